Source: an optimization exercise on an open RTL-to-GDS flow (aim: small area). Production flows keep margins and buffers that such runs may drop. At most, simulation tests tie the RTL to the original design; equivalence was not proved. Order is by start time. A run may have started before the one above it ended, and the first run may already hold edits. Some runs may be left out. An edit can pass the tests and still lose a function that they never use. The RTL of runs 2 to 8 was laid out without a check of its function. Power is estimated from default activity; no workload was simulated.

**design/flow/run.sh**
```bash
#!/bin/bash
# synth_recipe.tcl (not shown) runs the flow's synth.tcl, then flattens the netlist and writes it again
# the make line also repeats each setting of config.mk as NAME=value (left out here)
make -C /OpenROAD-flow-scripts/flow DESIGN_CONFIG=/design/flow/config.mk WORK_HOME=/design/flow/orfs CLKGATE_MAP_FILE= SYNTH_SCRIPT=/design/flow/synth_recipe.tcl finish
```
**design/flow/design.v**
```verilog
module ts0710_crc_step (
    input  wire [7:0] crc_in,
    input  wire [7:0] data,
    output reg  [7:0] crc_out
);
    integer k;
    always @* begin
        crc_out = crc_in ^ data;
        for (k = 0; k < 8; k = k + 1) begin
            if (crc_out[0])
                crc_out = (crc_out >> 1) ^ 8'hE0;
            else
                crc_out = crc_out >> 1;
        end
    end
endmodule
module ts0710_rx #(
    parameter [15:0] ACC_CAP = 16'd32774
) (
    input  wire        clk,
    input  wire        rst,
    input  wire        compat,      
    input  wire        flush,       
    input  wire        rx_valid,
    input  wire [7:0]  rx_data,
    output reg         code_valid,
    output reg  [3:0]  code,
    output reg  [7:0]  frm_addr,
    output reg  [7:0]  frm_ctrl,
    output reg  [15:0] frm_len,
    output reg  [7:0]  frm_fcs,
    output reg         pay_valid,
    output reg  [7:0]  pay_data,
    output reg         in_frame,
    output reg  [15:0] acc_len
);
    localparam [7:0] FLAG = 8'hF9;
    localparam [3:0] C_DROPPED      = 4'd0,
                     C_STARTED      = 4'd1,
                     C_APPENDED     = 4'd2,
                     C_COLLAPSED    = 4'd3,
                     C_FRAME_OK     = 4'd4,
                     C_FRAME_BAD    = 4'd5,
                     C_FRAME_CSUM   = 4'd6,
                     C_OVF_DROPPED  = 4'd7,
                     C_OVF_RESTART  = 4'd8;
    reg  [7:0]  addr_r;
    reg  [7:0]  ctrl_r;
    reg  [7:0]  len0_r;      
    reg  [14:0] len_r;       
    reg         long_r;      
    reg  [7:0]  crc_r;       
    reg  [7:0]  prev1;       
    reg  [7:0]  prev2;       
    wire [7:0] crc_next;
    ts0710_crc_step u_crc (.crc_in(crc_r), .data(rx_data), .crc_out(crc_next));
    wire        cur_in_frame = in_frame & ~flush;
    wire [15:0] idx          = flush ? 16'd0 : acc_len;    
    wire        is_flag  = (rx_data == FLAG);
    wire        overflow = cur_in_frame && (idx == ACC_CAP);
    wire        idle     = !cur_in_frame || overflow;
    wire [1:0]  hlen     = long_r ? 2'd2 : 2'd1;
    wire        ctrl_uih = ((ctrl_r & 8'hEF) == 8'hEF);
    wire        ctrl_ua  = ((ctrl_r & 8'hEF) == 8'h63);
    wire        quirk_len = (len0_r == 8'hFF);
    wire [16:0] hdr_end = 17'd2 + {15'd0, hlen};
    wire [16:0] pay_end = hdr_end + {2'd0, len_r};
    wire [16:0] last_idx = pay_end + 17'd2;
    wire [16:0] idx17 = {1'b0, idx};
    wire covered = (idx <= 16'd3) || (idx17 <= hdr_end) ||
                   (!ctrl_uih && (idx17 <= pay_end));
    wire complete  = is_flag && (idx >= 16'd5) && (idx17 >= last_idx);
    wire exact     = (idx17 == last_idx);
    wire quirk     = compat && quirk_len;
    wire fcs_ok    = (compat && ctrl_ua) || ((~crc_r) == prev1);
    wire std_payload = !quirk_len && (idx >= 16'd4) &&
                       (idx17 > hdr_end) && (idx17 <= pay_end);
    wire qrk_payload = quirk_len && (idx >= 16'd6);
    always @(posedge clk) begin
        if (rst) begin
            code_valid <= 1'b0;
            code       <= 4'd0;
            frm_addr   <= 8'd0;
            frm_ctrl   <= 8'd0;
            frm_len    <= 16'd0;
            frm_fcs    <= 8'd0;
            pay_valid  <= 1'b0;
            pay_data   <= 8'd0;
            in_frame   <= 1'b0;
            acc_len    <= 16'd0;
            addr_r     <= 8'd0;
            ctrl_r     <= 8'd0;
            len0_r     <= 8'd0;
            len_r      <= 15'd0;
            long_r     <= 1'b0;
            crc_r      <= 8'hFF;
            prev1      <= 8'd0;
            prev2      <= 8'd0;
        end else begin
            code_valid <= 1'b0;
            pay_valid  <= 1'b0;
            if (flush) begin
                in_frame <= 1'b0;
                acc_len  <= 16'd0;
            end
            if (rx_valid) begin
                code_valid <= 1'b1;
                if (idle) begin
                    if (is_flag) begin
                        in_frame <= 1'b1;
                        acc_len  <= 16'd1;
                        crc_r    <= 8'hFF;
                        long_r   <= 1'b0;
                        len_r    <= 15'd0;
                        len0_r   <= 8'd0;
                        code     <= overflow ? C_OVF_RESTART : C_STARTED;
                    end else begin
                        in_frame <= 1'b0;
                        acc_len  <= 16'd0;
                        code     <= overflow ? C_OVF_DROPPED : C_DROPPED;
                    end
                end else if (is_flag && idx == 16'd1) begin
                    code <= C_COLLAPSED;
                end else begin
                    acc_len <= idx + 16'd1;
                    prev1   <= rx_data;
                    prev2   <= prev1;
                    case (idx)
                        16'd1: addr_r <= rx_data;
                        16'd2: ctrl_r <= rx_data;
                        16'd3: begin
                            len0_r <= rx_data;
                            long_r <= ~rx_data[0];
                            len_r  <= {8'd0, rx_data[7:1]};
                        end
                        16'd4: if (long_r) len_r <= {rx_data, len0_r[7:1]};
                        default: ;
                    endcase
                    if (covered)
                        crc_r <= crc_next;
                    if (std_payload) begin
                        pay_valid <= 1'b1;
                        pay_data  <= rx_data;
                    end else if (qrk_payload) begin
                        pay_valid <= 1'b1;
                        pay_data  <= prev2;
                    end
                    if (complete) begin
                        in_frame <= 1'b0;
                        acc_len  <= 16'd0;
                        frm_addr <= addr_r;
                        frm_ctrl <= ctrl_r;
                        frm_fcs  <= prev1;
                        frm_len  <= quirk ? (idx - 16'd5) : {1'b0, len_r};
                        if (quirk)
                            code <= C_FRAME_OK;
                        else if (!exact)
                            code <= C_FRAME_BAD;
                        else if (fcs_ok)
                            code <= C_FRAME_OK;
                        else
                            code <= C_FRAME_CSUM;
                    end else begin
                        code <= C_APPENDED;
                    end
                end
            end
        end
    end
endmodule
module ts0710_tx (
    input  wire        clk,
    input  wire        rst,
    input  wire        tx_start,
    input  wire [7:0]  tx_addr,
    input  wire [7:0]  tx_ctrl,
    input  wire [15:0] tx_len,
    output wire        tx_ready,
    input  wire        tx_pl_valid,
    input  wire [7:0]  tx_pl_data,
    output wire        tx_pl_ready,
    output reg         tx_valid,
    output reg  [7:0]  tx_data,
    output reg         len_err      
);
    localparam [7:0] FLAG = 8'hF9;
    localparam [2:0] S_IDLE  = 3'd0,
                     S_ADDR  = 3'd1,
                     S_CTRL  = 3'd2,
                     S_LEN0  = 3'd3,
                     S_LEN1  = 3'd4,
                     S_PAY   = 3'd5,
                     S_FCS   = 3'd6,
                     S_CLOSE = 3'd7;
    reg [2:0]  state;
    reg [7:0]  addr_r;
    reg [7:0]  ctrl_r;
    reg [14:0] len_r;
    reg [14:0] cnt;         
    reg [7:0]  crc_r;
    wire       ctrl_uih = ((ctrl_r & 8'hEF) == 8'hEF);
    wire       short_len = (len_r <= 15'd127);
    wire [7:0] len_b0 = short_len ? {len_r[6:0], 1'b1} : {len_r[6:0], 1'b0};
    wire [7:0] len_b1 = len_r[14:7];
    assign tx_ready    = (state == S_IDLE);
    assign tx_pl_ready = (state == S_PAY);
    reg  [7:0] out_byte;
    reg        out_en;
    reg        out_cov;
    always @* begin
        out_byte = 8'd0;
        out_en   = 1'b0;
        out_cov  = 1'b0;
        case (state)
            S_ADDR:  begin out_byte = addr_r; out_en = 1'b1; out_cov = 1'b1; end
            S_CTRL:  begin out_byte = ctrl_r; out_en = 1'b1; out_cov = 1'b1; end
            S_LEN0:  begin out_byte = len_b0; out_en = 1'b1; out_cov = 1'b1; end
            S_LEN1:  begin out_byte = len_b1; out_en = 1'b1; out_cov = 1'b1; end
            S_PAY:   begin out_byte = tx_pl_data; out_en = tx_pl_valid; out_cov = !ctrl_uih; end
            S_FCS:   begin out_byte = ~crc_r; out_en = 1'b1; end
            S_CLOSE: begin out_byte = FLAG; out_en = 1'b1; end
            default: ;
        endcase
    end
    wire [7:0] crc_next;
    ts0710_crc_step u_crc (.crc_in(crc_r), .data(out_byte), .crc_out(crc_next));
    always @(posedge clk) begin
        if (rst) begin
            state    <= S_IDLE;
            addr_r   <= 8'd0;
            ctrl_r   <= 8'd0;
            len_r    <= 15'd0;
            cnt      <= 15'd0;
            crc_r    <= 8'hFF;
            tx_valid <= 1'b0;
            tx_data  <= 8'd0;
            len_err  <= 1'b0;
        end else begin
            tx_valid <= out_en;
            tx_data  <= out_byte;
            len_err  <= 1'b0;
            if (out_en && out_cov)
                crc_r <= crc_next;
            case (state)
                S_IDLE: begin
                    if (tx_start) begin
                        if (tx_len > 16'd32767) begin
                            len_err <= 1'b1;
                        end else begin
                            addr_r   <= tx_addr | 8'h01;
                            ctrl_r   <= tx_ctrl;
                            len_r    <= tx_len[14:0];
                            cnt      <= 15'd0;
                            crc_r    <= 8'hFF;
                            tx_valid <= 1'b1;
                            tx_data  <= FLAG;
                            state    <= S_ADDR;
                        end
                    end
                end
                S_ADDR: state <= S_CTRL;
                S_CTRL: state <= S_LEN0;
                S_LEN0: state <= short_len ? ((len_r == 15'd0) ? S_FCS : S_PAY) : S_LEN1;
                S_LEN1: state <= S_PAY;
                S_PAY: begin
                    if (tx_pl_valid) begin
                        cnt <= cnt + 15'd1;
                        if (cnt + 15'd1 == len_r)
                            state <= S_FCS;
                    end
                end
                S_FCS:   state <= S_CLOSE;
                S_CLOSE: state <= S_IDLE;
                default: state <= S_IDLE;
            endcase
        end
    end
endmodule
module ts0710_codec (
    input  wire        clk,
    input  wire        rst,           
    input  wire        compat,        
    input  wire        stat_clr,      
    input  wire        rx_valid,
    input  wire [7:0]  rx_data,
    input  wire        rx_flush,      
    output wire        rx_code_valid,
    output wire [3:0]  rx_code,
    output wire [7:0]  frm_addr,
    output wire [7:0]  frm_ctrl,
    output wire [15:0] frm_len,
    output wire [7:0]  frm_fcs,
    output wire        pay_valid,
    output wire [7:0]  pay_data,
    output wire        in_frame,
    output wire [15:0] acc_len,
    input  wire        tx_start,
    input  wire [7:0]  tx_addr,
    input  wire [7:0]  tx_ctrl,
    input  wire [15:0] tx_len,
    output wire        tx_ready,
    input  wire        tx_pl_valid,
    input  wire [7:0]  tx_pl_data,
    output wire        tx_pl_ready,
    output wire        tx_valid,
    output wire [7:0]  tx_data,
    output reg  [31:0] cnt_ok,
    output reg  [31:0] cnt_framing,
    output reg  [31:0] cnt_checksum,
    output reg  [31:0] cnt_overflow,
    output reg  [3:0]  err_flags      
);
    wire tx_len_err;
    ts0710_rx u_rx (
        .clk        (clk),
        .rst        (rst),
        .compat     (compat),
        .flush      (rx_flush),
        .rx_valid   (rx_valid),
        .rx_data    (rx_data),
        .code_valid (rx_code_valid),
        .code       (rx_code),
        .frm_addr   (frm_addr),
        .frm_ctrl   (frm_ctrl),
        .frm_len    (frm_len),
        .frm_fcs    (frm_fcs),
        .pay_valid  (pay_valid),
        .pay_data   (pay_data),
        .in_frame   (in_frame),
        .acc_len    (acc_len)
    );
    ts0710_tx u_tx (
        .clk         (clk),
        .rst         (rst),
        .tx_start    (tx_start),
        .tx_addr     (tx_addr),
        .tx_ctrl     (tx_ctrl),
        .tx_len      (tx_len),
        .tx_ready    (tx_ready),
        .tx_pl_valid (tx_pl_valid),
        .tx_pl_data  (tx_pl_data),
        .tx_pl_ready (tx_pl_ready),
        .tx_valid    (tx_valid),
        .tx_data     (tx_data),
        .len_err     (tx_len_err)
    );
    wire ev_ok   = rx_code_valid && (rx_code == 4'd4);
    wire ev_bad  = rx_code_valid && (rx_code == 4'd5);
    wire ev_csum = rx_code_valid && (rx_code == 4'd6);
    wire ev_ovf  = rx_code_valid && ((rx_code == 4'd7) || (rx_code == 4'd8));
    reg clr_d;
    always @(posedge clk) begin
        if (rst) clr_d <= 1'b0;
        else     clr_d <= stat_clr;
    end
    wire [31:0] ok_base   = clr_d ? 32'd0 : cnt_ok;
    wire [31:0] bad_base  = clr_d ? 32'd0 : cnt_framing;
    wire [31:0] csum_base = clr_d ? 32'd0 : cnt_checksum;
    wire [31:0] ovf_base  = clr_d ? 32'd0 : cnt_overflow;
    wire [3:0]  err_base  = clr_d ? 4'd0  : err_flags;
    always @(posedge clk) begin
        if (rst) begin
            cnt_ok       <= 32'd0;
            cnt_framing  <= 32'd0;
            cnt_checksum <= 32'd0;
            cnt_overflow <= 32'd0;
            err_flags    <= 4'd0;
        end else begin
            cnt_ok       <= ok_base   + {31'd0, ev_ok};
            cnt_framing  <= bad_base  + {31'd0, ev_bad};
            cnt_checksum <= csum_base + {31'd0, ev_csum};
            cnt_overflow <= ovf_base  + {31'd0, ev_ovf};
            err_flags    <= err_base  | {tx_len_err, ev_ovf, ev_csum, ev_bad};
        end
    end
endmodule
```
**design/flow/config.mk**
```make
export PLATFORM = sky130hd
export DESIGN_NAME = ts0710_codec
export DESIGN_NICKNAME = ts0710_codec
export VERILOG_FILES = /design/flow/design.v
export SDC_FILE = /design/flow/constraint.sdc
export NUM_CORES = 4
export LEC_CHECK = 0
export CAP_MARGIN = 20
export CORE_MARGIN = 2
export CORE_UTILIZATION = 40
export SLEW_MARGIN = 20
```
**design/flow/constraint.sdc**
```tcl
create_clock -name core_clock -period 10.0 [get_ports {clk}]
set_input_delay 2.0000 -clock core_clock [delete_from_list [all_inputs] [get_ports {clk}]]
set_output_delay 2.0000 -clock core_clock [all_outputs]
set_load 0.01 [all_outputs]
```
==> results of run 1 <==
==> logic make-up (layout without fill, tap and decap cells) <==
kind of cell | count (synthesis) | after routing | synth area share (%)
AO/OA/AOI/OAI | 368 | 368 | 13.4
XOR/XNOR | 195 | 195 | 9.99
adder cells (fa/ha/maj) | 54 | 54 | 3.96
buffers and inverters | 141 | 384 | 3.40
flip-flops | 335 | 335 | 38.9
multiplexers | 66 | 66 | 3.95
AND/OR/NAND/NOR | 914 | 914 | 26.4
==> worst max-delay path, stage by stage (launching register included) <==
cell,delay (ns)
dfxtp_1,0.37
inv_1,0.25
ha_1,0.23
inv_1,0.06
fa_1,0.39
nand2b_1,0.18
a21oi_1,0.33
nand2_1,0.11
xor2_1,0.20
or3_1,0.45
nor3_2,0.33
nand3_1,0.16
xnor2_1,0.18
ha_1,0.32
nand4_1,0.16
nor4_1,0.12
a2111oi_0,0.84
a21o_1,0.65
nand2_1,0.56
a2111oi_0,0.50
==> per-stage QoR <==
step | hold slack [ns] | setup WS (ns) | area (sq um) | instances | total power, W
6_report | 0.436 | 3.48 | 21500 | 2862 | 0.00308
5_1_grt | 0.445 | 2.88 | 21500 | 2862 | 0.00320
4_1_cts | 0.440 | 3.58 | 21500 | 2862 | 0.00312
3_5_place_dp | 0.427 | 3.43 | 20300 | 2794 | 0.00170
3_3_place_gp | 0.423 | 3.56 | 20300 | 2794 | 0.00169
2_1_floorplan | 0.413 | 4.96 | 17200 | 2073 | 0.00160
==> worst min-delay path by stage <==
stage | endpoint | start
after floorplan | err_flags[3]$_SDFF_PP0_ | u_tx.len_err$_SDFF_PP0_
after global routing | err_flags[3]$_SDFF_PP0_ | u_tx.len_err$_SDFF_PP0_
after CTS | err_flags[3]$_SDFF_PP0_ | u_tx.len_err$_SDFF_PP0_
after detailed placement | err_flags[3]$_SDFF_PP0_ | u_tx.len_err$_SDFF_PP0_
after global placement | err_flags[3]$_SDFF_PP0_ | u_tx.len_err$_SDFF_PP0_
final | err_flags[3]$_SDFF_PP0_ | u_tx.len_err$_SDFF_PP0_
==> power breakdown <==
group | total, W | switching (W) | internal (W)
Clock | 0.00141 | 0.000583 | 0.000826
Combinational | 0.000276 | 0.000160 | 0.000116
Sequential | 0.00139 | 0.0000309 | 0.00136
==> per-layer routing <==
layer | routed length, microns | track usage (%) | up-vias
li1 | - | - | 7664
met5 | 0 | 0 | -
met1 | 24300 | 31.2 | 7441
met2 | 23000 | 35.4 | 412
met4 | 1150 | 6.95 | 0
met3 | 3010 | 4.24 | 68
==> layout make-up <==
class	instances	area, sq um	share of cell area [%]
clock buffer	61	1160	5.39
clock inverter	7	90.1	0.419
inverter	32	120	0.558
multi-input combinational	1597	9950	46.3
sequential	335	6710	31.2
tap	546	683	3.17
timing repair buffer	284	2810	13.0
==> sequential cells by signal (all words and copies together) (netlist names), 16 cells and up <==
signal / count
cnt_checksum: 32
cnt_framing: 32
cnt_ok: 32
cnt_overflow: 32
u_rx.acc_len: 16
u_rx.frm_len: 16
==> cell usage after synthesis (8+ instances only) <==
master      n
ha_1       53
o31ai_1    12
nor3b_1    10
nor4_1     11
nand2_1   246
or4_1       8
nor2b_1    65
and2_1      9
nand2b_1   25
xnor2_1   112
or2_2       8
nand3_1    90
a22o_1     10
xor2_1     82
nand4_1    46
o21ai_0    77
a21o_1     20
mux2_2     16
nor2_1    243
clkbuf_1   88
and3_1     21
nand3b_1   14
a211oi_1   20
dfxtp_1   335
nor3_1     40
inv_1      30
mux2i_1    50
o211ai_1   19
a21oi_1   144
buf_2       9
or3_1      37
==> summary.md, run 1 <==
| Metric | Value |
|---|---|
| Total vias in the final route | 15585 |
| Most frequent cells in the layout | dfxtp_1 (334), clkdlybuf4s50_1 (267), nand2_1 (246) |
| Setup TNS Final | 0 ns |
| Port bufs | 268 |
| Clock Path Buffers | 3 |
| CP max FO | 18 |
| Avg Cell Area, Syn | 8.32 sq um |
| Grt total ovfl | 0 |
| Measured slew at the worst slew-check pin | 0.972 ns |
| Clk_skew | 0.0214 ns |
| Crit. End Element | flop |
| Worst Setup EP | u_rx.acc_len[14]$_SDFF_PP0_ |
| I/O pin count | 270 |
| Most common cell after layout, fill and taps aside | dfxtp_1 |
| RSZ-0062 raised after global routing | false |
| Cells resized by post-CTS repair | 0 |
| Critical Path Source | u_rx.long_r$_SDFFE_PP0P_ |
| Vias in the first global route | 14562 |
| Post-CTS setup buffers | 0 |
| Die H | 212 microns |
| Syn nets | 2183 |
| # hold bufs at CTS | 0 |
| Wirelength, routed | 51500 microns |
| DRT antenna net count | 0 |
| CTS tree | done |
| Yosys top cell area share | 38.9% |
| Worst-path clk slew | 0.06 ns |
| Mapped cell area | 17200 sq um |
| Crit path launch type | flop |
| Type of the worst setup path | reg -> reg |
| H-tree level count | 2 |
| Routed length per instance | 18.0 microns |
| Sequential fraction of the synthesis area | 38.9% |
| Layout fillers | 4090 |
| Worst R2R Path Depth | 19 |
| Gr usage total | 22.5% |
| Ys Warns | 4 |
| P per Cell Area | 143 nW/um^2 |
| Main flop type after synthesis | dfxtp_1 |
| Area grow syn2layout | 24.8% |
| GP Congestion | 0.902 |
| Final Cycle Share | 65.2% |
| Max-Cap Viols | 0 |
| Die width | 212 microns |
| Flop2flop setup slack | 3.48 ns |
| Yosys top cell by area | dfxtp_1 |
| Area contributors post-synth | dfxtp_1 (39%), xnor2_1 (5.7%), nand2_1 (5.4%), nor2_1 (5.3%), a21oi_1 (4.2%) |
| Drt via density | 5.45 |
| Slew Viols, Final | 0 |
| Post-synth EDFFs | 0 |
| Ant. Diodes | 0 |
| Core area | 42800 sq um |
| Status | complete, no violations |
| Reg2reg start | u_rx.long_r$_SDFFE_PP0P_ |
| P_leak | 7.57 nW |
| Final setup violation count | 0 |
| VDD IR max | 86.1 uV |
| Synth async-reset ratio | 0% |
| WHS Path Cells | 2 |
| Post-synthesis sequential element count | 335 |
| CTS buffer count | 40 |
| Critical R2R Capture | u_rx.acc_len[14]$_SDFF_PP0_ |
| Post-DP HPWL | 36600 microns |
| Drc violations | 0 |
| CTS Sinks | 335 |
| Initial antenna violation count | 0 |
| Clock Latency Late Sink | 0.57 ns |
| Die area | 44800 sq um |
| Arrival @ worst endpoint | 6.95 ns |
| First-pass GRT wire length | 80700 microns |
| Final hold violations | 0 |
| Final net count | 2400 |
| Row count | 76 |
| Fmax | 0.153 GHz |
| Final design utilization | 50.3% |
| Mapped Cells | 2073 |
| Root Buffer | clkbuf_16 |
| Req. time, crit path | 10.43 ns |
| DRT Pass-1 Iters | 5 |
| Netlist cell types | 84 |
| Share of layout cells above drive strength 1 | 5.35% |
| Detailed Route Iter0 Violations | 1014 |
| Hold Crit Class | reg -> reg |
| Slew HR | 33.6% |
| Tmin final | 6.52 ns |
| Largest net degree at the start of global routing | 144 |
| Starting Density | 40.3% |
==> inputs of run 2 (changes only) <==
==> design/flow/design.v (replaced) <==
module ts0710_crc_step (
    input  wire [7:0] crc_in,
    input  wire [7:0] data,
    output reg  [7:0] crc_out
);
    integer k;
    always @* begin
        crc_out = crc_in ^ data;
        for (k = 0; k < 8; k = k + 1) begin
            if (crc_out[0])
                crc_out = (crc_out >> 1) ^ 8'hE0;
            else
                crc_out = crc_out >> 1;
        end
    end
endmodule
module ts0710_rx (
    input  wire        clk,
    input  wire        rst,
    input  wire        compat,      
    input  wire        flush,       
    input  wire        rx_valid,
    input  wire [7:0]  rx_data,
    output reg         code_valid,
    output reg  [3:0]  code,
    output wire [7:0]  frm_addr,
    output wire [7:0]  frm_ctrl,
    output wire [15:0] frm_len,
    output wire [7:0]  frm_fcs,
    output reg         pay_valid,
    output wire [7:0]  pay_data,
    output reg         in_frame,
    output reg  [15:0] acc_len
);
    localparam [7:0] FLAG = 8'hF9;
    localparam [7:0] CRC_INIT = 8'hEB;
    localparam [7:0] CRC_RES  = 8'hCF;
    reg  [7:0]  addr_r;
    reg  [7:0]  ctrl_r;
    reg  [15:0] len_r;       
    reg         long_r;      
    reg         ff_r;        
    reg         past_r;      
    reg  [7:0]  crc_r;
    reg  [7:0]  b1;          
    reg  [7:0]  b2;          
    assign frm_addr = addr_r;
    assign frm_ctrl = ctrl_r;
    assign frm_len  = len_r;
    assign frm_fcs  = b2;
    assign pay_data = b2;
    wire [7:0] crc_next;
    ts0710_crc_step u_crc (.crc_in(crc_r), .data(b1), .crc_out(crc_next));
    wire is_flag  = (rx_data == FLAG);
    wire at_cap   = acc_len[15] & acc_len[2] & acc_len[1];
    wire overflow = in_frame & ~flush & at_cap;
    wire inf      = in_frame & ~flush & ~at_cap;    
    wire idx1     = (acc_len == 16'd1);
    wire idx2     = (acc_len == 16'd2);
    wire idx3     = (acc_len == 16'd3);
    wire idx4     = (acc_len == 16'd4);
    wire idx5     = (acc_len == 16'd5);
    wire collapse = is_flag & idx1;
    wire [15:0] flen = acc_len - (long_r ? 16'd6 : 16'd5);
    wire exact    = (flen == len_r);
    wire complete = is_flag & (exact | past_r);
    wire ctrl_uih = ((ctrl_r & 8'hEF) == 8'hEF);
    wire ctrl_ua  = ((ctrl_r & 8'hEF) == 8'h63);
    wire quirk    = compat & ff_r;
    wire fcs_ok   = (compat & ctrl_ua) | (crc_next == CRC_RES);
    wire append   = rx_valid & inf & ~collapse;
    wire hdr_cov  = (acc_len[15:3] == 13'd0) &
                    (~acc_len[2] | (~acc_len[1] & (~acc_len[0] | long_r)));
    wire pay_pos  = ~(acc_len[15:3] == 13'd0) | (acc_len[2] & acc_len[0] & ~long_r)
                  | (acc_len[2] & acc_len[1]);
    always @(posedge clk) begin
        if (rx_valid) begin
            b1 <= rx_data;
            b2 <= b1;
        end
        if (idx1) addr_r <= rx_data;
        if (idx2) ctrl_r <= rx_data;
        if (idx3) begin
            len_r  <= {9'd0, rx_data[7:1]};
            long_r <= ~rx_data[0];
            ff_r   <= (rx_data == 8'hFF);
        end
        if (idx4 && long_r) len_r[14:7] <= rx_data;
        if (append && complete) len_r <= flen;
        if (rst) len_r[15] <= 1'b0;
        if (!inf)
            crc_r <= CRC_INIT;
        else if (append && (!ctrl_uih || hdr_cov))
            crc_r <= crc_next;
        if (!inf)
            past_r <= 1'b0;
        else if (append && exact)
            past_r <= 1'b1;
        code <= 4'd2;
        if (!inf)
            code <= overflow ? (is_flag ? 4'd8 : 4'd7) : {3'd0, is_flag};
        else if (collapse)
            code <= 4'd3;
        else if (complete) begin
            if (quirk)
                code <= 4'd4;
            else if (!exact)
                code <= 4'd5;
            else if (fcs_ok)
                code <= 4'd4;
            else
                code <= 4'd6;
        end
        if (rst) begin
            code_valid <= 1'b0;
            pay_valid  <= 1'b0;
            in_frame   <= 1'b0;
            acc_len    <= 16'd0;
        end else begin
            code_valid <= rx_valid;
            pay_valid  <= append & ~complete & pay_pos;
            if (rx_valid) begin
                if (!inf) begin
                    in_frame <= is_flag;
                    acc_len  <= {15'd0, is_flag};
                end else if (complete && !collapse) begin
                    in_frame <= 1'b0;
                    acc_len  <= 16'd0;
                end else if (!collapse) begin
                    acc_len  <= acc_len + 16'd1;
                end
            end else if (flush) begin
                in_frame <= 1'b0;
                acc_len  <= 16'd0;
            end
        end
    end
endmodule
module ts0710_tx (
    input  wire        clk,
    input  wire        rst,
    input  wire        tx_start,
    input  wire [7:0]  tx_addr,
    input  wire [7:0]  tx_ctrl,
    input  wire [15:0] tx_len,
    output wire        tx_ready,
    input  wire        tx_pl_valid,
    input  wire [7:0]  tx_pl_data,
    output wire        tx_pl_ready,
    output reg         tx_valid,
    output reg  [7:0]  tx_data,
    output reg         len_err      
);
    localparam [7:0] FLAG = 8'hF9;
    localparam [2:0] S_IDLE  = 3'd0,
                     S_ADDR  = 3'd1,
                     S_CTRL  = 3'd2,
                     S_LEN0  = 3'd3,
                     S_LEN1  = 3'd4,
                     S_PAY   = 3'd5,
                     S_FCS   = 3'd6,
                     S_CLOSE = 3'd7;
    reg [2:0]  state;
    reg [7:1]  addr_r;
    reg [7:0]  ctrl_r;
    reg [14:0] len_r;
    reg [7:0]  crc_r;
    wire       ctrl_uih  = ((ctrl_r & 8'hEF) == 8'hEF);
    wire       short_len = (len_r[14:7] == 8'd0);
    wire       hi_zero   = (len_r[14:1] == 14'd0);
    wire [7:0] len_b0    = {len_r[6:0], short_len};
    wire [7:0] len_b1    = len_r[14:7];
    assign tx_ready    = (state == S_IDLE);
    assign tx_pl_ready = (state == S_PAY);
    reg  [7:0] out_byte;
    reg        out_en;
    reg        out_cov;
    always @* begin
        out_byte = FLAG;
        out_en   = 1'b0;
        out_cov  = 1'b0;
        case (state)
            S_IDLE:  begin out_en = tx_start & ~tx_len[15]; end
            S_ADDR:  begin out_byte = {addr_r, 1'b1}; out_en = 1'b1; out_cov = 1'b1; end
            S_CTRL:  begin out_byte = ctrl_r; out_en = 1'b1; out_cov = 1'b1; end
            S_LEN0:  begin out_byte = len_b0; out_en = 1'b1; out_cov = 1'b1; end
            S_LEN1:  begin out_byte = len_b1; out_en = 1'b1; out_cov = 1'b1; end
            S_PAY:   begin out_byte = tx_pl_data; out_en = tx_pl_valid; out_cov = !ctrl_uih; end
            S_FCS:   begin out_byte = ~crc_r; out_en = 1'b1; end
            S_CLOSE: begin out_en = 1'b1; end
            default: ;
        endcase
    end
    wire [7:0] crc_next;
    ts0710_crc_step u_crc (.crc_in(crc_r), .data(out_byte), .crc_out(crc_next));
    always @(posedge clk) begin
        tx_data <= out_byte;
        if (state == S_IDLE) begin
            addr_r <= tx_addr[7:1];
            ctrl_r <= tx_ctrl;
            len_r  <= tx_len[14:0];
            crc_r  <= 8'hFF;
        end else begin
            if (out_en && out_cov)
                crc_r <= crc_next;
            if (state == S_PAY && tx_pl_valid)
                len_r <= len_r - 15'd1;
        end
        if (rst) begin
            state    <= S_IDLE;
            tx_valid <= 1'b0;
            len_err  <= 1'b0;
        end else begin
            tx_valid <= out_en;
            len_err  <= (state == S_IDLE) & tx_start & tx_len[15];
            case (state)
                S_IDLE:  if (tx_start && !tx_len[15]) state <= S_ADDR;
                S_ADDR:  state <= S_CTRL;
                S_CTRL:  state <= S_LEN0;
                S_LEN0:  state <= !short_len ? S_LEN1 : (hi_zero && !len_r[0]) ? S_FCS : S_PAY;
                S_LEN1:  state <= S_PAY;
                S_PAY:   if (tx_pl_valid && hi_zero && len_r[0]) state <= S_FCS;
                S_FCS:   state <= S_CLOSE;
                S_CLOSE: state <= S_IDLE;
                default: state <= S_IDLE;
            endcase
        end
    end
endmodule
module ts0710_codec (
    input  wire        clk,
    input  wire        rst,           
    input  wire        compat,        
    input  wire        stat_clr,      
    input  wire        rx_valid,
    input  wire [7:0]  rx_data,
    input  wire        rx_flush,      
    output wire        rx_code_valid,
    output wire [3:0]  rx_code,
    output wire [7:0]  frm_addr,
    output wire [7:0]  frm_ctrl,
    output wire [15:0] frm_len,
    output wire [7:0]  frm_fcs,
    output wire        pay_valid,
    output wire [7:0]  pay_data,
    output wire        in_frame,
    output wire [15:0] acc_len,
    input  wire        tx_start,
    input  wire [7:0]  tx_addr,
    input  wire [7:0]  tx_ctrl,
    input  wire [15:0] tx_len,
    output wire        tx_ready,
    input  wire        tx_pl_valid,
    input  wire [7:0]  tx_pl_data,
    output wire        tx_pl_ready,
    output wire        tx_valid,
    output wire [7:0]  tx_data,
    output reg  [31:0] cnt_ok,
    output reg  [31:0] cnt_framing,
    output reg  [31:0] cnt_checksum,
    output reg  [31:0] cnt_overflow,
    output reg  [3:0]  err_flags      
);
    wire tx_len_err;
    ts0710_rx u_rx (
        .clk        (clk),
        .rst        (rst),
        .compat     (compat),
        .flush      (rx_flush),
        .rx_valid   (rx_valid),
        .rx_data    (rx_data),
        .code_valid (rx_code_valid),
        .code       (rx_code),
        .frm_addr   (frm_addr),
        .frm_ctrl   (frm_ctrl),
        .frm_len    (frm_len),
        .frm_fcs    (frm_fcs),
        .pay_valid  (pay_valid),
        .pay_data   (pay_data),
        .in_frame   (in_frame),
        .acc_len    (acc_len)
    );
    ts0710_tx u_tx (
        .clk         (clk),
        .rst         (rst),
        .tx_start    (tx_start),
        .tx_addr     (tx_addr),
        .tx_ctrl     (tx_ctrl),
        .tx_len      (tx_len),
        .tx_ready    (tx_ready),
        .tx_pl_valid (tx_pl_valid),
        .tx_pl_data  (tx_pl_data),
        .tx_pl_ready (tx_pl_ready),
        .tx_valid    (tx_valid),
        .tx_data     (tx_data),
        .len_err     (tx_len_err)
    );
    wire ev_ok   = rx_code_valid && (rx_code == 4'd4);
    wire ev_bad  = rx_code_valid && (rx_code == 4'd5);
    wire ev_csum = rx_code_valid && (rx_code == 4'd6);
    wire ev_ovf  = rx_code_valid && ((rx_code == 4'd7) || (rx_code == 4'd8));
    reg clr_d;
    always @(posedge clk) begin
        if (rst) clr_d <= 1'b0;
        else     clr_d <= stat_clr;
    end
    wire keep = ~(rst | clr_d);
    function automatic [31:0] cnt_next(input [31:0] cnt, input ev, input keep, input rst);
        integer i;
        reg c;
        begin
            c = ev;
            cnt_next[0] = ~rst & ((cnt[0] & keep) ^ ev);
            for (i = 1; i < 32; i = i + 1) begin
                c = c & cnt[i-1];
                cnt_next[i] = keep & (cnt[i] ^ c);
            end
        end
    endfunction
    always @(posedge clk) begin
        cnt_ok       <= cnt_next(cnt_ok,       ev_ok,   keep, rst);
        cnt_framing  <= cnt_next(cnt_framing,  ev_bad,  keep, rst);
        cnt_checksum <= cnt_next(cnt_checksum, ev_csum, keep, rst);
        cnt_overflow <= cnt_next(cnt_overflow, ev_ovf,  keep, rst);
        err_flags    <= ({4{keep}} & err_flags) |
                        ({4{~rst}} & {tx_len_err, ev_ovf, ev_csum, ev_bad});
    end
endmodule
--- a/design/flow/config.mk
+++ b/design/flow/config.mk
@@ -8,4 +8,6 @@
 export CAP_MARGIN = 20
 export CORE_MARGIN = 2
 export CORE_UTILIZATION = 40
+export CTS_BUF_LIST = sky130_fd_sc_hd__clkbuf_4
+export CTS_CLUSTER_SIZE = 40
 export SLEW_MARGIN = 20
==> summary.md, run 2 <==
| Metric | Value |
|---|---|
| Most instantiated cells after synthesis | dfxtp_1 (187), ha_1 (130), and2_1 (126) |
| Final setup violation count | 0 |
| Measured slew at the worst slew-check pin | 1.06 ns |
| Core area | 31500 sq um |
| Synth async-reset ratio | 0% |
| Hold Crit Class | reg -> reg |
| CP max FO | 3 |
| Type of the worst setup path | reg -> reg |
| CTS buffer count | 76 |
| Initial antenna violation count | 2 |
| Netlist cell types | 75 |
| Overall power | 0.00246 W |
| Hold slack | 0.434 ns |
| Grt total ovfl | 0 |
| Crit path launch type | flop |
| Final net count | 1662 |
| Area contributors post-synth | dfxtp_1 (29%), edfxtp_1 (19%), ha_1 (13%), and2_1 (6.2%), xnor2_1 (4.7%) |
| RSZ-0062 raised after global routing | false |
| Most frequent cells in the layout | clkdlybuf4s50_1 (268), dfxtp_1 (187), ha_1 (130) |
| Arrival @ worst endpoint | 7.48 ns |
| Cells resized by post-CTS repair | 0 |
| Reg2reg start | u_rx.code[2]$_DFF_P_ |
| Row count | 65 |
| Status | complete, no violations |
| Sequential fraction of the synthesis area | 48.0% |
| Syn nets | 1373 |
| Fmax | 0.145 GHz |
| Post-CTS setup buffers | 0 |
| Req. time, crit path | 10.57 ns |
| CP most frequent cell | ha_1 |
| Final Cycle Share | 69.0% |
| Share of layout cells above drive strength 1 | 9.78% |
| Die area | 33300 sq um |
| Slew HR | 29.0% |
| DRT antenna net count | 0 |
| Critical Path Source | u_rx.code[2]$_DFF_P_ |
| H-tree level count | 3 |
| Avg Cell Area, Syn | 10.8 sq um |
| Yosys top cell area share | 29.4% |
| Critical R2R Capture | cnt_overflow[30]$_DFF_P_ |
| Int Power | 0.00184 W |
| First-pass GRT wire length | 50400 microns |
| Starting Density | 40.5% |
| CTS Sinks | 266 |
| Gr usage total | 19.1% |
| Post-synthesis sequential element count | 266 |
| Slew Viols, Final | 0 |
| Routed length per instance | 16.6 microns |
| Tmin final | 6.90 ns |
| Die H | 183 microns |
| GP Congestion | 0.897 |
| Mapped cell area | 12700 sq um |
| Most common cell after layout, fill and taps aside | clkdlybuf4s50_1 |
| Clk_skew | 0.0292 ns |
| Worst R2R Path Depth | 35 |
| Root Buffer | clkbuf_4 |
| Total vias in the final route | 9666 |
| Main flop type after synthesis | dfxtp_1 |
| Area grow syn2layout | 30.9% |
| # hold bufs at CTS | 0 |
| DRT Pass-1 Iters | 5 |
| Worst-path clk slew | 0.06 ns |
| Ys Warns | 4 |
| I/O pin count | 270 |
| Post-synth EDFFs | 79 |
| Clock Latency Late Sink | 0.69 ns |
| Comb power frac | 10.0% |
| Worst Setup EP | cnt_overflow[30]$_DFF_P_ |
| Switching portion of total power | 25.4% |
| Wirelength, routed | 32200 microns |
| Final hold violations | 0 |
| CTS tree | done |
| Cell with the most instances after synthesis | dfxtp_1 |
| Flop2flop setup slack | 3.10 ns |
| Register share of total power | 48.5% |
| Crit path largest cell delay | 0.44 ns |
| Max-Cap Viols | 0 |
| P per Cell Area | 148 nW/um^2 |
| Clock power share | 41.5% |
| Detailed Route Iter0 Violations | 526 |
| Mapped Cells | 1186 |
| VDD IR max | 78.9 uV |
| Vias in the first global route | 9349 |
| Sw power | 0.000626 W |
| Setup TNS Final | 0 ns |
| Post-DP HPWL | 23400 microns |
| Crit. End Element | flop |
| Largest net degree at the start of global routing | 122 |
| Critical path's slowest cell | o21ai_0 |
| Finished Cell Area | 16700 sq um |
| Clock Path Buffers | 3 |
| Placed cell count | 1799 |
| Drt via density | 4.99 |
| Drc violations | 0 |
| Port bufs | 268 |
| Cell Count, Final, Fillers Out | 1936 |
| Post-Place Cell Area | 15700 sq um |
| P_leak | 7.10 nW |
| Yosys top cell by area | dfxtp_1 |
| Die width | 183 microns |
==> run 2: cell count changes after synthesis, moves of 41 or more <==
cell and change:
and2_1 +117, ha_1 +77, clkbuf_1 -44, dfxtp_1 -148, nor2_1 -192, edfxtp_1 +79, nand3_1 -71, xor2_1 -52
nand2_1 -173, nor2b_1 -41, a21oi_1 -119, xnor2_1 -43
==> run 2: cell families (layout without fill, tap and decap cells) <==
kind of cell / after synthesis / after routing / share of synthesized area, %
xor gates and xnor gates: 104 / 104 / 7.70
adders and majority gates: 131 / 131 / 12.9
other: 0 / 1 / 0
muxes: 21 / 21 / 1.81
and+or+nand+nor: 420 / 420 / 18.4
buffers and inverters: 95 / 442 / 3.25
DFF: 266 / 266 / 48.0
AOI/OAI and AO/OA: 149 / 149 / 7.96
==> run 2: cell type report <==
type / instances / area, sq um
antenna: 1 / 2.50
clock inverter: 17 / 95.1
clock buffer: 119 / 893
tap: 402 / 503
sequential: 266 / 6120
fill: 2898 / 14800
inverter: 31 / 116
multi-input combinational: 825 / 6230
timing repair buffer: 275 / 2740
==> run 2: per-layer routing <==
layer / share of wire (%) / global-route usage, %
met2: 45 / 30.3
met5: 0.050 / 0
met3: 7.3 / 5.41
met4: 2.3 / 7.19
met1: 45 / 24.7
==> run 2: worst min path at each step <==
stage | startpoint | end | slack [ns] | cells past startpoint
final | u_tx.len_err$_SDFF_PP0_ | err_flags[3]$_DFF_P_ | 0.43 | 2
after floorplan | u_tx.len_err$_SDFF_PP0_ | err_flags[3]$_DFF_P_ | 0.41 | 2
after CTS | u_tx.len_err$_SDFF_PP0_ | err_flags[3]$_DFF_P_ | 0.44 | 2
after global routing | u_rx.b1[6]$_DFFE_PP_ | u_rx.b2[6]$_DFFE_PP_ | 0.48 | 0
after global placement | u_tx.len_err$_SDFF_PP0_ | err_flags[3]$_DFF_P_ | 0.42 | 2
after detailed placement | u_tx.len_err$_SDFF_PP0_ | err_flags[3]$_DFF_P_ | 0.44 | 2
==> run 2: through the flow <==
stage | utilization [%] | worst slack (ns)
floorplan | - | 3.55
finish | 53.0 | 3.10
CTS | 53.0 | 2.97
global route | 53.0 | 2.66
detailed placement | 49.9 | 3.00
global placement | 49.9 | 3.02
==> run 2: critical path: cells and delay by family, from the launching register on <==
kind	cells	cell delay, ns
compound gates	1	0.44
simple gates	4	0.54
flops	1	0.32
fa+ha+maj	30	5.52
==> run 2: power by group through the flow <==
stage	sequential, W	clock [W]	combinational [W]
2_1_floorplan	0.00120	0	0.000171
3_3_place_gp	0.00122	0	0.000242
3_5_place_dp	0.00122	0	0.000245
4_1_cts	0.00119	0.00107	0.000246
5_1_grt	0.00120	0.00113	0.000272
6_report	0.00120	0.00102	0.000245
==> inputs of run 3 (changes only) <==
--- a/design/flow/config.mk
+++ b/design/flow/config.mk
@@ -8,6 +8,4 @@
 export CAP_MARGIN = 20
 export CORE_MARGIN = 2
 export CORE_UTILIZATION = 40
-export CTS_BUF_LIST = sky130_fd_sc_hd__clkbuf_4
-export CTS_CLUSTER_SIZE = 40
 export SLEW_MARGIN = 20
==> summary.md, run 3 <==
| Metric | Value |
|---|---|
| Grt total ovfl | 0 |
| Final setup violation count | 0 |
| Avg Cell Area, Syn | 10.8 sq um |
| Final net count | 1617 |
| DRT antenna net count | 0 |
| Worst-path clk slew | 0.06 ns |
| Slew Viols, Final | 0 |
| Mapped Cells | 1186 |
| Arrival @ worst endpoint | 7.36 ns |
| Die H | 183 microns |
| Ant. Diodes | 0 |
| Post-synthesis sequential element count | 266 |
| Critical path's slowest cell | o21ai_0 |
| CP max FO | 3 |
| Core area | 31500 sq um |
| Type of the worst setup path | reg -> reg |
| Initial antenna violation count | 1 |
| Crit. End Element | flop |
| Gr usage total | 18.5% |
| Fmax | 0.145 GHz |
| Ys Warns | 4 |
| Area grow syn2layout | 31.0% |
| GP Congestion | 0.897 |
| P per Cell Area | 152 nW/um^2 |
| Wirelength, routed | 31800 microns |
| Detailed Route Iter0 Violations | 545 |
| I/O pin count | 270 |
| Clock Path Buffers | 3 |
| First-pass GRT wire length | 49500 microns |
| CTS tree | done |
| Tmin final | 6.90 ns |
| Routed length per instance | 17.1 microns |
| Clk_skew | 0.0158 ns |
| Port bufs | 268 |
| Die area | 33300 sq um |
| Most common cell after layout, fill and taps aside | clkdlybuf4s50_1 |
| Max-Cap Viols | 0 |
| Yosys top cell by area | dfxtp_1 |
| Measured slew at the worst slew-check pin | 1.06 ns |
| Crit path largest cell delay | 0.44 ns |
| Total vias in the final route | 9437 |
| Most frequent cells in the layout | clkdlybuf4s50_1 (268), dfxtp_1 (187), ha_1 (130) |
| CTS Sinks | 266 |
| Share of layout cells above drive strength 1 | 5.23% |
| Largest net degree at the start of global routing | 122 |
| P_leak | 7.01 nW |
| Area contributors post-synth | dfxtp_1 (29%), edfxtp_1 (19%), ha_1 (13%), and2_1 (6.2%), xnor2_1 (4.7%) |
| Yosys top cell area share | 29.4% |
| DRT Pass-1 Iters | 5 |
| Syn nets | 1373 |
| Drt via density | 5.08 |
| Hold slack | 0.446 ns |
| VDD IR max | 116 uV |
| Starting Density | 40.5% |
| Crit path launch type | flop |
| CTS buffer count | 31 |
| Req. time, crit path | 10.46 ns |
| Most instantiated cells after synthesis | dfxtp_1 (187), ha_1 (130), and2_1 (126) |
| Synth async-reset ratio | 0% |
| Clock Latency Late Sink | 0.56 ns |
| Final Cycle Share | 69.0% |
| Vias in the first global route | 8963 |
| Netlist cell types | 75 |
| Slew HR | 29.0% |
| H-tree level count | 1 |
| Die width | 183 microns |
| Status | complete, no violations |
| Post-synth EDFFs | 79 |
| Cell with the most instances after synthesis | dfxtp_1 |
| CP most frequent cell | ha_1 |
| # hold bufs at CTS | 0 |
| Post-CTS setup buffers | 0 |
| Root Buffer | clkbuf_16 |
| Row count | 65 |
| Setup TNS Final | 0 ns |
| RSZ-0062 raised after global routing | false |
| Sequential fraction of the synthesis area | 48.0% |
| Final hold violations | 0 |
| Post-DP HPWL | 23400 microns |
| Hold Crit Class | reg -> reg |
| Drc violations | 0 |
| Mapped cell area | 12700 sq um |
| Main flop type after synthesis | dfxtp_1 |
| Cells resized by post-CTS repair | 0 |
run 3: changes by cell type in the layout (fill, tap and decap cells not counted), sizes merged:
| cell | change |
|---|---|
| clkbuf | -74 |
| clkinv | -4 |
| diode | -1 |
| clkinvlp | -1 |
run 3: layout make-up:
type	instances	area (sq um)
clock inverters	12	88.8
flip-flops and latches	266	6120
clock buffers	45	911
fillers	2843	14800
inverters	31	116
repair buffers	275	2740
multi-input cells	825	6230
well taps	402	503
run 3: where the power goes:
part,internal [W],switching (W),total (W)
Combinational,0.000119,0.000126,0.000246
Sequential,0.00115,0.0000425,0.00120
Clock,0.000654,0.000447,0.00110
Total,0.00193,0.000616,0.00254
run 3: worst paths after layout:
path                      startpoint  cells after the start                       end  slack, ns
max             u_rx.code[2]$_DFF_P_                     35  cnt_overflow[30]$_DFF_P_       3.10
min          u_tx.len_err$_SDFF_PP0_                      2      err_flags[3]$_DFF_P_       0.45
max reg2reg     u_rx.code[2]$_DFF_P_                     35  cnt_overflow[30]$_DFF_P_       3.10
min reg2reg  u_tx.len_err$_SDFF_PP0_                      2      err_flags[3]$_DFF_P_       0.45
run 3: per-stage QoR:
| step | std cells | utilization, % | setup slack, ns | total power, W | area (sq um) |
|---|---|---|---|---|---|
| global placement | 1799 | 49.9 | 3.02 | 0.00146 | 15700 |
| global route | 1856 | 53.1 | 2.69 | 0.00265 | 16700 |
| floorplan | 1186 | - | 3.55 | 0.00137 | 12700 |
| detailed placement | 1799 | 49.9 | 3.00 | 0.00146 | 15700 |
| CTS | 1856 | 53.1 | 2.99 | 0.00257 | 16700 |
| finish | 1856 | 53.1 | 3.10 | 0.00254 | 16700 |
run 3: routing by layer:
layer | wire, microns | GRT usage, % | vias up
met4 | 602 | 4.26 | 2
li1 | - | - | 4677
met5 | 16 | 0 | -
met1 | 14700 | 25.0 | 4417
met3 | 2070 | 3.77 | 52
met2 | 14400 | 30.4 | 289
run 3: worst max-delay path, delay by kind of cell, from the launching register on:
family          cells  cell delay (ns)
flops               1             0.32
simple gates        4             0.54
compound gates      1             0.44
fa+ha+maj          30             5.51
run 3: kinds of logic after synthesis:
| group | share of synthesized area [%] |
|---|---|
| multiplexers | 1.81 |
| buffers and inverters | 3.25 |
| XOR/XNOR | 7.70 |
| AND/OR/NAND/NOR | 18.4 |
| flip-flops | 48.0 |
| AO/OA/AOI/OAI | 7.96 |
| adder cells (fa/ha/maj) | 12.9 |
==> inputs of run 4 (changes only) <==
--- a/design/flow/config.mk
+++ b/design/flow/config.mk
@@ -8,4 +8,7 @@
 export CAP_MARGIN = 20
 export CORE_MARGIN = 2
 export CORE_UTILIZATION = 40
+export CTS_BUF_LIST = sky130_fd_sc_hd__clkbuf_8
+export CTS_CLUSTER_DIAMETER = 60
+export CTS_CLUSTER_SIZE = 14
 export SLEW_MARGIN = 20
==> summary.md, run 4 <==
| Metric | Value |
|---|---|
| Die H | 183 microns |
| Die width | 183 microns |
| CTS buffer count | 27 |
| Ant. Diodes | 0 |
| P_leak | 6.82 nW |
| Post-synth EDFFs | 79 |
| Post-place setup slack | 3.00 ns |
| RSZ-0062 raised after global routing | false |
| CTS Sinks | 266 |
| Fmax | 0.144 GHz |
| Status | complete, no violations |
| Clock Path Buffers | 3 |
| DRT Pass-1 Iters | 5 |
| Hold Crit Class | reg -> reg |
| Crit. End Element | flop |
| Crit path largest cell delay | 0.45 ns |
| Worst-path clk slew | 0.10 ns |
| Tmin final | 6.92 ns |
| Switching portion of total power | 26.2% |
| First-pass GRT wire length | 49200 microns |
| Req. time, crit path | 10.45 ns |
| DRT antenna net count | 0 |
| Port bufs | 268 |
| Cell with the most instances after synthesis | dfxtp_1 |
| Largest net degree at the start of global routing | 122 |
| Setup TNS Final | 0 ns |
| Main flop type after synthesis | dfxtp_1 |
| Reg2reg start | u_rx.code[2]$_DFF_P_ |
| Starting Density | 40.5% |
| Final hold violations | 0 |
| Met1 WL | 14400 microns |
| Detailed Route Iter0 Violations | 451 |
| Gr usage total | 18.4% |
| Root Buffer | clkbuf_8 |
| Sw power | 0.000572 W |
| Finished Cell Area | 16300 sq um |
| Slew HR | 28.3% |
| DR top layer | met5 |
| Comb power frac | 11.2% |
| Avg Cell Area, Syn | 10.8 sq um |
| Most instantiated cells after synthesis | dfxtp_1 (187), ha_1 (130), and2_1 (126) |
| Critical Path Source | u_rx.code[2]$_DFF_P_ |
| Post-DP HPWL | 23400 microns |
| Type of the worst setup path | reg -> reg |
| Register share of total power | 54.6% |
| Crit path launch type | flop |
| Wirelength, routed | 31600 microns |
| Total vias in the final route | 9380 |
| Measured slew at the worst slew-check pin | 1.07 ns |
| Cells resized by post-CTS repair | 0 |
| Drc violations | 0 |
| Vias in the first global route | 8845 |
| VDD IR max | 82.7 uV |
| CTS tree | done |
| GP Congestion | 0.897 |
| CP most frequent cell | ha_1 |
| Placed cell count | 1799 |
| Routed length on met2 | 14300 microns |
| Most common cell after layout, fill and taps aside | clkdlybuf4s50_1 |
| Final setup violation count | 0 |
| Final net count | 1613 |
| Post-CTS setup buffers | 0 |
| Crit path setup slack, layout | 3.08 ns |
| Area grow syn2layout | 27.6% |
| Most frequent cells in the layout | clkdlybuf4s50_1 (268), dfxtp_1 (187), ha_1 (130) |
| Cell Count, Final, Fillers Out | 1847 |
| Mapped cell area | 12700 sq um |
| Synth async-reset ratio | 0% |
| Hold Startpoint | u_tx.len_err$_SDFF_PP0_ |
| Max-Cap Viols | 0 |
| Row count | 65 |
| Clock power share | 34.1% |
| Layout fillers | 2901 |
| P per Cell Area | 134 nW/um^2 |
| Post-synthesis sequential element count | 266 |
| Die area | 33300 sq um |
| Wire length on met3 | 2070 microns |
| Arrival @ worst endpoint | 7.38 ns |
| Mapped Cells | 1186 |
| Clock Latency Late Sink | 0.58 ns |
| Drt via density | 5.08 |
| Core area | 31500 sq um |
| Syn nets | 1373 |
| Final Cycle Share | 69.2% |
| Routed length per instance | 17.1 microns |
| Share of layout cells above drive strength 1 | 4.64% |
| Critical path's slowest cell | o21ai_0 |
| CP max FO | 3 |
| I/O pin count | 270 |
| Yosys top cell area share | 29.4% |
| Post-Place Cell Area | 15700 sq um |
| Ys Warns | 4 |
| Grt total ovfl | 0 |
| Initial antenna violation count | 1 |
| # hold bufs at CTS | 0 |
| Area contributors post-synth | dfxtp_1 (29%), edfxtp_1 (19%), ha_1 (13%), and2_1 (6.2%), xnor2_1 (4.7%) |
| H-tree level count | 1 |
| Sequential fraction of the synthesis area | 48.0% |
| Int Power | 0.00161 W |
| Clk_skew | 0.0266 ns |
| Netlist cell types | 75 |
| Slew Viols, Final | 0 |
| Yosys top cell by area | dfxtp_1 |
==> run 4: cell counts after synthesis <==
Identical to the previous run, type by type.
==> run 4: worst max-delay path: cells and delay by family, from the launching register on <==
kind                       cells  cell delay (ns)
DFF                            1             0.33
adders and majority gates     30             5.43
xor gates and xnor gates       1             0.15
and+or+nand+nor                4             0.46
AOI/OAI and AO/OA              1             0.45
==> run 4: cell families after synthesis <==
group	share of synthesized area (%)
simple gates	18.4
flops	48.0
compound gates	7.96
fa+ha+maj	12.9
xor+xnor	7.70
buf+inv	3.25
mux	1.81
==> run 4: layout make-up <==
type	instances	area [sq um]	area share, %
clock inverter	21	198	1.22
clock buffer	27	372	2.28
sequential	266	6120	37.6
multi-input combinational	825	6230	38.3
tap	402	503	3.09
timing repair buffer	275	2740	16.8
inverter	31	116	0.715
==> run 4: stage by stage <==
step           utilization, %  power [W]  hold slack [ns]
3_3_place_gp             49.9    0.00146            0.420
2_1_floorplan               -    0.00137            0.413
4_1_cts                  51.7    0.00222            0.458
3_5_place_dp             49.9    0.00146            0.435
5_1_grt                  51.7    0.00229            0.491
6_report                 51.7    0.00218            0.451
==> run 4: routing by layer <==
layer	up-vias	track usage [%]
met1	4376	24.9
met2	303	30.2
met4	2	4.52
met5	-	0
li1	4653	-
met3	46	3.49
==> run 4: worst paths after layout <==
path,to,slack [ns],cells past startpoint
min reg2reg,err_flags[3]$_DFF_P_,0.45,2
max reg2reg,cnt_overflow[31]$_DFF_P_,3.08,36
max,cnt_overflow[31]$_DFF_P_,3.08,36
min,err_flags[3]$_DFF_P_,0.45,2
==> run 4: power by group through the flow <==
stage	Clock (W)	Combinational, W	Sequential [W]
after floorplan	0	0.000171	0.00120
after global placement	0	0.000242	0.00122
after detailed placement	0	0.000245	0.00122
after CTS	0.000781	0.000246	0.00119
after global routing	0.000817	0.000272	0.00120
final	0.000745	0.000245	0.00119
==> inputs of run 5 (changes only) <==
--- a/design/flow/config.mk
+++ b/design/flow/config.mk
@@ -8,7 +8,7 @@
 export CAP_MARGIN = 20
 export CORE_MARGIN = 2
 export CORE_UTILIZATION = 40
-export CTS_BUF_LIST = sky130_fd_sc_hd__clkbuf_8
+export CTS_BUF_LIST = sky130_fd_sc_hd__clkbuf_16
 export CTS_CLUSTER_DIAMETER = 60
-export CTS_CLUSTER_SIZE = 14
+export CTS_CLUSTER_SIZE = 22
 export SLEW_MARGIN = 20
==> summary.md, run 5 <==
| Metric | Value |
|---|---|
| Status | complete, no violations |
| Layout fillers | 2868 |
| Total vias in the final route | 9370 |
| Die width | 183 microns |
| Clock Latency Late Sink | 0.56 ns |
| Cells resized by post-CTS repair | 0 |
| Cell Count, Final, Fillers Out | 1849 |
| Area grow syn2layout | 30.4% |
| Crit path launch type | flop |
| WHS Path Cells | 2 |
| Most frequent cells in the layout | clkdlybuf4s50_1 (268), dfxtp_1 (187), ha_1 (130) |
| CTS Sinks | 266 |
| Critical R2R Capture | cnt_overflow[31]$_DFF_P_ |
| Ant. Diodes | 0 |
| GP Congestion | 0.897 |
| Mapped Cells | 1186 |
| Vias in the first global route | 8825 |
| Hold Crit Class | reg -> reg |
| Setup TNS Final | 0 ns |
| Sequential fraction of the synthesis area | 48.0% |
| Area contributors post-synth | dfxtp_1 (29%), edfxtp_1 (19%), ha_1 (13%), and2_1 (6.2%), xnor2_1 (4.7%) |
| Netlist cell types | 75 |
| Arrival @ worst endpoint | 7.33 ns |
| Max-Cap Viols | 0 |
| Yosys top cell area share | 29.4% |
| P per Cell Area | 150 nW/um^2 |
| H-tree level count | 1 |
| Most common cell after layout, fill and taps aside | clkdlybuf4s50_1 |
| Gr usage total | 18.4% |
| Post-DP HPWL | 23400 microns |
| Initial antenna violation count | 1 |
| I/O pin count | 270 |
| Fmax | 0.145 GHz |
| Final design utilization | 52.8% |
| Reg2reg start | u_rx.code[2]$_DFF_P_ |
| Crit path largest cell delay | 0.46 ns |
| Wirelength, routed | 31600 microns |
| Type of the worst setup path | reg -> reg |
| Post-CTS setup buffers | 0 |
| Routed length per instance | 17.1 microns |
| Main flop type after synthesis | dfxtp_1 |
| Root Buffer | clkbuf_16 |
| Share of layout cells above drive strength 1 | 5.11% |
| Row count | 65 |
| Tmin final | 6.92 ns |
| Critical path's slowest cell | o21ai_0 |
| DRT antenna net count | 0 |
| Detailed Route Iter0 Violations | 512 |
| Most instantiated cells after synthesis | dfxtp_1 (187), ha_1 (130), and2_1 (126) |
| Drc violations | 0 |
| RSZ-0062 raised after global routing | false |
| Grt total ovfl | 0 |
| CTS buffer count | 27 |
| Ys Warns | 4 |
| Req. time, crit path | 10.42 ns |
| VDD IR max | 124 uV |
| Yosys top cell by area | dfxtp_1 |
| Worst hold endpoint | err_flags[3]$_DFF_P_ |
| Largest net degree at the start of global routing | 122 |
| Hold Startpoint | u_tx.len_err$_SDFF_PP0_ |
| Mapped cell area | 12700 sq um |
| Post-synthesis sequential element count | 266 |
| Worst-path clk slew | 0.08 ns |
| Avg Cell Area, Syn | 10.8 sq um |
| Synth async-reset ratio | 0% |
| P_leak | 6.96 nW |
| Flop2flop setup slack | 3.08 ns |
| Final hold violations | 0 |
| Slew Viols, Final | 0 |
| # hold bufs at CTS | 0 |
| Worst R2R Path Depth | 36 |
| DRT Pass-1 Iters | 5 |
| Slew HR | 28.8% |
| Die H | 183 microns |
| Cell with the most instances after synthesis | dfxtp_1 |
| Drt via density | 5.07 |
| CP most frequent cell | ha_1 |
| Final setup violation count | 0 |
| Final net count | 1613 |
| Starting Density | 40.5% |
| Clk_skew | 0.0305 ns |
| Measured slew at the worst slew-check pin | 1.06 ns |
| Clock Path Buffers | 3 |
| First-pass GRT wire length | 49300 microns |
| Final Cycle Share | 69.2% |
| Placed cell count | 1799 |
| Post-synth EDFFs | 79 |
| Core area | 31500 sq um |
| Crit. End Element | flop |
| CTS tree | done |
| Die area | 33300 sq um |
| CP max FO | 3 |
| Port bufs | 268 |
| Syn nets | 1373 |
[run 5: worst max-delay path, delay by kind of cell (launching register included)]
family / cells / cell delay, ns
adder cells (fa/ha/maj): 30 / 5.43
AND/OR/NAND/NOR: 4 / 0.46
AO/OA/AOI/OAI: 1 / 0.46
flip-flops: 1 / 0.32
XOR/XNOR: 1 / 0.15
[run 5: through the flow]
step / hold slack [ns] / area [sq um] / worst slack (ns) / total power [W]
floorplan: 0.413 / 12700 / 3.55 / 0.00137
finish: 0.445 / 16600 / 3.08 / 0.00249
global route: 0.487 / 16600 / 2.67 / 0.00260
global placement: 0.420 / 15700 / 3.02 / 0.00146
detailed placement: 0.435 / 15700 / 3.00 / 0.00146
CTS: 0.453 / 16600 / 2.98 / 0.00252
[run 5: where the power goes]
group / switching, W / leakage, nW / internal [W]
Sequential: 0.0000422 / 2.29 / 0.00115
Clock: 0.000479 / 0.451 / 0.000569
Combinational: 0.000126 / 4.22 / 0.000119
[run 5: final cells by class]
class | count | area, sq um | area share, %
Multi-Input combinational cell | 825 | 6230 | 37.5
Sequential cell | 266 | 6120 | 36.8
Timing Repair Buffer | 275 | 2740 | 16.4
Clock buffer | 27 | 676 | 4.06
Tap cell | 402 | 503 | 3.03
Clock inverter | 23 | 254 | 1.53
Inverter | 31 | 116 | 0.700
[run 5: routing by layer]
| layer | vias to the layer above | GRT usage, % | share of wire, % |
|---|---|---|---|
| met5 | - | 0 | 0.051 |
| met4 | 2 | 3.97 | 2.0 |
| met3 | 35 | 3.71 | 6.7 |
| met2 | 293 | 30.2 | 46 |
| met1 | 4367 | 25.1 | 46 |
| li1 | 4673 | - | - |
[run 5: kinds of logic after synthesis]
family                   share of synthesized area (%)
AO/OA/AOI/OAI                                     7.96
flip-flops                                        48.0
XOR/XNOR                                          7.70
AND/OR/NAND/NOR                                   18.4
buffers and inverters                             3.25
adder cells (fa/ha/maj)                           12.9
multiplexers                                      1.81
[run 5: how the worst max path moves through the flow]
stage / start / endpoint / slack [ns] / depth (start not counted)
CTS: u_rx.code[2]$_DFF_P_ / cnt_overflow[31]$_DFF_P_ / 2.98 / 36
global route: u_rx.code[2]$_DFF_P_ / cnt_overflow[31]$_DFF_P_ / 2.67 / 36
finish: u_rx.code[2]$_DFF_P_ / cnt_overflow[31]$_DFF_P_ / 3.08 / 36
global placement: u_rx.code[2]$_DFF_P_ / cnt_overflow[31]$_DFF_P_ / 3.02 / 36
floorplan: u_rx.code[2]$_DFF_P_ / cnt_overflow[30]$_DFF_P_ / 3.55 / 35
detailed placement: u_rx.code[2]$_DFF_P_ / cnt_overflow[30]$_DFF_P_ / 3.00 / 35
==> inputs of run 6 (changes only) <==
==> design/flow/flow/run.sh (new file) <==
#!/bin/bash
# The standard layout, with plain buf_1 cells as the port buffers.
set -euo pipefail
bash standard.sh finish "BUFFER_PORTS_ARGS=-buffer_cell sky130_fd_sc_hd__buf_1" > standard.log 2>&1
==> design/flow/standard.sh (new file) <==
#!/bin/bash
# synth_recipe.tcl (not shown) runs the flow's synth.tcl, then flattens the netlist and writes it again
# the make line also repeats each setting of config.mk as NAME=value (left out here)
make -C /OpenROAD-flow-scripts/flow DESIGN_CONFIG=/design/flow/config.mk WORK_HOME=/design/flow/orfs CLKGATE_MAP_FILE= SYNTH_SCRIPT=/design/flow/synth_recipe.tcl "${@:-finish}"
--- a/design/flow/config.mk
+++ b/design/flow/config.mk
@@ -8,7 +8,4 @@
 export CAP_MARGIN = 20
 export CORE_MARGIN = 2
 export CORE_UTILIZATION = 40
-export CTS_BUF_LIST = sky130_fd_sc_hd__clkbuf_16
-export CTS_CLUSTER_DIAMETER = 60
-export CTS_CLUSTER_SIZE = 22
 export SLEW_MARGIN = 20
removed: design/flow/run.sh
==> summary.md, run 6 <==
| Metric | Value |
|---|---|
| Worst R2R Path Depth | 35 |
| Fmax | 0.144 GHz |
| Largest net degree at the start of global routing | 122 |
| Most instantiated cells after synthesis | dfxtp_1 (187), ha_1 (130), and2_1 (126) |
| Crit path launch type | flop |
| Critical path's slowest cell | o21ai_0 |
| Area contributors post-synth | dfxtp_1 (29%), edfxtp_1 (19%), ha_1 (13%), and2_1 (6.2%), xnor2_1 (4.7%) |
| Clk_skew | 0.0155 ns |
| Largest family of logic cells by synthesized area | simple AND/OR/NAND/NOR gates |
| Root Buffer | clkbuf_16 |
| Status | complete, no violations |
| CTS Sinks | 266 |
| P_leak | 6.37 nW |
| Starting Density | 40.5% |
| Avg Cell Area, Syn | 10.8 sq um |
| XOR/XNOR Fraction of Synth Area | 7.70% |
| H-tree level count | 1 |
| Type of the worst setup path | reg -> reg |
| Measured slew at the worst slew-check pin | 1.01 ns |
| Clock power share | 44.4% |
| Share of layout cells above drive strength 1 | 5.37% |
| Comb power frac | 8.7% |
| GP Congestion | 0.853 |
| Initial antenna violation count | 0 |
| Finished Cell Area | 15000 sq um |
| Final hold violations | 0 |
| Area grow syn2layout | 18.0% |
| Req. time, crit path | 10.43 ns |
| Total vias in the final route | 9330 |
| Netlist cell types | 75 |
| Clock Path Buffers | 3 |
| CP most frequent cell | ha_1 |
| Int Power | 0.00194 W |
| Row count | 65 |
| Cells resized by post-CTS repair | 0 |
| RSZ-0062 raised after global routing | false |
| Ys Warns | 4 |
| Arrival @ worst endpoint | 7.38 ns |
| Die H | 183 microns |
| Final design utilization | 47.8% |
| Simple-gate share of the synthesized area | 18.4% |
| Max-Cap Viols | 0 |
| Core area | 31500 sq um |
| Setup TNS Final | 0 ns |
| Worst-path clk slew | 0.06 ns |
| Reg2reg start | u_rx.code[2]$_DFF_P_ |
| Layout fillers | 3019 |
| Final setup violation count | 0 |
| Sw power | 0.000610 W |
| Final net count | 1616 |
| Clock Latency Late Sink | 0.55 ns |
| # hold bufs at CTS | 0 |
| Die width | 183 microns |
| P per Cell Area | 169 nW/um^2 |
| Cell with the most instances after synthesis | dfxtp_1 |
| Post-synthesis compound-gate area fraction | 7.96% |
| Cell Count, Final, Fillers Out | 1854 |
| VDD IR max | 145 uV |
| Drt via density | 5.03 |
| Critical R2R Capture | cnt_overflow[30]$_DFF_P_ |
| Drc violations | 0 |
| Yosys top cell area share | 29.4% |
| Detailed Route Iter0 Violations | 552 |
| Synth async-reset ratio | 0% |
| Hold Startpoint | u_tx.len_err$_SDFF_PP0_ |
| Mapped cell area | 12700 sq um |
| Placed cell count | 1799 |
| Ant. Diodes | 0 |
| Port bufs | 268 |
| Crit. End Element | flop |
| Switching portion of total power | 23.9% |
| CP max FO | 3 |
| Grt total ovfl | 0 |
| Tmin final | 6.94 ns |
| Crit path largest cell delay | 0.47 ns |
| Most frequent cells in the layout | buf_1 (267), dfxtp_1 (187), ha_1 (130) |
| Die area | 33300 sq um |
| Register share of total power | 46.9% |
| Yosys top cell by area | dfxtp_1 |
| WHS Path Cells | 2 |
| CTS buffer count | 30 |
| Flop2flop setup slack | 3.06 ns |
| Gr usage total | 18.1% |
| Mapped Cells | 1186 |
| Hold Crit Class | reg -> reg |
| Post-CTS setup buffers | 0 |
| Main flop type after synthesis | dfxtp_1 |
| Wirelength, routed | 30700 microns |
| Area taken by multi-input logic gates | 6230 sq um |
| DRT Pass-1 Iters | 4 |
| Routed length per instance | 16.6 microns |
| Syn nets | 1373 |
| Vias in the first global route | 9080 |
| Slew HR | 32.5% |
| Post-Place Cell Area | 14000 sq um |
| Post-synthesis mux area share | 1.81% |
| CTS tree | done |
| Post-synthesis sequential element count | 266 |
| Register area | 6120 sq um |
| Sequential fraction of the synthesis area | 48.0% |
| DRT antenna net count | 0 |
| Final Cycle Share | 69.4% |
| Slew Viols, Final | 0 |
| Most common cell after layout, fill and taps aside | buf_1 |
| First-pass GRT wire length | 48600 microns |
| I/O pin count | 270 |
| Post-DP HPWL | 22700 microns |
| Synthesized-area fraction occupied by adder cells | 12.9% |
| Worst hold endpoint | err_flags[3]$_DFF_P_ |
| Post-synth EDFFs | 79 |
run 6: worst max-delay path: cells and delay by family, from the launching register on:
kind,cells,cell delay [ns]
adder cells (fa/ha/maj),30,5.51
AO/OA/AOI/OAI,1,0.47
flip-flops,1,0.32
AND/OR/NAND/NOR,4,0.53
run 6: logic make-up (layout without fill, tap and decap cells):
logic type / Yosys count / count (layout)
muxes: 21 / 21
buffers and inverters: 95 / 361
and+or+nand+nor: 420 / 420
DFF: 266 / 266
xor gates and xnor gates: 104 / 104
AOI/OAI and AO/OA: 149 / 149
adders and majority gates: 131 / 131
run 6: metrics by stage:
stage / total power, W / setup WS [ns] / hold WS, ns
finish: 0.00255 / 3.06 / 0.444
global route: 0.00265 / 2.47 / 0.487
CTS: 0.00258 / 2.93 / 0.453
detailed placement: 0.00144 / 2.98 / 0.439
global placement: 0.00144 / 3.00 / 0.423
floorplan: 0.00137 / 3.55 / 0.413
run 6: area by class of cell:
class,count,area share [%]
Tap cell,402,3.34
Clock buffer,38,5.53
Timing Repair Buffer,275,7.04
Inverter,31,0.773
Multi-Input combinational cell,825,41.4
Clock inverter,17,1.29
Sequential cell,266,40.6
run 6: power groups by stage:
stage | Clock (W) | Sequential (W) | Combinational (W)
floorplan | 0 | 0.00120 | 0.000171
global placement | 0 | 0.00122 | 0.000219
detailed placement | 0 | 0.00122 | 0.000222
CTS | 0.00117 | 0.00119 | 0.000223
global route | 0.00121 | 0.00120 | 0.000248
finish | 0.00113 | 0.00120 | 0.000221
run 6: worst max path at each step:
| stage | from | endpoint | depth (start not counted) |
|---|---|---|---|
| floorplan | u_rx.code[2]$_DFF_P_ | cnt_overflow[30]$_DFF_P_ | 35 |
| global route | u_rx.code[2]$_DFF_P_ | cnt_overflow[31]$_DFF_P_ | 36 |
| global placement | u_rx.code[2]$_DFF_P_ | cnt_overflow[31]$_DFF_P_ | 36 |
| finish | u_rx.code[2]$_DFF_P_ | cnt_overflow[30]$_DFF_P_ | 35 |
| CTS | u_rx.code[2]$_DFF_P_ | cnt_overflow[31]$_DFF_P_ | 36 |
| detailed placement | u_rx.code[2]$_DFF_P_ | cnt_overflow[30]$_DFF_P_ | 35 |
run 6: metal layers:
layer,up-vias,GRT usage [%],wire [microns]
met3,42,3.57,2220
met2,321,29.9,14100
met1,4294,24.4,13900
met4,0,4.39,565
met5,-,0,0
li1,4673,-,-
==> inputs of run 7 (changes only) <==
==> design/flow/flow/run.sh (replaced) <==
#!/bin/bash
# The standard layout, with plain buf_1 cells as the port buffers and a
# clock tree of clkbuf_4 cells.
set -euo pipefail
bash standard.sh finish "BUFFER_PORTS_ARGS=-buffer_cell sky130_fd_sc_hd__buf_1" \
  "CTS_ARGS=-sink_clustering_enable -repair_clock_nets -sink_clustering_size 8 -sink_clustering_max_diameter 40 -buf_list sky130_fd_sc_hd__clkbuf_4" > standard.log 2>&1
==> summary.md, run 7 <==
| Metric | Value |
|---|---|
| Status | complete, no violations |
| I/O pin count | 270 |
| Crit path largest cell delay | 0.44 ns |
| Setup TNS Final | 0 ns |
| P_leak | 6.26 nW |
| Drc violations | 0 |
| Vias in the first global route | 9205 |
| Routed length per instance | 16.5 microns |
| Starting Density | 40.5% |
| RSZ-0062 raised after global routing | false |
| Final Cycle Share | 69.3% |
| Post-DP HPWL | 22700 microns |
| Crit. End Element | flop |
| Post-CTS setup buffers | 0 |
| Simple-gate share of the synthesized area | 18.4% |
| Port bufs | 268 |
| Die H | 183 microns |
| Post-synthesis compound-gate area fraction | 7.96% |
| Total vias in the final route | 9482 |
| Avg Cell Area, Syn | 10.8 sq um |
| Wirelength, routed | 30900 microns |
| Synth async-reset ratio | 0% |
| Post-synthesis mux area share | 1.81% |
| Ys Warns | 4 |
| Yosys top cell by area | dfxtp_1 |
| Clk_skew | 0.0553 ns |
| Final hold violations | 0 |
| Req. time, crit path | 10.58 ns |
| Cell with the most instances after synthesis | dfxtp_1 |
| Finished Cell Area | 14700 sq um |
| VDD IR max | 101 uV |
| Most instantiated cells after synthesis | dfxtp_1 (187), ha_1 (130), and2_1 (126) |
| Most common cell after layout, fill and taps aside | buf_1 |
| Grt total ovfl | 0 |
| Cells resized by post-CTS repair | 0 |
| Detailed Route Iter0 Violations | 571 |
| Delay-heaviest family, CP | adder cells |
| Met3 GRT Util | 4.73% |
| Type of the worst setup path | reg -> reg |
| Crit path launch type | flop |
| Gr usage total | 18.5% |
| Max-Cap Viols | 0 |
| # hold bufs at CTS | 0 |
| P per Cell Area | 154 nW/um^2 |
| CP most frequent cell | ha_1 |
| CTS buffer count | 47 |
| First-pass GRT wire length | 49100 microns |
| Post-synthesis sequential element count | 266 |
| Worst-path clk slew | 0.09 ns |
| Slew HR | 31.2% |
| Largest net degree at the start of global routing | 122 |
| Die width | 183 microns |
| H-tree level count | 2 |
| DRT antenna net count | 0 |
| Worst path bufs/invs | 0 |
| CP max FO | 3 |
| Synthesized-area fraction occupied by adder cells | 12.9% |
| Root Buffer | clkbuf_4 |
| Sequential fraction of the synthesis area | 48.0% |
| Mapped Cells | 1186 |
| Fmax | 0.144 GHz |
| CTS tree | done |
| Area contributors post-synth | dfxtp_1 (29%), edfxtp_1 (19%), ha_1 (13%), and2_1 (6.2%), xnor2_1 (4.7%) |
| Gr busiest metal | met2 |
| Drt via density | 5.05 |
| DRT Pass-1 Iters | 6 |
| XOR/XNOR Fraction of Synth Area | 7.70% |
| Syn nets | 1373 |
| Slew Viols, Final | 0 |
| GP Congestion | 0.853 |
| Clock Latency Late Sink | 0.71 ns |
| Final net count | 1633 |
| Mapped cell area | 12700 sq um |
| Critical path's slowest cell | o21ai_0 |
| Tmin final | 6.93 ns |
| Hold Crit Class | reg -> reg |
| Clock Path Buffers | 3 |
| Largest family of logic cells by synthesized area | simple AND/OR/NAND/NOR gates |
| Most frequent cells in the layout | buf_1 (267), dfxtp_1 (187), ha_1 (130) |
| Yosys top cell area share | 29.4% |
| Core area | 31500 sq um |
| Met2 GRT Util | 29.5% |
| Final setup violation count | 0 |
| Row count | 65 |
| Die area | 33300 sq um |
| Initial antenna violation count | 1 |
| CTS Sinks | 266 |
| Routing usage on met1 | 24.5% |
| Main flop type after synthesis | dfxtp_1 |
| Post-Place Cell Area | 14000 sq um |
| Post-synth EDFFs | 79 |
| Measured slew at the worst slew-check pin | 1.02 ns |
| Area grow syn2layout | 15.4% |
| Share of layout cells above drive strength 1 | 6.92% |
| Netlist cell types | 75 |
| Arrival @ worst endpoint | 7.51 ns |
-- run 7: area by class of cell --
type,count,area [sq um]
repair buffers,275,1060
diodes,1,2.50
clock buffers,59,443
flip-flops and latches,266,6120
clock inverters,18,243
fillers,3068,16800
well taps,402,503
inverters,31,116
multi-input cells,825,6230
-- run 7: routing by layer --
metal | vias up | share of wire [%]
met5 | - | 0
met4 | 0 | 2.3
met3 | 56 | 7.2
met2 | 336 | 45
met1 | 4379 | 46
li1 | 4711 | -
-- run 7: path summary, 6_finish.rpt --
check,depth (start not counted),from,slack [ns],end
worst max-delay path,35,u_rx.code[2]$_DFF_P_,3.07,cnt_overflow[30]$_DFF_P_
worst min-delay path,2,u_tx.len_err$_SDFF_PP0_,0.45,err_flags[3]$_DFF_P_
worst max register to register,35,u_rx.code[2]$_DFF_P_,3.07,cnt_overflow[30]$_DFF_P_
worst min register to register,2,u_tx.len_err$_SDFF_PP0_,0.45,err_flags[3]$_DFF_P_
-- run 7: worst min-delay path, delay by kind of cell, from the launching register on --
family          cells  cell delay [ns]
compound gates      1             0.04
flops               1             0.32
simple gates        1             0.07
-- run 7: through the flow --
stage	hold WS [ns]	total power [W]	cells	setup slack [ns]	utilization (%)
3_5_place_dp	0.439	0.00144	1799	2.98	44.6
4_1_cts	0.460	0.00230	1876	2.94	46.7
2_1_floorplan	0.413	0.00137	1186	3.55	-
5_1_grt	0.484	0.00238	1877	2.47	46.7
3_3_place_gp	0.423	0.00144	1799	3.00	44.6
6_report	0.452	0.00227	1877	3.07	46.7
-- run 7: kinds of logic after synthesis --
group                      after synthesis
AOI/OAI and AO/OA                      149
xor gates and xnor gates               104
adders and majority gates              131
buffers and inverters                   95
DFF                                    266
muxes                                   21
and+or+nand+nor                        420
-- run 7: power breakdown --
part           internal [W]  total (W)  switching [W]
Combinational     0.0000962   0.000223       0.000127
Clock              0.000436   0.000851       0.000414
Sequential          0.00115    0.00119      0.0000421
Total               0.00168    0.00227       0.000583
==> inputs of run 8 (changes only) <==
==> design/flow/flow/run.sh (replaced) <==
#!/bin/bash
# The standard layout, with plain buf_1 cells as the port buffers and a
# clock tree of clkbuf_8 cells on clusters of up to 14 flip-flops.
set -euo pipefail
bash standard.sh finish "BUFFER_PORTS_ARGS=-buffer_cell sky130_fd_sc_hd__buf_1" \
  "CTS_ARGS=-sink_clustering_enable -repair_clock_nets -sink_clustering_size 14 -sink_clustering_max_diameter 60 -buf_list sky130_fd_sc_hd__clkbuf_8 -dont_use_dummy_load" > standard.log 2>&1
==> summary.md, run 8 <==
| Metric | Value |
|---|---|
| Syn nets | 1373 |
| Final hold violations | 0 |
| Yosys top cell by area | dfxtp_1 |
| Post-synthesis sequential element count | 266 |
| CP max FO | 3 |
| Setup TNS Final | 0 ns |
| Most frequent cells in the layout | buf_1 (267), dfxtp_1 (187), ha_1 (130) |
| Drc violations | 0 |
| CTS buffer count | 29 |
| Starting Density | 40.5% |
| Netlist cell types | 75 |
| First-pass GRT wire length | 48300 microns |
| Gr usage total | 18.0% |
| Detailed Route Iter0 Violations | 556 |
| Fmax | 0.144 GHz |
| Root Buffer | clkbuf_8 |
| P per Cell Area | 140 nW/um^2 |
| Crit path launch type | flop |
| Post-DP HPWL | 22700 microns |
| Final Cycle Share | 69.3% |
| Req. time, crit path | 10.45 ns |
| Finished Cell Area | 14400 sq um |
| Row count | 65 |
| Placed cell count | 1799 |
| Post-place setup slack | 2.98 ns |
| Area grow syn2layout | 13.1% |
| Share of layout cells above drive strength 1 | 4.00% |
| Largest net degree at the start of global routing | 122 |
| Final setup violation count | 0 |
| Clock Latency Late Sink | 0.58 ns |
| P_leak | 6.07 nW |
| Area contributors post-synth | dfxtp_1 (29%), edfxtp_1 (19%), ha_1 (13%), and2_1 (6.2%), xnor2_1 (4.7%) |
| Int Power | 0.00150 W |
| Status | complete, no violations |
| Clock power share | 29.9% |
| Cell Count, Final, Fillers Out | 1828 |
| Arrival @ worst endpoint | 7.38 ns |
| Ys Warns | 4 |
| Routed length per instance | 16.7 microns |
| I/O pin count | 270 |
| Total vias in the final route | 9258 |
| Die H | 183 microns |
| Sw power | 0.000517 W |
| Main flop type after synthesis | dfxtp_1 |
| Ant. Diodes | 0 |
| Vias in the first global route | 9028 |
| Port bufs | 268 |
| Clk_skew | 0.0773 ns |
| Register share of total power | 59.1% |
| CP most frequent cell | ha_1 |
| Slew HR | 32.0% |
| Most common cell after layout, fill and taps aside | buf_1 |
| Cells resized by post-CTS repair | 0 |
| Hold Crit Class | reg -> reg |
| Drt via density | 5.06 |
| Initial antenna violation count | 0 |
| Post-CTS setup buffers | 0 |
| Switching portion of total power | 25.6% |
| Final net count | 1615 |
| Max-Cap Viols | 0 |
| Type of the worst setup path | reg -> reg |
| Die area | 33300 sq um |
| Core area | 31500 sq um |
| Slew Viols, Final | 0 |
| # hold bufs at CTS | 0 |
| Worst-path clk slew | 0.09 ns |
| Most instantiated cells after synthesis | dfxtp_1 (187), ha_1 (130), and2_1 (126) |
| Synth async-reset ratio | 0% |
| GP Congestion | 0.853 |
| Cell with the most instances after synthesis | dfxtp_1 |
| RSZ-0062 raised after global routing | false |
| Die width | 183 microns |
| Delay-heaviest family, CP | adder cells |
| DRT Pass-1 Iters | 5 |
| H-tree level count | 1 |
| Sequential fraction of the synthesis area | 48.0% |
| Post-synth EDFFs | 79 |
| Crit path setup slack, layout | 3.07 ns |
| Comb power frac | 11.0% |
| CTS Sinks | 266 |
| Avg Cell Area, Syn | 10.8 sq um |
| Post-Place Cell Area | 14000 sq um |
| DRT antenna net count | 0 |
| CTS tree | done |
| Grt total ovfl | 0 |
| Measured slew at the worst slew-check pin | 1.01 ns |
| Wirelength, routed | 30500 microns |
| Mapped Cells | 1186 |
| Mapped cell area | 12700 sq um |
| Tmin final | 6.93 ns |
| Crit. End Element | flop |
| Yosys top cell area share | 29.4% |
| Critical path's slowest cell | o21ai_0 |
| Hold slack | 0.445 ns |
| Worst path bufs/invs | 0 |
| Crit path largest cell delay | 0.44 ns |
| VDD IR max | 97.4 uV |
| Clock Path Buffers | 3 |
==> run 8: cells by family (layout without fill, tap and decap cells) <==
| kind of cell | after synthesis | after routing | synth area share, % |
|---|---|---|---|
| AOI/OAI and AO/OA | 149 | 149 | 7.96 |
| muxes | 21 | 21 | 1.81 |
| and+or+nand+nor | 420 | 420 | 18.4 |
| adders and majority gates | 131 | 131 | 12.9 |
| DFF | 266 | 266 | 48.0 |
| buffers and inverters | 95 | 335 | 3.25 |
| xor gates and xnor gates | 104 | 104 | 7.70 |
==> run 8: final timing paths <==
| check | startpoint | end | slack [ns] | cells after the start |
|---|---|---|---|---|
| max | u_rx.code[2]$_DFF_P_ | cnt_overflow[30]$_DFF_P_ | 3.07 | 35 |
| min reg2reg | u_tx.len_err$_SDFF_PP0_ | err_flags[3]$_DFF_P_ | 0.45 | 2 |
| max reg2reg | u_rx.code[2]$_DFF_P_ | cnt_overflow[30]$_DFF_P_ | 3.07 | 35 |
| min | u_tx.len_err$_SDFF_PP0_ | err_flags[3]$_DFF_P_ | 0.45 | 2 |
==> run 8: per-stage QoR <==
| step | total power (W) | utilization [%] |
|---|---|---|
| floorplan | 0.00137 | - |
| global placement | 0.00144 | 44.6 |
| detailed placement | 0.00144 | 44.6 |
| CTS | 0.00206 | 45.8 |
| global route | 0.00213 | 45.8 |
| finish | 0.00202 | 45.8 |
==> run 8: final cells by class <==
cell class,count,area [sq um]
inverter,31,116
clock buffer,29,399
fill,3074,17100
timing repair buffer,275,1060
multi-input combinational,825,6230
sequential,266,6120
tap,402,503
==> run 8: power by group through the flow <==
stage / Sequential [W] / Combinational (W) / Clock, W
after floorplan: 0.00120 / 0.000171 / 0
after global placement: 0.00122 / 0.000219 / 0
after detailed placement: 0.00122 / 0.000222 / 0
after CTS: 0.00119 / 0.000223 / 0.000639
after global routing: 0.00120 / 0.000248 / 0.000679
final: 0.00119 / 0.000222 / 0.000604
==> run 8: tightest hold or removal path: stages, from the launching register on <==
cell and delay, ns:
dfxtp_1 0.31, a21oi_1 0.04, nor2_1 0.06
==> run 8: routing by layer <==
layer  up-vias  routed length, microns  GRT usage (%)  part of all wire, %
met5         -                       0              0                    0
met4         0                     451           3.74                  1.5
met3        38                    2250           3.71                  7.4
met2       312                   14000           29.6                   46
met1      4273                   13800           24.5                   45
li1       4635                       -              -                    -
==> inputs of run 9 (changes only) <==
--- a/design/flow/design.v
+++ b/design/flow/design.v
@@ -39,7 +39,6 @@
     reg  [7:0]  ctrl_r;
     reg  [15:0] len_r;       
     reg         long_r;      
-    reg         ff_r;        
     reg         past_r;      
     reg  [7:0]  crc_r;
     reg  [7:0]  b1;          
@@ -66,7 +65,8 @@
     wire complete = is_flag & (exact | past_r);
     wire ctrl_uih = ((ctrl_r & 8'hEF) == 8'hEF);
     wire ctrl_ua  = ((ctrl_r & 8'hEF) == 8'h63);
-    wire quirk    = compat & ff_r;
+    wire ff       = ~long_r & (&len_r[6:0]);
+    wire quirk    = compat & ff;
     wire fcs_ok   = (compat & ctrl_ua) | (crc_next == CRC_RES);
     wire append   = rx_valid & inf & ~collapse;
     wire hdr_cov  = (acc_len[15:3] == 13'd0) &
@@ -83,7 +83,6 @@
         if (idx3) begin
             len_r  <= {9'd0, rx_data[7:1]};
             long_r <= ~rx_data[0];
-            ff_r   <= (rx_data == 8'hFF);
         end
         if (idx4 && long_r) len_r[14:7] <= rx_data;
         if (append && complete) len_r <= flen;
==> summary.md, run 9 <==
| Metric | Value |
|---|---|
| Status | complete, no violations |
| Slew HR | 38.6% |
| Row count | 64 |
| Largest net degree at the start of global routing | 121 |
| Gr usage total | 17.4% |
| Critical path's slowest cell | o21ai_0 |
| Ant. Diodes | 0 |
| Die H | 180 microns |
| # hold bufs at CTS | 0 |
| Cell with the most instances after synthesis | dfxtp_1 |
| Yosys top cell by area | dfxtp_1 |
| Root Buffer | clkbuf_8 |
| CTS Sinks | 265 |
| Final hold violations | 0 |
| DRT antenna net count | 0 |
| Worst-path clk slew | 0.09 ns |
| CTS buffer count | 26 |
| Final setup violation count | 0 |
| Post-DP HPWL | 21300 microns |
| Max-Cap Viols | 0 |
| Routed length per instance | 15.9 microns |
| Starting Density | 40.5% |
| Drt via density | 4.95 |
| Cell Count, Final, Fillers Out | 1788 |
| Measured slew at the worst slew-check pin | 0.914 ns |
| Crit path launch type | flop |
| VDD IR max | 103 uV |
| I/O pin count | 270 |
| Syn nets | 1333 |
| Yosys top cell area share | 30.3% |
| Core area | 30500 sq um |
| Mapped cell area | 12400 sq um |
| Arrival @ worst endpoint | 7.36 ns |
| Detailed Route Iter0 Violations | 436 |
| Hold Crit Class | reg -> reg |
| Worst Setup EP | cnt_overflow[31]$_DFF_P_ |
| Main flop type after synthesis | dfxtp_1 |
| Post-synthesis sequential element count | 265 |
| Drc violations | 0 |
| Wirelength, routed | 28400 microns |
| P_leak | 5.93 nW |
| Flop2flop setup slack | 3.10 ns |
| Area grow syn2layout | 13.6% |
| Placed cell count | 1761 |
| Synth async-reset ratio | 0% |
| Setup TNS Final | 0 ns |
| Clk_skew | 0.0367 ns |
| Die area | 32300 sq um |
| Req. time, crit path | 10.46 ns |
| Ys Warns | 4 |
| Clock Path Buffers | 3 |
| Worst R2R Path Depth | 36 |
| Tmin final | 6.90 ns |
| Post-CTS setup buffers | 0 |
| Reg2reg start | u_rx.code[2]$_DFF_P_ |
| Vias in the first global route | 8636 |
| Total vias in the final route | 8842 |
| H-tree level count | 1 |
| Area contributors post-synth | dfxtp_1 (30%), edfxtp_1 (19%), ha_1 (13%), and2_1 (6.4%), xnor2_1 (5.7%) |
| Cells resized by post-CTS repair | 0 |
| Most common cell after layout, fill and taps aside | buf_1 |
| Slew Viols, Final | 0 |
| DRT Pass-1 Iters | 4 |
| Clock Latency Late Sink | 0.58 ns |
| RSZ-0062 raised after global routing | false |
| Final net count | 1581 |
| Grt total ovfl | 0 |
| First-pass GRT wire length | 46100 microns |
| Avg Cell Area, Syn | 10.8 sq um |
| Critical R2R Capture | cnt_overflow[31]$_DFF_P_ |
| Most instantiated cells after synthesis | dfxtp_1 (187), ha_1 (130), and2_1 (126) |
| Type of the worst setup path | reg -> reg |
| Sequential fraction of the synthesis area | 49.2% |
| Final Cycle Share | 69.0% |
| Crit. End Element | flop |
| Die width | 180 microns |
| Port bufs | 268 |
| GP Congestion | 0.813 |
| CP most frequent cell | ha_1 |
| Initial antenna violation count | 0 |
| Fmax | 0.145 GHz |
| P per Cell Area | 134 nW/um^2 |
| Post-synth EDFFs | 78 |
| Critical Path Source | u_rx.code[2]$_DFF_P_ |
| Crit path largest cell delay | 0.45 ns |
| Layout fillers | 2985 |
| Share of layout cells above drive strength 1 | 4.09% |
| Most frequent cells in the layout | buf_1 (267), dfxtp_1 (187), ha_1 (130) |
| Mapped Cells | 1146 |
| Netlist cell types | 67 |
| CP max FO | 3 |
| CTS tree | done |
==> run 9: changes by cell type in the layout (fill, tap and decap cells not counted), sizes merged, moves of 7 or more <==
cell	before	now
a211oi	9	2
o21ai	51	36
or3	14	6
xnor2	69	81
==> run 9: worst min-delay path by stage <==
stage / start / endpoint / cells past startpoint
after global routing: err_flags[2]$_DFF_P_ / err_flags[2]$_DFF_P_ / 2
after CTS: u_tx.len_err$_SDFF_PP0_ / err_flags[3]$_DFF_P_ / 2
after detailed placement: u_tx.len_err$_SDFF_PP0_ / err_flags[3]$_DFF_P_ / 2
after global placement: u_tx.len_err$_SDFF_PP0_ / err_flags[3]$_DFF_P_ / 2
after floorplan: u_tx.len_err$_SDFF_PP0_ / err_flags[3]$_DFF_P_ / 2
final: u_tx.len_err$_SDFF_PP0_ / err_flags[3]$_DFF_P_ / 2
==> run 9: critical path, delay by kind of cell, from the launching register on <==
family	cells	cell delay [ns]
flops	1	0.31
fa+ha+maj	30	5.46
simple gates	4	0.45
compound gates	1	0.45
xor+xnor	1	0.15
==> run 9: where the power goes <==
group / internal [W] / switching [W] / leakage [nW]
clock network: 0.000231 / 0.000344 / 0.187
logic: 0.0000599 / 0.0000902 / 3.50
registers: 0.00114 / 0.0000259 / 2.25
==> run 9: kinds of logic after synthesis <==
logic type | share of synthesized area [%]
AOI/OAI and AO/OA | 5.88
muxes | 1.53
adders and majority gates | 13.3
xor gates and xnor gates | 8.45
buffers and inverters | 3.02
DFF | 49.2
and+or+nand+nor | 18.6
==> run 9: through the flow <==
stage | hold WS, ns | instance area [sq um] | setup WS (ns) | util [%] | power [W]
5_1_grt | 0.502 | 14000 | 2.48 | 46.0 | 0.00198
4_1_cts | 0.460 | 14000 | 2.89 | 46.0 | 0.00192
3_5_place_dp | 0.433 | 13700 | 2.89 | 44.8 | 0.00134
3_3_place_gp | 0.420 | 13700 | 2.90 | 44.8 | 0.00134
6_report | 0.460 | 14000 | 3.10 | 46.0 | 0.00189
2_1_floorplan | 0.413 | 12400 | 3.54 | - | 0.00129
==> run 9: layout make-up <==
class                   instances  area (sq um)  area share (%)
flip-flops and latches        265          6090            43.3
multi-input cells             795          5920            42.1
repair buffers                279          1090            7.76
well taps                     396           495            3.53
clock buffers                  26           358            2.55
inverters                      27           101           0.721
==> run 9: metal layers <==
| metal | track usage, % | share of wire [%] | up-vias |
|---|---|---|---|
| met5 | 0 | 0 | - |
| met4 | 4.46 | 2.4 | 0 |
| met3 | 3.16 | 5.9 | 35 |
| met2 | 28.4 | 45 | 275 |
| met1 | 23.7 | 46 | 4104 |
| li1 | - | - | 4428 |
==> inputs of run 10 (changes only) <==
--- a/design/flow/config.mk
+++ b/design/flow/config.mk
@@ -7,5 +7,5 @@
 export LEC_CHECK = 0
 export CAP_MARGIN = 20
 export CORE_MARGIN = 2
-export CORE_UTILIZATION = 40
+export CORE_UTILIZATION = 65
 export SLEW_MARGIN = 20
==> summary.md, run 10 <==
| Metric | Value |
|---|---|
| Layout fillers | 1438 |
| VDD IR max | 104 uV |
| Avg Cell Area, Syn | 10.8 sq um |
| Routed length per instance | 16.5 microns |
| Synth async-reset ratio | 0% |
| Placed cell count | 1595 |
| Most instantiated cells after synthesis | dfxtp_1 (187), ha_1 (130), and2_1 (126) |
| P per Cell Area | 134 nW/um^2 |
| DRT antenna net count | 0 |
| Yosys top cell area share | 30.3% |
| Req. time, crit path | 10.44 ns |
| Initial antenna violation count | 1 |
| Most common cell after layout, fill and taps aside | buf_1 |
| Arrival @ worst endpoint | 7.41 ns |
| Post-DP HPWL | 19900 microns |
| DRT Pass-1 Iters | 5 |
| Clock Path Buffers | 3 |
| RSZ-0062 raised after global routing | false |
| Hold Crit Class | reg -> reg |
| I/O pin count | 270 |
| CTS buffer count | 23 |
| Clk_skew | 0.0280 ns |
| Measured slew at the worst slew-check pin | 0.946 ns |
| Reg2reg start | u_rx.code[2]$_DFF_P_ |
| Post-synth EDFFs | 78 |
| Type of the worst setup path | reg -> reg |
| Post-CTS setup buffers | 0 |
| Slew HR | 36.5% |
| Core area | 18700 sq um |
| GP Congestion | 0.898 |
| CP most frequent cell | ha_1 |
| Largest net degree at the start of global routing | 121 |
| Final Cycle Share | 69.8% |
| # hold bufs at CTS | 0 |
| Main flop type after synthesis | dfxtp_1 |
| Register area | 6090 sq um |
| Status | complete, no violations |
| Die width | 142 microns |
| First-pass GRT wire length | 42100 microns |
| Port bufs | 268 |
| Vias in the first global route | 8369 |
| Post-synthesis sequential element count | 265 |
| CTS tree | done |
| Crit. End Element | flop |
| Root Buffer | clkbuf_8 |
| Max-Cap Viols | 0 |
| Mapped Cells | 1146 |
| Ys Warns | 4 |
| Grt total ovfl | 0 |
| Final setup violation count | 0 |
| Die area | 20100 sq um |
| Detailed Route Iter0 Violations | 514 |
| Netlist cell types | 67 |
| Yosys top cell by area | dfxtp_1 |
| Cell Count, Final, Fillers Out | 1620 |
| Cells resized by post-CTS repair | 0 |
| Mapped cell area | 12400 sq um |
| Worst-path clk slew | 0.09 ns |
| Area grow syn2layout | 11.5% |
| Final net count | 1574 |
| Critical Path Source | u_rx.code[2]$_DFF_P_ |
| Gr usage total | 25.9% |
| Crit path launch type | flop |
| H-tree level count | 1 |
| Setup TNS Final | 0 ns |
| P_leak | 5.89 nW |
| Share of layout cells above drive strength 1 | 3.75% |
| Fmax | 0.143 GHz |
| Syn nets | 1333 |
| Die H | 142 microns |
| Drt via density | 5.47 |
| Clock Latency Late Sink | 0.55 ns |
| Wirelength, routed | 26700 microns |
| Cell with the most instances after synthesis | dfxtp_1 |
| Tmin final | 6.98 ns |
| Drc violations | 0 |
| Sequential fraction of the synthesis area | 49.2% |
| Starting Density | 66.1% |
| Slew Viols, Final | 0 |
| Flop2flop setup slack | 3.02 ns |
| Area contributors post-synth | dfxtp_1 (30%), edfxtp_1 (19%), ha_1 (13%), and2_1 (6.4%), xnor2_1 (5.7%) |
| Total vias in the final route | 8865 |
| CP max FO | 3 |
| Crit path largest cell delay | 0.45 ns |
| Area taken by multi-input logic gates | 5930 sq um |
| Hold Startpoint | u_tx.len_err$_SDFF_PP0_ |
| Row count | 50 |
| CTS Sinks | 265 |
| Most frequent cells in the layout | buf_1 (267), dfxtp_1 (187), ha_1 (130) |
| Final hold violations | 0 |
| Critical path's slowest cell | o21ai_0 |
==> run 10: path summary, 6_finish.rpt <==
path                                                  to  cells past startpoint
worst max-delay path            cnt_overflow[30]$_DFF_P_                     35
worst max register to register  cnt_overflow[30]$_DFF_P_                     35
worst min register to register      err_flags[3]$_DFF_P_                      2
worst min-delay path                err_flags[3]$_DFF_P_                      2
==> run 10: cell type report <==
cell class | instances | area share [%]
Antenna cell | 1 | 0.0182
Clock buffer | 23 | 2.30
Inverter | 27 | 0.735
Multi-Input combinational cell | 795 | 43.0
Sequential cell | 265 | 44.1
Tap cell | 234 | 2.12
Timing Repair Buffer | 275 | 7.69
==> run 10: where the power goes <==
part / total (W) / switching (W) / internal [W]
combinational: 0.000146 / 0.0000863 / 0.0000593
sequential: 0.00116 / 0.0000274 / 0.00114
clock: 0.000535 / 0.000329 / 0.000206
total: 0.00184 / 0.000443 / 0.00140
==> run 10: per-layer routing <==
metal | vias up | global-route usage (%) | share of wire (%)
li1 | 4419 | - | -
met1 | 4052 | 34.7 | 44
met2 | 347 | 42.6 | 45
met3 | 47 | 5.35 | 8.4
met4 | 0 | 8.26 | 2.5
met5 | - | 0 | 0
==> run 10: metrics by stage <==
stage | setup slack [ns] | utilization, % | cell area, sq um | hold slack (ns) | power [W]
after floorplan | 3.54 | - | 12400 | 0.413 | 0.00129
after global placement | 3.12 | 71.9 | 13400 | 0.421 | 0.00133
after detailed placement | 3.04 | 72.0 | 13500 | 0.445 | 0.00133
after CTS | 2.98 | 73.7 | 13800 | 0.465 | 0.00186
after global routing | 2.62 | 73.7 | 13800 | 0.501 | 0.00192
final | 3.02 | 73.7 | 13800 | 0.456 | 0.00184
==> run 10: critical path: cells and delay by family, from the launching register on <==
family,cells,cell delay (ns)
AND/OR/NAND/NOR,4,0.54
AO/OA/AOI/OAI,1,0.45
flip-flops,1,0.33
adder cells (fa/ha/maj),30,5.58
==> run 10: cells by family (layout without fill, tap and decap cells) <==
logic type	Yosys count	count (layout)	synth area share, %
AO/OA/AOI/OAI	114	114	5.88
XOR/XNOR	116	116	8.45
adder cells (fa/ha/maj)	131	131	13.3
buffers and inverters	86	325	3.02
flip-flops	265	265	49.2
multiplexers	18	18	1.53
other	0	1	0
AND/OR/NAND/NOR	416	416	18.6
==> inputs of run 11 (changes only) <==
==> design/flow/flow/run.sh (replaced) <==
#!/bin/bash
# The standard layout, with plain buf_1 cells as the port buffers, a clock
# tree of clkbuf_8 cells on clusters of up to 14 flip-flops, and a power
# recovery pass (cell downsizing) before global routing.
set -euo pipefail
bash standard.sh finish "BUFFER_PORTS_ARGS=-buffer_cell sky130_fd_sc_hd__buf_1" \
  "CTS_ARGS=-sink_clustering_enable -repair_clock_nets -sink_clustering_size 14 -sink_clustering_max_diameter 60 -buf_list sky130_fd_sc_hd__clkbuf_8 -dont_use_dummy_load" \
  "PRE_GLOBAL_ROUTE_TCL=$PWD/flow/recover.tcl" > standard.log 2>&1
==> design/flow/flow/recover.tcl (new file) <==
# Trade the large setup slack for smaller cells before routing.
repair_timing -recover_power 100 -verbose
--- a/design/flow/config.mk
+++ b/design/flow/config.mk
@@ -7,5 +7,5 @@
 export LEC_CHECK = 0
 export CAP_MARGIN = 20
 export CORE_MARGIN = 2
-export CORE_UTILIZATION = 65
+export CORE_UTILIZATION = 40
 export SLEW_MARGIN = 20
==> summary.md, run 11 <==
| Metric | Value |
|---|---|
| Synth async-reset ratio | 0% |
| CP max FO | 3 |
| Gr busiest metal | met2 |
| Main flop type after synthesis | dfxtp_1 |
| Final hold violations | 0 |
| Detailed Route Iter0 Violations | 431 |
| Drc violations | 0 |
| Ys Warns | 4 |
| Drt via density | 4.96 |
| First-pass GRT wire length | 46100 microns |
| Most common cell after layout, fill and taps aside | buf_1 |
| Post-synthesis sequential element count | 265 |
| Clock power share | 30.4% |
| Switching portion of total power | 24.3% |
| Arrival @ worst endpoint | 7.36 ns |
| Met3 GRT Util | 3.16% |
| Area grow syn2layout | 13.6% |
| Most frequent cells in the layout | buf_1 (267), dfxtp_1 (187), ha_1 (130) |
| XOR/XNOR Fraction of Synth Area | 8.45% |
| Cells resized by post-CTS repair | 0 |
| I/O pin count | 270 |
| Measured slew at the worst slew-check pin | 1.04 ns |
| Sequential fraction of the synthesis area | 49.2% |
| Wirelength, routed | 28400 microns |
| Largest family of logic cells by synthesized area | simple AND/OR/NAND/NOR gates |
| Fmax | 0.145 GHz |
| Share of layout cells above drive strength 1 | 4.01% |
| # hold bufs at CTS | 0 |
| Final net count | 1584 |
| Port bufs | 268 |
| Crit path largest cell delay | 0.45 ns |
| Most instantiated cells after synthesis | dfxtp_1 (187), ha_1 (130), and2_1 (126) |
| DRT antenna net count | 0 |
| Sw power | 0.000459 W |
| Post-synth EDFFs | 78 |
| CTS Sinks | 265 |
| Gr usage total | 17.4% |
| Worst-path clk slew | 0.09 ns |
| Type of the worst setup path | reg -> reg |
| Met2 GRT Util | 28.4% |
| Syn nets | 1333 |
| Slew HR | 30.7% |
| Crit path launch type | flop |
| Core area | 30500 sq um |
| Int Power | 0.00143 W |
| Area contributors post-synth | dfxtp_1 (30%), edfxtp_1 (19%), ha_1 (13%), and2_1 (6.4%), xnor2_1 (5.7%) |
| Mapped Cells | 1146 |
| Largest net degree at the start of global routing | 121 |
| Slew Viols, Final | 0 |
| Netlist cell types | 67 |
| Root Buffer | clkbuf_8 |
| Final Cycle Share | 69.0% |
| Vias in the first global route | 8635 |
| Total vias in the final route | 8892 |
| Die area | 32300 sq um |
| Grt total ovfl | 0 |
| Comb power frac | 8.0% |
| Flop2flop setup slack | 3.10 ns |
| P_leak | 5.93 nW |
| Clock Latency Late Sink | 0.57 ns |
| Starting Density | 40.5% |
| Critical path's slowest cell | o21ai_0 |
| Layout fillers | 2988 |
| Post-CTS setup buffers | 0 |
| Post-DP HPWL | 21300 microns |
| Clk_skew | 0.0334 ns |
| Ant. Diodes | 0 |
| Setup TNS Final | 0 ns |
| Die width | 180 microns |
| Die H | 180 microns |
| GP Congestion | 0.813 |
| DRT Pass-1 Iters | 4 |
| Row count | 64 |
| Routed length per instance | 15.9 microns |
| RSZ-0062 raised after global routing | false |
| Initial antenna violation count | 0 |
| Hold Crit Class | reg -> reg |
| Max-Cap Viols | 0 |
| Routing usage on met1 | 23.7% |
| Avg Cell Area, Syn | 10.8 sq um |
| Final setup violation count | 0 |
| CTS tree | done |
| Synthesized-area fraction occupied by adder cells | 13.3% |
| H-tree level count | 1 |
| VDD IR max | 102 uV |
| Simple-gate share of the synthesized area | 18.6% |
| Hold slack | 0.457 ns |
| CP most frequent cell | ha_1 |
| Yosys top cell area share | 30.3% |
| Cell with the most instances after synthesis | dfxtp_1 |
| Register share of total power | 61.6% |
| Status | complete, no violations |
| CTS buffer count | 26 |
| Overall power | 0.00189 W |
| P per Cell Area | 134 nW/um^2 |
| Clock Path Buffers | 3 |
| Req. time, crit path | 10.46 ns |
| Yosys top cell by area | dfxtp_1 |
| Mapped cell area | 12400 sq um |
| Post-synthesis mux area share | 1.53% |
| Crit. End Element | flop |
| Tmin final | 6.90 ns |
| Post-synthesis compound-gate area fraction | 5.88% |
| Final design utilization | 46.1% |
run 11: final timing paths:
kind                                start                  endpoint  cells after the start
setup / recovery     u_rx.code[2]$_DFF_P_  cnt_overflow[31]$_DFF_P_                     36
hold / removal    u_tx.len_err$_SDFF_PP0_      err_flags[3]$_DFF_P_                      2
setup reg to reg     u_rx.code[2]$_DFF_P_  cnt_overflow[31]$_DFF_P_                     36
hold reg to reg   u_tx.len_err$_SDFF_PP0_      err_flags[3]$_DFF_P_                      2
run 11: cells by family (layout without fill, tap and decap cells):
logic type / Yosys count / after routing
compound gates: 114 / 114
fa+ha+maj: 131 / 131
flops: 265 / 265
xor+xnor: 116 / 116
mux: 18 / 18
simple gates: 416 / 416
buf+inv: 86 / 335
run 11: area by class of cell:
type	count	area, sq um	share of cell area, %
flip-flops and latches	265	6090	43.3
multi-input cells	795	5900	42.0
clock buffers	26	358	2.55
repair buffers	282	1110	7.90
well taps	396	495	3.53
inverters	27	101	0.721
run 11: critical path, delay by kind of cell, from the launching register on:
| family | cells | cell delay, ns |
|---|---|---|
| XOR/XNOR | 1 | 0.15 |
| adder cells (fa/ha/maj) | 30 | 5.46 |
| flip-flops | 1 | 0.31 |
| AO/OA/AOI/OAI | 1 | 0.45 |
| AND/OR/NAND/NOR | 4 | 0.45 |
run 11: stage by stage:
| step | instance area (sq um) | worst slack [ns] | cells |
|---|---|---|---|
| floorplan | 12400 | 3.54 | 1146 |
| global placement | 13700 | 2.90 | 1761 |
| detailed placement | 13700 | 2.89 | 1761 |
| CTS | 14000 | 2.89 | 1787 |
| global route | 14000 | 2.48 | 1791 |
| finish | 14000 | 3.10 | 1791 |
run 11: per-layer routing:
layer	vias to the layer above	share of wire [%]
met5	-	0
met4	0	2.4
met3	32	5.7
met2	269	46
met1	4154	46
li1	4437	-
run 11: power groups by stage:
stage	Clock (W)	Sequential, W	Combinational [W]
detailed placement	0	0.00119	0.000151
CTS	0.000609	0.00116	0.000152
global route	0.000640	0.00117	0.000171
finish	0.000574	0.00116	0.000151
floorplan	0	0.00118	0.000106
global placement	0	0.00119	0.000149
==> inputs of run 12 (changes only) <==
--- a/design/flow/design.v
+++ b/design/flow/design.v
@@ -147,12 +147,12 @@
     input  wire [7:0]  tx_pl_data,
     output wire        tx_pl_ready,
     output reg         tx_valid,
-    output reg  [7:0]  tx_data,
+    output wire [7:0]  tx_data,
     output reg         len_err      
 );
     localparam [7:0] FLAG = 8'hF9;
     localparam [2:0] S_IDLE  = 3'd0,
-                     S_ADDR  = 3'd1,
+                     S_ADDR  = 3'd1,    
                      S_CTRL  = 3'd2,
                      S_LEN0  = 3'd3,
                      S_LEN1  = 3'd4,
@@ -160,7 +160,8 @@
                      S_FCS   = 3'd6,
                      S_CLOSE = 3'd7;
     reg [2:0]  state;
-    reg [7:1]  addr_r;
+    reg [7:0]  out_r;       
+    reg        cov_r;       
     reg [7:0]  ctrl_r;
     reg [14:0] len_r;
     reg [7:0]  crc_r;
@@ -171,48 +172,41 @@
     wire [7:0] len_b1    = len_r[14:7];
     assign tx_ready    = (state == S_IDLE);
     assign tx_pl_ready = (state == S_PAY);
-    reg  [7:0] out_byte;
-    reg        out_en;
-    reg        out_cov;
-    always @* begin
-        out_byte = FLAG;
-        out_en   = 1'b0;
-        out_cov  = 1'b0;
-        case (state)
-            S_IDLE:  begin out_en = tx_start & ~tx_len[15]; end
-            S_ADDR:  begin out_byte = {addr_r, 1'b1}; out_en = 1'b1; out_cov = 1'b1; end
-            S_CTRL:  begin out_byte = ctrl_r; out_en = 1'b1; out_cov = 1'b1; end
-            S_LEN0:  begin out_byte = len_b0; out_en = 1'b1; out_cov = 1'b1; end
-            S_LEN1:  begin out_byte = len_b1; out_en = 1'b1; out_cov = 1'b1; end
-            S_PAY:   begin out_byte = tx_pl_data; out_en = tx_pl_valid; out_cov = !ctrl_uih; end
-            S_FCS:   begin out_byte = ~crc_r; out_en = 1'b1; end
-            S_CLOSE: begin out_en = 1'b1; end
-            default: ;
-        endcase
-    end
+    wire show_flag = (state == S_IDLE) | (state == S_ADDR);
+    assign tx_data = show_flag ? FLAG : out_r;
     wire [7:0] crc_next;
-    ts0710_crc_step u_crc (.crc_in(crc_r), .data(out_byte), .crc_out(crc_next));
+    ts0710_crc_step u_crc (.crc_in(crc_r), .data(out_r), .crc_out(crc_next));
+    wire [7:0] crc_d = cov_r ? crc_next : crc_r;
     always @(posedge clk) begin
-        tx_data <= out_byte;
+        crc_r <= (state == S_IDLE) ? 8'hFF : crc_d;
+        case (state)
+            S_IDLE:  begin out_r <= tx_addr | 8'h01; cov_r <= 1'b0; end
+            S_ADDR:  cov_r <= 1'b1;
+            S_CTRL:  begin out_r <= ctrl_r; cov_r <= 1'b1; end
+            S_LEN0:  begin out_r <= len_b0; cov_r <= 1'b1; end
+            S_LEN1:  begin out_r <= len_b1; cov_r <= 1'b1; end
+            S_PAY:   begin out_r <= tx_pl_data; cov_r <= tx_pl_valid & ~ctrl_uih; end
+            S_FCS:   begin out_r <= ~crc_d; cov_r <= 1'b0; end
+            default: cov_r <= 1'b0;
+        endcase
         if (state == S_IDLE) begin
-            addr_r <= tx_addr[7:1];
             ctrl_r <= tx_ctrl;
             len_r  <= tx_len[14:0];
-            crc_r  <= 8'hFF;
-        end else begin
-            if (out_en && out_cov)
-                crc_r <= crc_next;
-            if (state == S_PAY && tx_pl_valid)
-                len_r <= len_r - 15'd1;
+        end else if (state == S_PAY && tx_pl_valid) begin
+            len_r  <= len_r - 15'd1;
         end
         if (rst) begin
             state    <= S_IDLE;
             tx_valid <= 1'b0;
             len_err  <= 1'b0;
         end else begin
-            tx_valid <= out_en;
             len_err  <= (state == S_IDLE) & tx_start & tx_len[15];
             case (state)
+                S_IDLE:  tx_valid <= tx_start & ~tx_len[15];
+                S_PAY:   tx_valid <= tx_pl_valid;
+                default: tx_valid <= 1'b1;
+            endcase
+            case (state)
                 S_IDLE:  if (tx_start && !tx_len[15]) state <= S_ADDR;
                 S_ADDR:  state <= S_CTRL;
                 S_CTRL:  state <= S_LEN0;
==> design/flow/flow/run.sh (replaced) <==
#!/bin/bash
# The standard layout, with plain buf_1 cells as the port buffers and a
# clock tree of clkbuf_8 cells on clusters of up to 14 flip-flops.
set -euo pipefail
bash standard.sh finish "BUFFER_PORTS_ARGS=-buffer_cell sky130_fd_sc_hd__buf_1" \
  "CTS_ARGS=-sink_clustering_enable -repair_clock_nets -sink_clustering_size 14 -sink_clustering_max_diameter 60 -buf_list sky130_fd_sc_hd__clkbuf_8 -dont_use_dummy_load" > standard.log 2>&1
--- a/design/flow/config.mk
+++ b/design/flow/config.mk
@@ -7,5 +7,5 @@
 export LEC_CHECK = 0
 export CAP_MARGIN = 20
 export CORE_MARGIN = 2
-export CORE_UTILIZATION = 40
+export CORE_UTILIZATION = 65
 export SLEW_MARGIN = 20
removed: design/flow/flow/recover.tcl
==> summary.md, run 12 <==
| Metric | Value |
|---|---|
| Mapped Cells | 1144 |
| Crit path largest cell delay | 0.38 ns |
| Worst path bufs/invs | 0 |
| First-pass GRT wire length | 41500 microns |
| Hold Startpoint | u_tx.len_err$_SDFF_PP0_ |
| Vias in the first global route | 8308 |
| P per Cell Area | 156 nW/um^2 |
| Die area | 20000 sq um |
| Delay-heaviest family, CP | adder cells |
| P_leak | 5.87 nW |
| CP most frequent cell | ha_1 |
| Cell with the most instances after synthesis | dfxtp_1 |
| Arrival @ worst endpoint | 7.28 ns |
| Measured slew at the worst slew-check pin | 0.862 ns |
| Req. time, crit path | 10.45 ns |
| Slew HR | 42.4% |
| Most common cell after layout, fill and taps aside | buf_1 |
| CTS Sinks | 259 |
| Most frequent cells in the layout | buf_1 (268), dfxtp_1 (180), ha_1 (130) |
| Synth async-reset ratio | 0% |
| Final setup violation count | 0 |
| Clock Latency Late Sink | 0.55 ns |
| I/O pin count | 270 |
| Post-synthesis sequential element count | 259 |
| RSZ-0062 raised after global routing | false |
| Clock Path Buffers | 3 |
| Largest net degree at the start of global routing | 77 |
| Die H | 141 microns |
| Ys Warns | 4 |
| CTS tree | done |
| Gr usage total | 25.7% |
| Worst-path clk slew | 0.09 ns |
| Wirelength, routed | 26200 microns |
| Post-CTS setup buffers | 0 |
| Flop2flop setup slack | 3.17 ns |
| Die width | 141 microns |
| Cell Count, Final, Fillers Out | 1616 |
| Post-DP HPWL | 19700 microns |
| Area contributors post-synth | dfxtp_1 (29%), edfxtp_1 (19%), ha_1 (13%), and2_1 (6.4%), xnor2_1 (4.1%) |
| Slew Viols, Final | 0 |
| Row count | 50 |
| Yosys top cell area share | 29.4% |
| Drt via density | 5.44 |
| Port bufs | 268 |
| Fmax | 0.147 GHz |
| Reg2reg start | u_rx.code[2]$_DFF_P_ |
| Share of layout cells above drive strength 1 | 4.20% |
| Cells resized by post-CTS repair | 0 |
| Starting Density | 65.8% |
| CP max FO | 3 |
| DRT Pass-1 Iters | 5 |
| Post-synth EDFFs | 79 |
| Type of the worst setup path | reg -> reg |
| Placed cell count | 1593 |
| Setup TNS Final | 0 ns |
| Tmin final | 6.83 ns |
| Crit. End Element | flop |
| Total vias in the final route | 8794 |
| GP Congestion | 0.886 |
| Area grow syn2layout | 11.1% |
| Sequential fraction of the synthesis area | 48.7% |
| Detailed Route Iter0 Violations | 480 |
| Status | complete, no violations |
| Hold Crit Class | reg -> reg |
| Final Cycle Share | 68.3% |
| Critical Path Source | u_rx.code[2]$_DFF_P_ |
| Main flop type after synthesis | dfxtp_1 |
| Mapped cell area | 12300 sq um |
| Syn nets | 1331 |
| Crit path launch type | flop |
| DRT antenna net count | 0 |
| Routed length per instance | 16.2 microns |
| Critical path's slowest cell | o21ai_0 |
| CTS buffer count | 22 |
| Root Buffer | clkbuf_8 |
| Final net count | 1570 |
| # hold bufs at CTS | 0 |
| Final hold violations | 0 |
| H-tree level count | 1 |
| Grt total ovfl | 0 |
| Initial antenna violation count | 1 |
| Clk_skew | 0.0364 ns |
| Netlist cell types | 68 |
| Layout fillers | 1472 |
| Yosys top cell by area | dfxtp_1 |
| Drc violations | 0 |
| Avg Cell Area, Syn | 10.7 sq um |
| Core area | 18600 sq um |
| Most instantiated cells after synthesis | dfxtp_1 (180), ha_1 (130), and2_1 (126) |
| Max-Cap Viols | 0 |
| VDD IR max | 181 uV |
[run 12: worst paths after layout]
kind | end | depth (start not counted)
setup / recovery | cnt_overflow[31]$_DFF_P_ | 36
hold / removal | err_flags[3]$_DFF_P_ | 2
setup reg to reg | cnt_overflow[31]$_DFF_P_ | 36
hold reg to reg | err_flags[3]$_DFF_P_ | 2
[run 12: worst register-to-register path: cells and delay by family, from the launching register on]
kind	cells	cell delay [ns]
AO/OA/AOI/OAI	1	0.38
XOR/XNOR	1	0.15
adder cells (fa/ha/maj)	30	5.42
flip-flops	1	0.33
AND/OR/NAND/NOR	4	0.45
[run 12: cell families (layout without fill, tap and decap cells)]
kind of cell	after synthesis	count (layout)	share of synthesized area (%)
AO/OA/AOI/OAI	129	129	6.56
adder cells (fa/ha/maj)	131	131	13.4
AND/OR/NAND/NOR	423	423	19.0
other	0	1	0
flip-flops	259	259	48.7
multiplexers	17	17	1.49
buffers and inverters	77	314	2.92
XOR/XNOR	108	108	7.93
[run 12: where the power goes]
| group | switching (W) | internal, W | total [W] |
|---|---|---|---|
| Combinational | 0.000217 | 0.000162 | 0.000379 |
| Clock | 0.000323 | 0.000197 | 0.000520 |
| Sequential | 0.0000715 | 0.00116 | 0.00123 |
| Total | 0.000611 | 0.00152 | 0.00213 |
[run 12: routing by layer]
| layer | vias to the layer above | wire length (microns) | track usage [%] |
|---|---|---|---|
| li1 | 4395 | - | - |
| met1 | 4073 | 11100 | 33.4 |
| met2 | 277 | 12700 | 44.3 |
| met3 | 49 | 1680 | 4.29 |
| met4 | 0 | 710 | 7.79 |
| met5 | - | 0 | 0 |
[run 12: area by class of cell]
class                           count  area (sq um)  share of cell area (%)
Timing Repair Buffer              274          1050                    7.71
Antenna cell                        1          2.50                  0.0183
Tap cell                          234           293                    2.15
Multi-Input combinational cell    808          5950                    43.6
Clock buffer                       22           303                    2.22
Inverter                           18          67.6                   0.495
Sequential cell                   259          5980                    43.8
[run 12: stage by stage]
| step | power [W] | setup slack (ns) | hold slack [ns] | util (%) | instance area, sq um |
|---|---|---|---|---|---|
| 3_5_place_dp | 0.00163 | 3.12 | 0.447 | 71.5 | 13300 |
| 4_1_cts | 0.00214 | 3.11 | 0.466 | 73.1 | 13600 |
| 5_1_grt | 0.00224 | 2.81 | 0.472 | 73.1 | 13600 |
| 6_report | 0.00213 | 3.17 | 0.454 | 73.2 | 13600 |
| 2_1_floorplan | 0.00154 | 3.55 | 0.413 | - | 12300 |
| 3_3_place_gp | 0.00162 | 3.19 | 0.420 | 71.5 | 13300 |
==> inputs of run 13 (changes only) <==
==> design/flow/flow/run.sh (replaced) <==
#!/bin/bash
set -euo pipefail
bash standard.sh finish "BUFFER_PORTS_ARGS=-buffer_cell sky130_fd_sc_hd__buf_1" \
  "CTS_ARGS=-sink_clustering_enable -repair_clock_nets -sink_clustering_size 18 -sink_clustering_max_diameter 70 -buf_list sky130_fd_sc_hd__clkbuf_8 -dont_use_dummy_load" > standard.log 2>&1
==> summary.md, run 13 <==
| Metric | Value |
|---|---|
| Worst-path clk slew | 0.11 ns |
| Most instantiated cells after synthesis | dfxtp_1 (180), ha_1 (130), and2_1 (126) |
| Detailed Route Iter0 Violations | 488 |
| Avg Cell Area, Syn | 10.7 sq um |
| Int Power | 0.00149 W |
| Yosys top cell area share | 29.4% |
| Met1 WL | 11200 microns |
| Grt total ovfl | 0 |
| Row count | 50 |
| Status | complete, no violations |
| Switching portion of total power | 28.6% |
| Main flop type after synthesis | dfxtp_1 |
| Most frequent cells in the layout | buf_1 (268), dfxtp_1 (180), ha_1 (130) |
| Crit path setup slack, layout | 3.13 ns |
| Type of the worst setup path | reg -> reg |
| P_leak | 5.84 nW |
| Root Buffer | clkbuf_8 |
| Post-DP HPWL | 19700 microns |
| Die width | 141 microns |
| Overall power | 0.00208 W |
| Slew HR | 44.2% |
| Cells resized by post-CTS repair | 0 |
| Cell with the most instances after synthesis | dfxtp_1 |
| RSZ-0062 raised after global routing | false |
| Ys Warns | 4 |
| CTS Sinks | 259 |
| Crit path largest cell delay | 0.38 ns |
| Drc violations | 0 |
| GP Congestion | 0.886 |
| Layout fillers | 1481 |
| DRT Pass-1 Iters | 5 |
| Core area | 18600 sq um |
| DR top layer | met4 |
| Comb power frac | 18.2% |
| Clock Latency Late Sink | 0.52 ns |
| CTS buffer count | 18 |
| Post-synth EDFFs | 79 |
| Share of layout cells above drive strength 1 | 3.92% |
| Total vias in the final route | 8771 |
| Area contributors post-synth | dfxtp_1 (29%), edfxtp_1 (19%), ha_1 (13%), and2_1 (6.4%), xnor2_1 (4.1%) |
| Max-Cap Viols | 0 |
| CP most frequent cell | ha_1 |
| Crit path launch type | flop |
| Starting Density | 65.8% |
| Yosys top cell by area | dfxtp_1 |
| Critical path's slowest cell | o21ai_0 |
| Final setup violation count | 0 |
| I/O pin count | 270 |
| Post-CTS setup buffers | 0 |
| Die area | 20000 sq um |
| CTS tree | done |
| Register share of total power | 59.2% |
| Port bufs | 268 |
| Mapped Cells | 1144 |
| Area grow syn2layout | 10.7% |
| P per Cell Area | 153 nW/um^2 |
| Largest net degree at the start of global routing | 77 |
| Setup TNS Final | 0 ns |
| Drt via density | 5.44 |
| Crit. End Element | flop |
| Mapped cell area | 12300 sq um |
| Fmax | 0.146 GHz |
| Slew Viols, Final | 0 |
| Syn nets | 1331 |
| VDD IR max | 128 uV |
| Final hold violations | 0 |
| Register area | 5980 sq um |
| First-pass GRT wire length | 41300 microns |
| CP max FO | 3 |
| Die H | 141 microns |
| Final net count | 1566 |
| Synth async-reset ratio | 0% |
| Final Cycle Share | 68.7% |
| Initial antenna violation count | 1 |
| Routed length on met2 | 12600 microns |
| Post-place setup slack | 3.12 ns |
| Netlist cell types | 68 |
| Clk_skew | 0.0268 ns |
| Req. time, crit path | 10.42 ns |
| Wire length on met3 | 1610 microns |
| Post-synthesis sequential element count | 259 |
| Vias in the first global route | 8268 |
| Most common cell after layout, fill and taps aside | buf_1 |
| Clock power share | 22.7% |
| Clock Path Buffers | 3 |
| Arrival @ worst endpoint | 7.29 ns |
| H-tree level count | 1 |
| # hold bufs at CTS | 0 |
| Area taken by multi-input logic gates | 5950 sq um |
| Sequential fraction of the synthesis area | 48.7% |
| Hold Crit Class | reg -> reg |
| Gr usage total | 25.5% |
| Tmin final | 6.87 ns |
| Wirelength, routed | 26100 microns |
| Routed length per instance | 16.2 microns |
| Sw power | 0.000596 W |
| DRT antenna net count | 0 |
| Measured slew at the worst slew-check pin | 0.836 ns |
run 13: cell families (layout without fill, tap and decap cells):
kind of cell | count (synthesis) | count (layout) | share of synthesized area, %
multiplexers | 17 | 17 | 1.49
XOR/XNOR | 108 | 108 | 7.93
adder cells (fa/ha/maj) | 131 | 131 | 13.4
flip-flops | 259 | 259 | 48.7
other | 0 | 1 | 0
AND/OR/NAND/NOR | 423 | 423 | 19.0
buffers and inverters | 77 | 310 | 2.92
AO/OA/AOI/OAI | 129 | 129 | 6.56
run 13: power by group through the flow:
| stage | logic [W] | clock network [W] | registers (W) |
|---|---|---|---|
| 6_report | 0.000378 | 0.000472 | 0.00123 |
| 5_1_grt | 0.000428 | 0.000524 | 0.00124 |
| 4_1_cts | 0.000379 | 0.000482 | 0.00123 |
| 3_5_place_dp | 0.000375 | 0 | 0.00126 |
| 3_3_place_gp | 0.000369 | 0 | 0.00125 |
| 2_1_floorplan | 0.000313 | 0 | 0.00122 |
run 13: area by class of cell:
class | instances | area share [%]
Antenna cell | 1 | 0.0184
Timing Repair Buffer | 274 | 7.74
Sequential cell | 259 | 44.0
Tap cell | 234 | 2.16
Clock buffer | 18 | 1.82
Inverter | 18 | 0.497
Multi-Input combinational cell | 808 | 43.8
run 13: final timing paths:
kind	from	to	slack, ns	cells past startpoint
min reg2reg	u_tx.len_err$_SDFF_PP0_	err_flags[3]$_DFF_P_	0.47	2
min	u_tx.len_err$_SDFF_PP0_	err_flags[3]$_DFF_P_	0.47	2
max reg2reg	u_rx.code[2]$_DFF_P_	cnt_overflow[31]$_DFF_P_	3.13	36
max	u_rx.code[2]$_DFF_P_	cnt_overflow[31]$_DFF_P_	3.13	36
run 13: per-stage QoR:
step	hold slack, ns	instances	utilization, %	cell area, sq um
floorplan	0.413	1144	-	12300
global placement	0.420	1593	71.5	13300
detailed placement	0.447	1593	71.5	13300
CTS	0.475	1611	72.9	13600
global route	0.492	1611	72.9	13600
finish	0.470	1612	72.9	13600
run 13: routing by layer:
layer  GRT usage [%]  vias up
met1            33.5     4063
met3            3.88       47
met2            44.1      269
li1                -     4392
met4            7.42        0
met5               0        -
run 13: worst max-delay path: cells and delay by family, from the launching register on:
family / cells / cell delay [ns]
DFF: 1 / 0.34
xor gates and xnor gates: 1 / 0.15
and+or+nand+nor: 4 / 0.45
adders and majority gates: 30 / 5.48
AOI/OAI and AO/OA: 1 / 0.38
==> inputs of run 14 (changes only) <==
==> design/flow/flow/run.sh (replaced) <==
#!/bin/bash
set -euo pipefail
bash standard.sh finish "BUFFER_PORTS_ARGS=-buffer_cell sky130_fd_sc_hd__buf_1" \
  "CTS_ARGS=-sink_clustering_enable -repair_clock_nets -sink_clustering_size 24 -sink_clustering_max_diameter 60 -buf_list sky130_fd_sc_hd__clkbuf_16 -dont_use_dummy_load" > standard.log 2>&1
==> summary.md, run 14 <==
| Metric | Value |
|---|---|
| Routed length per instance | 16.2 microns |
| Drc violations | 0 |
| Hold Crit Class | reg -> reg |
| Yosys top cell by area | dfxtp_1 |
| Vias in the first global route | 8363 |
| Tmin final | 6.85 ns |
| Final Cycle Share | 68.5% |
| Reg2reg start | u_rx.code[2]$_DFF_P_ |
| # hold bufs at CTS | 0 |
| WHS Path Cells | 2 |
| Most frequent cells in the layout | buf_1 (268), dfxtp_1 (180), ha_1 (130) |
| Share of layout cells above drive strength 1 | 3.92% |
| Measured slew at the worst slew-check pin | 0.842 ns |
| Synth async-reset ratio | 0% |
| Crit path launch type | flop |
| CTS buffer count | 18 |
| Max-Cap Viols | 0 |
| Slew Viols, Final | 0 |
| Final setup violation count | 0 |
| Syn nets | 1331 |
| Worst-path clk slew | 0.08 ns |
| Most instantiated cells after synthesis | dfxtp_1 (180), ha_1 (130), and2_1 (126) |
| Worst hold endpoint | err_flags[1]$_DFF_P_ |
| Total vias in the final route | 8795 |
| Sequential fraction of the synthesis area | 48.7% |
| Layout fillers | 1443 |
| Post-synthesis sequential element count | 259 |
| First-pass GRT wire length | 41600 microns |
| Drt via density | 5.46 |
| Crit path setup slack, layout | 3.15 ns |
| Yosys top cell area share | 29.4% |
| Flop2flop setup slack | 3.15 ns |
| Grt total ovfl | 0 |
| Ys Warns | 4 |
| Critical path's slowest cell | o21ai_0 |
| DRT antenna net count | 0 |
| Post-DP HPWL | 19700 microns |
| Die width | 141 microns |
| CTS Sinks | 259 |
| Critical R2R Capture | cnt_overflow[30]$_DFF_P_ |
| Arrival @ worst endpoint | 7.24 ns |
| Die H | 141 microns |
| Setup TNS Final | 0 ns |
| Detailed Route Iter0 Violations | 401 |
| Most common cell after layout, fill and taps aside | buf_1 |
| Clock Path Buffers | 3 |
| Avg Cell Area, Syn | 10.7 sq um |
| Area contributors post-synth | dfxtp_1 (29%), edfxtp_1 (19%), ha_1 (13%), and2_1 (6.4%), xnor2_1 (4.1%) |
| Initial antenna violation count | 1 |
| Fmax | 0.146 GHz |
| Mapped cell area | 12300 sq um |
| I/O pin count | 270 |
| P_leak | 5.93 nW |
| Post-synth EDFFs | 79 |
| CP most frequent cell | ha_1 |
| Mapped Cells | 1144 |
| Status | complete, no violations |
| Row count | 50 |
| CP max FO | 3 |
| Area grow syn2layout | 12.3% |
| Cell with the most instances after synthesis | dfxtp_1 |
| Clock Latency Late Sink | 0.50 ns |
| Type of the worst setup path | reg -> reg |
| Final hold violations | 0 |
| Netlist cell types | 68 |
| Port bufs | 268 |
| Die area | 20000 sq um |
| Crit. End Element | flop |
| Worst R2R Path Depth | 35 |
| Largest net degree at the start of global routing | 77 |
| Crit path largest cell delay | 0.38 ns |
| Hold Startpoint | err_flags[1]$_DFF_P_ |
| Starting Density | 65.8% |
| Core area | 18600 sq um |
| RSZ-0062 raised after global routing | false |
| DRT Pass-1 Iters | 4 |
| Post-place setup slack | 3.12 ns |
| P per Cell Area | 164 nW/um^2 |
| Post-CTS setup buffers | 0 |
| Root Buffer | clkbuf_16 |
| Main flop type after synthesis | dfxtp_1 |
| Clk_skew | 0.0449 ns |
| Slew HR | 43.8% |
| Wirelength, routed | 26200 microns |
| CTS tree | done |
| GP Congestion | 0.886 |
| Overall power | 0.00226 W |
| VDD IR max | 184 uV |
| H-tree level count | 1 |
| Final net count | 1566 |
| Cells resized by post-CTS repair | 0 |
| Req. time, crit path | 10.39 ns |
| Gr usage total | 25.7% |
run 14: cell counts after synthesis:
No cell type changed its count.
run 14: cell families after synthesis:
logic type / Yosys count / synth area share [%]
AO/OA/AOI/OAI: 129 / 6.56
XOR/XNOR: 108 / 7.93
adder cells (fa/ha/maj): 131 / 13.4
buffers and inverters: 77 / 2.92
flip-flops: 259 / 48.7
multiplexers: 17 / 1.49
AND/OR/NAND/NOR: 423 / 19.0
run 14: where the power goes:
part	internal (W)	switching, W
Combinational	0.000162	0.000219
Clock	0.000320	0.000326
Sequential	0.00116	0.0000713
run 14: final cells by class:
class | count | area (sq um) | share of cell area, %
inverters | 18 | 67.6 | 0.490
clock buffers | 18 | 450 | 3.27
multi-input cells | 808 | 5950 | 43.1
flip-flops and latches | 259 | 5980 | 43.3
diodes | 1 | 2.50 | 0.0182
well taps | 234 | 293 | 2.12
repair buffers | 274 | 1050 | 7.62
run 14: worst max path at each step:
stage / start / to / depth (start not counted)
global route: u_rx.code[2]$_DFF_P_ / cnt_overflow[30]$_DFF_P_ / 35
CTS: u_rx.code[2]$_DFF_P_ / cnt_overflow[30]$_DFF_P_ / 35
detailed placement: u_rx.code[2]$_DFF_P_ / cnt_overflow[30]$_DFF_P_ / 35
global placement: u_rx.code[2]$_DFF_P_ / cnt_overflow[31]$_DFF_P_ / 36
finish: u_rx.code[2]$_DFF_P_ / cnt_overflow[30]$_DFF_P_ / 35
floorplan: u_rx.code[2]$_DFF_P_ / cnt_overflow[30]$_DFF_P_ / 35
run 14: worst max-delay path, delay by kind of cell, from the launching register on:
| family | cells | cell delay (ns) |
|---|---|---|
| flops | 1 | 0.33 |
| compound gates | 1 | 0.38 |
| fa+ha+maj | 30 | 5.50 |
| simple gates | 4 | 0.54 |
run 14: stage by stage:
stage / utilization (%) / cell area (sq um) / hold WS, ns / std cells
after floorplan: - / 12300 / 0.413 / 1144
after global placement: 71.5 / 13300 / 0.420 / 1593
after detailed placement: 71.5 / 13300 / 0.447 / 1593
after CTS: 73.9 / 13800 / 0.468 / 1611
after global routing: 73.9 / 13800 / 0.484 / 1611
final: 74.0 / 13800 / 0.464 / 1612
run 14: per-layer routing:
metal | part of all wire [%] | GRT usage, % | vias to the layer above
li1 | - | - | 4399
met3 | 5.9 | 4.12 | 54
met5 | 0 | 0 | -
met2 | 48 | 44.4 | 273
met4 | 3.1 | 8.63 | 0
met1 | 43 | 33.2 | 4069
==> inputs of run 15 (changes only) <==
==> design/flow/flow/run.sh (replaced) <==
#!/bin/bash
# The standard layout with three changes:
#  - synthesis maps for area (flow/synth_prelude.tcl, flow/area.abc);
#  - plain buf_1 cells as the port buffers;
#  - a clock tree of clkbuf_8 cells on clusters of up to 14 flip-flops.
set -euo pipefail
cat flow/synth_prelude.tcl synth_recipe.tcl > area_synth.tcl
export AREA_ABC_SCRIPT="$PWD/flow/area.abc"
bash standard.sh finish "SYNTH_SCRIPT=$PWD/area_synth.tcl" \
  "BUFFER_PORTS_ARGS=-buffer_cell sky130_fd_sc_hd__buf_1" \
  "CTS_ARGS=-sink_clustering_enable -repair_clock_nets -sink_clustering_size 14 -sink_clustering_max_diameter 60 -buf_list sky130_fd_sc_hd__clkbuf_8 -dont_use_dummy_load" > standard.log 2>&1
==> design/flow/flow/area.abc (new file) <==
strash
&get -n
&st
&dch -f
&nf -a -R 1000
&put
strash
&get -n
&st
&dch -f
&nf -a -R 1000
&put
==> design/flow/flow/synth_prelude.tcl (new file) <==
# Area-oriented synthesis: the adders are left to ABC as plain logic, and ABC
# maps with flow/area.abc (area-oriented mapping) in place of ORFS's speed
# script. Everything else is the standard synthesis (synth_recipe.tcl,
# appended after this file), so the registers are the same.
set ::env(ADDER_MAP_FILE) ""
proc abc {args} {
  set i [lsearch -exact $args -script]
  if { $i >= 0 } {
    lset args [expr { $i + 1 }] $::env(AREA_ABC_SCRIPT)
  }
  yosys abc {*}$args
}
==> summary.md, run 15 <==
| Metric | Value |
|---|---|
| VDD IR max | 160 uV |
| Register area | 5980 sq um |
| Die H | 131 microns |
| Area contributors post-synth | dfxtp_1 (34%), edfxtp_1 (23%), a21oi_1 (5.7%), o21ai_0 (5.2%), xnor2_1 (4.3%) |
| Final Cycle Share | 56.2% |
| Worst-path cell chain | nor2b_1, nand2_1, nor3_1, and3_1, and3_1, and3_1, and2_0, and3_1, and2_0, and3_1, and4_1, and2_0, and3_1, and2_0, and3_1, and4_1, and2_0, and3_1, and2_0, and3_1, and3_1, nor3_1 |
| Die width | 131 microns |
| Most frequent cells in the layout | buf_1 (268), dfxtp_1 (180), a21oi_1 (119) |
| Vias in the first global route | 8086 |
| Mapped cell area | 10500 sq um |
| Final hold violations | 0 |
| Initial antenna violation count | 0 |
| Hold slack | 0.457 ns |
| Root Buffer | clkbuf_8 |
| Sequential fraction of the synthesis area | 57.0% |
| Req. time, crit path | 10.37 ns |
| CTS buffer count | 22 |
| H-tree level count | 1 |
| Cells resized by post-CTS repair | 0 |
| Gr usage total | 28.1% |
| Clock Latency Late Sink | 0.52 ns |
| Ant. Diodes | 0 |
| DRT Pass-1 Iters | 5 |
| Fmax | 0.178 GHz |
| Type of the worst setup path | reg -> reg |
| Mapped Cells | 1068 |
| Syn nets | 1124 |
| Setup TNS Final | 0 ns |
| Routed length per instance | 16.0 microns |
| Area grow syn2layout | 15.0% |
| Largest net degree at the start of global routing | 87 |
| Yosys top cell area share | 34.4% |
| Final design utilization | 76.1% |
| Post-CTS setup buffers | 0 |
| Status | complete, no violations |
| Total vias in the final route | 8990 |
| P_leak | 4.35 nW |
| CTS tree | done |
| Ys Warns | 4 |
| Row count | 46 |
| RSZ-0062 raised after global routing | false |
| DRT antenna net count | 0 |
| Yosys top cell by area | dfxtp_1 |
| Port bufs | 268 |
| Die area | 17100 sq um |
| Layout fillers | 1217 |
| Avg Cell Area, Syn | 9.81 sq um |
| Core area | 15800 sq um |
| Tmin final | 5.62 ns |
| Critical path's slowest cell | dfxtp_1 |
| Detailed Route Iter0 Violations | 608 |
| First-pass GRT wire length | 38800 microns |
| Measured slew at the worst slew-check pin | 1.02 ns |
| CTS Sinks | 259 |
| Main flop type after synthesis | dfxtp_1 |
| Crit path launch type | flop |
| Most instantiated cells after synthesis | dfxtp_1 (180), a21oi_1 (119), o21ai_0 (109) |
| Arrival @ worst endpoint | 5.99 ns |
| Post-synth EDFFs | 79 |
| Max-Cap Viols | 0 |
| Final net count | 1414 |
| Synth async-reset ratio | 0% |
| CP max FO | 6 |
| Starting Density | 66.2% |
| Clock Path Buffers | 3 |
| Post-synthesis sequential element count | 259 |
| # hold bufs at CTS | 0 |
| CP most frequent cell | and3_1 |
| Worst-path clk slew | 0.09 ns |
| I/O pin count | 270 |
| Crit. End Element | flop |
| Crit path largest cell delay | 0.36 ns |
| Wirelength, routed | 25100 microns |
| Slew Viols, Final | 0 |
| Drt via density | 5.72 |
| Grt total ovfl | 0 |
| Hold Crit Class | reg -> reg |
| GP Congestion | 0.910 |
| Share of layout cells above drive strength 1 | 2.21% |
| Final setup violation count | 0 |
| Area taken by multi-input logic gates | 4400 sq um |
| Post-DP HPWL | 18200 microns |
| Cell with the most instances after synthesis | dfxtp_1 |
| Slew HR | 31.8% |
| P per Cell Area | 184 nW/um^2 |
| Netlist cell types | 39 |
| Drc violations | 0 |
| Most common cell after layout, fill and taps aside | buf_1 |
| Clk_skew | 0.0362 ns |
## run 15: final timing paths
path,start,to,slack [ns],cells past startpoint
max reg2reg,u_rx.code[2]$_DFF_P_,cnt_ok[31]$_DFF_P_,4.38,22
min,u_tx.len_err$_SDFF_PP0_,err_flags[3]$_DFF_P_,0.46,2
min reg2reg,u_tx.len_err$_SDFF_PP0_,err_flags[3]$_DFF_P_,0.46,2
max,u_rx.code[2]$_DFF_P_,cnt_ok[31]$_DFF_P_,4.38,22
## run 15: stage by stage
step                total power, W  std cells  setup WS [ns]  instance area, sq um
finish                     0.00222       1572           4.38                 12000
global route               0.00232       1572           3.71                 12000
CTS                        0.00222       1572           4.39                 12000
detailed placement         0.00172       1550           4.44                 11700
global placement           0.00170       1550           4.62                 11700
floorplan                  0.00160       1068           5.03                 10500
## run 15: metal layers
layer / routed length, microns / vias to the layer above / GRT usage [%]
met4: 962 / 0 / 9.89
met3: 1680 / 51 / 5.13
met5: 0 / - / 0
met1: 10600 / 4172 / 36.9
li1: - / 4443 / -
met2: 11800 / 324 / 47.1
## run 15: layout make-up
| cell class | instances | area share (%) |
|---|---|---|
| sequential | 259 | 49.6 |
| multi-input combinational | 788 | 36.5 |
| timing repair buffer | 274 | 8.72 |
| clock buffer | 22 | 2.51 |
| tap | 216 | 2.24 |
| inverter | 13 | 0.405 |
## run 15: where the power goes
group	internal, W	switching [W]
Clock	0.000198	0.000319
Combinational	0.000177	0.000253
Sequential	0.00119	0.0000817
Total	0.00156	0.000654
## run 15: kinds of logic after synthesis
logic type	after synthesis	share of synthesized area, %
DFF	259	57.0
buffers and inverters	21	1.04
AOI/OAI and AO/OA	278	14.3
and+or+nand+nor	427	20.7
xor gates and xnor gates	83	6.94
## run 15: worst max-delay path, delay by kind of cell (launching register included)
family           cells  cell delay [ns]
flip-flops           1             0.36
AND/OR/NAND/NOR     22             5.07
==> inputs of run 16 (changes only) <==
--- a/design/flow/design.v
+++ b/design/flow/design.v
@@ -27,7 +27,7 @@
     output wire [7:0]  frm_ctrl,
     output wire [15:0] frm_len,
     output wire [7:0]  frm_fcs,
-    output reg         pay_valid,
+    output wire        pay_valid,
     output wire [7:0]  pay_data,
     output reg         in_frame,
     output reg  [15:0] acc_len
@@ -43,6 +43,8 @@
     reg  [7:0]  crc_r;
     reg  [7:0]  b1;          
     reg  [7:0]  b2;          
+    assign pay_valid = code_valid & (code == 4'd2) &
+                       (~(acc_len[15:3] == 13'd0) | (acc_len[2] & acc_len[1] & (acc_len[0] | ~long_r)));
     assign frm_addr = addr_r;
     assign frm_ctrl = ctrl_r;
     assign frm_len  = len_r;
@@ -71,8 +73,6 @@
     wire append   = rx_valid & inf & ~collapse;
     wire hdr_cov  = (acc_len[15:3] == 13'd0) &
                     (~acc_len[2] | (~acc_len[1] & (~acc_len[0] | long_r)));
-    wire pay_pos  = ~(acc_len[15:3] == 13'd0) | (acc_len[2] & acc_len[0] & ~long_r)
-                  | (acc_len[2] & acc_len[1]);
     always @(posedge clk) begin
         if (rx_valid) begin
             b1 <= rx_data;
@@ -112,12 +112,10 @@
         end
         if (rst) begin
             code_valid <= 1'b0;
-            pay_valid  <= 1'b0;
             in_frame   <= 1'b0;
             acc_len    <= 16'd0;
         end else begin
             code_valid <= rx_valid;
-            pay_valid  <= append & ~complete & pay_pos;
             if (rx_valid) begin
                 if (!inf) begin
                     in_frame <= is_flag;
@@ -189,12 +187,9 @@
             S_FCS:   begin out_r <= ~crc_d; cov_r <= 1'b0; end
             default: cov_r <= 1'b0;
         endcase
-        if (state == S_IDLE) begin
+        if (state == S_IDLE)
             ctrl_r <= tx_ctrl;
-            len_r  <= tx_len[14:0];
-        end else if (state == S_PAY && tx_pl_valid) begin
-            len_r  <= len_r - 15'd1;
-        end
+        len_r <= (state == S_IDLE) ? tx_len[14:0] : len_r - {14'd0, tx_pl_ready & tx_pl_valid};
         if (rst) begin
             state    <= S_IDLE;
             tx_valid <= 1'b0;
==> summary.md, run 16 <==
| Metric | Value |
|---|---|
| Cell with the most instances after synthesis | dfxtp_1 |
| Largest net degree at the start of global routing | 87 |
| Port bufs | 268 |
| Post-synthesis mux area share | 0.193% |
| Starting Density | 65.9% |
| Delay-heaviest family, CP | simple AND/OR/NAND/NOR gates |
| Measured slew at the worst slew-check pin | 1.01 ns |
| Row count | 46 |
| Area contributors post-synth | dfxtp_1 (37%), edfxtp_1 (18%), a21oi_1 (5.4%), o21ai_0 (5.2%), xnor2_1 (4.6%) |
| Root Buffer | clkbuf_8 |
| Most frequent cells in the layout | buf_1 (268), dfxtp_1 (194), a21oi_1 (112) |
| Status | complete, no violations |
| Most instantiated cells after synthesis | dfxtp_1 (194), a21oi_1 (112), o21ai_0 (109) |
| CTS Sinks | 258 |
| Clk_skew | 0.0322 ns |
| Die width | 130 microns |
| Die area | 17000 sq um |
| Critical path's slowest cell | nor3b_1 |
| Synth async-reset ratio | 0% |
| Post-synth EDFFs | 64 |
| Core area | 15800 sq um |
| Final design utilization | 76.0% |
| Vias in the first global route | 7731 |
| Crit path launch type | flop |
| Synthesized-area fraction occupied by adder cells | 0% |
| H-tree level count | 1 |
| Slew Viols, Final | 0 |
| Type of the worst setup path | reg -> reg |
| Tmin final | 5.82 ns |
| Ant. Diodes | 0 |
| Drt via density | 5.65 |
| Crit path largest cell delay | 0.48 ns |
| Setup TNS Final | 0 ns |
| Sequential fraction of the synthesis area | 55.9% |
| Drc violations | 0 |
| Yosys top cell by area | dfxtp_1 |
| XOR/XNOR Fraction of Synth Area | 7.16% |
| Final hold violations | 0 |
| Slew HR | 33.0% |
| CP max FO | 6 |
| Grt total ovfl | 0 |
| Fmax | 0.172 GHz |
| I/O pin count | 270 |
| CTS buffer count | 22 |
| Area grow syn2layout | 15.3% |
| Largest family of logic cells by synthesized area | simple AND/OR/NAND/NOR gates |
| Worst path bufs/invs | 0 |
| Initial antenna violation count | 0 |
| Share of layout cells above drive strength 1 | 2.36% |
| Max-Cap Viols | 0 |
| First-pass GRT wire length | 36900 microns |
| Post-synthesis sequential element count | 258 |
| Die H | 130 microns |
| P per Cell Area | 172 nW/um^2 |
| Syn nets | 1122 |
| Avg Cell Area, Syn | 9.75 sq um |
| Overall power | 0.00206 W |
| RSZ-0062 raised after global routing | false |
| Most common cell after layout, fill and taps aside | buf_1 |
| Total vias in the final route | 8867 |
| Post-synthesis compound-gate area fraction | 14.9% |
| Clock Latency Late Sink | 0.53 ns |
| DRT Pass-1 Iters | 5 |
| Flop2flop setup slack | 4.18 ns |
| Int Power | 0.00149 W |
| Netlist cell types | 42 |
| P_leak | 4.34 nW |
| Post-CTS setup buffers | 0 |
| Routed length per instance | 15.6 microns |
| Hold slack | 0.445 ns |
| Register share of total power | 57.8% |
| VDD IR max | 147 uV |
| Crit. End Element | flop |
| Clock power share | 24.7% |
| Sw power | 0.000576 W |
| Mapped Cells | 1066 |
| Gr usage total | 26.7% |
| Detailed Route Iter0 Violations | 454 |
| Ys Warns | 4 |
| # hold bufs at CTS | 0 |
| Mapped cell area | 10400 sq um |
| Wirelength, routed | 24400 microns |
| DRT antenna net count | 0 |
| Arrival @ worst endpoint | 6.18 ns |
| Hold Crit Class | reg -> reg |
| Comb power frac | 17.5% |
| Final Cycle Share | 58.2% |
| GP Congestion | 0.847 |
| Post-DP HPWL | 17700 microns |
| Final net count | 1412 |
| Worst-path clk slew | 0.09 ns |
| Yosys top cell area share | 37.4% |
| CP most frequent cell | and3_1 |
| Switching portion of total power | 27.9% |
| Simple-gate share of the synthesized area | 20.7% |
| Req. time, crit path | 10.37 ns |
| Cells resized by post-CTS repair | 0 |
| Worst-path cell chain | nor2b_1, nand2_1, nor3b_1, and3_1, and3_1, and3_1, and2_0, and3_1, and2_0, and3_1, and4_1, and2_0, and3_1, and2_0, and3_1, and4_1, and2_0, and3_1, and2_0, and3_1, and3_1, nor3_1 |
| Final setup violation count | 0 |
| Clock Path Buffers | 3 |
| Layout fillers | 1238 |
| CTS tree | done |
| Main flop type after synthesis | dfxtp_1 |
==> run 16: changes by cell type in the layout (fill, tap and decap cells not counted), moves of 7 or more <==
cell,change
edfxtp_1,-15
a21oi_1,-7
nand2_1,-16
nor3_1,+7
dfxtp_1,+14
and4_1,+11
==> run 16: per-layer routing <==
metal | GRT usage [%] | up-vias | routed length (microns)
met5 | 0 | - | 0
met4 | 6.82 | 0 | 575
met3 | 6.47 | 45 | 1850
met2 | 45.4 | 265 | 11500
met1 | 34.8 | 4098 | 10500
li1 | - | 4459 | -
==> run 16: path summary, 6_finish.rpt <==
path / start / end / cells past startpoint
max reg2reg: u_rx.code[2]$_DFF_P_ / cnt_framing[31]$_DFF_P_ / 22
min reg2reg: u_tx.len_err$_SDFF_PP0_ / err_flags[3]$_DFF_P_ / 2
max: u_rx.code[2]$_DFF_P_ / cnt_framing[31]$_DFF_P_ / 22
min: u_tx.len_err$_SDFF_PP0_ / err_flags[3]$_DFF_P_ / 2
==> run 16: worst reg2reg max path, delay by kind of cell, from the launching register on <==
| family | cells | cell delay, ns |
|---|---|---|
| flip-flops | 1 | 0.37 |
| AND/OR/NAND/NOR | 22 | 5.31 |
==> run 16: power groups by stage <==
stage          sequential, W  combinational (W)  clock (W)
6_report             0.00119           0.000361   0.000510
5_1_grt              0.00120           0.000399   0.000558
4_1_cts              0.00119           0.000359   0.000523
3_5_place_dp         0.00122           0.000354          0
3_3_place_gp         0.00121           0.000348          0
2_1_floorplan        0.00120           0.000279          0
==> run 16: cells by family (layout without fill, tap and decap cells) <==
kind of cell | count (synthesis) | count (layout)
AOI/OAI and AO/OA | 281 | 281
xor gates and xnor gates | 85 | 85
buffers and inverters | 22 | 310
DFF | 258 | 258
muxes | 2 | 2
and+or+nand+nor | 418 | 418
==> run 16: cell type report <==
type                    instances  area [sq um]  share of cell area, %
well taps                     216           270                   2.26
inverters                      14          52.6                  0.439
multi-input cells             786          4500                   37.6
clock buffers                  22           303                   2.53
flip-flops and latches        258          5810                   48.4
repair buffers                274          1050                   8.77
==> run 16: through the flow <==
step	setup WS (ns)	cells	area, sq um
after detailed placement	4.26	1548	11700
after global placement	4.47	1548	11700
after CTS	4.21	1570	12000
final	4.18	1570	12000
after floorplan	4.92	1066	10400
after global routing	3.64	1570	12000
==> inputs of run 17 (changes only) <==
==> design/flow/flow/area.abc (replaced) <==
strash
&get -n
&st
&dch -f
&nf -a -R 1000
&put
strash
&get -n
&st
&dch -f
&nf -a -R 1000
&put
mfs3 -a -e
mfs3 -a -r
==> summary.md, run 17 <==
| Metric | Value |
|---|---|
| Failed at | 1_2_yosys |
| Ys Warns | 4 |
| Log Error | ERROR: ABC failed with status 6 |
| Status | stopped before the end |
==> inputs of run 18 (changes only) <==
--- a/design/flow/flow/run.sh
+++ b/design/flow/flow/run.sh
@@ -8,4 +8,4 @@
 export AREA_ABC_SCRIPT="$PWD/flow/area.abc"
 bash standard.sh finish "SYNTH_SCRIPT=$PWD/area_synth.tcl" \
   "BUFFER_PORTS_ARGS=-buffer_cell sky130_fd_sc_hd__buf_1" \
-  "CTS_ARGS=-sink_clustering_enable -repair_clock_nets -sink_clustering_size 14 -sink_clustering_max_diameter 60 -buf_list sky130_fd_sc_hd__clkbuf_8 -dont_use_dummy_load" > standard.log 2>&1
+  "CTS_ARGS=-sink_clustering_enable -repair_clock_nets -sink_clustering_size 17 -sink_clustering_max_diameter 65 -buf_list sky130_fd_sc_hd__clkbuf_8 -dont_use_dummy_load" > standard.log 2>&1
==> summary.md, run 18 <==
| Metric | Value |
|---|---|
| Log Error | ERROR: ABC failed with status 6 |
| Status | stopped before the end |
| Failed at | 1_2_yosys |
| Ys Warns | 4 |
==> inputs of run 19 (changes only) <==
--- a/design/flow/flow/run.sh
+++ b/design/flow/flow/run.sh
@@ -8,4 +8,4 @@
 export AREA_ABC_SCRIPT="$PWD/flow/area.abc"
 bash standard.sh finish "SYNTH_SCRIPT=$PWD/area_synth.tcl" \
   "BUFFER_PORTS_ARGS=-buffer_cell sky130_fd_sc_hd__buf_1" \
-  "CTS_ARGS=-sink_clustering_enable -repair_clock_nets -sink_clustering_size 17 -sink_clustering_max_diameter 65 -buf_list sky130_fd_sc_hd__clkbuf_8 -dont_use_dummy_load" > standard.log 2>&1
+  "CTS_ARGS=-sink_clustering_enable -repair_clock_nets -sink_clustering_size 14 -sink_clustering_max_diameter 60 -buf_list sky130_fd_sc_hd__clkbuf_8 -dont_use_dummy_load" > standard.log 2>&1
==> design/flow/flow/area.abc (replaced) <==
strash
&get -n
&st
&dch -f
&nf -a -R 1000
&put
strash
&get -n
&st
&dch -f
&nf -a -R 1000
&put
mfs3 -a -e
==> summary.md, run 19 <==
| Metric | Value |
|---|---|
| Status | complete, no violations |
| Layout fillers | 1171 |
| Final Cycle Share | 60.7% |
| Syn nets | 1117 |
| Critical R2R Capture | cnt_framing[31]$_DFF_P_ |
| Arrival @ worst endpoint | 6.43 ns |
| Critical path's slowest cell | nor3b_1 |
| CTS Sinks | 258 |
| Post-DP HPWL | 18100 microns |
| Crit path largest cell delay | 0.46 ns |
| Yosys top cell by area | dfxtp_1 |
| Row count | 45 |
| Initial antenna violation count | 0 |
| DRT Pass-1 Iters | 5 |
| Die area | 16800 sq um |
| CP max FO | 5 |
| P_leak | 4.30 nW |
| VDD IR max | 123 uV |
| Ys Warns | 4 |
| Synth async-reset ratio | 0% |
| Die H | 130 microns |
| DR top layer | met4 |
| GP Congestion | 0.842 |
| Routed length on met2 | 11900 microns |
| Worst-path cell chain | nor2b_1, nand2_1, nor3b_1, and3_1, and3_1, and3_1, and2_0, and3_1, and2_0, and3_1, and3_1, and2_0, and2_0, and3_1, and2_0, and3_1, and3_1, and2_0, and2_0, and3_1, and2_0, and3_1, and3_1, nor3_1 |
| Clock Latency Late Sink | 0.55 ns |
| Drt via density | 5.68 |
| Wire length on met3 | 2000 microns |
| Total vias in the final route | 8861 |
| DRT antenna net count | 0 |
| Worst-path clk slew | 0.08 ns |
| Final net count | 1408 |
| First-pass GRT wire length | 38300 microns |
| Grt total ovfl | 0 |
| Detailed Route Iter0 Violations | 520 |
| Most frequent cells in the layout | buf_1 (268), dfxtp_1 (194), a21oi_1 (114) |
| Post-synthesis sequential element count | 258 |
| Routed length per instance | 15.7 microns |
| Area grow syn2layout | 15.3% |
| Mapped cell area | 10300 sq um |
| Final setup violation count | 0 |
| Register area | 5810 sq um |
| Gr usage total | 28.0% |
| Sequential fraction of the synthesis area | 56.5% |
| # hold bufs at CTS | 0 |
| Type of the worst setup path | reg -> reg |
| Vias in the first global route | 7916 |
| Measured slew at the worst slew-check pin | 1.01 ns |
| P per Cell Area | 174 nW/um^2 |
| Critical Path Source | u_rx.code[2]$_DFF_P_ |
| Most common cell after layout, fill and taps aside | buf_1 |
| Reg2reg start | u_rx.code[2]$_DFF_P_ |
| Mapped Cells | 1061 |
| Clk_skew | 0.0488 ns |
| Port bufs | 268 |
| I/O pin count | 270 |
| Post-CTS setup buffers | 0 |
| Clock Path Buffers | 3 |
| Largest net degree at the start of global routing | 87 |
| Ant. Diodes | 0 |
| Hold Crit Class | reg -> reg |
| Setup TNS Final | 0 ns |
| Slew Viols, Final | 0 |
| Wirelength, routed | 24600 microns |
| CTS buffer count | 22 |
| Fmax | 0.165 GHz |
| Worst R2R Path Depth | 24 |
| Worst Setup EP | cnt_framing[31]$_DFF_P_ |
| Crit path launch type | flop |
| CP most frequent cell | and3_1 |
| Core area | 15300 sq um |
| RSZ-0062 raised after global routing | false |
| Slew HR | 32.4% |
| Final hold violations | 0 |
| Share of layout cells above drive strength 1 | 2.30% |
| Netlist cell types | 41 |
| Most instantiated cells after synthesis | dfxtp_1 (194), a21oi_1 (114), o21ai_0 (109) |
| H-tree level count | 1 |
| Area taken by multi-input logic gates | 4340 sq um |
| Drc violations | 0 |
| Post-synth EDFFs | 64 |
| Crit. End Element | flop |
| Cell with the most instances after synthesis | dfxtp_1 |
| Main flop type after synthesis | dfxtp_1 |
| Flop2flop setup slack | 3.93 ns |
| CTS tree | done |
| Met1 WL | 10000 microns |
| Max-Cap Viols | 0 |
| Die width | 130 microns |
| Starting Density | 67.1% |
| Req. time, crit path | 10.36 ns |
| Avg Cell Area, Syn | 9.68 sq um |
| Root Buffer | clkbuf_8 |
| Area contributors post-synth | dfxtp_1 (38%), edfxtp_1 (19%), a21oi_1 (5.6%), o21ai_0 (5.3%), xnor2_1 (4.5%) |
| Final design utilization | 77.3% |
| Tmin final | 6.07 ns |
| Cells resized by post-CTS repair | 0 |
| Yosys top cell area share | 37.8% |
==> run 19: report_power, final <==
| part | switching [W] | total, W | internal (W) |
|---|---|---|---|
| clock | 0.000313 | 0.000510 | 0.000197 |
| sequential | 0.0000582 | 0.00119 | 0.00114 |
| combinational | 0.000203 | 0.000352 | 0.000148 |
==> run 19: worst min-delay path by stage <==
stage                               startpoint                         end  slack, ns  cells past startpoint
finish                 u_tx.len_err$_SDFF_PP0_        err_flags[3]$_DFF_P_       0.46                      2
global route              err_flags[2]$_DFF_P_        err_flags[2]$_DFF_P_       0.48                      1
CTS                 u_rx.crc_r[4]$_SDFFE_PN0P_  u_rx.crc_r[4]$_SDFFE_PN0P_       0.46                      2
detailed placement        err_flags[2]$_DFF_P_        err_flags[2]$_DFF_P_       0.44                      1
global placement       u_tx.len_err$_SDFF_PP0_        err_flags[3]$_DFF_P_       0.42                      2
floorplan              u_tx.len_err$_SDFF_PP0_        err_flags[3]$_DFF_P_       0.41                      2
==> run 19: final cells by class <==
type | instances | area share (%)
Clock buffer | 22 | 2.56
Timing Repair Buffer | 275 | 8.94
Sequential cell | 258 | 49.0
Inverter | 18 | 0.571
Multi-Input combinational cell | 777 | 36.7
Tap cell | 211 | 2.23
==> run 19: kinds of logic after synthesis <==
| group | synth area share, % |
|---|---|
| muxes | 0.305 |
| buffers and inverters | 1.24 |
| xor gates and xnor gates | 6.91 |
| AOI/OAI and AO/OA | 14.9 |
| DFF | 56.5 |
| and+or+nand+nor | 20.1 |
==> run 19: critical path: cells and delay by family (launching register included) <==
family        cells  cell delay, ns
flops             1            0.36
simple gates     24            5.51
==> run 19: through the flow <==
stage | instance area [sq um] | setup WS [ns] | cells | total power (W) | hold WS [ns]
final | 11800 | 3.93 | 1561 | 0.00205 | 0.461
after global routing | 11800 | 3.34 | 1561 | 0.00215 | 0.482
after CTS | 11800 | 3.93 | 1561 | 0.00207 | 0.463
after detailed placement | 11500 | 4.01 | 1539 | 0.00156 | 0.443
after global placement | 11500 | 4.26 | 1539 | 0.00155 | 0.421
after floorplan | 10300 | 4.70 | 1061 | 0.00147 | 0.413
==> run 19: layer usage <==
| metal | up-vias | track usage [%] |
|---|---|---|
| li1 | 4409 | - |
| met5 | - | 0 |
| met1 | 4096 | 36.1 |
| met3 | 46 | 5.58 |
| met4 | 0 | 8.41 |
| met2 | 310 | 48.0 |
==> inputs of run 20 (changes only) <==
--- a/design/flow/flow/run.sh
+++ b/design/flow/flow/run.sh
@@ -8,4 +8,4 @@
 export AREA_ABC_SCRIPT="$PWD/flow/area.abc"
 bash standard.sh finish "SYNTH_SCRIPT=$PWD/area_synth.tcl" \
   "BUFFER_PORTS_ARGS=-buffer_cell sky130_fd_sc_hd__buf_1" \
-  "CTS_ARGS=-sink_clustering_enable -repair_clock_nets -sink_clustering_size 14 -sink_clustering_max_diameter 60 -buf_list sky130_fd_sc_hd__clkbuf_8 -dont_use_dummy_load" > standard.log 2>&1
+  "CTS_ARGS=-sink_clustering_enable -repair_clock_nets -sink_clustering_size 17 -sink_clustering_max_diameter 65 -buf_list sky130_fd_sc_hd__clkbuf_8 -dont_use_dummy_load" > standard.log 2>&1
==> summary.md, run 20 <==
| Metric | Value |
|---|---|
| Routed length per instance | 15.7 microns |
| Arrival @ worst endpoint | 6.42 ns |
| Tmin final | 6.06 ns |
| CP max FO | 5 |
| CTS buffer count | 19 |
| Hold slack | 0.464 ns |
| Vias in the first global route | 7978 |
| Yosys top cell area share | 37.8% |
| Area contributors post-synth | dfxtp_1 (38%), edfxtp_1 (19%), a21oi_1 (5.6%), o21ai_0 (5.3%), xnor2_1 (4.5%) |
| Post-CTS setup buffers | 0 |
| Mapped Cells | 1061 |
| Die width | 130 microns |
| Total vias in the final route | 8809 |
| Cells resized by post-CTS repair | 0 |
| Critical R2R Capture | cnt_framing[31]$_DFF_P_ |
| Reg2reg start | u_rx.code[2]$_DFF_P_ |
| Cell with the most instances after synthesis | dfxtp_1 |
| Worst R2R Path Depth | 24 |
| # hold bufs at CTS | 0 |
| Clock Latency Late Sink | 0.52 ns |
| Port bufs | 268 |
| WHS Path Cells | 2 |
| Crit. End Element | flop |
| Most frequent cells in the layout | buf_1 (268), dfxtp_1 (194), a21oi_1 (114) |
| Measured slew at the worst slew-check pin | 0.997 ns |
| P per Cell Area | 171 nW/um^2 |
| Setup TNS Final | 0 ns |
| Clock power share | 23.4% |
| Die area | 16800 sq um |
| Core area | 15300 sq um |
| Worst-path clk slew | 0.10 ns |
| Post-synth EDFFs | 64 |
| CTS Sinks | 258 |
| Final setup violation count | 0 |
| RSZ-0062 raised after global routing | false |
| Avg Cell Area, Syn | 9.68 sq um |
| Final Cycle Share | 60.6% |
| GP Congestion | 0.842 |
| Area grow syn2layout | 14.9% |
| Crit path launch type | flop |
| Starting Density | 67.1% |
| Largest net degree at the start of global routing | 87 |
| Fmax | 0.165 GHz |
| Flop2flop setup slack | 3.94 ns |
| Syn nets | 1117 |
| Detailed Route Iter0 Violations | 532 |
| Final hold violations | 0 |
| Hold Crit Class | reg -> reg |
| I/O pin count | 270 |
| Slew Viols, Final | 0 |
| Most common cell after layout, fill and taps aside | buf_1 |
| DRT antenna net count | 0 |
| Sequential fraction of the synthesis area | 56.5% |
| Die H | 130 microns |
| Initial antenna violation count | 0 |
| Overall power | 0.00201 W |
| Wirelength, routed | 24400 microns |
| Post-DP HPWL | 18100 microns |
| Worst hold endpoint | err_flags[3]$_DFF_P_ |
| Status | complete, no violations |
| Final net count | 1405 |
| H-tree level count | 1 |
| Root Buffer | clkbuf_8 |
| Clock Path Buffers | 3 |
| Slew HR | 33.5% |
| Sw power | 0.000559 W |
| DRT Pass-1 Iters | 5 |
| First-pass GRT wire length | 38200 microns |
| Gr usage total | 27.9% |
| Drt via density | 5.65 |
| VDD IR max | 144 uV |
| Type of the worst setup path | reg -> reg |
| Most instantiated cells after synthesis | dfxtp_1 (194), a21oi_1 (114), o21ai_0 (109) |
| Comb power frac | 17.4% |
| Ys Warns | 4 |
| Drc violations | 0 |
| Yosys top cell by area | dfxtp_1 |
| Ant. Diodes | 0 |
| Synth async-reset ratio | 0% |
| Row count | 45 |
| Int Power | 0.00146 W |
| Req. time, crit path | 10.36 ns |
| Hold Startpoint | u_tx.len_err$_SDFF_PP0_ |
| Register share of total power | 59.2% |
| Switching portion of total power | 27.8% |
| Clk_skew | 0.0590 ns |
| Crit path setup slack, layout | 3.94 ns |
| CTS tree | done |
| Max-Cap Viols | 0 |
| Share of layout cells above drive strength 1 | 2.08% |
| Netlist cell types | 41 |
| Main flop type after synthesis | dfxtp_1 |
| Final design utilization | 77.1% |
| Grt total ovfl | 0 |
| Post-place setup slack | 4.01 ns |
| Mapped cell area | 10300 sq um |
| Post-synthesis sequential element count | 258 |
| P_leak | 4.28 nW |
[run 20: cell counts after synthesis]
No cell type changed its count.
[run 20: critical path: stages (launching register included)]
cell,delay [ns]
dfxtp_1,0.37
nor2b_1,0.19
nand2_1,0.12
nor3b_1,0.46
and3_1,0.31
and3_1,0.26
and3_1,0.21
and2_0,0.25
and3_1,0.22
and2_0,0.24
and3_1,0.27
and3_1,0.21
and2_0,0.18
and2_0,0.26
and3_1,0.23
and2_0,0.24
and3_1,0.26
and3_1,0.21
and2_0,0.18
and2_0,0.25
and3_1,0.22
and2_0,0.27
and3_1,0.28
and3_1,0.17
nor3_1,0.04
[run 20: worst max-delay path by stage]
| stage | startpoint | endpoint | slack [ns] | cells after the start |
|---|---|---|---|---|
| final | u_rx.code[2]$_DFF_P_ | cnt_framing[31]$_DFF_P_ | 3.94 | 24 |
| after floorplan | u_rx.code[2]$_DFF_P_ | cnt_framing[31]$_DFF_P_ | 4.70 | 24 |
| after CTS | u_rx.code[2]$_DFF_P_ | cnt_framing[31]$_DFF_P_ | 3.95 | 24 |
| after detailed placement | u_rx.code[2]$_DFF_P_ | cnt_framing[31]$_DFF_P_ | 4.01 | 24 |
| after global placement | u_rx.code[2]$_DFF_P_ | cnt_framing[31]$_DFF_P_ | 4.26 | 24 |
| after global routing | u_rx.code[2]$_DFF_P_ | cnt_framing[30]$_DFF_P_ | 3.37 | 24 |
[run 20: logic make-up (layout without fill, tap and decap cells)]
family / Yosys count / in the layout / share of synthesized area (%)
muxes: 3 / 3 / 0.305
DFF: 258 / 258 / 56.5
buffers and inverters: 26 / 312 / 1.24
and+or+nand+nor: 414 / 414 / 20.1
xor gates and xnor gates: 81 / 81 / 6.91
AOI/OAI and AO/OA: 279 / 279 / 14.9
[run 20: layout make-up]
cell class / count / area, sq um
clock buffers: 19 / 262
inverters: 18 / 67.6
multi-input cells: 777 / 4340
well taps: 211 / 264
flip-flops and latches: 258 / 5810
repair buffers: 275 / 1060
fillers: 1177 / 3510
[run 20: power by group through the flow]
| stage | Sequential (W) | Combinational (W) | Clock, W |
|---|---|---|---|
| floorplan | 0.00120 | 0.000270 | 0 |
| global placement | 0.00121 | 0.000339 | 0 |
| detailed placement | 0.00122 | 0.000348 | 0 |
| CTS | 0.00119 | 0.000351 | 0.000481 |
| global route | 0.00120 | 0.000391 | 0.000519 |
| finish | 0.00119 | 0.000350 | 0.000472 |
[run 20: routing by layer]
layer,vias up,track usage (%),wire length (microns)
met4,0,8.22,639
met1,4079,36.1,10100
li1,4393,-,-
met2,293,47.8,11800
met3,44,5.45,1820
met5,-,0,0
[run 20: stage by stage]
stage / instances / instance area (sq um)
5_1_grt: 1558 / 11800
3_5_place_dp: 1539 / 11500
4_1_cts: 1558 / 11800
3_3_place_gp: 1539 / 11500
2_1_floorplan: 1061 / 10300
6_report: 1558 / 11800
==> inputs of run 21 (changes only) <==
--- a/design/flow/design.v
+++ b/design/flow/design.v
@@ -160,10 +160,9 @@
     reg [2:0]  state;
     reg [7:0]  out_r;       
     reg        cov_r;       
-    reg [7:0]  ctrl_r;
+    reg        uih_r;       
     reg [14:0] len_r;
     reg [7:0]  crc_r;
-    wire       ctrl_uih  = ((ctrl_r & 8'hEF) == 8'hEF);
     wire       short_len = (len_r[14:7] == 8'd0);
     wire       hi_zero   = (len_r[14:1] == 14'd0);
     wire [7:0] len_b0    = {len_r[6:0], short_len};
@@ -173,22 +172,23 @@
     wire show_flag = (state == S_IDLE) | (state == S_ADDR);
     assign tx_data = show_flag ? FLAG : out_r;
     wire [7:0] crc_next;
-    ts0710_crc_step u_crc (.crc_in(crc_r), .data(out_r), .crc_out(crc_next));
+    wire [7:0] crc_in = (state == S_CTRL) ? 8'hFF : crc_r;
+    ts0710_crc_step u_crc (.crc_in(crc_in), .data(out_r), .crc_out(crc_next));
     wire [7:0] crc_d = cov_r ? crc_next : crc_r;
     always @(posedge clk) begin
-        crc_r <= (state == S_IDLE) ? 8'hFF : crc_d;
+        crc_r <= (state == S_IDLE) ? tx_ctrl : crc_d;
         case (state)
             S_IDLE:  begin out_r <= tx_addr | 8'h01; cov_r <= 1'b0; end
             S_ADDR:  cov_r <= 1'b1;
-            S_CTRL:  begin out_r <= ctrl_r; cov_r <= 1'b1; end
+            S_CTRL:  begin out_r <= crc_r; cov_r <= 1'b1; end
             S_LEN0:  begin out_r <= len_b0; cov_r <= 1'b1; end
             S_LEN1:  begin out_r <= len_b1; cov_r <= 1'b1; end
-            S_PAY:   begin out_r <= tx_pl_data; cov_r <= tx_pl_valid & ~ctrl_uih; end
+            S_PAY:   begin out_r <= tx_pl_data; cov_r <= tx_pl_valid & ~uih_r; end
             S_FCS:   begin out_r <= ~crc_d; cov_r <= 1'b0; end
             default: cov_r <= 1'b0;
         endcase
-        if (state == S_IDLE)
-            ctrl_r <= tx_ctrl;
+        if (state == S_CTRL)
+            uih_r <= ((crc_r & 8'hEF) == 8'hEF);
         len_r <= (state == S_IDLE) ? tx_len[14:0] : len_r - {14'd0, tx_pl_ready & tx_pl_valid};
         if (rst) begin
             state    <= S_IDLE;
--- a/design/flow/flow/run.sh
+++ b/design/flow/flow/run.sh
@@ -2,7 +2,7 @@
 # The standard layout with three changes:
 #  - synthesis maps for area (flow/synth_prelude.tcl, flow/area.abc);
 #  - plain buf_1 cells as the port buffers;
-#  - a clock tree of clkbuf_8 cells on clusters of up to 14 flip-flops.
+#  - a clock tree of clkbuf_8 cells on clusters of up to 17 flip-flops.
 set -euo pipefail
 cat flow/synth_prelude.tcl synth_recipe.tcl > area_synth.tcl
 export AREA_ABC_SCRIPT="$PWD/flow/area.abc"
==> summary.md, run 21 <==
| Metric | Value |
|---|---|
| P per Cell Area | 181 nW/um^2 |
| Most common cell after layout, fill and taps aside | buf_1 |
| I/O pin count | 270 |
| Ys Warns | 4 |
| Slew Viols, Final | 0 |
| Die H | 129 microns |
| Comb power frac | 21.0% |
| Final design utilization | 76.3% |
| Final hold violations | 0 |
| Starting Density | 66.4% |
| Syn nets | 1119 |
| Slew HR | 29.6% |
| Area grow syn2layout | 14.8% |
| Most frequent cells in the layout | buf_1 (268), dfxtp_1 (194), o21ai_0 (123) |
| Grt total ovfl | 0 |
| CTS tree | done |
| Netlist cell types | 41 |
| Root Buffer | clkbuf_8 |
| Status | complete, no violations |
| Routed length per instance | 15.6 microns |
| DRT antenna net count | 0 |
| Overall power | 0.00209 W |
| Crit. End Element | flop |
| Flop2flop setup slack | 3.72 ns |
| Arrival @ worst endpoint | 6.45 ns |
| Type of the worst setup path | reg -> reg |
| Post-Place Cell Area | 11300 sq um |
| Hold Crit Class | reg -> reg |
| Detailed Route Iter0 Violations | 548 |
| Reg2reg start | u_rx.long_r$_DFFE_PP_ |
| Drc violations | 0 |
| Crit path launch type | flop |
| Initial antenna violation count | 0 |
| Main flop type after synthesis | dfxtp_1 |
| Total vias in the final route | 8884 |
| Fmax | 0.159 GHz |
| Clock power share | 22.1% |
| Layout fillers | 1163 |
| Final net count | 1407 |
| H-tree level count | 1 |
| Crit path largest cell delay | 0.60 ns |
| Clk_skew | 0.0104 ns |
| Largest net degree at the start of global routing | 88 |
| Avg Cell Area, Syn | 9.50 sq um |
| Setup TNS Final | 0 ns |
| Req. time, crit path | 10.17 ns |
| Share of layout cells above drive strength 1 | 2.08% |
| # hold bufs at CTS | 0 |
| Ant. Diodes | 0 |
| Most instantiated cells after synthesis | dfxtp_1 (194), o21ai_0 (123), a21oi_1 (122) |
| P_leak | 4.21 nW |
| Tmin final | 6.28 ns |
| Post-synthesis sequential element count | 251 |
| Post-DP HPWL | 17500 microns |
| Die width | 129 microns |
| Post-CTS setup buffers | 0 |
| Cell with the most instances after synthesis | dfxtp_1 |
| Cell Count, Final, Fillers Out | 1537 |
| First-pass GRT wire length | 37300 microns |
| Cells resized by post-CTS repair | 0 |
| Gr usage total | 27.7% |
| Sequential fraction of the synthesis area | 55.4% |
| VDD IR max | 208 uV |
| Sw power | 0.000634 W |
| Vias in the first global route | 7819 |
| Int Power | 0.00146 W |
| Measured slew at the worst slew-check pin | 1.06 ns |
| RSZ-0062 raised after global routing | false |
| Wirelength, routed | 24000 microns |
| Final setup violation count | 0 |
| CTS Sinks | 251 |
| Post-synth EDFFs | 57 |
| Area contributors post-synth | dfxtp_1 (38%), edfxtp_1 (17%), o21ai_0 (6.1%), a21oi_1 (6.0%), xnor2_1 (4.4%) |
| Synth async-reset ratio | 0% |
| CP most frequent cell | nor2_1 |
| Max-Cap Viols | 0 |
| Port bufs | 268 |
| Mapped cell area | 10100 sq um |
| Yosys top cell area share | 38.5% |
| Mapped Cells | 1063 |
| Worst-path cell chain | clkinv_1, a21oi_1, nand2b_1, nand2b_1, or2_0, nor3_1, xnor2_1, nor2_1, xnor2_1, nor2_1, xnor2_1, nor2_1, nand2b_1, xor2_1, nor2_1, a21oi_1, xnor2_1, nor4_1, nor2_1, nor3_1, nand3_1, clkinv_1, nor2_1, nand2_1 |
| Clock Path Buffers | 3 |
| Row count | 45 |
| CTS buffer count | 18 |
| Register share of total power | 56.9% |
| Switching portion of total power | 30.3% |
| Critical Path Source | u_rx.long_r$_DFFE_PP_ |
| Yosys top cell by area | dfxtp_1 |
| Final Cycle Share | 62.8% |
| DRT Pass-1 Iters | 5 |
| Placed cell count | 1519 |
| CP max FO | 20 |
| Critical path's slowest cell | nor4_1 |
| Finished Cell Area | 11600 sq um |
| Core area | 15200 sq um |
| Hold Startpoint | u_tx.len_err$_SDFF_PP0_ |
| GP Congestion | 0.871 |
| Worst-path clk slew | 0.10 ns |
| Die area | 16500 sq um |
| Drt via density | 5.78 |
| Clock Latency Late Sink | 0.51 ns |
[run 21: cell types whose count changed after synthesis, moves of 3 or more]
| cell | before | now |
|---|---|---|
| nor2b_1 | 9 | 13 |
| nor4b_1 | 3 | 0 |
| a21oi_1 | 114 | 122 |
| nand2_1 | 80 | 65 |
| o21ai_0 | 109 | 123 |
| edfxtp_1 | 64 | 57 |
| and2_0 | 34 | 37 |
| a22oi_1 | 18 | 13 |
| nor3_1 | 69 | 76 |
[run 21: cells by family (layout without fill, tap and decap cells)]
group,count (synthesis),after routing,synth area share [%]
xor gates and xnor gates,79,79,6.85
DFF,251,251,55.4
buffers and inverters,25,311,1.23
muxes,3,3,0.297
and+or+nand+nor,409,409,20.3
AOI/OAI and AO/OA,296,296,15.9
[run 21: layout make-up]
class                   count  area, sq um  share of cell area [%]
multi-input cells         787         4380                    37.8
flip-flops and latches    251         5600                    48.3
inverters                  17         63.8                   0.550
well taps                 188          235                    2.03
repair buffers            276         1070                    9.20
clock buffers              18          248                    2.14
[run 21: path summary, 6_finish.rpt]
| check | endpoint | cells after the start |
|---|---|---|
| setup reg to reg | u_rx.len_r[14]$_DFFE_PP_ | 24 |
| setup / recovery | u_rx.len_r[14]$_DFFE_PP_ | 24 |
| hold / removal | err_flags[3]$_DFF_P_ | 2 |
| hold reg to reg | err_flags[3]$_DFF_P_ | 2 |
[run 21: routing by layer]
layer	vias up	GRT usage (%)	routed length, microns
met3	39	5.82	2030
met5	-	0	0
met2	347	45.3	11000
met4	0	7.03	605
met1	4093	38.1	10400
li1	4405	-	-
[run 21: stage by stage]
step	worst slack (ns)	hold slack (ns)
2_1_floorplan	4.76	0.413
3_3_place_gp	4.08	0.421
3_5_place_dp	3.88	0.431
4_1_cts	3.83	0.456
5_1_grt	3.07	0.487
6_report	3.72	0.448
[run 21: power by group through the flow]
stage	clock network, W	logic [W]	registers [W]
floorplan	0	0.000342	0.00119
global route	0.000508	0.000495	0.00120
finish	0.000462	0.000440	0.00119
detailed placement	0	0.000433	0.00121
CTS	0.000469	0.000438	0.00119
global placement	0	0.000426	0.00121
[run 21: worst max-delay path: cells and delay by family, from the launching register on]
kind / cells / cell delay [ns]
simple gates: 15 / 3.35
xor+xnor: 5 / 1.30
flops: 1 / 0.49
compound gates: 2 / 0.48
buf+inv: 2 / 0.32
==> inputs of run 22 (changes only) <==
--- a/design/flow/design.v
+++ b/design/flow/design.v
@@ -37,8 +37,8 @@
     localparam [7:0] CRC_RES  = 8'hCF;
     reg  [7:0]  addr_r;
     reg  [7:0]  ctrl_r;
-    reg  [15:0] len_r;       
-    reg         long_r;      
+    reg  [15:0] len_r;
+    wire        long_r = len_r[15];
     reg         past_r;      
     reg  [7:0]  crc_r;
     reg  [7:0]  b1;          
@@ -63,7 +63,7 @@
     wire idx5     = (acc_len == 16'd5);
     wire collapse = is_flag & idx1;
     wire [15:0] flen = acc_len - (long_r ? 16'd6 : 16'd5);
-    wire exact    = (flen == len_r);
+    wire exact    = ~flen[15] & (flen[14:0] == len_r[14:0]);
     wire complete = is_flag & (exact | past_r);
     wire ctrl_uih = ((ctrl_r & 8'hEF) == 8'hEF);
     wire ctrl_ua  = ((ctrl_r & 8'hEF) == 8'h63);
@@ -80,13 +80,9 @@
         end
         if (idx1) addr_r <= rx_data;
         if (idx2) ctrl_r <= rx_data;
-        if (idx3) begin
-            len_r  <= {9'd0, rx_data[7:1]};
-            long_r <= ~rx_data[0];
-        end
+        if (idx3) len_r <= {~rx_data[0], 8'd0, rx_data[7:1]};
         if (idx4 && long_r) len_r[14:7] <= rx_data;
         if (append && complete) len_r <= flen;
-        if (rst) len_r[15] <= 1'b0;
         if (!inf)
             crc_r <= CRC_INIT;
         else if (append && (!ctrl_uih || hdr_cov))
==> design/flow/flow/area.abc (replaced) <==
strash
&get -n
&st
&dch -f
&nf -a -R 1000
&put
strash
&get -n
&st
&dch -f
&nf -a -R 1000
&put
strash
&get -n
&st
&dch -f
&nf -a -R 1000
&put
mfs3 -a -e
==> summary.md, run 22 <==
| Metric | Value |
|---|---|
| Main flop type after synthesis | dfxtp_1 |
| CTS buffer count | 18 |
| Netlist cell types | 43 |
| Starting Density | 66.4% |
| Status | complete, no violations |
| Core area | 15100 sq um |
| CTS tree | done |
| Cells resized by post-CTS repair | 0 |
| Clock Path Buffers | 3 |
| Row count | 45 |
| Grt total ovfl | 0 |
| H-tree level count | 1 |
| Share of layout cells above drive strength 1 | 2.01% |
| Worst-path clk slew | 0.10 ns |
| Arrival @ worst endpoint | 6.44 ns |
| Largest net degree at the start of global routing | 84 |
| Critical path's slowest cell | nor3b_1 |
| Post-CTS setup buffers | 0 |
| Drc violations | 0 |
| Clk_skew | 0.0416 ns |
| RSZ-0062 raised after global routing | false |
| Yosys top cell area share | 38.4% |
| Max-Cap Viols | 0 |
| Slew Viols, Final | 0 |
| Layout fillers | 1195 |
| Mapped cell area | 10100 sq um |
| Post-synthesis sequential element count | 250 |
| DRT Pass-1 Iters | 5 |
| Avg Cell Area, Syn | 9.52 sq um |
| Yosys top cell by area | dfxtp_1 |
| Post-synth EDFFs | 57 |
| CTS Sinks | 250 |
| Post-place setup slack | 3.98 ns |
| # hold bufs at CTS | 0 |
| Crit path launch type | flop |
| DRT antenna net count | 0 |
| Routed length per instance | 15.9 microns |
| GP Congestion | 0.863 |
| Most frequent cells in the layout | buf_1 (268), dfxtp_1 (193), o21ai_0 (121) |
| CP most frequent cell | and3_1 |
| Final Cycle Share | 60.7% |
| Area grow syn2layout | 14.7% |
| Setup TNS Final | 0 ns |
| Fmax | 0.165 GHz |
| Die H | 128 microns |
| Mapped Cells | 1057 |
| Final net count | 1398 |
| Die area | 16500 sq um |
| Finished Cell Area | 11500 sq um |
| Root Buffer | clkbuf_8 |
| CP max FO | 5 |
| Cell with the most instances after synthesis | dfxtp_1 |
| Port bufs | 268 |
| Post-DP HPWL | 17500 microns |
| Ant. Diodes | 0 |
| Crit. End Element | flop |
| Clock Latency Late Sink | 0.52 ns |
| Worst path bufs/invs | 0 |
| Final hold violations | 0 |
| I/O pin count | 270 |
| P per Cell Area | 202 nW/um^2 |
| Vias in the first global route | 7832 |
| Synth async-reset ratio | 0% |
| Ys Warns | 4 |
| Worst-path cell chain | nor2b_1, nand2_1, nor3b_1, and3_1, and3_1, and3_1, and2_0, and3_1, and2_0, and3_1, and3_1, and2_0, and2_0, and3_1, and2_0, and3_1, and3_1, and2_0, and2_0, and3_1, and2_0, and3_1, and3_1, nor3_1 |
| Die width | 128 microns |
| Total vias in the final route | 8862 |
| Initial antenna violation count | 0 |
| Slew HR | 29.0% |
| Sequential fraction of the synthesis area | 55.4% |
| Tmin final | 6.07 ns |
| First-pass GRT wire length | 38100 microns |
| VDD IR max | 215 uV |
| Type of the worst setup path | reg -> reg |
| Crit path setup slack, layout | 3.93 ns |
| Wirelength, routed | 24300 microns |
| Final setup violation count | 0 |
| Most instantiated cells after synthesis | dfxtp_1 (193), o21ai_0 (121), a21oi_1 (120) |
| Most common cell after layout, fill and taps aside | buf_1 |
| Drt via density | 5.80 |
| Post-Place Cell Area | 11300 sq um |
| P_leak | 4.22 nW |
| Gr usage total | 28.3% |
| Area contributors post-synth | dfxtp_1 (38%), edfxtp_1 (17%), o21ai_0 (6.0%), a21oi_1 (6.0%), xnor2_1 (4.1%) |
| Req. time, crit path | 10.37 ns |
| Syn nets | 1113 |
| Delay-heaviest family, CP | simple AND/OR/NAND/NOR gates |
| Measured slew at the worst slew-check pin | 1.07 ns |
| Crit path largest cell delay | 0.49 ns |
| Hold Crit Class | reg -> reg |
| Detailed Route Iter0 Violations | 555 |
run 22: worst paths after layout:
kind                           startpoint                      end  slack (ns)  cells past startpoint
setup / recovery     u_rx.code[2]$_DFF_P_  cnt_framing[31]$_DFF_P_        3.93                     24
hold reg to reg   u_tx.len_err$_SDFF_PP0_     err_flags[3]$_DFF_P_        0.45                      2
hold / removal    u_tx.len_err$_SDFF_PP0_     err_flags[3]$_DFF_P_        0.45                      2
setup reg to reg     u_rx.code[2]$_DFF_P_  cnt_framing[31]$_DFF_P_        3.93                     24
run 22: worst reg2reg max path: stages (launching register included):
cell and delay, ns:
dfxtp_1 0.37, nor2b_1 0.18, nand2_1 0.12, nor3b_1 0.49, and3_1 0.31, and3_1 0.25
and3_1 0.21, and2_0 0.23, and3_1 0.23, and2_0 0.25, and3_1 0.27, and3_1 0.22
and2_0 0.19, and2_0 0.26, and3_1 0.22, and2_0 0.24, and3_1 0.27, and3_1 0.21
and2_0 0.18, and2_0 0.26, and3_1 0.23, and2_0 0.26, and3_1 0.28, and3_1 0.18
nor3_1 0.04
run 22: where the power goes:
group / leakage [nW] / switching, W / internal (W)
sequential: 2.10 / 0.0000949 / 0.00113
combinational: 1.99 / 0.000387 / 0.000255
clock: 0.129 / 0.000294 / 0.000163
run 22: area by class of cell:
cell class	count	area, sq um	area share (%)
clock buffers	18	248	2.15
inverters	12	45.0	0.390
multi-input cells	786	4390	38.0
flip-flops and latches	250	5580	48.3
well taps	188	235	2.04
repair buffers	274	1050	9.14
run 22: kinds of logic (layout without fill, tap and decap cells):
family	Yosys count	in the layout	synth area share, %
flops	250	250	55.4
xor+xnor	74	74	6.44
mux	1	1	0.0995
buf+inv	21	304	1.12
simple gates	410	410	20.6
compound gates	301	301	16.4
run 22: metrics by stage:
stage	cells	hold slack [ns]	power, W	utilization (%)
floorplan	1057	0.413	0.00171	-
global placement	1509	0.419	0.00186	74.5
detailed placement	1509	0.440	0.00188	74.5
CTS	1527	0.452	0.00233	76.1
finish	1528	0.454	0.00233	76.2
global route	1528	0.485	0.00247	76.2
run 22: metal layers:
metal  part of all wire (%)  vias to the layer above  track usage, %
met1                     42                     4075            37.5
li1                       -                     4401               -
met2                     47                      331            47.5
met5                      0                        -               0
met3                    8.3                       55            5.57
met4                    2.6                        0            8.73
==> inputs of run 23 (changes only) <==
--- a/design/flow/design.v
+++ b/design/flow/design.v
@@ -74,10 +74,8 @@
     wire hdr_cov  = (acc_len[15:3] == 13'd0) &
                     (~acc_len[2] | (~acc_len[1] & (~acc_len[0] | long_r)));
     always @(posedge clk) begin
-        if (rx_valid) begin
-            b1 <= rx_data;
-            b2 <= b1;
-        end
+        if (rx_valid) b1 <= rx_data;
+        b2 <= b1;
         if (idx1) addr_r <= rx_data;
         if (idx2) ctrl_r <= rx_data;
         if (idx3) len_r <= {~rx_data[0], 8'd0, rx_data[7:1]};
==> summary.md, run 23 <==
| Metric | Value |
|---|---|
| Routed length per instance | 15.7 microns |
| Detailed Route Iter0 Violations | 697 |
| H-tree level count | 1 |
| GP Congestion | 0.852 |
| Post-CTS setup buffers | 0 |
| Share of layout cells above drive strength 1 | 2.09% |
| Status | complete, no violations |
| I/O pin count | 270 |
| Crit path largest cell delay | 0.41 ns |
| Final hold violations | 0 |
| Netlist cell types | 41 |
| Final Cycle Share | 58.5% |
| Avg Cell Area, Syn | 9.48 sq um |
| CTS tree | done |
| Clk_skew | 0.0438 ns |
| Cell with the most instances after synthesis | dfxtp_1 |
| Post-DP HPWL | 17300 microns |
| Grt total ovfl | 0 |
| Type of the worst setup path | reg -> reg |
| Mapped cell area | 9980 sq um |
| Fmax | 0.171 GHz |
| Area contributors post-synth | dfxtp_1 (40%), edfxtp_1 (15%), o21ai_0 (6.4%), a21oi_1 (6.3%), xnor2_1 (4.4%) |
| Measured slew at the worst slew-check pin | 1.07 ns |
| Wirelength, routed | 23900 microns |
| Worst-path cell chain | nor2b_1, nand2_1, nor3b_1, and3_1, and3_1, and3_1, and2_0, and3_1, and2_0, and3_1, and3_1, and2_0, and2_0, and3_1, and2_0, and3_1, and3_1, and2_0, and2_0, and3_1, and2_0, and3_1, and3_1, nor3_1 |
| Hold Crit Class | reg -> reg |
| Root Buffer | clkbuf_8 |
| Placed cell count | 1508 |
| CTS Sinks | 250 |
| Sequential fraction of the synthesis area | 55.0% |
| Main flop type after synthesis | dfxtp_1 |
| RSZ-0062 raised after global routing | false |
| # hold bufs at CTS | 0 |
| Cells resized by post-CTS repair | 0 |
| Arrival @ worst endpoint | 6.22 ns |
| Ys Warns | 4 |
| Initial antenna violation count | 0 |
| Ant. Diodes | 0 |
| Clock Latency Late Sink | 0.52 ns |
| Reg2reg start | u_rx.code[2]$_DFF_P_ |
| Worst-path clk slew | 0.11 ns |
| Critical R2R Capture | cnt_framing[31]$_DFF_P_ |
| Crit. End Element | flop |
| Req. time, crit path | 10.37 ns |
| Drc violations | 0 |
| Clock Path Buffers | 3 |
| Die width | 128 microns |
| CP max FO | 5 |
| Slew Viols, Final | 0 |
| Port bufs | 268 |
| Delay-heaviest family, CP | simple AND/OR/NAND/NOR gates |
| Vias in the first global route | 7964 |
| Yosys top cell area share | 40.3% |
| Total vias in the final route | 8840 |
| Final setup violation count | 0 |
| Row count | 45 |
| DRT Pass-1 Iters | 5 |
| Yosys top cell by area | dfxtp_1 |
| Hold slack | 0.407 ns |
| Syn nets | 1109 |
| Critical path depth | 24 |
| First-pass GRT wire length | 38500 microns |
| Worst R2R Path Depth | 24 |
| Most common cell after layout, fill and taps aside | buf_1 |
| Tmin final | 5.85 ns |
| Mapped Cells | 1053 |
| P per Cell Area | 191 nW/um^2 |
| Crit path launch type | flop |
| Post-synthesis sequential element count | 250 |
| VDD IR max | 123 uV |
| Max-Cap Viols | 0 |
| Cell Count, Final, Fillers Out | 1526 |
| Starting Density | 66.2% |
| Setup TNS Final | 0 ns |
| Synth async-reset ratio | 0% |
| Hold Startpoint | u_rx.b1[0]$_DFFE_PP_ |
| Slew HR | 28.9% |
| DRT antenna net count | 0 |
| Critical path's slowest cell | nor3b_1 |
| Gr usage total | 28.7% |
| Final net count | 1396 |
| Most instantiated cells after synthesis | dfxtp_1 (201), o21ai_0 (127), a21oi_1 (126) |
| WHS Path Cells | 0 |
| Largest net degree at the start of global routing | 82 |
| Post-synth EDFFs | 49 |
| Die area | 16400 sq um |
| Drt via density | 5.79 |
| P_leak | 4.21 nW |
| Die H | 128 microns |
| Worst hold endpoint | u_rx.b2[0]$_DFF_P_ |
| CTS buffer count | 18 |
| Area grow syn2layout | 14.9% |
| CP most frequent cell | and3_1 |
| Flop2flop setup slack | 4.15 ns |
| Most frequent cells in the layout | buf_1 (268), dfxtp_1 (201), o21ai_0 (127) |
| Worst path bufs/invs | 0 |
| Core area | 15100 sq um |
==> run 23: cell count changes in the layout (fill, tap and decap cells not counted), sizes merged, moves of 4 or more <==
cell,before,now
dfxtp,193,201
o22ai,10,6
o21ai,121,127
nor3,68,76
or2,13,8
nor4,13,9
nand2b,9,14
a22oi,10,14
a21oi,120,126
nand2,73,57
a31oi,14,10
edfxtp,57,49
==> run 23: final cells by class <==
cell class                      count  area, sq um
Clock buffer                       18          248
Fill cell                        1165         3620
Inverter                           10         37.5
Multi-Input combinational cell    784         4390
Sequential cell                   250         5500
Tap cell                          188          235
Timing Repair Buffer              276         1070
==> run 23: power by group <==
| part | internal (W) | switching [W] |
|---|---|---|
| clock | 0.000163 | 0.000293 |
| sequential | 0.00112 | 0.0000847 |
| combinational | 0.000219 | 0.000311 |
==> run 23: per-layer routing <==
layer / GRT usage [%] / wire length (microns)
met4: 9.05 / 683
met1: 37.6 / 10200
met2: 48.5 / 11400
met5: 0 / 0
met3: 5.55 / 1680
==> run 23: worst max-delay path by stage <==
stage	slack (ns)	endpoint	from
after floorplan	4.76	cnt_framing[31]$_DFF_P_	u_rx.code[2]$_DFF_P_
after global placement	4.34	cnt_framing[31]$_DFF_P_	u_rx.code[2]$_DFF_P_
after detailed placement	4.18	cnt_framing[31]$_DFF_P_	u_rx.code[2]$_DFF_P_
after CTS	4.14	cnt_framing[31]$_DFF_P_	u_rx.code[2]$_DFF_P_
after global routing	3.31	cnt_framing[31]$_DFF_P_	u_rx.code[2]$_DFF_P_
final	4.15	cnt_framing[31]$_DFF_P_	u_rx.code[2]$_DFF_P_
==> run 23: cell families (layout without fill, tap and decap cells) <==
group / Yosys count / count (layout) / share of synthesized area (%)
buf+inv: 19 / 304 / 1.05
simple gates: 400 / 400 / 20.5
compound gates: 308 / 308 / 16.8
flops: 250 / 250 / 55.0
xor+xnor: 74 / 74 / 6.49
mux: 2 / 2 / 0.201
==> run 23: through the flow <==
stage,total power [W],setup slack [ns],instance area [sq um],util (%)
final,0.00219,4.15,11500,76.0
after global routing,0.00231,3.31,11500,76.0
after CTS,0.00219,4.14,11500,76.0
after detailed placement,0.00175,4.18,11200,74.4
after global placement,0.00173,4.34,11200,74.4
after floorplan,0.00161,4.76,9980,-
==> inputs of run 24 (changes only) <==
--- a/design/flow/flow/run.sh
+++ b/design/flow/flow/run.sh
@@ -8,4 +8,4 @@
 export AREA_ABC_SCRIPT="$PWD/flow/area.abc"
 bash standard.sh finish "SYNTH_SCRIPT=$PWD/area_synth.tcl" \
   "BUFFER_PORTS_ARGS=-buffer_cell sky130_fd_sc_hd__buf_1" \
-  "CTS_ARGS=-sink_clustering_enable -repair_clock_nets -sink_clustering_size 17 -sink_clustering_max_diameter 65 -buf_list sky130_fd_sc_hd__clkbuf_8 -dont_use_dummy_load" > standard.log 2>&1
+  "CTS_ARGS=-sink_clustering_enable -repair_clock_nets -sink_clustering_size 17 -sink_clustering_max_diameter 65 -buf_list {sky130_fd_sc_hd__clkbuf_4 sky130_fd_sc_hd__clkbuf_8} -dont_use_dummy_load" > standard.log 2>&1
==> summary.md, run 24 <==
| Metric | Value |
|---|---|
| Worst R2R Path Depth | 24 |
| Row count | 45 |
| CP most frequent cell | and3_1 |
| Share of layout cells above drive strength 1 | 2.09% |
| Core area | 15100 sq um |
| Hold slack | 0.407 ns |
| Final setup violation count | 0 |
| Final Cycle Share | 58.5% |
| Wirelength, routed | 23900 microns |
| Final hold violations | 0 |
| RSZ-0062 raised after global routing | false |
| P per Cell Area | 191 nW/um^2 |
| GP Congestion | 0.852 |
| Switching portion of total power | 31.5% |
| Grt total ovfl | 0 |
| Cell with the most instances after synthesis | dfxtp_1 |
| I/O pin count | 270 |
| Layout fillers | 1165 |
| Fmax | 0.171 GHz |
| Die width | 128 microns |
| Int Power | 0.00150 W |
| Hold Crit Class | reg -> reg |
| Critical path's slowest cell | nor3b_1 |
| Post-synth EDFFs | 49 |
| Die area | 16400 sq um |
| Worst path bufs/invs | 0 |
| Port bufs | 268 |
| Gr usage total | 28.7% |
| Routed length per instance | 15.7 microns |
| Hold Startpoint | u_rx.b1[0]$_DFFE_PP_ |
| CTS tree | done |
| Worst-path cell chain | nor2b_1, nand2_1, nor3b_1, and3_1, and3_1, and3_1, and2_0, and3_1, and2_0, and3_1, and3_1, and2_0, and2_0, and3_1, and2_0, and3_1, and3_1, and2_0, and2_0, and3_1, and2_0, and3_1, and3_1, nor3_1 |
| CTS buffer count | 18 |
| Cell Count, Final, Fillers Out | 1526 |
| Crit path launch type | flop |
| WHS Path Cells | 0 |
| Mapped cell area | 9980 sq um |
| Worst-path clk slew | 0.11 ns |
| Measured slew at the worst slew-check pin | 1.07 ns |
| DRT antenna net count | 0 |
| Largest net degree at the start of global routing | 82 |
| Starting Density | 66.2% |
| Tmin final | 5.85 ns |
| Cells resized by post-CTS repair | 0 |
| Crit. End Element | flop |
| Post-DP HPWL | 17300 microns |
| Main flop type after synthesis | dfxtp_1 |
| CTS Sinks | 250 |
| Overall power | 0.00219 W |
| Most common cell after layout, fill and taps aside | buf_1 |
| Vias in the first global route | 7964 |
| Sw power | 0.000689 W |
| Clock power share | 20.8% |
| Most instantiated cells after synthesis | dfxtp_1 (201), o21ai_0 (127), a21oi_1 (126) |
| Crit path largest cell delay | 0.41 ns |
| Post-CTS setup buffers | 0 |
| Sequential fraction of the synthesis area | 55.0% |
| Post-place setup slack | 4.18 ns |
| Final net count | 1396 |
| Avg Cell Area, Syn | 9.48 sq um |
| Total vias in the final route | 8840 |
| Register share of total power | 54.9% |
| Type of the worst setup path | reg -> reg |
| Req. time, crit path | 10.37 ns |
| Setup TNS Final | 0 ns |
| Drt via density | 5.79 |
| Area grow syn2layout | 14.9% |
| DRT Pass-1 Iters | 5 |
| Post-synthesis sequential element count | 250 |
| Placed cell count | 1508 |
| Max-Cap Viols | 0 |
| Reg2reg start | u_rx.code[2]$_DFF_P_ |
| Crit path setup slack, layout | 4.15 ns |
| Clk_skew | 0.0438 ns |
| Drc violations | 0 |
| CP max FO | 5 |
| Arrival @ worst endpoint | 6.22 ns |
| Flop2flop setup slack | 4.15 ns |
| Root Buffer | clkbuf_8 |
| Slew HR | 28.9% |
| # hold bufs at CTS | 0 |
| Syn nets | 1109 |
| Mapped Cells | 1053 |
| Ys Warns | 4 |
| VDD IR max | 123 uV |
| Initial antenna violation count | 0 |
| P_leak | 4.21 nW |
| Most frequent cells in the layout | buf_1 (268), dfxtp_1 (201), o21ai_0 (127) |
| Detailed Route Iter0 Violations | 697 |
| Netlist cell types | 41 |
| Yosys top cell area share | 40.3% |
| Slew Viols, Final | 0 |
| Clock Path Buffers | 3 |
| Yosys top cell by area | dfxtp_1 |
| H-tree level count | 1 |
| Worst hold endpoint | u_rx.b2[0]$_DFF_P_ |
| Clock Latency Late Sink | 0.52 ns |
| Ant. Diodes | 0 |
| Die H | 128 microns |
| Status | complete, no violations |
| Delay-heaviest family, CP | simple AND/OR/NAND/NOR gates |
| Synth async-reset ratio | 0% |
| Critical R2R Capture | cnt_framing[31]$_DFF_P_ |
| Comb power frac | 24.2% |
| First-pass GRT wire length | 38500 microns |
| Area contributors post-synth | dfxtp_1 (40%), edfxtp_1 (15%), o21ai_0 (6.4%), a21oi_1 (6.3%), xnor2_1 (4.4%) |
## run 24: worst max-delay path by stage
| stage | end | slack [ns] | from | cells after the start |
|---|---|---|---|---|
| 2_1_floorplan | cnt_framing[31]$_DFF_P_ | 4.76 | u_rx.code[2]$_DFF_P_ | 24 |
| 3_3_place_gp | cnt_framing[31]$_DFF_P_ | 4.34 | u_rx.code[2]$_DFF_P_ | 24 |
| 3_5_place_dp | cnt_framing[31]$_DFF_P_ | 4.18 | u_rx.code[2]$_DFF_P_ | 24 |
| 4_1_cts | cnt_framing[31]$_DFF_P_ | 4.14 | u_rx.code[2]$_DFF_P_ | 24 |
| 5_1_grt | cnt_framing[31]$_DFF_P_ | 3.31 | u_rx.code[2]$_DFF_P_ | 24 |
| 6_report | cnt_framing[31]$_DFF_P_ | 4.15 | u_rx.code[2]$_DFF_P_ | 24 |
## run 24: logic make-up (layout without fill, tap and decap cells)
| logic type | after synthesis | in the layout | synth area share [%] |
|---|---|---|---|
| flip-flops | 250 | 250 | 55.0 |
| XOR/XNOR | 74 | 74 | 6.49 |
| AO/OA/AOI/OAI | 308 | 308 | 16.8 |
| AND/OR/NAND/NOR | 400 | 400 | 20.5 |
| multiplexers | 2 | 2 | 0.201 |
| buffers and inverters | 19 | 304 | 1.05 |
## run 24: per-layer routing
metal	vias to the layer above	global-route usage, %	part of all wire [%]
li1	4396	-	-
met1	4102	37.6	43
met2	292	48.5	47
met3	50	5.55	7.0
met4	0	9.05	2.9
met5	-	0	0
## run 24: power by group through the flow
stage                     clock, W  combinational, W  sequential, W
after floorplan                  0          0.000410        0.00120
after global placement           0          0.000514        0.00122
after detailed placement         0          0.000527        0.00122
after CTS                 0.000466          0.000530        0.00120
after global routing      0.000504          0.000595        0.00121
final                     0.000456          0.000530        0.00120
## run 24: through the flow
stage	util [%]	cell area [sq um]
2_1_floorplan	-	9980
3_3_place_gp	74.4	11200
3_5_place_dp	74.4	11200
4_1_cts	76.0	11500
5_1_grt	76.0	11500
6_report	76.0	11500
## run 24: layout make-up
type | count | area (sq um) | area share (%)
Sequential cell | 250 | 5500 | 47.9
Clock buffer | 18 | 248 | 2.16
Tap cell | 188 | 235 | 2.05
Timing Repair Buffer | 276 | 1070 | 9.29
Inverter | 10 | 37.5 | 0.327
Multi-Input combinational cell | 784 | 4390 | 38.3
==> inputs of run 25 (changes only) <==
--- a/design/flow/flow/run.sh
+++ b/design/flow/flow/run.sh
@@ -8,4 +8,4 @@
 export AREA_ABC_SCRIPT="$PWD/flow/area.abc"
 bash standard.sh finish "SYNTH_SCRIPT=$PWD/area_synth.tcl" \
   "BUFFER_PORTS_ARGS=-buffer_cell sky130_fd_sc_hd__buf_1" \
-  "CTS_ARGS=-sink_clustering_enable -repair_clock_nets -sink_clustering_size 17 -sink_clustering_max_diameter 65 -buf_list {sky130_fd_sc_hd__clkbuf_4 sky130_fd_sc_hd__clkbuf_8} -dont_use_dummy_load" > standard.log 2>&1
+  "CTS_ARGS=-sink_clustering_enable -repair_clock_nets -sink_clustering_size 17 -sink_clustering_max_diameter 65 -buf_list sky130_fd_sc_hd__clkbuf_8 -dont_use_dummy_load" > standard.log 2>&1
--- a/design/flow/flow/area.abc
+++ b/design/flow/flow/area.abc
@@ -1,3 +1,21 @@
+strash
+&get -n
+&st
+&dch -f
+&nf -a -R 1000
+&put
+strash
+&get -n
+&st
+&dch -f
+&nf -a -R 1000
+&put
+strash
+&get -n
+&st
+&dch -f
+&nf -a -R 1000
+&put
 strash
 &get -n
 &st
==> summary.md, run 25 <==
| Metric | Value |
|---|---|
| Setup TNS Final | 0 ns |
| Register share of total power | 54.8% |
| Drc violations | 0 |
| Crit. End Element | flop |
| P_leak | 4.15 nW |
| P per Cell Area | 193 nW/um^2 |
| Measured slew at the worst slew-check pin | 1.06 ns |
| Cell with the most instances after synthesis | dfxtp_1 |
| Clock power share | 21.1% |
| Post-synthesis compound-gate area fraction | 17.7% |
| Total vias in the final route | 8864 |
| Wirelength, routed | 24400 microns |
| Slew Viols, Final | 0 |
| Starting Density | 66.0% |
| Switching portion of total power | 31.9% |
| Fmax | 0.170 GHz |
| Reg2reg start | u_rx.code[2]$_DFF_P_ |
| Vias in the first global route | 7859 |
| RSZ-0062 raised after global routing | false |
| Core area | 15000 sq um |
| Final Cycle Share | 58.7% |
| Int Power | 0.00150 W |
| Syn nets | 1106 |
| Simple-gate share of the synthesized area | 19.9% |
| Worst-path clk slew | 0.11 ns |
| Area grow syn2layout | 14.9% |
| Most instantiated cells after synthesis | dfxtp_1 (201), o21ai_0 (133), a21oi_1 (128) |
| Post-synth EDFFs | 49 |
| Req. time, crit path | 10.36 ns |
| Yosys top cell by area | dfxtp_1 |
| CP max FO | 5 |
| CTS buffer count | 18 |
| Clock Path Buffers | 3 |
| Sequential fraction of the synthesis area | 55.4% |
| Ant. Diodes | 0 |
| Final hold violations | 0 |
| Status | complete, no violations |
| Largest family of logic cells by synthesized area | simple AND/OR/NAND/NOR gates |
| Wire length on met3 | 1930 microns |
| I/O pin count | 270 |
| Port bufs | 268 |
| Clock Latency Late Sink | 0.52 ns |
| WHS Path Cells | 0 |
| Avg Cell Area, Syn | 9.45 sq um |
| Worst hold endpoint | u_rx.b2[2]$_DFF_P_ |
| Die width | 128 microns |
| Worst R2R Path Depth | 24 |
| Register area | 5500 sq um |
| GP Congestion | 0.896 |
| Root Buffer | clkbuf_8 |
| Ys Warns | 4 |
| Post-place setup slack | 4.18 ns |
| Row count | 45 |
| Synth async-reset ratio | 0% |
| Routed length per instance | 16.1 microns |
| Critical R2R Capture | cnt_framing[31]$_DFF_P_ |
| Layout fillers | 1209 |
| Sw power | 0.000701 W |
| Final net count | 1391 |
| Clk_skew | 0.0208 ns |
| H-tree level count | 1 |
| Most common cell after layout, fill and taps aside | buf_1 |
| Synthesized-area fraction occupied by adder cells | 0% |
| Post-synthesis sequential element count | 250 |
| Post-DP HPWL | 17800 microns |
| Type of the worst setup path | reg -> reg |
| CTS tree | done |
| VDD IR max | 147 uV |
| Met1 WL | 10300 microns |
| Hold Startpoint | u_rx.b1[2]$_DFFE_PP_ |
| Arrival @ worst endpoint | 6.24 ns |
| Yosys top cell area share | 40.6% |
| Final setup violation count | 0 |
| Max-Cap Viols | 0 |
| Flop2flop setup slack | 4.13 ns |
| Share of layout cells above drive strength 1 | 1.95% |
| Initial antenna violation count | 0 |
| Routed length on met2 | 11600 microns |
| XOR/XNOR Fraction of Synth Area | 5.83% |
| Crit path launch type | flop |
| DRT Pass-1 Iters | 5 |
| Area taken by multi-input logic gates | 4320 sq um |
| DRT antenna net count | 0 |
| Die H | 128 microns |
| Hold Crit Class | reg -> reg |
| Post-synthesis mux area share | 0.101% |
| Crit path setup slack, layout | 4.13 ns |
| Largest net degree at the start of global routing | 55 |
| Tmin final | 5.87 ns |
| Mapped Cells | 1050 |
| Area contributors post-synth | dfxtp_1 (41%), edfxtp_1 (15%), o21ai_0 (6.7%), a21oi_1 (6.5%), nor2_1 (3.9%) |
| Mapped cell area | 9920 sq um |
| Most frequent cells in the layout | buf_1 (268), dfxtp_1 (201), o21ai_0 (133) |
| First-pass GRT wire length | 38300 microns |
| # hold bufs at CTS | 0 |
| Main flop type after synthesis | dfxtp_1 |
| Slew HR | 29.2% |
| Grt total ovfl | 0 |
| Cells resized by post-CTS repair | 0 |
| Die area | 16300 sq um |
| Drt via density | 5.83 |
| Critical Path Source | u_rx.code[2]$_DFF_P_ |
| Gr usage total | 28.7% |
| Comb power frac | 24.1% |
| CTS Sinks | 250 |
| DR top layer | met4 |
| Post-CTS setup buffers | 0 |
| Netlist cell types | 46 |
| Detailed Route Iter0 Violations | 720 |
## run 25: changes by cell type in the layout (fill, tap and decap cells not counted), sizes merged, moves of 4 or more
| cell | before | now |
|---|---|---|
| nor4 | 9 | 5 |
| o21a | 4 | 0 |
| nor2 | 90 | 102 |
| nand3 | 15 | 19 |
| nor3 | 76 | 65 |
| o21ai | 127 | 133 |
| nand2b | 14 | 9 |
| xnor2 | 50 | 41 |
| a22oi | 14 | 20 |
## run 25: how the worst max path moves through the flow
stage	end	slack [ns]	cells after the start
after global placement	cnt_framing[31]$_DFF_P_	4.38	24
after CTS	cnt_framing[31]$_DFF_P_	4.14	24
after detailed placement	cnt_framing[31]$_DFF_P_	4.18	24
after global routing	cnt_framing[31]$_DFF_P_	3.49	24
final	cnt_framing[31]$_DFF_P_	4.13	24
after floorplan	cnt_framing[31]$_DFF_P_	4.80	24
## run 25: kinds of logic after synthesis
family          count (synthesis)
flops                         250
simple gates                  392
mux                             1
xor+xnor                       66
compound gates                321
buf+inv                        20
## run 25: layer usage
metal  vias up  track usage (%)
met3        46             4.36
met2       327             48.3
met5         -                0
met1      4106             38.9
li1       4385                -
met4         0             8.02
## run 25: layout make-up
type / count / area share [%]
clock buffer: 18 / 2.17
inverter: 11 / 0.362
multi-input combinational: 780 / 37.9
sequential: 250 / 48.2
tap: 188 / 2.06
timing repair buffer: 274 / 9.23
## run 25: power by group through the flow
stage	logic [W]	clock network [W]	registers, W
after global placement	0.000511	0	0.00122
after floorplan	0.000409	0	0.00120
after CTS	0.000526	0.000469	0.00120
after global routing	0.000592	0.000511	0.00122
final	0.000530	0.000464	0.00120
after detailed placement	0.000525	0	0.00122
## run 25: worst max-delay path: stages (launching register included)
cell and delay, ns:
dfxtp_1 0.37, nor2b_1 0.17, nand2_1 0.12, nor3b_1 0.36, and3_1 0.29, and3_1 0.23, and2_0 0.20, and3_1 0.26
and3_1 0.22, and2_0 0.25, and3_1 0.24, and2_0 0.25, and3_1 0.23, and2_0 0.24, and3_1 0.21, and2_0 0.25
and3_1 0.26, and3_1 0.21, and2_0 0.24, and3_1 0.22, and2_0 0.18, and2_0 0.24, and3_1 0.26, and3_1 0.17
nor3_1 0.04
## run 25: stage by stage
stage	instance area [sq um]	std cells	hold slack [ns]	util (%)	total power, W
final	11400	1521	0.398	75.8	0.00220
after global routing	11400	1521	0.407	75.8	0.00232
after CTS	11400	1521	0.400	75.8	0.00220
after detailed placement	11100	1503	0.376	74.1	0.00175
after global placement	11100	1503	0.384	74.1	0.00173
after floorplan	9920	1050	0.367	-	0.00161
==> inputs of run 26 (changes only) <==
--- a/design/flow/config.mk
+++ b/design/flow/config.mk
@@ -7,5 +7,5 @@
 export LEC_CHECK = 0
 export CAP_MARGIN = 20
 export CORE_MARGIN = 2
-export CORE_UTILIZATION = 65
+export CORE_UTILIZATION = 75
 export SLEW_MARGIN = 20
==> summary.md, run 26 <==
| Metric | Value |
|---|---|
| Core area | 13100 sq um |
| Post-DP HPWL | 18600 microns |
| Worst path bufs/invs | 0 |
| Tmin final | 6.15 ns |
| Type of the worst setup path | reg -> reg |
| I/O pin count | 270 |
| DRT antenna net count | 0 |
| Share of layout cells above drive strength 1 | 1.95% |
| Sequential fraction of the synthesis area | 55.4% |
| Vias in the first global route | 8497 |
| CP max FO | 5 |
| Critical path's slowest cell | nor3b_1 |
| Layout fillers | 755 |
| Final setup violation count | 0 |
| Syn nets | 1106 |
| Row count | 42 |
| H-tree level count | 1 |
| Drt via density | 6.14 |
| Post-CTS setup buffers | 0 |
| Clock Latency Late Sink | 0.52 ns |
| Crit path launch type | flop |
| Die H | 119 microns |
| Ant. Diodes | 0 |
| Die area | 14200 sq um |
| Max-Cap Viols | 0 |
| Delay-heaviest family, CP | simple AND/OR/NAND/NOR gates |
| Root Buffer | clkbuf_8 |
| Yosys top cell by area | dfxtp_1 |
| Mapped Cells | 1050 |
| P_leak | 4.15 nW |
| Cells resized by post-CTS repair | 0 |
| Synth async-reset ratio | 0% |
| Area contributors post-synth | dfxtp_1 (41%), edfxtp_1 (15%), o21ai_0 (6.7%), a21oi_1 (6.5%), nor2_1 (3.9%) |
| Most frequent cells in the layout | buf_1 (268), dfxtp_1 (201), o21ai_0 (133) |
| Most instantiated cells after synthesis | dfxtp_1 (201), o21ai_0 (133), a21oi_1 (128) |
| Initial antenna violation count | 0 |
| Slew Viols, Final | 0 |
| Clock Path Buffers | 3 |
| VDD IR max | 137 uV |
| Die width | 119 microns |
| DRT Pass-1 Iters | 5 |
| Hold Crit Class | reg -> reg |
| Detailed Route Iter0 Violations | 1017 |
| Starting Density | 75.8% |
| Routed length per instance | 17.1 microns |
| Measured slew at the worst slew-check pin | 1.06 ns |
| Avg Cell Area, Syn | 9.45 sq um |
| Cell with the most instances after synthesis | dfxtp_1 |
| Most common cell after layout, fill and taps aside | buf_1 |
| Post-synthesis sequential element count | 250 |
| # hold bufs at CTS | 0 |
| First-pass GRT wire length | 41100 microns |
| Status | complete, no violations |
| Crit. End Element | flop |
| Netlist cell types | 46 |
| Cell Count, Final, Fillers Out | 1508 |
| Area grow syn2layout | 14.7% |
| Total vias in the final route | 9263 |
| Drc violations | 0 |
| Worst-path cell chain | nor2b_1, nand2_1, nor3b_1, and3_1, and3_1, and2_0, and3_1, and3_1, and2_0, and3_1, and2_0, and3_1, and2_0, and3_1, and2_0, and3_1, and3_1, and2_0, and3_1, and2_0, and2_0, and3_1, and3_1, nor3_1 |
| Fmax | 0.163 GHz |
| Wirelength, routed | 25800 microns |
| Crit path largest cell delay | 0.43 ns |
| Main flop type after synthesis | dfxtp_1 |
| Ys Warns | 4 |
| Final net count | 1390 |
| CTS buffer count | 18 |
| Gr usage total | 35.3% |
| Final hold violations | 0 |
| CTS Sinks | 250 |
| Yosys top cell area share | 40.6% |
| CTS tree | done |
| Port bufs | 268 |
| Grt total ovfl | 0 |
| Clk_skew | 0.0365 ns |
| Setup TNS Final | 0 ns |
| GP Congestion | 0.904 |
| P per Cell Area | 194 nW/um^2 |
| Post-synth EDFFs | 49 |
| Slew HR | 29.3% |
| Arrival @ worst endpoint | 6.51 ns |
| Largest net degree at the start of global routing | 87 |
| RSZ-0062 raised after global routing | false |
| Worst-path clk slew | 0.11 ns |
| Placed cell count | 1490 |
| CP most frequent cell | and3_1 |
| Final Cycle Share | 61.5% |
| Req. time, crit path | 10.36 ns |
| Mapped cell area | 9920 sq um |
[run 26: cell counts after synthesis]
Identical to the previous run, type by type.
[run 26: routing by layer]
layer | routed length [microns] | track usage [%] | up-vias
met4 | 926 | 12.9 | 0
met1 | 10200 | 45.8 | 4330
met3 | 2240 | 5.65 | 78
li1 | - | - | 4365
met5 | 0 | 0 | -
met2 | 12400 | 60.1 | 490
[run 26: report_power, final]
part | switching [W] | total, W | internal [W]
Combinational | 0.000322 | 0.000539 | 0.000216
Sequential | 0.0000891 | 0.00121 | 0.00112
Clock | 0.000297 | 0.000460 | 0.000163
[run 26: final timing paths]
kind,to,cells after the start,slack [ns],startpoint
min,u_rx.b2[7]$_DFF_P_,0,0.41,u_rx.b1[7]$_DFFE_PP_
max reg2reg,cnt_framing[31]$_DFF_P_,24,3.85,u_rx.code[2]$_DFF_P_
min reg2reg,u_rx.b2[7]$_DFF_P_,0,0.41,u_rx.b1[7]$_DFFE_PP_
max,cnt_framing[31]$_DFF_P_,24,3.85,u_rx.code[2]$_DFF_P_
[run 26: cell type report]
type	instances	area, sq um	share of cell area, %
clock buffers	18	248	2.18
inverters	11	41.3	0.363
multi-input cells	780	4330	38.0
flip-flops and latches	250	5500	48.3
well taps	176	220	1.94
repair buffers	273	1040	9.17
[run 26: metrics by stage]
stage          utilization (%)  worst slack, ns  area [sq um]  total power (W)  hold slack, ns
5_1_grt                   86.9             3.23         11400          0.00231           0.427
6_report                  86.9             3.85         11400          0.00221           0.407
3_5_place_dp              85.0             4.07         11100          0.00175           0.386
3_3_place_gp              85.0             4.44         11100          0.00173           0.382
4_1_cts                   86.9             3.92         11400          0.00219           0.407
2_1_floorplan                -             4.80          9920          0.00161           0.367
[run 26: worst reg2reg max path: stages (launching register included)]
cell	delay, ns
dfxtp_1	0.38
nor2b_1	0.20
nand2_1	0.13
nor3b_1	0.43
and3_1	0.31
and3_1	0.23
and2_0	0.19
and3_1	0.24
and3_1	0.23
and2_0	0.24
and3_1	0.23
and2_0	0.27
and3_1	0.23
and2_0	0.24
and3_1	0.23
and2_0	0.25
and3_1	0.28
and3_1	0.23
and2_0	0.28
and3_1	0.24
and2_0	0.19
and2_0	0.25
and3_1	0.27
and3_1	0.18
nor3_1	0.04
[run 26: kinds of logic (layout without fill, tap and decap cells)]
logic type | count (synthesis) | in the layout | synth area share (%)
AO/OA/AOI/OAI | 321 | 321 | 17.7
XOR/XNOR | 66 | 66 | 5.83
buffers and inverters | 20 | 302 | 1.10
flip-flops | 250 | 250 | 55.4
multiplexers | 1 | 1 | 0.101
AND/OR/NAND/NOR | 392 | 392 | 19.9

static timing again, ports no longer ideal:
No port has a modelled driver above. Below, the same layouts with a new extraction and two added sets of constraints. Step 1 (the two cells are an assumption about what drives the block):
set clk [get_ports {clk}]
set_driving_cell -lib_cell sky130_fd_sc_hd__clkbuf_16 $clk
set_driving_cell -lib_cell sky130_fd_sc_hd__buf_2 [delete_from_list [all_inputs] $clk]
Step 2 times the ports against the registers' clock, not the clock port: input delays grow and output delays shrink by t, the midpoint of the rising clock arrivals with the driver on. a / b / c = ideal ports / drivers / drivers and shift; a / b = the first two.
run	shift t [ns]	setup slack, ns	worst hold slack (ns)
run 1	0.617	3.475 / 3.475 / 3.287	0.436 / 0.436 / 0.436
run 2	0.720	3.098 / 3.098 / 3.098	0.434 / 0.434 / 0.434
run 3	0.607	3.102 / 3.102 / 3.102	0.446 / 0.446 / 0.446
run 4	0.619	3.077 / 3.077 / 3.077	0.451 / 0.451 / 0.451
run 5	0.591	3.084 / 3.084 / 3.084	0.445 / 0.445 / 0.445
run 6	0.595	3.057 / 3.057 / 3.057	0.444 / 0.444 / 0.444
run 7	0.720	3.065 / 3.065 / 3.065	0.452 / 0.452 / 0.452
run 8	0.593	3.075 / 3.075 / 3.075	0.445 / 0.445 / 0.445
run 9	0.599	3.102 / 3.102 / 3.102	0.460 / 0.460 / 0.460
run 10	0.581	3.024 / 3.024 / 3.024	0.456 / 0.456 / 0.456
run 11	0.597	3.102 / 3.102 / 3.102	0.457 / 0.457 / 0.457
run 12	0.580	3.174 / 3.174 / 3.174	0.454 / 0.454 / 0.454
run 13	0.548	3.129 / 3.129 / 3.129	0.470 / 0.470 / 0.470
run 14	0.527	3.150 / 3.150 / 3.150	0.464 / 0.464 / 0.464
run 15	0.538	4.381 / 4.381 / 4.381	0.457 / 0.457 / 0.457
run 16	0.554	4.183 / 4.183 / 4.183	0.445 / 0.445 / 0.445
run 19	0.567	3.933 / 3.933 / 3.933	0.461 / 0.461 / 0.461
run 20	0.533	3.942 / 3.942 / 3.942	0.464 / 0.464 / 0.464
run 21	0.542	3.724 / 3.724 / 3.724	0.448 / 0.448 / 0.448
run 22	0.541	3.928 / 3.928 / 3.928	0.454 / 0.454 / 0.454
run 23	0.537	4.150 / 4.150 / 4.150	0.407 / 0.407 / 0.407
run 24	0.537	4.150 / 4.150 / 4.150	0.407 / 0.407 / 0.407
run 25	0.546	4.126 / 4.126 / 4.126	0.398 / 0.398 / 0.398
run 26	0.539	3.849 / 3.849 / 3.849	0.407 / 0.407 / 0.407
After both steps every run listed still meets setup and hold. The setup slack of run 1, which loses most, moves by 0.000 ns with the drivers and by -0.188 ns with both steps.
